Source: an optimization exercise on an open RTL-to-GDS flow (aim: small area and a short achievable clock period). Production flows keep margins and buffers that such runs may drop. RTL that was checked went through simulation tests only; none was proved equivalent to the original. The runs stand in the order in which they began. Some may have run side by side, so a run need not build on the results above it, and the first need not be the original design. The series may have gaps, and a smaller design here may also do less where the tests do not look. The RTL of runs 2 to 4, 6, 10, 11, 14, 15 and 21 to 23 was laid out without a check of its function.

$ cat flow/run.sh
#!/bin/bash
# synth_recipe.tcl (not shown) runs the flow's synth.tcl, then flattens the netlist and writes it again
# the make line also repeats each setting of config.mk as NAME=value (left out here)
make -C /OpenROAD-flow-scripts/flow DESIGN_CONFIG=/design/flow/config.mk WORK_HOME=/design/flow/orfs CLKGATE_MAP_FILE= SYNTH_SCRIPT=/design/flow/synth_recipe.tcl finish
$ cat flow/config.mk
export PLATFORM = sky130hd
export DESIGN_NAME = tdma_mac_dp
export DESIGN_NICKNAME = tdma_mac_dp
export VERILOG_FILES = /design/flow/design.v
export SDC_FILE = /design/flow/constraint.sdc
export NUM_CORES = 4
export LEC_CHECK = 0
export CAP_MARGIN = 20
export CORE_MARGIN = 2
export CORE_UTILIZATION = 40
export SLEW_MARGIN = 20
$ cat flow/constraint.sdc
create_clock -name core_clock -period 20.0 [get_ports {clk}]
set_input_delay 4.0000 -clock core_clock [delete_from_list [all_inputs] [get_ports {clk}]]
set_output_delay 4.0000 -clock core_clock [all_outputs]
set_load 0.01 [all_outputs]
$ cat flow/design.v
module tdma_mac_dp (
    input  wire        clk,
    input  wire        rst,             
    input  wire        cap_valid,       
    input  wire [15:0] cap_value,
    input  wire        upd_valid,       
    input  wire        active_pll,      
    input  wire        period_wr,       
    input  wire [15:0] period_wr_value,
    input  wire [1:0]  ring_idx,        
    output wire [15:0] ring_word,
    output reg  [15:0] period,
    output reg  [15:0] last_beacon_time,
    output reg  [2:0]  ring_count,
    output reg  [1:0]  ring_cursor,
    input  wire        slot_wr,         
    input  wire [1:0]  slot_wr_idx,
    input  wire [7:0]  slot_wr_data,
    input  wire [7:0]  num_clients,
    input  wire [15:0] short_addr,
    input  wire [7:0]  local_in,
    input  wire        build_beacon,    
    input  wire        build_response,  
    input  wire        upload,          
    input  wire [4:0]  stage_idx,       
    output wire [7:0]  stage_byte,
    output reg  [7:0]  tx_len,
    output reg  [7:0]  seq_no
);
    localparam integer RB_CAP       = 4;
    localparam integer N_SLOTS      = 3;
    localparam integer PERIOD_SHIFT = 2;
    localparam integer BEACON_LEN   = 13 + 4 * N_SLOTS;    
    localparam integer RESP_LEN     = 16;
    localparam [15:0] BEACON_FCF       = 16'h8000;
    localparam [15:0] RESPONSE_FCF     = 16'h8841;
    localparam [15:0] PAN_ID           = 16'hBEEF;
    localparam [15:0] COORD_SHORT_ADDR = 16'h0001;
    reg [15:0] ring_buf [0:RB_CAP-1];
    wire [1:0]  idx_recent1 = ring_cursor - 2'd1;
    wire [1:0]  idx_recent2 = ring_cursor - 2'd2;
    wire [15:0] recent1     = ring_buf[idx_recent1];
    wire [15:0] recent2     = ring_buf[idx_recent2];
    wire [15:0] latest_diff = recent1 - recent2;
    wire [20:0] ema_sum     = 21'd19 * {5'd0, period} + {5'd0, latest_diff};
    wire [20:0] ema_quot    = ema_sum / 21'd20;
    wire [15:0] ema_period  = ema_quot[15:0];
    wire [15:0] pll_period  = latest_diff >> PERIOD_SHIFT;
    assign ring_word = ring_buf[ring_idx];
    always @(posedge clk) begin
        if (cap_valid) begin
            ring_buf[ring_cursor] <= cap_value;
        end
    end
    always @(posedge clk) begin
        if (rst) begin
            ring_cursor      <= 2'd0;
            ring_count       <= 3'd0;
            last_beacon_time <= 16'd0;
            period           <= 16'd0;
        end else begin
            if (cap_valid) begin
                ring_cursor      <= ring_cursor + 2'd1;
                last_beacon_time <= cap_value;
                if (ring_count < RB_CAP[2:0])
                    ring_count <= ring_count + 3'd1;
            end
            if (period_wr) begin
                period <= period_wr_value;
            end else if (upd_valid && ring_count >= 3'd2) begin
                if (active_pll)
                    period <= pll_period;
                else
                    period <= ema_period;
            end
        end
    end
    reg [7:0] slot_state [0:N_SLOTS-1];
    reg [7:0] tx_stage   [0:BEACON_LEN-1];
    integer i;
    always @(posedge clk) begin
        if (rst) begin
            for (i = 0; i < N_SLOTS; i = i + 1)
                slot_state[i] <= 8'd0;
        end else if (slot_wr && slot_wr_idx < N_SLOTS[1:0]) begin
            slot_state[slot_wr_idx] <= slot_wr_data;
        end
    end
    always @(posedge clk) begin
        if (build_beacon) begin
            tx_stage[0]  <= BEACON_FCF[7:0];
            tx_stage[1]  <= BEACON_FCF[15:8];
            tx_stage[2]  <= seq_no;
            tx_stage[3]  <= PAN_ID[7:0];
            tx_stage[4]  <= PAN_ID[15:8];
            tx_stage[5]  <= short_addr[7:0];
            tx_stage[6]  <= short_addr[15:8];
            tx_stage[7]  <= period[7:0];
            tx_stage[8]  <= period[15:8];
            tx_stage[9]  <= num_clients;
            tx_stage[10] <= 8'd0;
            for (i = 0; i < N_SLOTS; i = i + 1) begin
                tx_stage[11 + 4*i] <= slot_state[i];
                tx_stage[12 + 4*i] <= 8'd0;
                tx_stage[13 + 4*i] <= 8'd0;
                tx_stage[14 + 4*i] <= 8'd0;
            end
            tx_stage[11 + 4*N_SLOTS] <= 8'd0;
            tx_stage[12 + 4*N_SLOTS] <= 8'd0;
        end else if (build_response) begin
            tx_stage[0]  <= RESPONSE_FCF[7:0];
            tx_stage[1]  <= RESPONSE_FCF[15:8];
            tx_stage[2]  <= seq_no;
            tx_stage[3]  <= PAN_ID[7:0];
            tx_stage[4]  <= PAN_ID[15:8];
            tx_stage[5]  <= COORD_SHORT_ADDR[7:0];
            tx_stage[6]  <= COORD_SHORT_ADDR[15:8];
            tx_stage[7]  <= short_addr[7:0];
            tx_stage[8]  <= short_addr[15:8];
            tx_stage[9]  <= 8'd4;
            tx_stage[10] <= local_in;
            tx_stage[11] <= 8'd0;
            tx_stage[12] <= 8'd0;
            tx_stage[13] <= 8'd0;
            tx_stage[14] <= 8'd0;
            tx_stage[15] <= 8'd0;
        end
    end
    always @(posedge clk) begin
        if (rst) begin
            tx_len <= 8'd0;
            seq_no <= 8'd0;
        end else if (build_beacon) begin
            tx_len <= BEACON_LEN[7:0];
            seq_no <= seq_no + 8'd1;
        end else if (build_response) begin
            tx_len <= RESP_LEN[7:0];
            seq_no <= seq_no + 8'd1;
        end else if (upload) begin
            tx_len <= 8'd0;
        end
    end
    assign stage_byte = (stage_idx < BEACON_LEN[4:0]) ? tx_stage[stage_idx] : 8'd0;
endmodule
==> summary.md, run 1 <==
| Metric | Value |
|---|---|
| Pin count of the biggest net entering global routing | `76` |
| Flops & latches, synth | `roughly 220` |
| Crit path time final | `roughly 15 ns` |
| Post-route DRC violation count | `0` |
| Most frequent cells in the layout | `edfxtp_1, clkdlybuf4s50_1, nor2_1, and2_1` |
| Clock root cell | `clkbuf_16` |
| Post-CTS Setup Bufs | `0` |
| Max H-tree Level | `1` |
| Quantity of gates resized following cts | `0` |
| Hold Crit Depth | `0` |
| Critical path class | `flip-flop to flip-flop` |
| Ys flop type | `edfxtp_1` |
| Router iterations before antenna repair | `7` |
| Final hold viol count | `0` |
| Post-Syn Area | `between 15,000 and 20,000 um2` |
| Vias in the first global route | `approximately 12,000` |
| Row count | `between 70 and 80` |
| Gpl congestion | `around 0.90` |
| Critical path required time | `~20 ns` |
| DRT iter0 DRCs | `around 1,000` |
| CP max stage delay | `approximately 0.83 ns` |
| Die area | `approximately 39,000 um2` |
| Reg2reg start | `ring_cursor[0]` |
| Worst hold path type | `flip-flop to flip-flop` |
| Hold Crit Start | `slot_state[2][4]` |
| WHS Endpoint | `tx_stage[19][4]` |
| Slew Viols, Final | `0` |
| CP max-delay cell | `ha_1` |
| Post-synth EDFFs | `160` |
| R2r setup slk | `roughly 5.1 ns` |
| Overflow after GRT | `0` |
| Final net count | `roughly 1,700` |
| Startpoint class of the critical path | `flip-flop` |
| Port Buffer Count | `about 160` |
| Synth async-reset ratio | `0%` |
| Unrepaired setup endpoints after global routing | `false` |
| Die Ht | `slightly below 200 um` |
| Fmax | `between 60 and 70 MHz` |
| Status | `no timing/DRC/antenna violations` |
| Period Utilization, post-route | `74.5%` |
| Critical Path Most Common Cell | `a21o_1` |
| CTS max path bufs | `3` |
| Num ports | `around 170` |
| Worst-margin pin slew | `approximately 1.1 ns` |
| Slew Limit Headroom | `between 20 and 30%` |
| Max-Cap Viols | `0` |
| Initial antenna violation count | `5` |
| Worst Path Max Fanout | `37` |
| DRT antenna net count | `0` |
| CTS Sinks | `between 200 and 250` |
| Fill cells | `between 3,000 and 4,000` |
| Worst R2R Path Depth | `52` |
| Total number of vias | `between 10,000 and 15,000` |
| Yosys warns | `2` |
| Num CTS Buffers | `24` |
| Post-CTS Hold Buffers | `0` |
| Setup TNS | `0 ns` |
| Critical Path AT | `around 15 ns` |
| Drt total wl | `around 43 mm` |
| Clock-pin slew on the worst setup and hold paths | `0.06 ns` |
| DR vias/cell | `5.84` |
| Mapped Cells | `1,441` |
| Clock Skew | `0.0213 ns` |
| Routed length per instance | `20.8 um` |
| Distinct cells, synth | `between 100 and 150` |
| Commonest non-fill, non-tap cell in the layout | `edfxtp_1` |
| Initial Util | `about two fifths` |
| Die width | `199 um` |
| Later-pin clock latency in the skew report | `0.53 ns` |
| HPWL after DPL | `roughly 32 mm` |
| TritonCTS clock tree | `done` |
| Core area | `37,500 um2` |
| Total Routing Usage GR | `between 20% and 30%` |
| Sequential fraction of the synthesis area | `between 30% and 40%` |
| Share of layout cells above drive strength 1 | `11.1%` |
| Setup-failing EPs final | `0` |
| RR Endpoint | `period[0]` |
| First-pass GRT wire length | `about 67 mm` |
| Synthesized area per cell | `10.5 um2` |
| CP Capture Type | `flip-flop` |
| P&R area growth vs syn | `18.1%` |
-- registers in the layout, indices dropped and copies added (netlist names) --
name and flops:
slot_state 24, seq_no 8, ring_cursor 2, period 16, last_beacon_time 16, ring_count 3
ring_buf 64, tx_stage 81, tx_len 2
-- cells in the mapped netlist (all sizes together) (22+ instances only) --
cell	count	area, um2
edfxtp	160	4800
a21oi	70	369
a21o	24	180
a211oi	22	198
xnor2	27	236
nor3	28	156
mux4	48	1080
nor2	127	482
dfxtp	56	1120
o21ai	60	308
clkbuf	62	233
and2	73	459
ha	57	713
mux2i	39	390
inv	63	236
fa	29	581
nand3	34	175
buf	40	241
nand2	67	251
-- metrics by stage --
stage               std cells  hold WS (ns)  util, %  cell area [um2]  setup slack, ns
detailed placement       2041         0.406     45.7            17100             5.25
CTS                      2084         0.419     47.7            17900             5.18
global placement         2041         0.401     45.7            17100             5.57
finish                   2087         0.423     47.7            17900             5.10
floorplan                1445         0.400        -            15200             6.95
global route             2084         0.437     47.7            17900             3.88
-- area by class of cell --
class	count	area, um2	area share, %
Antenna cell	3	7.51	0.0420
Clock buffer	30	644	3.60
Clock inverter	13	93.8	0.525
Inverter	63	236	1.32
Multi-Input combinational cell	1064	8540	47.8
Sequential cell	216	5930	33.1
Tap cell	511	639	3.57
Timing Repair Buffer	187	1790	10.0
-- critical path: cells and delay by family, from the launching register on --
family | cells | cell delay (ns)
AO/OA/AOI/OAI | 23 | 5.61
XOR/XNOR | 1 | 0.18
adder cells (fa/ha/maj) | 6 | 2.79
buffers and inverters | 2 | 0.64
flip-flops | 1 | 0.31
multiplexers | 1 | 0.44
AND/OR/NAND/NOR | 19 | 4.77
-- metal layers --
metal	GRT usage, %	share of wire [%]	vias to the layer above
met5	0	0.097	-
met4	4.92	1.9	6
met3	4.88	7.3	49
met2	33.6	45	411
met1	31.2	46	5981
li1	-	-	5734
-- how the worst max path moves through the flow --
stage,slack (ns),end,startpoint
2_1_floorplan,6.95,period[0],ring_cursor[0]
3_3_place_gp,5.57,period[0],ring_cursor[0]
3_5_place_dp,5.25,period[0],ring_cursor[0]
4_1_cts,5.18,period[0],ring_cursor[0]
5_1_grt,3.88,period[0],ring_cursor[0]
6_report,5.10,period[0],ring_cursor[0]
-- cell families (layout without fill, tap and decap cells) --
group	after synthesis	count (layout)	synth area share, %
DFF	216	216	39.1
adders and majority gates	89	89	8.74
xor gates and xnor gates	48	48	2.77
muxes	104	104	11.0
AOI/OAI and AO/OA	370	370	18.2
buffers and inverters	165	293	4.69
other	1	8	0.0248
and+or+nand+nor	448	448	15.5
Power of run 1 is left out: the tool's default activity adds up to more than one toggle a clock period on the data nets, which glitch-free logic cannot reach.
==> run 2: changes to the inputs <==
==> flow/design.v (replaced) <==
module tdma_mac_dp (
    input  wire        clk,
    input  wire        rst,             
    input  wire        cap_valid,       
    input  wire [15:0] cap_value,
    input  wire        upd_valid,       
    input  wire        active_pll,      
    input  wire        period_wr,       
    input  wire [15:0] period_wr_value,
    input  wire [1:0]  ring_idx,        
    output wire [15:0] ring_word,
    output reg  [15:0] period,
    output wire [15:0] last_beacon_time,
    output wire [2:0]  ring_count,
    output reg  [1:0]  ring_cursor,
    input  wire        slot_wr,         
    input  wire [1:0]  slot_wr_idx,
    input  wire [7:0]  slot_wr_data,
    input  wire [7:0]  num_clients,
    input  wire [15:0] short_addr,
    input  wire [7:0]  local_in,
    input  wire        build_beacon,    
    input  wire        build_response,  
    input  wire        upload,          
    input  wire [4:0]  stage_idx,       
    output reg  [7:0]  stage_byte,
    output wire [7:0]  tx_len,
    output reg  [7:0]  seq_no
);
    reg [15:0] s0, s1, s2, s3;    
    reg        full;              
    assign last_beacon_time = s0;
    assign ring_count       = {full, ring_cursor & {2{~full}}};
    wire [1:0] rsel = ring_cursor + ~ring_idx;    
    assign ring_word = (rsel == 2'd0) ? s0 :
                       (rsel == 2'd1) ? s1 :
                       (rsel == 2'd2) ? s2 : s3;
    always @(posedge clk) begin
        if (cap_valid) begin
            s1 <= s0;
            s2 <= s1;
            s3 <= s2;
        end
    end
    always @(posedge clk) begin
        if (rst) begin
            s0          <= 16'd0;
            ring_cursor <= 2'd0;
            full        <= 1'b0;
        end else if (cap_valid) begin
            s0          <= cap_value;
            ring_cursor <= ring_cursor + 2'd1;
            if (ring_cursor == 2'd3)
                full <= 1'b1;
        end
    end
    wire [15:0] d    = s0 - s1;
    wire [17:0] u4   = {2'b0, d} + {2'b0, ~period} + 18'd9;
    wire [15:0] w    = u4[17:2];
    wire [21:0] w51  = {6'd0, w} + {5'd0, w, 1'b0} + {2'd0, w, 4'd0} + {1'd0, w, 5'd0};
    wire [29:0] w257 = {8'd0, w51} + {w51, 8'd0};
    wire [12:0] q    = w257[28:16];
    wire [15:0] ema_period = period + {3'd0, q} + 16'd62259;    
    wire [15:0] pll_period = {2'b00, d[15:2]};
    always @(posedge clk) begin
        if (rst)
            period <= 16'd0;
        else if (period_wr)
            period <= period_wr_value;
        else if (upd_valid && (full || ring_cursor[1]))
            period <= active_pll ? pll_period : ema_period;
    end
    reg [7:0]  slot0, slot1, slot2;
    reg [7:0]  st_s0, st_s1, st_s2;    
    reg [15:0] st_56;                  
    reg [15:0] st_78;                  
    reg [7:0]  st_z;                   
    reg        len_nz;                 
    reg        len_b;                  
    assign tx_len = {3'b000, len_nz, len_b, 2'b00, len_b};
    always @(posedge clk) begin
        if (rst) begin
            slot0 <= 8'd0;
            slot1 <= 8'd0;
            slot2 <= 8'd0;
        end else if (slot_wr) begin
            if (slot_wr_idx == 2'd0) slot0 <= slot_wr_data;
            if (slot_wr_idx == 2'd1) slot1 <= slot_wr_data;
            if (slot_wr_idx == 2'd2) slot2 <= slot_wr_data;
        end
    end
    always @(posedge clk) begin
        if (build_beacon) begin
            st_s0 <= slot0;
            st_s1 <= slot1;
            st_s2 <= slot2;
        end
        if (build_beacon || build_response) begin
            st_56 <= build_beacon ? short_addr : 16'h0001;
            st_78 <= build_beacon ? period : short_addr;
            st_z  <= build_beacon ? num_clients : local_in;
        end
    end
    always @(posedge clk) begin
        if (rst) begin
            len_nz <= 1'b0;
            len_b  <= 1'b0;
            seq_no <= 8'd0;
        end else if (build_beacon || build_response) begin
            len_nz <= 1'b1;
            len_b  <= build_beacon;
            seq_no <= seq_no + 8'd1;
        end else if (upload) begin
            len_nz <= 1'b0;
            len_b  <= 1'b0;
        end
    end
    wire [7:0] st_seq = seq_no - 8'd1;
    always @(*) begin
        case (stage_idx)
            5'd0:    stage_byte = len_b ? 8'h00 : 8'h41;
            5'd1:    stage_byte = len_b ? 8'h80 : 8'h88;
            5'd2:    stage_byte = st_seq;
            5'd3:    stage_byte = 8'hEF;
            5'd4:    stage_byte = 8'hBE;
            5'd5:    stage_byte = st_56[7:0];
            5'd6:    stage_byte = st_56[15:8];
            5'd7:    stage_byte = st_78[7:0];
            5'd8:    stage_byte = st_78[15:8];
            5'd9:    stage_byte = len_b ? st_z : 8'h04;
            5'd10:   stage_byte = len_b ? 8'h00 : st_z;
            5'd11:   stage_byte = len_b ? st_s0 : 8'h00;
            5'd15:   stage_byte = len_b ? st_s1 : 8'h00;
            5'd19:   stage_byte = st_s2;
            default: stage_byte = 8'h00;
        endcase
    end
endmodule
==> run 2 against run 1 <==
  * Clock-buffer cell count down 13
  * Worst setup slack better by 3.8 ns
  * First-iteration DRC count down 41%
  * Non-clock buffer count down 17
  * Maximum frequency up 34%
  * Critical path type is now input port to output pin
  * Flip-flop and latch count down 35
  * Worst hold slack better by 0.010 ns
  * Critical path depth down 44
  * Core utilization up 1.0 points
  * Still clean
==> summary.md, run 2 <==
| Metric | Value |
|---|---|
| Synthesized area per cell | `between 10 and 15 um2` |
| Worst Path Max Fanout | `11` |
| Status | `no timing/DRC/antenna violations` |
| Overflow after GRT | `0` |
| Setup TNS | `0 ns` |
| Total number of vias | `between 9,000 and 10,000` |
| Quantity of gates resized following cts | `0` |
| Port Buffer Count | `about 160` |
| Clock Skew | `between 0.007 and 0.008 ns` |
| Later-pin clock latency in the skew report | `around 0.43 ns` |
| Die Ht | `182 um` |
| Period Utilization, post-route | `between 50% and 60%` |
| Max H-tree Level | `4` |
| Worst hold path type | `flip-flop to flip-flop` |
| Yosys top cell by area | `edfxtp_1` |
| Sequential fraction of the synthesis area | `37.6%` |
| Slew Limit Headroom | `a little over a fifth` |
| Crit path time final | `11.10 ns` |
| Die width | `around 180 um` |
| Pin count of the biggest net entering global routing | `slightly above 70` |
| Drt total wl | `between 30 and 40 mm` |
| CTS Sinks | `181` |
| Post-synth EDFFs | `around 110` |
| Setup-failing EPs final | `0` |
| Placed cell areas | `around 15,000 um2` |
| Initial antenna violation count | `2` |
| Clock root cell | `clkbuf_16` |
| Final hold viol count | `0` |
| Num ports | `168` |
| Final net count | `around 1,600` |
| Synth top area share | `a little over a quarter` |
| Top post-synthesis cells by area | `edfxtp_1, ha_1, dfxtp_1` |
| DRT iter0 DRCs | `613` |
| Critical path class | `input port to output pin` |
| Die area | `33,000 um2` |
| Storage cell area | `around 4700 um2` |
| Top-count cell post-synth | `ha_1` |
| Gpl congestion | `between 0.8 and 0.9` |
| Post-Syn Area | `about 13,000 um2` |
| Total Routing Usage GR | `about a fifth` |
| Fill cells | `around 2,900` |
| Worst-margin pin slew | `1.18 ns` |
| Initial Util | `around two fifths` |
| Flops & latches, synth | `181` |
| Post-route DRC violation count | `0` |
| First-pass GRT wire length | `approximately 53 mm` |
| CP Capture Type | `output pin` |
| Unrepaired setup endpoints after global routing | `false` |
| Post-route cell area | `between 15,000 and 20,000 um2` |
| Core area | `between 30,000 and 40,000 um2` |
| HPWL after DPL | `about 27 mm` |
| Most frequent cells in the layout | `clkdlybuf4s50_1, ha_1, inv_1, edfxtp_1, nor2_1` |
| Distinct cells, synth | `85` |
| Synth async-reset ratio | `0%` |
| Num CTS Buffers | `17` |
| CP max stage delay | `between 0.9 and 1 ns` |
| CTS max path bufs | `2` |
| TritonCTS clock tree | `done` |
| Clock-pin slew on the worst setup and hold paths | `0.07 ns` |
| Commonest non-fill, non-tap cell in the layout | `clkdlybuf4s50_1` |
| Post-CTS Setup Bufs | `0` |
| Vias in the first global route | `between 9,000 and 10,000` |
| Critical Path AT | `between 7 and 8 ns` |
| Mapped Cells | `1,222` |
| Routed length per instance | `~19 um` |
| Row count | `65` |
| Synth top cells by count | `ha_1, inv_1, edfxtp_1` |
| Ys flop type | `edfxtp_1` |
| Share of layout cells above drive strength 1 | `9.49%` |
| Max-Cap Viols | `0` |
| DRT antenna net count | `0` |
| Router iterations before antenna repair | `8` |
| Worst-path cell chain | `clkdlybuf4s50_1, inv_1, nand3_1, nor3_1, a22oi_1, nand3_1, a221o_1, clkdlybuf4s50_1` |
| Fmax | `roughly 90 MHz` |
| Critical path required time | `between 15 and 20 ns` |
| DR vias/cell | `5.32` |
| Startpoint class of the critical path | `input port` |
| P&R area growth vs syn | `20.9%` |
| Multi-input logic area | `7290 um2` |
| Post-CTS Hold Buffers | `0` |
| CP max-delay cell | `nor3_1` |
| Yosys warns | `1` |
| Slew Viols, Final | `0` |
-- run 2: final timing paths --
check               start  slack, ns  cells after the start             to
max          stage_idx[2]       8.90                      8  stage_byte[7]
min reg2reg      slot0[6]       0.43                      0       st_s0[6]
min              slot0[6]       0.43                      0       st_s0[6]
max reg2reg         s0[0]       9.13                     48     period[14]
-- run 2: layer usage --
metal  up-vias  wire length (um)  track usage [%]
met5         -                 0                0
met4         0               956             7.80
met3        38              1470             3.47
met2       250             16100             34.7
met1      4513             15500             27.3
li1       4681                 -                -
-- run 2: layout make-up --
type | count | share of cell area, %
Clock inverter | 15 | 1.29
Inverter | 115 | 2.83
Clock buffer | 17 | 2.79
Antenna cell | 2 | 0.0328
Tap cell | 402 | 3.30
Sequential cell | 181 | 31.1
Multi-Input combinational cell | 882 | 47.8
Timing Repair Buffer | 170 | 10.9
-- run 2: worst max-delay path, delay by kind of cell --
kind / cells / cell delay, ns
compound gates: 2 / 0.34
buf+inv: 3 / 1.46
simple gates: 3 / 1.30
-- run 2: kinds of logic (layout without fill, tap and decap cells) --
logic type               count (synthesis)  count (layout)  synth area share (%)
buffers and inverters                  163             317                  5.12
flip-flops                             181             181                  37.6
other                                    1               7                0.0297
adder cells (fa/ha/maj)                148             148                  15.8
AO/OA/AOI/OAI                          250             250                  14.3
AND/OR/NAND/NOR                        296             296                  11.3
XOR/XNOR                                95              95                  6.89
multiplexers                            88              88                  8.85
-- run 2: per-stage QoR --
step                      std cells  hold WS, ns  setup slack (ns)  util (%)
after CTS                      1782        0.435              8.99      48.7
after detailed placement       1750        0.418              9.00      46.7
after global placement         1750        0.411              8.56      46.6
final                          1784        0.434              8.90      48.7
after global routing           1783        0.441              8.32      48.7
after floorplan                1226        0.408             10.18         -
Power of run 2 is left out for the same reason.
==> run 3: changes to the inputs <==
==> flow/flow/run.sh (new file) <==
#!/bin/bash
# Standard ORFS layout with smaller port buffers and a tighter setup repair target.
set -euo pipefail
bash standard.sh SETUP_SLACK_MARGIN=10 "BUFFER_PORTS_ARGS=-buffer_cell sky130_fd_sc_hd__buf_1" finish > make_finish.log 2>&1
==> flow/standard.sh (new file) <==
#!/bin/bash
# synth_recipe.tcl (not shown) runs the flow's synth.tcl, then flattens the netlist and writes it again
# the make line also repeats each setting of config.mk as NAME=value (left out here)
make -C /OpenROAD-flow-scripts/flow DESIGN_CONFIG=/design/flow/config.mk WORK_HOME=/design/flow/orfs CLKGATE_MAP_FILE= SYNTH_SCRIPT=/design/flow/synth_recipe.tcl "${@:-finish}"
--- a/flow/config.mk
+++ b/flow/config.mk
@@ -7,5 +7,5 @@
 export LEC_CHECK = 0
 export CAP_MARGIN = 20
 export CORE_MARGIN = 2
-export CORE_UTILIZATION = 40
+export CORE_UTILIZATION = 30
 export SLEW_MARGIN = 20
removed: flow/run.sh
==> run 3 against run 2 <==
  * Clock skew is 0.0050 ns higher
  * Register-to-register slack better by 1.0 ns
  * Flip-flop and latch count unchanged
  * Largest cell class unchanged
  * Via count rose by 5.4%
  * Non-clock buffer count up 58
==> summary.md, run 3 <==
| Metric | Value |
|---|---|
| Unrepaired setup endpoints after global routing | `true` |
| Critical Path AT | `slightly below 6 ns` |
| Distinct cells, synth | `85` |
| Top post-synthesis cells by area | `edfxtp_1, ha_1, dfxtp_1` |
| Die area | `between 40,000 and 50,000 um2` |
| Core area | `approximately 42,000 um2` |
| Fmax | `~100 MHz` |
| Synth async-reset ratio | `0%` |
| Router iterations before antenna repair | `5` |
| Routed length per instance | `between 15 and 20 um` |
| Top-count cell post-synth | `ha_1` |
| Setup slack after layout | `10.10 ns` |
| Synth top area share | `about a quarter` |
| Critical path class | `input port to output pin` |
| Worst-path cell chain | `buf_2, inv_1, or3_1, nor2_2, a221oi_1, nand3_1, a21oi_1, o21ai_0, buf_1` |
| Num CTS Buffers | `17` |
| Clock Skew | `between 0.01 and 0.015 ns` |
| Post-place setup slack | `approximately 9.2 ns` |
| Commonest non-fill, non-tap cell in the layout | `buf_1` |
| Final net count | `approximately 1,700` |
| Mapped Cells | `between 1,000 and 1,500` |
| Overflow after GRT | `0` |
| Port Buffer Count | `roughly 160` |
| CP Capture Type | `output pin` |
| DR vias/cell | `approximately 5.1` |
| Post-route DRC violation count | `0` |
| Flops & latches, synth | `181` |
| Post-CTS Hold Buffers | `0` |
| CTS Sinks | `between 150 and 200` |
| Worst-margin pin slew | `roughly 0.95 ns` |
| Worst Path Max Fanout | `11` |
| Crit path time final | `9.90 ns` |
| Share of layout cells above drive strength 1 | `21.1%` |
| Setup TNS | `0 ns` |
| TritonCTS clock tree | `done` |
| Gpl congestion | `approximately 0.9` |
| Synth top cells by count | `ha_1, inv_1, edfxtp_1` |
| Post-Syn Area | `12,600 um2` |
| Period Utilization, post-route | `roughly half` |
| P&R area growth vs syn | `24.5%` |
| DRT antenna net count | `0` |
| Setup-failing EPs final | `0` |
| Sequential fraction of the synthesis area | `between 30% and 40%` |
| Yosys top cell by area | `edfxtp_1` |
| HPWL after DPL | `roughly 28 mm` |
| Total number of vias | `approximately 10,000` |
| Vias in the first global route | `about 9,600` |
| Status | `no timing/DRC/antenna violations` |
| Max-Cap Viols | `0` |
| Worst R2R Path Depth | `46` |
| Final hold viol count | `0` |
| Die Ht | `between 200 and 250 um` |
| Later-pin clock latency in the skew report | `between 0.4 and 0.5 ns` |
| First-pass GRT wire length | `56.1 mm` |
| Drt total wl | `roughly 38 mm` |
| Slew Limit Headroom | `between 30% and 40%` |
| CP max-delay cell | `or3_1` |
| Startpoint class of the critical path | `input port` |
| Most frequent cells in the layout | `buf_1, edfxtp_1, inv_1, nor2_1, ha_1` |
| Pin count of the biggest net entering global routing | `72` |
| Total Routing Usage GR | `16.7%` |
| CTS max path bufs | `2` |
| Max H-tree Level | `4` |
| Initial antenna violation count | `3` |
| Synthesized area per cell | `about 10 um2` |
| Die width | `approximately 210 um` |
| Initial Util | `between 30% and 40%` |
| Hold Crit Depth | `0` |
| Clock root cell | `clkbuf_16` |
| Yosys warns | `1` |
| Row count | `75` |
| Clock-pin slew on the worst setup and hold paths | `around 0.070 ns` |
| Ys flop type | `edfxtp_1` |
| Post-synth EDFFs | `between 100 and 150` |
| CP max stage delay | `roughly 0.45 ns` |
| Num ports | `between 150 and 200` |
| Slew Viols, Final | `0` |
| Critical path required time | `about 16 ns` |
| Worst hold path type | `flip-flop to flip-flop` |
| DRT iter0 DRCs | `681` |
==> run 3: cell counts after synthesis <==
No cell type changed its count.
==> run 3: path summary, 6_finish.rpt <==
path / startpoint / end / slack (ns)
max: stage_idx[2] / stage_byte[3] / 10.10
min: slot1[6] / st_s1[6] / 0.43
max reg2reg: s0[0] / period[14] / 10.16
min reg2reg: slot1[6] / st_s1[6] / 0.43
==> run 3: worst max-delay path: cells and delay by family <==
kind	cells	cell delay (ns)
AND/OR/NAND/NOR	3	0.90
buffers and inverters	3	0.63
AO/OA/AOI/OAI	3	0.38
==> run 3: final cells by class <==
type / instances / area [um2]
Multi-Input combinational cell: 882 / 8100
Timing Repair Buffer: 228 / 1150
Sequential cell: 181 / 4750
Tap cell: 539 / 674
Inverter: 115 / 432
Clock inverter: 15 / 176
Clock buffer: 17 / 425
Antenna cell: 2 / 5.00
Fill cell: 4111 / 26100
==> run 3: what timing repair did <==
action                                  4_1_cts  5_1_grt
endpoints found under the setup margin       20       18
setup buffers                                25       30
pin swaps                                    30       66
gates resized for setup                      59       95
hold endpoints to repair                      0        0
==> run 3: per-layer routing <==
metal / wire [um] / vias to the layer above / GRT usage [%] / share of wire, %
met2: 17500 / 317 / 27.1 / 46
met4: 706 / 2 / 4.14 / 1.9
met1: 17100 / 4841 / 22.6 / 46
met3: 2220 / 41 / 3.79 / 5.9
li1: - / 4795 / - / -
met5: 12 / - / 0 / 0.032
==> run 3: per-stage QoR <==
step / hold slack, ns / instance area, um2 / util, % / cells
2_1_floorplan: 0.408 / 12600 / - / 1226
3_3_place_gp: 0.412 / 13800 / 33.0 / 1890
3_5_place_dp: 0.416 / 13800 / 33.1 / 1890
4_1_cts: 0.435 / 15000 / 35.9 / 1947
5_1_grt: 0.439 / 15700 / 37.6 / 1977
6_report: 0.435 / 15700 / 37.6 / 1979
==> run 3: cell families after synthesis <==
group,synth area share (%)
simple gates,11.3
compound gates,14.3
flops,37.6
buf+inv,5.12
fa+ha+maj,15.8
xor+xnor,6.89
mux,8.85
other cells,0.0297
Power of run 3 is left out for the same reason.
==> run 4: changes to the inputs <==
==> flow/flow/run.sh (replaced) <==
#!/bin/bash
# Standard ORFS layout with smaller port buffers and a tighter setup repair target.
set -euo pipefail
bash standard.sh SETUP_SLACK_MARGIN=10 "BUFFER_PORTS_ARGS=-buffer_cell sky130_fd_sc_hd__buf_2" finish > make_finish.log 2>&1
--- a/flow/config.mk
+++ b/flow/config.mk
@@ -7,5 +7,5 @@
 export LEC_CHECK = 0
 export CAP_MARGIN = 20
 export CORE_MARGIN = 2
-export CORE_UTILIZATION = 30
+export CORE_UTILIZATION = 40
 export SLEW_MARGIN = 20
==> run 4 against run 3 <==
  * Critical endpoint unchanged
  * First-iteration DRC count fell by 8.5%
  * Synthesized area unchanged
  * Sequential share of layout area rose by 0.32 points
  * Clock skew grew 0.0052 ns
  * Register-to-register slack improved by 0.12 ns
  * Synthesized cell count unchanged
==> summary.md, run 4 <==
| Metric | Value |
|---|---|
| Status | `no timing/DRC/antenna violations` |
| Core area | `31,300 um2` |
| Critical Path AT | `between 5 and 6 ns` |
| Sequential fraction of the synthesis area | `between 30% and 40%` |
| Crit path time final | `9.96 ns` |
| DR vias/cell | `5.41` |
| Setup-failing EPs final | `0` |
| Pin count of the biggest net entering global routing | `72` |
| Max-Cap Viols | `0` |
| Worst Path Max Fanout | `12` |
| Distinct cells, synth | `85` |
| Total Routing Usage GR | `around a fifth` |
| Worst-margin pin slew | `just over 0.9 ns` |
| Num CTS Buffers | `17` |
| Vias in the first global route | `about 9,400` |
| Row count | `65` |
| Routed length per instance | `about 19 um` |
| Clock root cell | `clkbuf_16` |
| Die area | `between 30,000 and 40,000 um2` |
| Post-Syn Area | `between 10,000 and 15,000 um2` |
| Clock-pin slew on the worst setup and hold paths | `roughly 0.07 ns` |
| Critical path required time | `16.00 ns` |
| Overflow after GRT | `0` |
| Share of layout cells above drive strength 1 | `between 30% and 40%` |
| Startpoint class of the critical path | `input port` |
| DRT antenna net count | `0` |
| Gpl congestion | `between 0.9 and 1` |
| Period Utilization, post-route | `~50%` |
| Critical Path Most Common Cell | `buf_2` |
| Slew Limit Headroom | `between 30% and 40%` |
| Slew Viols, Final | `0` |
| Flops & latches, synth | `roughly 180` |
| Most frequent cells in the layout | `buf_2, edfxtp_1, nor2_1, inv_1, ha_1` |
| Ys flop type | `edfxtp_1` |
| CP Capture Type | `output pin` |
| Critical path class | `input port to output pin` |
| CP max stage delay | `approximately 0.67 ns` |
| CTS Sinks | `181` |
| Worst-path cell chain | `buf_2, nand2_1, nor4_2, a221oi_1, nand3_1, a21oi_1, o21ai_0, buf_2` |
| Max H-tree Level | `4` |
| Mapped Cells | `1,222` |
| Num ports | `between 150 and 200` |
| Drt total wl | `~35 mm` |
| Synth async-reset ratio | `0%` |
| Hold Crit Start | `slot1[6]` |
| Total number of vias | `approximately 9,900` |
| Fill cells | `about 2,900` |
| Post-synth EDFFs | `112` |
| Post-route DRC violation count | `0` |
| Clock Skew | `approximately 0.018 ns` |
| Top-count cell post-synth | `ha_1` |
| CP max-delay cell | `nor4_2` |
| Yosys warns | `1` |
| CP Launch Point | `stage_idx[1]` |
| Worst hold path type | `flip-flop to flip-flop` |
| Yosys top cell by area | `edfxtp_1` |
| Synthesized area per cell | `~10 um2` |
| DRT iter0 DRCs | `between 600 and 700` |
| Router iterations before antenna repair | `5` |
| Top post-synthesis cells by area | `edfxtp_1, ha_1, dfxtp_1` |
| Commonest non-fill, non-tap cell in the layout | `buf_2` |
| Fmax | `~100 MHz` |
| Setup TNS | `0 ns` |
| CTS max path bufs | `2` |
| Later-pin clock latency in the skew report | `about 0.44 ns` |
| Die width | `182 um` |
| Final hold viol count | `0` |
| Initial antenna violation count | `3` |
| TritonCTS clock tree | `done` |
| HPWL after DPL | `~26 mm` |
| Port Buffer Count | `around 160` |
| Post-CTS Hold Buffers | `0` |
| Die Ht | `182 um` |
| Final net count | `about 1,700` |
| Synth top cells by count | `ha_1, inv_1, edfxtp_1` |
| Storage cell area | `around 4700 um2` |
| Multi-input logic area | `7990 um2` |
| First-pass GRT wire length | `about 52 mm` |
| Unrepaired setup endpoints after global routing | `true` |
| Synth top area share | `26.7%` |
| Initial Util | `approximately two fifths` |
| Reg2reg start | `s1[1]` |
| P&R area growth vs syn | `23.2%` |
[run 4: cell count changes in the layout (fill, tap and decap cells not counted), sizes merged]
| cell | change |
|---|---|
| clkinv | -5 |
| clkbuf | +1 |
| bufinv | +1 |
| buf | -5 |
| inv | -2 |
[run 4: final timing paths]
path	to	slack [ns]	cells past startpoint
min	st_s1[6]	0.43	0
min reg2reg	st_s1[6]	0.43	0
max	stage_byte[3]	10.04	8
max reg2reg	period[9]	10.28	43
[run 4: area by class of cell]
cell class,instances,area share (%)
clock inverter,9,0.660
clock buffer,23,3.29
multi-input combinational,882,51.4
tap,402,3.24
antenna,2,0.0322
sequential,181,30.6
inverter,115,2.78
timing repair buffer,218,8.03
[run 4: timing repair]
action                                  CTS  global route
gates resized for setup                  61            63
pin swaps                                31            69
endpoints found under the setup margin   18            21
setup buffers                            21            28
cloned                                    0             0
[run 4: per-stage QoR]
step	area (um2)	util [%]	worst slack, ns	cells	hold slack, ns
after floorplan	12600	-	10.18	1226	0.408
after global placement	13800	44.1	9.14	1749	0.410
after detailed placement	13800	44.1	9.07	1749	0.415
after CTS	15000	47.8	9.99	1802	0.432
after global routing	15500	49.6	9.82	1830	0.440
final	15500	49.6	10.04	1832	0.431
[run 4: routing by layer]
layer | routed length [um] | up-vias | global-route usage (%)
li1 | - | 4764 | -
met1 | 15200 | 4770 | 26.6
met2 | 16500 | 319 | 34.8
met3 | 1800 | 58 | 3.51
met4 | 1110 | 0 | 7.58
met5 | 0 | - | 0
[run 4: cell families (layout without fill, tap and decap cells)]
kind of cell	after synthesis	after routing	synth area share, %
adders and majority gates	148	148	15.8
buffers and inverters	163	365	5.12
xor gates and xnor gates	95	95	6.89
other	1	7	0.0297
AOI/OAI and AO/OA	250	250	14.3
DFF	181	181	37.6
and+or+nand+nor	296	296	11.3
muxes	88	88	8.85
[run 4: worst max-delay path: cells and delay by family]
family	cells	cell delay (ns)
buffers and inverters	2	0.42
and+or+nand+nor	3	1.07
AOI/OAI and AO/OA	3	0.46
Power of run 4 is left out for the same reason.
==> run 5: changes to the inputs <==
--- a/flow/design.v
+++ b/flow/design.v
@@ -54,13 +54,61 @@
                 full <= 1'b1;
         end
     end
-    wire [15:0] d    = s0 - s1;
-    wire [17:0] u4   = {2'b0, d} + {2'b0, ~period} + 18'd9;
-    wire [15:0] w    = u4[17:2];
-    wire [21:0] w51  = {6'd0, w} + {5'd0, w, 1'b0} + {2'd0, w, 4'd0} + {1'd0, w, 5'd0};
-    wire [29:0] w257 = {8'd0, w51} + {w51, 8'd0};
-    wire [12:0] q    = w257[28:16];
-    wire [15:0] ema_period = period + {3'd0, q} + 16'd62259;    
+    function [31:0] bk;
+        input [31:0] a;
+        input [31:0] b;
+        input        ci;
+        reg   [31:0] g, p, x;
+        integer s, i;
+        begin
+            x = a ^ b;
+            g = a & b;
+            p = x;
+            g[0] = g[0] | (p[0] & ci);
+            for (s = 1; s < 32; s = s * 2)
+                for (i = 2 * s - 1; i < 32; i = i + 2 * s) begin
+                    g[i] = g[i] | (p[i] & g[i - s]);
+                    p[i] = p[i] & p[i - s];
+                end
+            for (s = 8; s >= 1; s = s / 2)
+                for (i = 3 * s - 1; i < 32; i = i + 2 * s) begin
+                    g[i] = g[i] | (p[i] & g[i - s]);
+                    p[i] = p[i] & p[i - s];
+                end
+            bk = x ^ {g[30:0], ci};
+        end
+    endfunction
+    function [15:0] div5;
+        input [18:0] w;
+        reg   [2:0]  r;
+        reg          b;
+        integer i;
+        begin
+            r = w[18:16];
+            for (i = 15; i >= 0; i = i - 1) begin
+                b = w[i];
+                div5[i] = r[2] | (r[1] & (r[0] | b));
+                r = {(r[1] & ~r[0] & ~b) | (r[2] & b),
+                     (~r[1] & r[0]) | (r[1] & r[0] & b) | (r[2] & ~b),
+                     (~r[1] & ~r[2] & b) | (r[1] & r[0] & ~b) | (r[2] & ~b)};
+            end
+        end
+    endfunction
+    function [63:0] csa;
+        input [31:0] a;
+        input [31:0] b;
+        input [31:0] c;
+        begin
+            csa[31:0]  = a ^ b ^ c;
+            csa[63:32] = {(a[30:0] & b[30:0]) | (a[30:0] & c[30:0]) | (b[30:0] & c[30:0]), 1'b0};
+        end
+    endfunction
+    wire [31:0] d32  = bk({16'd0, s0}, {16'd0, ~s1}, 1'b1);
+    wire [15:0] d    = d32[15:0];
+    wire [63:0] c1   = csa({16'd0, period}, {15'd0, period, 1'b0}, {12'd0, period, 4'd0});
+    wire [63:0] c2   = csa(c1[31:0], c1[63:32], {16'd0, d});
+    wire [31:0] x    = bk(c2[31:0], c2[63:32], 1'b0);
+    wire [15:0] ema_period = div5(x[20:2]);
     wire [15:0] pll_period = {2'b00, d[15:2]};
     always @(posedge clk) begin
         if (rst)
==> flow/flow/run.sh (replaced) <==
#!/bin/bash
# Standard ORFS layout (standard.sh) with small port buffers and a tighter
# setup-repair target; make's full output goes to make_finish.log.
set -euo pipefail
bash standard.sh SETUP_SLACK_MARGIN=10.5 "BUFFER_PORTS_ARGS=-buffer_cell sky130_fd_sc_hd__buf_1" finish > make_finish.log 2>&1
--- a/flow/config.mk
+++ b/flow/config.mk
@@ -5,7 +5,9 @@
 export SDC_FILE = /design/flow/constraint.sdc
 export NUM_CORES = 4
 export LEC_CHECK = 0
+export ABC_AREA = 1
 export CAP_MARGIN = 20
 export CORE_MARGIN = 2
-export CORE_UTILIZATION = 40
+export CORE_UTILIZATION = 30
+export CTS_BUF_LIST = sky130_fd_sc_hd__clkbuf_4 sky130_fd_sc_hd__clkbuf_8
 export SLEW_MARGIN = 20
==> run 5 against run 4 <==
  * Worst hold slack improved by 0.0070 ns
  * Final area is 13% lower
  * Synthesized area is 13% lower
  * Via count shrank 5.1%
  * Core utilization is 13 points lower
  * Critical path depth rose by 7
  * Cell count rose by 5.9%
==> summary.md, run 5 <==
| Metric | Value |
|---|---|
| DR vias/cell | `just under 5` |
| Worst hold path type | `flip-flop to flip-flop` |
| Fill cells | `between 3,000 and 4,000` |
| Unrepaired setup endpoints after global routing | `true` |
| Die width | `a little under 200 um` |
| Ys flop type | `edfxtp_1` |
| Setup crit end | `ring_word[6]` |
| Storage cell area | `4740 um2` |
| Top-count cell post-synth | `nand2_1` |
| Final hold viol count | `0` |
| Flops & latches, synth | `around 180` |
| Worst Path Max Fanout | `7` |
| Total number of vias | `roughly 9,400` |
| Num ports | `roughly 170` |
| Router iterations before antenna repair | `6` |
| Worst-margin pin slew | `roughly 1.1 ns` |
| Slew Viols, Final | `0` |
| Num CTS Buffers | `17` |
| Final net count | `~1,600` |
| DRT iter0 DRCs | `roughly 480` |
| Fmax | `around 100 MHz` |
| TritonCTS clock tree | `done` |
| Clock Skew | `around 0.014 ns` |
| Later-pin clock latency in the skew report | `about 0.47 ns` |
| Die area | `~38,000 um2` |
| Clock root cell | `clkbuf_8` |
| R2r setup slk | `approximately 11 ns` |
| Synth top area share | `a little over 30%` |
| Initial antenna violation count | `5` |
| CP Capture Type | `output pin` |
| Row count | `70` |
| Core area | `roughly 36,000 um2` |
| Slew Limit Headroom | `between 20% and 30%` |
| Drt total wl | `between 30 and 40 mm` |
| Routed length per instance | `between 15 and 20 um` |
| CTS Sinks | `around 180` |
| CTS max path bufs | `2` |
| Synth top cells by count | `nand2_1, inv_1, edfxtp_1` |
| Total Routing Usage GR | `around 16%` |
| Period Utilization, post-route | `48.9%` |
| Pin count of the biggest net entering global routing | `67` |
| HPWL after DPL | `23.9 mm` |
| Vias in the first global route | `just under 9,000` |
| Critical path required time | `16.00 ns` |
| DRT antenna net count | `0` |
| Clock-pin slew on the worst setup and hold paths | `roughly 0.11 ns` |
| Synth async-reset ratio | `0%` |
| Share of layout cells above drive strength 1 | `~20%` |
| First-pass GRT wire length | `~49 mm` |
| Post-Syn Area | `roughly 11,000 um2` |
| Synthesized area per cell | `between 8 and 9 um2` |
| P&R area growth vs syn | `22.2%` |
| Startpoint class of the critical path | `input port` |
| Overflow after GRT | `0` |
| Gpl congestion | `about 0.86` |
| Critical path class | `input port to output pin` |
| Initial Util | `between 30% and 40%` |
| Mapped Cells | `1,283` |
| Distinct cells, synth | `48` |
| Placed cell areas | `roughly 12,000 um2` |
| Max-Cap Viols | `0` |
| Top post-synthesis cells by area | `edfxtp_1, dfxtp_1, nand2_1` |
| Most frequent cells in the layout | `nand2_1, inv_1, buf_1, edfxtp_1, nor2_1` |
| RR Endpoint | `period[0]` |
| Post-route DRC violation count | `0` |
| Post-synth EDFFs | `~110` |
| Critical Path AT | `just under 6 ns` |
| Max H-tree Level | `4` |
| Reg2reg start | `s1[0]` |
| Setup TNS | `0 ns` |
| Yosys top cell by area | `edfxtp_1` |
| Status | `no timing/DRC/antenna violations` |
| Post-layout util | `a little under two fifths` |
| CP Launch Point | `ring_idx[0]` |
| Worst R2R Path Depth | `just under 70` |
| Crit path time final | `between 9 and 10 ns` |
| Commonest non-fill, non-tap cell in the layout | `nand2_1` |
| Sequential fraction of the synthesis area | `~43%` |
| Port Buffer Count | `around 160` |
| Setup-failing EPs final | `0` |
| Die Ht | `slightly below 200 um` |
| Multi-input logic area | `just over 6000 um2` |
| Yosys warns | `1` |
| Post-route cell area | `~13,000 um2` |
-- run 5: cell types whose count changed after synthesis, sizes merged, moves of 26 or more --
cell,change
xnor2,-51
mux2i,-46
mux2,-26
inv,+59
nand2,+239
nand3,+58
o21ai,+80
ha,-86
xor2,-26
-- run 5: metrics by stage --
step / instances / setup WS (ns) / hold WS, ns
after detailed placement: 1878 / 9.79 / 0.412
after CTS: 1921 / 10.24 / 0.440
after floorplan: 1287 / 10.48 / 0.403
final: 1940 / 10.22 / 0.438
after global placement: 1878 / 9.88 / 0.406
after global routing: 1939 / 10.13 / 0.450
-- run 5: logic make-up after synthesis --
family / synth area share, %
and+or+nand+nor: 20.7
AOI/OAI and AO/OA: 14.3
buffers and inverters: 7.83
DFF: 43.0
adders and majority gates: 12.5
xor gates and xnor gates: 1.60
other: 0.0340
-- run 5: cell type report --
cell class	instances	area share [%]
Clock buffer	17	1.74
Tap cell	468	4.35
Sequential cell	181	35.2
Antenna cell	2	0.0372
Inverter	177	5.02
Multi-Input combinational cell	885	45.5
Timing Repair Buffer	195	6.98
Clock inverter	15	1.20
-- run 5: worst min-delay path by stage --
stage | startpoint | to | slack (ns) | cells after the start
CTS | slot2[4] | st_s2[4] | 0.44 | 0
global placement | slot0[4] | st_s0[4] | 0.41 | 0
finish | slot2[4] | st_s2[4] | 0.44 | 0
global route | slot0[2] | st_s0[2] | 0.45 | 0
floorplan | slot0[0] | st_s0[0] | 0.40 | 0
detailed placement | slot2[4] | st_s2[4] | 0.41 | 0
-- run 5: what timing repair did --
| action | in CTS | in global routing |
|---|---|---|
| hold buffers | 0 | 0 |
| gates resized for setup | 54 | 177 |
| pin swaps | 11 | 63 |
| endpoints found under the setup margin | 27 | 29 |
| setup buffers | 11 | 16 |
| cloned | 0 | 1 |
| hold endpoints to repair | 0 | 0 |
-- run 5: per-layer routing --
| layer | up-vias | part of all wire, % | GRT usage (%) |
|---|---|---|---|
| met2 | 251 | 46 | 26.0 |
| met4 | 6 | 2.6 | 5.84 |
| met1 | 4472 | 46 | 22.5 |
| met3 | 47 | 5.2 | 3.15 |
| li1 | 4627 | - | - |
| met5 | - | 0.13 | 0 |
-- run 5: worst max-delay path, cell delays in order --
cell and delay, ns:
buf_1 0.07, inv_1 0.04, ha_2 0.18, xnor2_2 0.14, or2_4 0.26, nand2_4 0.07
inv_4 0.04, nor2_4 0.15, clkinvlp_4 0.17, buf_6 0.16, nand2_1 0.05, nand3_1 0.07
o211ai_1 0.11, o21ai_1 0.10, buf_2 0.15
Power of run 5 is left out for the same reason.
==> run 6: changes to the inputs <==
--- a/flow/design.v
+++ b/flow/design.v
@@ -31,10 +31,12 @@
     reg        full;              
     assign last_beacon_time = s0;
     assign ring_count       = {full, ring_cursor & {2{~full}}};
-    wire [1:0] rsel = ring_cursor + ~ring_idx;    
-    assign ring_word = (rsel == 2'd0) ? s0 :
-                       (rsel == 2'd1) ? s1 :
-                       (rsel == 2'd2) ? s2 : s3;
+    wire [1:0] t0 = ring_cursor - 2'd1, t1 = ring_cursor - 2'd2,
+               t2 = ring_cursor - 2'd3, t3 = ring_cursor;
+    wire h0 = (ring_idx == t0), h1 = (ring_idx == t1),
+         h2 = (ring_idx == t2), h3 = (ring_idx == t3);
+    assign ring_word = ({16{h0}} & s0) | ({16{h1}} & s1) |
+                       ({16{h2}} & s2) | ({16{h3}} & s3);
     always @(posedge clk) begin
         if (cap_valid) begin
             s1 <= s0;
@@ -164,23 +166,20 @@
         end
     end
     wire [7:0] st_seq = seq_no - 8'd1;
+    wire [7:0] d0  = len_b ? 8'h00 : 8'h41;
+    wire [7:0] d1  = len_b ? 8'h80 : 8'h88;
+    wire [7:0] d9  = len_b ? st_z : 8'h04;
+    wire [7:0] d10 = len_b ? 8'h00 : st_z;
+    wire [7:0] d11 = len_b ? st_s0 : 8'h00;
+    wire [7:0] d15 = len_b ? st_s1 : 8'h00;
+    wire [31:0] sel = 32'd1 << stage_idx;
     always @(*) begin
-        case (stage_idx)
-            5'd0:    stage_byte = len_b ? 8'h00 : 8'h41;
-            5'd1:    stage_byte = len_b ? 8'h80 : 8'h88;
-            5'd2:    stage_byte = st_seq;
-            5'd3:    stage_byte = 8'hEF;
-            5'd4:    stage_byte = 8'hBE;
-            5'd5:    stage_byte = st_56[7:0];
-            5'd6:    stage_byte = st_56[15:8];
-            5'd7:    stage_byte = st_78[7:0];
-            5'd8:    stage_byte = st_78[15:8];
-            5'd9:    stage_byte = len_b ? st_z : 8'h04;
-            5'd10:   stage_byte = len_b ? 8'h00 : st_z;
-            5'd11:   stage_byte = len_b ? st_s0 : 8'h00;
-            5'd15:   stage_byte = len_b ? st_s1 : 8'h00;
-            5'd19:   stage_byte = st_s2;
-            default: stage_byte = 8'h00;
-        endcase
+        stage_byte = ({8{sel[0]}}  & d0)          | ({8{sel[1]}}  & d1)          |
+                     ({8{sel[2]}}  & st_seq)      | ({8{sel[3]}}  & 8'hEF)       |
+                     ({8{sel[4]}}  & 8'hBE)       | ({8{sel[5]}}  & st_56[7:0])  |
+                     ({8{sel[6]}}  & st_56[15:8]) | ({8{sel[7]}}  & st_78[7:0])  |
+                     ({8{sel[8]}}  & st_78[15:8]) | ({8{sel[9]}}  & d9)          |
+                     ({8{sel[10]}} & d10)         | ({8{sel[11]}} & d11)         |
+                     ({8{sel[15]}} & d15)         | ({8{sel[19]}} & st_s2);
     end
 endmodule
==> run 6 against run 5 <==
  * Flip-flop and latch count unchanged
  * Routed wire length is 0.57% lower
  * Critical path depth decreased by 4
  * Synthesized cell count fell by 2.0%
==> summary.md, run 6 <==
| Metric | Value |
|---|---|
| Status | `no timing/DRC/antenna violations` |
| Share of layout cells above drive strength 1 | `15.6%` |
| Distinct cells, synth | `48` |
| Unrepaired setup endpoints after global routing | `true` |
| Final net count | `1,609` |
| Clock Skew | `~0.019 ns` |
| Flops & latches, synth | `approximately 180` |
| Initial antenna violation count | `3` |
| Max layer used | `met5` |
| Die area | `37,900 um2` |
| Main combinational cell family by area after synthesis | `simple AND/OR/NAND/NOR gates` |
| Adder-Cell Fraction of Synth Area | `between 10 and 15%` |
| Max H-tree Level | `4` |
| Clock root cell | `clkbuf_8` |
| Yosys top cell by area | `edfxtp_1` |
| Synthesized area per cell | `just under 9 um2` |
| Placed Instances | `approximately 1,900` |
| Num CTS Buffers | `17` |
| Most frequent cells in the layout | `nand2_1, buf_1, inv_1, nor2_1, edfxtp_1` |
| Post-synthesis xor/xnor area fraction | `1.84%` |
| Core area | `35,700 um2` |
| CTS Sinks | `~180` |
| Fmax | `between 100 and 150 MHz` |
| Worst hold path type | `flip-flop to flip-flop` |
| Setup-failing EPs final | `0` |
| P&R area growth vs syn | `19.6%` |
| Post-layout util | `36.6%` |
| Num ports | `between 150 and 200` |
| Slew Limit Headroom | `between 30 and 40%` |
| Gpl congestion | `approximately 0.88` |
| CTS max path bufs | `2` |
| Die width | `slightly below 200 um` |
| Die Ht | `about 200 um` |
| CP Capture Type | `output pin` |
| Synth top area share | `a little under a third` |
| TritonCTS clock tree | `done` |
| Top-count cell post-synth | `nand2_1` |
| Reg2reg start | `s0[0]` |
| CP Launch Point | `stage_idx[4]` |
| Mapped Cells | `1,257` |
| Post-synthesis simple-gate area fraction | `a little under a quarter` |
| Crit path time final | `roughly 9.4 ns` |
| Multiplexer share of the synthesized area | `0%` |
| Top post-synthesis cells by area | `edfxtp_1, dfxtp_1, nand2_1` |
| Final hold viol count | `0` |
| Critical path required time | `16.00 ns` |
| Worst Path Max Fanout | `7` |
| Hold Crit Start | `slot0[6]` |
| Setup TNS | `0 ns` |
| Met2 wire length | `14.4 mm` |
| Router iterations before antenna repair | `5` |
| R2r setup slk | `around 11 ns` |
| Slew Viols, Final | `0` |
| Initial Util | `30.6%` |
| Max-Cap Viols | `0` |
| Startpoint class of the critical path | `input port` |
| Routed length per instance | `16.8 um` |
| Later-pin clock latency in the skew report | `between 0.4 and 0.5 ns` |
| Drt total wl | `about 32 mm` |
| Period Utilization, post-route | `between 40% and 50%` |
| Critical path class | `input port to output pin` |
| Ys flop type | `edfxtp_1` |
| First-pass GRT wire length | `48.5 mm` |
| Clock-pin slew on the worst setup and hold paths | `~0.10 ns` |
| Layout Cells excl Fill | `roughly 1,900` |
| Routed length on met3 | `~1.6 mm` |
| HPWL after DPL | `~24 mm` |
| DRT met1 WL | `roughly 15 mm` |
| Worst-margin pin slew | `0.986 ns` |
| Compound-Gate Fraction of Synth Area | `about an eighth` |
| Critical Path AT | `5.45 ns` |
| Commonest non-fill, non-tap cell in the layout | `nand2_1` |
| Pin count of the biggest net entering global routing | `67` |
| Total Routing Usage GR | `roughly 17%` |
| Post-route DRC violation count | `0` |
| Post-synth EDFFs | `around 110` |
| Post-CTS Hold Buffers | `0` |
| Synth async-reset ratio | `0%` |
| Total number of vias | `9,215` |
| Synth top cells by count | `nand2_1, inv_1, nor2_1` |
| Row count | `69` |
| Yosys warns | `1` |
| Overflow after GRT | `0` |
| Sequential fraction of the synthesis area | `a little over two fifths` |
| Port Buffer Count | `162` |
| DR vias/cell | `roughly 4.8` |
| DRT iter0 DRCs | `a little over 600` |
| Vias in the first global route | `approximately 8,700` |
| DRT antenna net count | `0` |
| Post-Syn Area | `around 11,000 um2` |
-- run 6: changes by cell type after synthesis, moves of 6 or more --
cell       previous run  this run
o211ai_1             23         6
nand2_1             252       274
nor2_1              107       136
o2111ai_1             2        16
o21ai_0             102        78
inv_1               171       153
a32o_1                6         0
nand3_1              66        53
a21oi_1              84        65
-- run 6: final timing paths --
kind | endpoint | cells past startpoint
worst max-delay path | stage_byte[0] | 11
worst min-delay path | st_s0[6] | 0
worst max register to register | period[0] | 73
worst min register to register | st_s0[6] | 0
-- run 6: layout make-up --
type                       instances  area [um2]
multi-input combinational        886        5890
inverter                         157         599
tap                              461         577
antenna                            1        2.50
sequential                       181        4750
fill                            3697       22600
timing repair buffer             192         841
clock buffer                      17         234
clock inverter                    15         146
-- run 6: cell families (layout without fill, tap and decap cells) --
| logic type | Yosys count | count (layout) |
|---|---|---|
| simple gates | 553 | 553 |
| compound gates | 223 | 223 |
| buf+inv | 194 | 381 |
| flops | 181 | 181 |
| fa+ha+maj | 83 | 83 |
| xor+xnor | 22 | 22 |
| other cells | 1 | 6 |
-- run 6: metrics by stage --
stage	instance area [um2]	worst slack [ns]	hold slack (ns)
final	13000	10.55	0.436
after global routing	13000	10.37	0.449
after CTS	12500	10.49	0.436
after detailed placement	12000	10.04	0.410
after global placement	12000	10.05	0.407
after floorplan	10900	10.86	0.403
-- run 6: repair_timing --
action,CTS,global route
setup buffers,5,19
setup endpoints to repair,11,27
pin swaps,2,48
gates resized for setup,16,103
-- run 6: routing by layer --
metal	vias to the layer above	GRT usage (%)
li1	4536	-
met1	4394	23.6
met2	238	25.5
met3	43	2.79
met4	4	5.81
met5	-	0
-- run 6: worst max-delay path: stages --
cell and delay, ns:
buf_1 0.13, nor2_2 0.07, inv_2 0.09, nor2_2 0.05, inv_2 0.12, nor2_4 0.08
buf_4 0.14, nand2_1 0.05, nand3_1 0.14, a2111o_1 0.42, buf_1 0.14
Power of run 6 is left out for the same reason.
==> run 7: changes to the inputs <==
--- a/flow/design.v
+++ b/flow/design.v
@@ -25,7 +25,7 @@
     input  wire [4:0]  stage_idx,       
     output reg  [7:0]  stage_byte,
     output wire [7:0]  tx_len,
-    output reg  [7:0]  seq_no
+    output wire [7:0]  seq_no
 );
     reg [15:0] s0, s1, s2, s3;    
     reg        full;              
@@ -122,11 +122,14 @@
     end
     reg [7:0]  slot0, slot1, slot2;
     reg [7:0]  st_s0, st_s1, st_s2;    
-    reg [15:0] st_56;                  
-    reg [15:0] st_78;                  
+    reg [15:0] st_sa;                  
+    reg [15:0] st_per;                 
     reg [7:0]  st_z;                   
     reg        len_nz;                 
     reg        len_b;                  
+    reg  [7:0] seq_last;               
+    assign seq_no = seq_last + 8'd1;
+    wire [7:0] st_seq = seq_last;
     assign tx_len = {3'b000, len_nz, len_b, 2'b00, len_b};
     always @(posedge clk) begin
         if (rst) begin
@@ -141,13 +144,13 @@
     end
     always @(posedge clk) begin
         if (build_beacon) begin
-            st_s0 <= slot0;
-            st_s1 <= slot1;
-            st_s2 <= slot2;
+            st_s0  <= slot0;
+            st_s1  <= slot1;
+            st_s2  <= slot2;
+            st_per <= period;
         end
         if (build_beacon || build_response) begin
-            st_56 <= build_beacon ? short_addr : 16'h0001;
-            st_78 <= build_beacon ? period : short_addr;
+            st_sa <= short_addr;
             st_z  <= build_beacon ? num_clients : local_in;
         end
     end
@@ -155,31 +158,37 @@
         if (rst) begin
             len_nz <= 1'b0;
             len_b  <= 1'b0;
-            seq_no <= 8'd0;
+            seq_last <= 8'hFF;
         end else if (build_beacon || build_response) begin
             len_nz <= 1'b1;
             len_b  <= build_beacon;
-            seq_no <= seq_no + 8'd1;
+            seq_last <= seq_no;
         end else if (upload) begin
             len_nz <= 1'b0;
             len_b  <= 1'b0;
         end
     end
-    wire [7:0] st_seq = seq_no - 8'd1;
-    wire [7:0] d0  = len_b ? 8'h00 : 8'h41;
-    wire [7:0] d1  = len_b ? 8'h80 : 8'h88;
-    wire [7:0] d9  = len_b ? st_z : 8'h04;
-    wire [7:0] d10 = len_b ? 8'h00 : st_z;
-    wire [7:0] d11 = len_b ? st_s0 : 8'h00;
-    wire [7:0] d15 = len_b ? st_s1 : 8'h00;
     wire [31:0] sel = 32'd1 << stage_idx;
+    wire       bcn = len_b;
+    wire       rsp = ~len_b;
+    wire       s_sa_lo  = (sel[5] & bcn) | (sel[7] & rsp);
+    wire       s_sa_hi  = (sel[6] & bcn) | (sel[8] & rsp);
+    wire       s_z      = (sel[9] & bcn) | (sel[10] & rsp);
     always @(*) begin
-        stage_byte = ({8{sel[0]}}  & d0)          | ({8{sel[1]}}  & d1)          |
-                     ({8{sel[2]}}  & st_seq)      | ({8{sel[3]}}  & 8'hEF)       |
-                     ({8{sel[4]}}  & 8'hBE)       | ({8{sel[5]}}  & st_56[7:0])  |
-                     ({8{sel[6]}}  & st_56[15:8]) | ({8{sel[7]}}  & st_78[7:0])  |
-                     ({8{sel[8]}}  & st_78[15:8]) | ({8{sel[9]}}  & d9)          |
-                     ({8{sel[10]}} & d10)         | ({8{sel[11]}} & d11)         |
-                     ({8{sel[15]}} & d15)         | ({8{sel[19]}} & st_s2);
+        stage_byte = ({8{sel[0] & rsp}}  & 8'h41) |
+                     ({8{sel[1]}}        & (bcn ? 8'h80 : 8'h88)) |
+                     ({8{sel[2]}}        & st_seq) |
+                     ({8{sel[3]}}        & 8'hEF) |
+                     ({8{sel[4]}}        & 8'hBE) |
+                     ({8{sel[5] & rsp}}  & 8'h01) |
+                     ({8{sel[9] & rsp}}  & 8'h04) |
+                     ({8{s_sa_lo}}       & st_sa[7:0]) |
+                     ({8{s_sa_hi}}       & st_sa[15:8]) |
+                     ({8{sel[7] & bcn}}  & st_per[7:0]) |
+                     ({8{sel[8] & bcn}}  & st_per[15:8]) |
+                     ({8{s_z}}           & st_z) |
+                     ({8{sel[11] & bcn}} & st_s0) |
+                     ({8{sel[15] & bcn}} & st_s1) |
+                     ({8{sel[19]}}       & st_s2);
     end
 endmodule
==> flow/flow/run.sh (replaced) <==
#!/bin/bash
# Standard ORFS layout (standard.sh) with small port buffers and a tighter
# setup-repair target; make's full output goes to make_finish.log.
set -euo pipefail
bash standard.sh SETUP_SLACK_MARGIN=10 "BUFFER_PORTS_ARGS=-buffer_cell sky130_fd_sc_hd__buf_1" finish > make_finish.log 2>&1
--- a/flow/config.mk
+++ b/flow/config.mk
@@ -9,5 +9,5 @@
 export CAP_MARGIN = 20
 export CORE_MARGIN = 2
 export CORE_UTILIZATION = 30
-export CTS_BUF_LIST = sky130_fd_sc_hd__clkbuf_4 sky130_fd_sc_hd__clkbuf_8
+export CTS_BUF_LIST = sky130_fd_sc_hd__clkbuf_8 sky130_fd_sc_hd__clkbuf_16
 export SLEW_MARGIN = 20
==> run 7 against run 6 <==
  * Via count decreased by 6.0%
  * Clock skew shrank 0.0068 ns
  * Sequential share of layout area up 1.8 points
  * Synthesized area is 3.7% lower
  * Routed wire length shrank 11%
  * Maximum frequency fell by 3.4%
  * First-iteration DRC count is 6.9% lower
  * Non-clock buffer count decreased by 19
  * Largest cell class unchanged
==> summary.md, run 7 <==
| Metric | Value |
|---|---|
| Status | `no timing/DRC/antenna violations` |
| Share of layout cells above drive strength 1 | `roughly 11%` |
| Top-count cell post-synth | `nand2_1` |
| Slew Viols, Final | `0` |
| DRT antenna net count | `0` |
| Die width | `roughly 190 um` |
| CTS Sinks | `between 150 and 200` |
| Initial antenna violation count | `2` |
| Synthesized area per cell | `8.95 um2` |
| Layout Cells excl Fill | `~1,800` |
| Post-route cell area | `12,400 um2` |
| Ys flop type | `edfxtp_1` |
| Startpoint class of the critical path | `input port` |
| Sum of buffers and inverters on the critical path | `5` |
| Max H-tree Level | `4` |
| Fmax | `102 MHz` |
| Clock Skew | `~0.012 ns` |
| CP max-delay cell | `a221oi_1` |
| Critical Path AT | `approximately 5.8 ns` |
| Worst Path Max Fanout | `8` |
| Initial Util | `a little under a third` |
| First-pass GRT wire length | `~44 mm` |
| Yosys warns | `1` |
| Setup TNS | `0 ns` |
| Later-pin clock latency in the skew report | `~0.44 ns` |
| Fill cells | `3,502` |
| Placed cell areas | `approximately 12,000 um2` |
| Crit path time final | `slightly below 10 ns` |
| Final hold viol count | `0` |
| Critical path required time | `between 15 and 20 ns` |
| Num ports | `roughly 170` |
| Worst-margin pin slew | `0.984 ns` |
| Vias in the first global route | `8,254` |
| CP Capture Type | `output pin` |
| Worst hold path type | `flip-flop to flip-flop` |
| Clock root cell | `clkbuf_16` |
| Router iterations before antenna repair | `7` |
| Final net count | `approximately 1,500` |
| Post-Syn Area | `~10,000 um2` |
| Post-route DRC violation count | `0` |
| Period Utilization, post-route | `48.9%` |
| Gpl congestion | `approximately 0.88` |
| Placed Instances | `between 1,500 and 2,000` |
| Commonest non-fill, non-tap cell in the layout | `nand2_1` |
| DR vias/cell | `approximately 4.8` |
| Synth async-reset ratio | `0%` |
| Largest delay contributor family on the critical path | `compound AO/OA/AOI/OAI gates` |
| Most frequent cells in the layout | `nand2_1, buf_1, inv_1, nor2_1, edfxtp_1` |
| Synth top cells by count | `nand2_1, inv_1, nor2_1` |
| Worst-path cell chain | `buf_1, nor2_1, inv_1, nor2_1, inv_1, nor3_1, a31oi_1, inv_2, a221oi_2, nand4_1, a221oi_1, nand3_1, buf_1` |
| CTS max path bufs | `2` |
| P&R area growth vs syn | `18.2%` |
| Clock-pin slew on the worst setup and hold paths | `0.06 ns` |
| Post-CTS Hold Buffers | `0` |
| Overflow after GRT | `0` |
| Top post-synthesis cells by area | `edfxtp_1, dfxtp_1, nand2_1` |
| Die Ht | `191 um` |
| Distinct cells, synth | `between 40 and 50` |
| Flops & latches, synth | `between 150 and 200` |
| Slew Limit Headroom | `about a third` |
| Pin count of the biggest net entering global routing | `66` |
| Synth top area share | `between 30% and 40%` |
| Total Routing Usage GR | `between 15 and 20%` |
| Die area | `about 36,000 um2` |
| Routed length per instance | `between 15 and 20 um` |
| CP max stage delay | `0.25 ns` |
| Mapped Cells | `approximately 1,200` |
| Post-synth EDFFs | `approximately 110` |
| DRT iter0 DRCs | `567` |
| Max-Cap Viols | `0` |
| TritonCTS clock tree | `done` |
| Critical path class | `input port to output pin` |
| Row count | `68` |
| Core area | `between 30,000 and 40,000 um2` |
| Total number of vias | `between 8,000 and 9,000` |
| Num CTS Buffers | `17` |
| Drt total wl | `~29 mm` |
| Yosys top cell by area | `edfxtp_1` |
| Unrepaired setup endpoints after global routing | `true` |
| HPWL after DPL | `around 21 mm` |
| Port Buffer Count | `about 160` |
| Setup-failing EPs final | `0` |
| Sequential fraction of the synthesis area | `between 40% and 50%` |
==> run 7: worst reg2reg max path, delay by kind of cell (launching register included) <==
family          cells  cell delay, ns
simple gates       51            4.13
fa+ha+maj           6            2.14
compound gates     11            1.47
xor+xnor            3            0.71
flops               1            0.35
buf+inv             5            0.31
==> run 7: final timing paths <==
check	to	from	slack [ns]	cells past startpoint
max reg2reg	period[0]	s0[0]	10.81	76
max	stage_byte[4]	stage_idx[4]	10.22	13
min	st_s2[0]	slot2[0]	0.43	0
min reg2reg	st_s2[0]	slot2[0]	0.43	0
==> run 7: per-stage QoR <==
step	setup slack, ns	utilization (%)	hold WS (ns)
4_1_cts	10.03	35.5	0.429
6_report	10.22	36.0	0.430
3_3_place_gp	10.07	33.7	0.408
5_1_grt	9.91	36.0	0.435
2_1_floorplan	10.69	-	0.403
3_5_place_dp	10.03	33.7	0.411
==> run 7: routing by layer <==
layer | up-vias | share of wire, % | global-route usage, %
li1 | 4255 | - | -
met1 | 4084 | 45 | 20.5
met2 | 277 | 46 | 25.3
met3 | 44 | 6.4 | 3.62
met4 | 0 | 3.0 | 6.47
met5 | - | 0 | 0
==> run 7: what timing repair did <==
| item | CTS | global route |
|---|---|---|
| endpoints found under the hold margin | 0 | 0 |
| resized for setup | 0 | 36 |
| setup buffers | 0 | 2 |
| endpoints found under the setup margin | 0 | 13 |
==> run 7: final cells by class <==
class	instances	area [um2]	area share (%)
Multi-Input combinational cell	817	5220	42.0
Tap cell	455	569	4.59
Clock inverter	14	189	1.52
Timing Repair Buffer	173	693	5.59
Clock buffer	18	439	3.54
Inverter	146	548	4.42
Antenna cell	2	5.00	0.0404
Sequential cell	181	4740	38.3
==> run 7: cells by family (layout without fill, tap and decap cells) <==
kind of cell / after synthesis / after routing / share of synthesized area (%)
and+or+nand+nor: 494 / 494 / 20.9
DFF: 181 / 181 / 45.2
buffers and inverters: 178 / 351 / 6.69
AOI/OAI and AO/OA: 210 / 210 / 12.0
other: 1 / 7 / 0.0357
xor gates and xnor gates: 26 / 26 / 2.24
adders and majority gates: 82 / 82 / 12.9
Power of run 7 is left out for the same reason.
==> run 8: changes to the inputs <==
--- a/flow/config.mk
+++ b/flow/config.mk
@@ -8,6 +8,7 @@
 export ABC_AREA = 1
 export CAP_MARGIN = 20
 export CORE_MARGIN = 2
-export CORE_UTILIZATION = 30
-export CTS_BUF_LIST = sky130_fd_sc_hd__clkbuf_8 sky130_fd_sc_hd__clkbuf_16
+export CORE_UTILIZATION = 35
+export CTS_BUF_LIST = sky130_fd_sc_hd__clkbuf_4 sky130_fd_sc_hd__clkbuf_8
+export CTS_CLUSTER_SIZE = 10
 export SLEW_MARGIN = 20
==> run 8 against run 7 <==
  * Via count fell by 1.4%
  * Global-route usage rose by 2.0 points
  * Worst hold slack got worse by 0.0060 ns
  * Routed wire length fell by 4.3%
  * Worst setup slack improved by 0.075 ns
  * Die area fell by 14%
  * Sequential share of layout area rose by 0.87 points
  * Still clean on timing, DRC and antenna
  * Synthesized area did not move
  * Maximum frequency rose by 0.77%
  * Synthesized cell count did not move
  * Critical path depth did not move
==> summary.md, run 8 <==
| Metric | Value |
|---|---|
| ANT cells | `0` |
| CTS Sinks | `181` |
| Yosys warns | `1` |
| Worst R2R Path Depth | `between 70 and 80` |
| Crit path time final | `between 9 and 10 ns` |
| Gpl congestion | `a little under 0.9` |
| Startpoint class of the critical path | `input port` |
| Die width | `between 150 and 200 um` |
| Sum of buffers and inverters on the critical path | `5` |
| Fill cells | `2,986` |
| Largest delay contributor family on the critical path | `compound AO/OA/AOI/OAI gates` |
| P&R area growth vs syn | `15.6%` |
| Post-synthesis simple-gate area fraction | `a little over a fifth` |
| Slew Viols, Final | `0` |
| TritonCTS clock tree | `done` |
| Later-pin clock latency in the skew report | `roughly 0.48 ns` |
| Post-synth EDFFs | `112` |
| Total number of vias | `8,541` |
| Most frequent cells in the layout | `nand2_1, buf_1, inv_1, nor2_1, edfxtp_1` |
| Yosys top cell by area | `edfxtp_1` |
| Initial antenna violation count | `3` |
| Post-synthesis xor/xnor area fraction | `about 2.2%` |
| Slew Limit Headroom | `38.0%` |
| DRT antenna net count | `0` |
| RR Endpoint | `period[1]` |
| Max H-tree Level | `4` |
| Initial Util | `35.5%` |
| Post-route DRC violation count | `0` |
| Num ports | `~170` |
| Top post-synthesis cells by area | `edfxtp_1, dfxtp_1, nand2_1` |
| Critical path class | `input port to output pin` |
| Synth async-reset ratio | `0%` |
| Clock Skew | `approximately 0.015 ns` |
| Clock root cell | `clkbuf_8` |
| Post-Syn Area | `between 10,000 and 15,000 um2` |
| CP Capture Type | `output pin` |
| Die area | `about 31,000 um2` |
| Clock-pin slew on the worst setup and hold paths | `approximately 0.12 ns` |
| Drt total wl | `between 20 and 30 mm` |
| Post-CTS Hold Buffers | `0` |
| Overflow after GRT | `0` |
| Synthesized area per cell | `~9 um2` |
| WHS Endpoint | `st_s0[5]` |
| Ys flop type | `edfxtp_1` |
| First-pass GRT wire length | `between 40 and 50 mm` |
| Storage cell area | `around 4700 um2` |
| Worst-margin pin slew | `between 0.9 and 1 ns` |
| Synth top area share | `around a third` |
| Period Utilization, post-route | `48.5%` |
| Critical Path AT | `roughly 5.7 ns` |
| Max-Cap Viols | `0` |
| Port Buffer Count | `roughly 160` |
| Distinct cells, synth | `44` |
| HPWL after DPL | `21.0 mm` |
| Multi-input logic area | `~5200 um2` |
| CP max-delay cell | `a221oi_2` |
| Worst hold path type | `flip-flop to flip-flop` |
| Top-count cell post-synth | `nand2_1` |
| Total Routing Usage GR | `17.8%` |
| Hold Crit Depth | `0` |
| Num CTS Buffers | `17` |
| Status | `no timing/DRC/antenna violations` |
| DRT iter0 DRCs | `568` |
| Setup TNS | `0 ns` |
| Final net count | `1,513` |
| Commonest non-fill, non-tap cell in the layout | `nand2_1` |
| Worst Path Max Fanout | `8` |
| Mapped Cells | `1,172` |
| Sequential fraction of the synthesis area | `45.2%` |
| Reg2reg start | `s0[0]` |
| Final hold viol count | `0` |
| Synth top cells by count | `nand2_1, inv_1, nor2_1` |
| Unrepaired setup endpoints after global routing | `false` |
| Flops & latches, synth | `181` |
| Vias in the first global route | `just over 8,000` |
| Adder-Cell Fraction of Synth Area | `about 13%` |
| R2r setup slk | `between 10 and 15 ns` |
| Fmax | `103 MHz` |
| Core area | `29,600 um2` |
| Multiplexer share of the synthesized area | `0%` |
| Row count | `63` |
| Main combinational cell family by area after synthesis | `simple AND/OR/NAND/NOR gates` |
| Critical path required time | `approximately 16 ns` |
| Pin count of the biggest net entering global routing | `between 60 and 70` |
| Setup-failing EPs final | `0` |
| Share of layout cells above drive strength 1 | `~11%` |
| CTS max path bufs | `2` |
| CP max stage delay | `between 0.2 and 0.25 ns` |
| Worst-path cell chain | `buf_1, nor2_1, inv_1, nor2_1, inv_1, nor3_1, a31oi_1, inv_2, a221oi_2, nand4_1, a221oi_2, nand3_1, buf_1` |
| Die Ht | `177 um` |
| Router iterations before antenna repair | `5` |
| Hold Crit Start | `slot0[5]` |
| DR vias/cell | `a little under 5` |
| Compound-Gate Fraction of Synth Area | `~12%` |
| Routed length per instance | `approximately 16 um` |
run 8: cell counts after synthesis:
No cell type changed its count.
run 8: how the worst max path moves through the flow:
| stage | startpoint | endpoint | depth (start not counted) |
|---|---|---|---|
| finish | stage_idx[4] | stage_byte[4] | 13 |
| detailed placement | stage_idx[4] | stage_byte[3] | 11 |
| CTS | stage_idx[4] | stage_byte[3] | 11 |
| global route | s0[0] | period[1] | 72 |
| global placement | stage_idx[3] | stage_byte[4] | 11 |
| floorplan | stage_idx[3] | stage_byte[3] | 9 |
run 8: repair_timing:
item	4_1_cts	5_1_grt
setup buffers	0	5
resized for setup	0	28
setup endpoints to repair	0	13
run 8: metal layers:
layer	GRT usage, %	vias to the layer above	part of all wire [%]
li1	-	4256	-
met1	23.5	4000	45
met2	30.0	252	48
met3	3.61	27	6.1
met4	4.34	6	1.5
met5	0	-	0.14
run 8: layout make-up:
type | instances | area share (%)
Multi-Input combinational cell | 817 | 42.8
Sequential cell | 181 | 39.1
Timing Repair Buffer | 177 | 5.96
Clock inverter | 15 | 1.63
Inverter | 146 | 4.52
Clock buffer | 17 | 1.93
Tap cell | 390 | 4.02
run 8: logic make-up after synthesis:
| group | after synthesis |
|---|---|
| flip-flops | 181 |
| XOR/XNOR | 26 |
| AND/OR/NAND/NOR | 494 |
| buffers and inverters | 178 |
| AO/OA/AOI/OAI | 210 |
| other | 1 |
| adder cells (fa/ha/maj) | 82 |
run 8: per-stage QoR:
stage / hold slack, ns / area, um2 / worst slack (ns) / util, % / std cells
CTS: 0.428 / 12000 / 10.04 / 40.5 / 1738
floorplan: 0.403 / 10500 / 10.69 / - / 1176
finish: 0.424 / 12100 / 10.29 / 41.0 / 1743
global placement: 0.408 / 11500 / 10.08 / 39.0 / 1706
global route: 0.433 / 12100 / 9.98 / 41.0 / 1743
detailed placement: 0.410 / 11500 / 10.04 / 39.0 / 1706
Power of run 8 is left out for the same reason.
==> run 9: changes to the inputs <==
==> flow/flow/run.sh (replaced) <==
#!/bin/bash
# Standard ORFS layout (standard.sh) with small port buffers and a tighter
# setup-repair target; make's full output goes to make_finish.log.
set -euo pipefail
bash standard.sh SETUP_SLACK_MARGIN=9.5 "BUFFER_PORTS_ARGS=-buffer_cell sky130_fd_sc_hd__buf_1" finish > make_finish.log 2>&1
==> run 9 against run 8 <==
  * Die area stayed put
  * Final area is 1.0% lower
  * Synthesized cell count stayed put
  * Critical endpoint is now stage_byte[3]
  * Largest cell class unchanged
  * Still clean on timing, DRC and antenna
  * Global-route usage stayed put
  * Clock-buffer cell count stayed put
  * Worst setup slack worse by 0.29 ns
  * Critical path type unchanged
  * Flip-flop and latch count stayed put
  * Critical path depth is 2 lower
==> summary.md, run 9 <==
| Metric | Value |
|---|---|
| Core area | `29,600 um2` |
| Worst Path Max Fanout | `8` |
| Vias in the first global route | `~8,100` |
| Unrepaired setup endpoints after global routing | `false` |
| Critical Path AT | `~6 ns` |
| Total number of vias | `8,483` |
| Worst R2R Path Depth | `71` |
| Synth top cells by count | `nand2_1, inv_1, nor2_1` |
| Fill cells | `between 3,000 and 4,000` |
| Setup-failing EPs final | `0` |
| Slew Viols, Final | `0` |
| ANT cells | `0` |
| Num CTS Buffers | `17` |
| Drt total wl | `~27 mm` |
| Pin count of the biggest net entering global routing | `between 60 and 70` |
| Final hold viol count | `0` |
| Setup TNS | `0 ns` |
| Placed cell areas | `11,500 um2` |
| CTS max path bufs | `2` |
| Routed length per instance | `between 15 and 20 um` |
| Top-count cell post-synth | `nand2_1` |
| Storage cell area | `between 4000 and 5000 um2` |
| Yosys top cell by area | `edfxtp_1` |
| Die area | `between 30,000 and 40,000 um2` |
| DRT iter0 DRCs | `597` |
| Total Routing Usage GR | `between 10% and 20%` |
| Multi-input logic area | `just over 5000 um2` |
| Row count | `63` |
| Die width | `177 um` |
| Worst-path cell chain | `buf_1, nor2_1, inv_1, nor2_1, inv_1, nor3_1, nand2_1, nand4_1, a221oi_1, nand3_1, buf_1` |
| Flops & latches, synth | `roughly 180` |
| CP max-delay cell | `nor3_1` |
| Fmax | `100 MHz` |
| HPWL after DPL | `about 21 mm` |
| Hold_ws | `between 0.4 and 0.5 ns` |
| Post-route cell area | `between 10,000 and 15,000 um2` |
| P&R area growth vs syn | `14.4%` |
| Hold Crit Depth | `0` |
| Die Ht | `around 180 um` |
| Ys flop type | `edfxtp_1` |
| Post-route DRC violation count | `0` |
| Mapped Cells | `1,172` |
| Distinct cells, synth | `44` |
| Crit path time final | `approximately 10 ns` |
| Slew Limit Headroom | `between 30% and 40%` |
| Critical path class | `input port to output pin` |
| Critical path required time | `~16 ns` |
| Top post-synthesis cells by area | `edfxtp_1, dfxtp_1, nand2_1` |
| R2r setup slk | `between 10 and 15 ns` |
| Startpoint class of the critical path | `input port` |
| Post-layout util | `40.6%` |
| Synth async-reset ratio | `0%` |
| Sequential fraction of the synthesis area | `between 40% and 50%` |
| Num ports | `roughly 170` |
| Gpl congestion | `0.880` |
| Yosys warns | `1` |
| CP max stage delay | `0.61 ns` |
| Most frequent cells in the layout | `nand2_1, buf_1, inv_1, nor2_1, edfxtp_1` |
| CTS Sinks | `roughly 180` |
| RR Endpoint | `period[0]` |
| Router iterations before antenna repair | `5` |
| Worst-margin pin slew | `about 0.94 ns` |
| Clock root cell | `clkbuf_8` |
| Period Utilization, post-route | `50.0%` |
| Reg2reg start | `s0[0]` |
| Clock Skew | `about 0.015 ns` |
| Post-synth EDFFs | `roughly 110` |
| DRT antenna net count | `0` |
| Clock-pin slew on the worst setup and hold paths | `~0.12 ns` |
| First-pass GRT wire length | `43.5 mm` |
| Status | `no timing/DRC/antenna violations` |
| Overflow after GRT | `0` |
| Synthesized area per cell | `a little under 9 um2` |
| Share of layout cells above drive strength 1 | `a little under a tenth` |
| Synth top area share | `approximately 32%` |
| Commonest non-fill, non-tap cell in the layout | `nand2_1` |
| CP Capture Type | `output pin` |
| TritonCTS clock tree | `done` |
| Worst hold path type | `flip-flop to flip-flop` |
| Hold Crit Start | `slot0[5]` |
| Max H-tree Level | `4` |
| Final net count | `around 1,500` |
| Initial antenna violation count | `3` |
| DR vias/cell | `slightly below 5` |
| Initial Util | `a little over a third` |
| Post-Syn Area | `about 10,000 um2` |
| Post-CTS Hold Buffers | `0` |
| WHS Endpoint | `st_s0[5]` |
| Port Buffer Count | `162` |
| Later-pin clock latency in the skew report | `0.48 ns` |
| Max-Cap Viols | `0` |
## run 9: cell count changes in the layout (fill, tap and decap cells not counted), sizes merged
cell	change
buf	-3
## run 9: timing repair
action,4_1_cts,5_1_grt
gates resized for setup,0,5
setup buffers,0,2
endpoints found under the setup margin,0,3
hold endpoints to repair,0,0
## run 9: worst max-delay path by stage
stage                         end  cells after the start          from
floorplan           stage_byte[3]                      9  stage_idx[3]
global placement    stage_byte[4]                     11  stage_idx[3]
detailed placement  stage_byte[3]                     11  stage_idx[4]
CTS                 stage_byte[3]                     11  stage_idx[4]
global route            period[0]                     71         s0[0]
finish              stage_byte[3]                     11  stage_idx[4]
## run 9: kinds of logic after synthesis
family                     Yosys count  share of synthesized area (%)
AOI/OAI and AO/OA                  210                           12.0
xor gates and xnor gates            26                           2.24
adders and majority gates           82                           12.9
buffers and inverters              178                           6.69
DFF                                181                           45.2
other                                1                         0.0357
and+or+nand+nor                    494                           20.9
## run 9: critical path: cells and delay by family
kind,cells,cell delay (ns)
AO/OA/AOI/OAI,1,0.07
buffers and inverters,4,0.47
AND/OR/NAND/NOR,6,1.46
## run 9: cell type report
class,instances,area share [%]
Tap cell,390,4.07
Sequential cell,181,39.5
Inverter,146,4.57
Clock buffer,17,1.95
Clock inverter,15,1.65
Timing Repair Buffer,174,5.84
Multi-Input combinational cell,817,42.4
## run 9: through the flow
step,std cells,worst slack [ns]
6_report,1740,10.00
5_1_grt,1740,9.54
4_1_cts,1738,10.04
3_5_place_dp,1706,10.04
3_3_place_gp,1706,10.08
2_1_floorplan,1176,10.69
## run 9: routing by layer
metal  routed length (um)  track usage [%]  vias up
met2                12900             30.0      249
met5                   39                0        -
met1                12400             23.5     3951
li1                     -                -     4248
met3                 1600             3.61       29
met4                  391             4.34        6
Power of run 9 is left out for the same reason.
==> run 10: changes to the inputs <==
==> flow/design.v (replaced) <==
module tdma_mac_dp (
    input  wire        clk,
    input  wire        rst,             
    input  wire        cap_valid,       
    input  wire [15:0] cap_value,
    input  wire        upd_valid,       
    input  wire        active_pll,      
    input  wire        period_wr,       
    input  wire [15:0] period_wr_value,
    input  wire [1:0]  ring_idx,        
    output wire [15:0] ring_word,
    output reg  [15:0] period,
    output wire [15:0] last_beacon_time,
    output wire [2:0]  ring_count,
    output reg  [1:0]  ring_cursor,
    input  wire        slot_wr,         
    input  wire [1:0]  slot_wr_idx,
    input  wire [7:0]  slot_wr_data,
    input  wire [7:0]  num_clients,
    input  wire [15:0] short_addr,
    input  wire [7:0]  local_in,
    input  wire        build_beacon,    
    input  wire        build_response,  
    input  wire        upload,          
    input  wire [4:0]  stage_idx,       
    output wire [7:0]  stage_byte,
    output wire [7:0]  tx_len,
    output wire [7:0]  seq_no
);
    reg [15:0] s0, s1, s2, s3;    
    reg        full;              
    assign last_beacon_time = s0;
    assign ring_count       = {full, ring_cursor & {2{~full}}};
    tdma_ring_rd u_ring_rd (
        .idx(ring_idx), .cursor(ring_cursor),
        .s0(s0), .s1(s1), .s2(s2), .s3(s3), .word(ring_word)
    );
    always @(posedge clk) begin
        if (cap_valid) begin
            s1 <= s0;
            s2 <= s1;
            s3 <= s2;
        end
    end
    always @(posedge clk) begin
        if (rst) begin
            s0          <= 16'd0;
            ring_cursor <= 2'd0;
            full        <= 1'b0;
        end else if (cap_valid) begin
            s0          <= cap_value;
            ring_cursor <= ring_cursor + 2'd1;
            if (ring_cursor == 2'd3)
                full <= 1'b1;
        end
    end
    wire [15:0] d;
    wire [15:0] ema_period;
    tdma_ema u_ema (.p(period), .s0(s0), .s1(s1), .d(d), .ema(ema_period));
    always @(posedge clk) begin
        if (rst)
            period <= 16'd0;
        else if (period_wr)
            period <= period_wr_value;
        else if (upd_valid && (full || ring_cursor[1]))
            period <= active_pll ? {2'b00, d[15:2]} : ema_period;
    end
    reg [7:0]  slot0, slot1, slot2;
    reg [7:0]  st_s0, st_s1, st_s2;    
    reg [15:0] st_sa;                  
    reg [15:0] st_per;                 
    reg [7:0]  st_z;                   
    reg        len_nz;                 
    reg        len_b;                  
    reg [7:0]  seq_last;               
    assign tx_len = {3'b000, len_nz, len_b, 2'b00, len_b};
    assign seq_no = seq_last + 8'd1;
    always @(posedge clk) begin
        if (rst) begin
            slot0 <= 8'd0;
            slot1 <= 8'd0;
            slot2 <= 8'd0;
        end else if (slot_wr) begin
            if (slot_wr_idx == 2'd0) slot0 <= slot_wr_data;
            if (slot_wr_idx == 2'd1) slot1 <= slot_wr_data;
            if (slot_wr_idx == 2'd2) slot2 <= slot_wr_data;
        end
    end
    always @(posedge clk) begin
        if (build_beacon) begin
            st_s0  <= slot0;
            st_s1  <= slot1;
            st_s2  <= slot2;
            st_per <= period;
        end
        if (build_beacon || build_response) begin
            st_sa <= short_addr;
            st_z  <= build_beacon ? num_clients : local_in;
        end
    end
    always @(posedge clk) begin
        if (rst) begin
            len_nz   <= 1'b0;
            len_b    <= 1'b0;
            seq_last <= 8'hFF;
        end else if (build_beacon || build_response) begin
            len_nz   <= 1'b1;
            len_b    <= build_beacon;
            seq_last <= seq_no;
        end else if (upload) begin
            len_nz   <= 1'b0;
            len_b    <= 1'b0;
        end
    end
    tdma_stage_rd u_stage_rd (
        .idx(stage_idx), .bcn(len_b), .seq(seq_last), .sa(st_sa),
        .per(st_per), .z(st_z), .sl0(st_s0), .sl1(st_s1), .sl2(st_s2),
        .byte_o(stage_byte)
    );
endmodule
module tdma_ring_rd (
    input  wire [1:0]  idx,
    input  wire [1:0]  cursor,
    input  wire [15:0] s0,
    input  wire [15:0] s1,
    input  wire [15:0] s2,
    input  wire [15:0] s3,
    output wire [15:0] word
);
    wire [1:0] t0 = cursor - 2'd1, t1 = cursor - 2'd2, t2 = cursor - 2'd3;
    wire h0 = (idx == t0), h1 = (idx == t1), h2 = (idx == t2), h3 = (idx == cursor);
    assign word = ({16{h0}} & s0) | ({16{h1}} & s1) |
                  ({16{h2}} & s2) | ({16{h3}} & s3);
endmodule
module tdma_stage_rd (
    input  wire [4:0]  idx,
    input  wire        bcn,
    input  wire [7:0]  seq,
    input  wire [15:0] sa,
    input  wire [15:0] per,
    input  wire [7:0]  z,
    input  wire [7:0]  sl0,
    input  wire [7:0]  sl1,
    input  wire [7:0]  sl2,
    output wire [7:0]  byte_o
);
    wire [31:0] sel = 32'd1 << idx;
    wire rsp = ~bcn;
    wire s_sa_lo = (sel[5] & bcn) | (sel[7] & rsp);
    wire s_sa_hi = (sel[6] & bcn) | (sel[8] & rsp);
    wire s_z     = (sel[9] & bcn) | (sel[10] & rsp);
    assign byte_o = ({8{sel[0] & rsp}}  & 8'h41) |
                    ({8{sel[1]}}        & (bcn ? 8'h80 : 8'h88)) |
                    ({8{sel[2]}}        & seq) |
                    ({8{sel[3]}}        & 8'hEF) |
                    ({8{sel[4]}}        & 8'hBE) |
                    ({8{sel[5] & rsp}}  & 8'h01) |
                    ({8{sel[9] & rsp}}  & 8'h04) |
                    ({8{s_sa_lo}}       & sa[7:0]) |
                    ({8{s_sa_hi}}       & sa[15:8]) |
                    ({8{sel[7] & bcn}}  & per[7:0]) |
                    ({8{sel[8] & bcn}}  & per[15:8]) |
                    ({8{s_z}}           & z) |
                    ({8{sel[11] & bcn}} & sl0) |
                    ({8{sel[15] & bcn}} & sl1) |
                    ({8{sel[19]}}       & sl2);
endmodule
module tdma_ema (
    input  wire [15:0] p,
    input  wire [15:0] s0,
    input  wire [15:0] s1,
    output wire [15:0] d,
    output wire [15:0] ema
);
    function [31:0] bk;
        input [31:0] a;
        input [31:0] b;
        input        ci;
        reg   [31:0] g, pr, x;
        integer s, i;
        begin
            x  = a ^ b;
            g  = a & b;
            pr = x;
            g[0] = g[0] | (pr[0] & ci);
            for (s = 1; s < 32; s = s * 2)
                for (i = 2 * s - 1; i < 32; i = i + 2 * s) begin
                    g[i]  = g[i] | (pr[i] & g[i - s]);
                    pr[i] = pr[i] & pr[i - s];
                end
            for (s = 8; s >= 1; s = s / 2)
                for (i = 3 * s - 1; i < 32; i = i + 2 * s) begin
                    g[i]  = g[i] | (pr[i] & g[i - s]);
                    pr[i] = pr[i] & pr[i - s];
                end
            bk = x ^ {g[30:0], ci};
        end
    endfunction
    function [63:0] csa;
        input [31:0] a;
        input [31:0] b;
        input [31:0] c;
        begin
            csa[31:0]  = a ^ b ^ c;
            csa[63:32] = {(a[30:0] & b[30:0]) | (a[30:0] & c[30:0]) | (b[30:0] & c[30:0]), 1'b0};
        end
    endfunction
    function [15:0] div5;
        input [18:0] w;
        reg   [2:0]  r;
        reg          b;
        integer i;
        begin
            r = w[18:16];
            for (i = 15; i >= 0; i = i - 1) begin
                b = w[i];
                div5[i] = r[2] | (r[1] & (r[0] | b));
                r = {(r[1] & ~r[0] & ~b) | (r[2] & b),
                     (~r[1] & r[0]) | (r[1] & r[0] & b) | (r[2] & ~b),
                     (~r[1] & ~r[2] & b) | (r[1] & r[0] & ~b) | (r[2] & ~b)};
            end
        end
    endfunction
    wire [31:0] d32 = bk({16'd0, s0}, {16'd0, ~s1}, 1'b1);
    wire [63:0] c1  = csa({16'd0, p}, {15'd0, p, 1'b0}, {12'd0, p, 4'd0});
    wire [63:0] c2  = csa(c1[31:0], c1[63:32], {16'd0, d32[15:0]});
    wire [31:0] x   = bk(c2[31:0], c2[63:32], 1'b0);
    assign d   = d32[15:0];
    assign ema = div5(x[20:2]);
endmodule
==> flow/flow/run.sh (replaced) <==
#!/bin/bash
# Standard ORFS layout (standard.sh) with small port buffers and a tighter
# setup-repair target; make's full output goes to make_finish.log.
set -euo pipefail
bash standard.sh SETUP_SLACK_MARGIN=10 "BUFFER_PORTS_ARGS=-buffer_cell sky130_fd_sc_hd__buf_1" finish > make_finish.log 2>&1
--- a/flow/config.mk
+++ b/flow/config.mk
@@ -11,4 +11,5 @@
 export CORE_UTILIZATION = 35
 export CTS_BUF_LIST = sky130_fd_sc_hd__clkbuf_4 sky130_fd_sc_hd__clkbuf_8
 export CTS_CLUSTER_SIZE = 10
+export PLACE_DENSITY = 0.8
 export SLEW_MARGIN = 20
==> run 10 against run 9 <==
  * Still clean
  * Core utilization rose by 0.52 points
  * Synthesized cell count decreased by 0.51%
  * Clock skew up 0.00056 ns
  * Sequential share of layout area decreased by 0.59 points
  * Die area grew 0.19%
  * Global-route usage grew 0.61 points
  * First-iteration DRC count increased by 27%
  * Synthesized area up 0.19%
  * Critical path type unchanged
  * Largest cell class unchanged
  * Highest routed layer is now met4
==> summary.md, run 10 <==
| Metric | Value |
|---|---|
| Status | `no timing/DRC/antenna violations` |
| Total Routing Usage GR | `18.4%` |
| Worst Path Max Fanout | `8` |
| Final net count | `1,504` |
| Fill cells | `around 3,000` |
| Gpl congestion | `a little over 0.9` |
| Clock root cell | `clkbuf_8` |
| Startpoint class of the critical path | `input port` |
| Max H-tree Level | `4` |
| First-pass GRT wire length | `44.9 mm` |
| Slew Limit Headroom | `a little under half` |
| Most frequent cells in the layout | `nand2_1, buf_1, inv_1, nor2_1, edfxtp_1` |
| Final hold viol count | `0` |
| Fmax | `approximately 100 MHz` |
| Clock-pin slew on the worst setup and hold paths | `approximately 0.10 ns` |
| DR vias/cell | `around 5.2` |
| Critical Path AT | `just under 6 ns` |
| Pin count of the biggest net entering global routing | `66` |
| Post-CTS Hold Buffers | `0` |
| Flops & latches, synth | `around 180` |
| Clock Skew | `around 0.016 ns` |
| Synth async-reset ratio | `0%` |
| Vias in the first global route | `roughly 8,500` |
| Commonest non-fill, non-tap cell in the layout | `nand2_1` |
| CTS max path bufs | `2` |
| Placed cell areas | `between 10,000 and 15,000 um2` |
| Share of layout cells above drive strength 1 | `11.8%` |
| Synth top cells by count | `nand2_1, inv_1, nor2_1` |
| Critical path class | `input port to output pin` |
| Setup-failing EPs final | `0` |
| Period Utilization, post-route | `approximately half` |
| Drt total wl | `29.1 mm` |
| Initial antenna violation count | `1` |
| Num ports | `approximately 170` |
| Synthesized area per cell | `9.02 um2` |
| Top-count cell post-synth | `nand2_1` |
| Core area | `29,600 um2` |
| Die Ht | `177 um` |
| Router iterations before antenna repair | `5` |
| Ys flop type | `edfxtp_1` |
| HPWL after DPL | `around 22 mm` |
| Post-Syn Area | `between 10,000 and 15,000 um2` |
| Post-route cell area | `roughly 12,000 um2` |
| Critical path required time | `16.00 ns` |
| Row count | `63` |
| Top post-synthesis cells by area | `edfxtp_1, dfxtp_1, nand2_1` |
| Slew Viols, Final | `0` |
| Die width | `177 um` |
| Distinct cells, synth | `46` |
| Storage cell area | `between 4000 and 5000 um2` |
| Port Buffer Count | `162` |
| Yosys top cell by area | `edfxtp_1` |
| Routed length per instance | `~17 um` |
| Later-pin clock latency in the skew report | `around 0.47 ns` |
| CP Capture Type | `output pin` |
| Multi-input logic area | `roughly 5300 um2` |
| Num CTS Buffers | `17` |
| Setup slack after layout | `just over 10 ns` |
| CP max stage delay | `between 0.3 and 0.4 ns` |
| Worst-path cell chain | `buf_1, nor2_1, inv_1, nor2_1, inv_1, nor2_1, o21ai_0, inv_1, nand2_1, nand4_1, a221oi_1, nand4_1, buf_1` |
| Total number of vias | `roughly 8,900` |
| Overflow after GRT | `0` |
| Hold_ws | `around 0.43 ns` |
| Synth top area share | `between 30% and 40%` |
| Post-synth EDFFs | `about 110` |
| Setup TNS | `0 ns` |
| Post-place setup slack | `approximately 10 ns` |
| Worst-margin pin slew | `0.795 ns` |
| Worst hold path type | `flip-flop to flip-flop` |
| CP max-delay cell | `a221oi_1` |
| Post-route DRC violation count | `0` |
| Initial Util | `35.5%` |
| Sequential fraction of the synthesis area | `between 40% and 50%` |
| DRT iter0 DRCs | `between 700 and 800` |
| Yosys warns | `2` |
| DRT antenna net count | `0` |
| Crit path time final | `9.77 ns` |
| P&R area growth vs syn | `15.9%` |
| Max-Cap Viols | `0` |
| TritonCTS clock tree | `done` |
| Mapped Cells | `1,166` |
| Die area | `about 31,000 um2` |
| Unrepaired setup endpoints after global routing | `true` |
| CTS Sinks | `between 150 and 200` |
[run 10: what timing repair did]
action	in CTS	in global routing
gates resized for setup	0	45
setup buffers	0	4
endpoints found under the setup margin	0	7
[run 10: critical path, delay by kind of cell]
kind | cells | cell delay [ns]
AOI/OAI and AO/OA | 2 | 0.50
buffers and inverters | 5 | 0.66
and+or+nand+nor | 6 | 0.59
[run 10: cell type report]
| cell class | instances | share of cell area [%] |
|---|---|---|
| multi-input combinational | 814 | 43.2 |
| sequential | 181 | 38.9 |
| timing repair buffer | 175 | 5.81 |
| inverter | 142 | 4.37 |
| tap | 390 | 4.00 |
| clock buffer | 17 | 1.92 |
| clock inverter | 15 | 1.76 |
| antenna | 1 | 0.0205 |
[run 10: final timing paths]
path | from | endpoint | slack (ns) | depth (start not counted)
setup / recovery | stage_idx[4] | stage_byte[2] | 10.23 | 13
hold / removal | slot0[3] | st_s0[3] | 0.43 | 0
setup reg to reg | s0[0] | period[0] | 10.67 | 73
hold reg to reg | slot0[3] | st_s0[3] | 0.43 | 0
[run 10: per-stage QoR]
stage | util (%) | cells
finish | 41.1 | 1735
global route | 41.1 | 1735
CTS | 40.4 | 1730
detailed placement | 38.9 | 1698
global placement | 38.9 | 1698
floorplan | - | 1170
[run 10: cell families after synthesis]
family	Yosys count	synth area share, %
other cells	1	0.0357
simple gates	479	20.5
compound gates	222	12.5
buf+inv	175	6.57
fa+ha+maj	82	12.8
flops	181	45.1
xor+xnor	26	2.34
[run 10: routing by layer]
metal | wire (um) | global-route usage, %
met1 | 11800 | 22.9
met3 | 2210 | 3.98
met4 | 826 | 6.39
met5 | 0 | 0
met2 | 14200 | 31.6
Power of run 10 is left out for the same reason.
==> run 11: changes to the inputs <==
==> flow/design.v (replaced) <==
module tdma_mac_dp (
    input  wire        clk,
    input  wire        rst,             
    input  wire        cap_valid,       
    input  wire [15:0] cap_value,
    input  wire        upd_valid,       
    input  wire        active_pll,      
    input  wire        period_wr,       
    input  wire [15:0] period_wr_value,
    input  wire [1:0]  ring_idx,        
    output wire [15:0] ring_word,
    output reg  [15:0] period,
    output wire [15:0] last_beacon_time,
    output wire [2:0]  ring_count,
    output reg  [1:0]  ring_cursor,
    input  wire        slot_wr,         
    input  wire [1:0]  slot_wr_idx,
    input  wire [7:0]  slot_wr_data,
    input  wire [7:0]  num_clients,
    input  wire [15:0] short_addr,
    input  wire [7:0]  local_in,
    input  wire        build_beacon,    
    input  wire        build_response,  
    input  wire        upload,          
    input  wire [4:0]  stage_idx,       
    output wire [7:0]  stage_byte,
    output wire [7:0]  tx_len,
    output wire [7:0]  seq_no
);
    reg [15:0] s0, s1, s2, s3;    
    reg        full;              
    assign last_beacon_time = s0;
    assign ring_count       = {full, ring_cursor & {2{~full}}};
    wire [3:0] rh;
    tdma_ring_dec u_ring_dec (.idx(ring_idx), .cursor(ring_cursor), .hit(rh));
    assign ring_word = ({16{rh[0]}} & s0) | ({16{rh[1]}} & s1) |
                       ({16{rh[2]}} & s2) | ({16{rh[3]}} & s3);
    always @(posedge clk) begin
        if (cap_valid) begin
            s1 <= s0;
            s2 <= s1;
            s3 <= s2;
        end
    end
    always @(posedge clk) begin
        if (rst) begin
            s0          <= 16'd0;
            ring_cursor <= 2'd0;
            full        <= 1'b0;
        end else if (cap_valid) begin
            s0          <= cap_value;
            ring_cursor <= ring_cursor + 2'd1;
            if (ring_cursor == 2'd3)
                full <= 1'b1;
        end
    end
    function [31:0] bk;
        input [31:0] a;
        input [31:0] b;
        input        ci;
        reg   [31:0] g, pr, x;
        integer s, i;
        begin
            x  = a ^ b;
            g  = a & b;
            pr = x;
            g[0] = g[0] | (pr[0] & ci);
            for (s = 1; s < 32; s = s * 2)
                for (i = 2 * s - 1; i < 32; i = i + 2 * s) begin
                    g[i]  = g[i] | (pr[i] & g[i - s]);
                    pr[i] = pr[i] & pr[i - s];
                end
            for (s = 8; s >= 1; s = s / 2)
                for (i = 3 * s - 1; i < 32; i = i + 2 * s) begin
                    g[i]  = g[i] | (pr[i] & g[i - s]);
                    pr[i] = pr[i] & pr[i - s];
                end
            bk = x ^ {g[30:0], ci};
        end
    endfunction
    function [63:0] csa;
        input [31:0] a;
        input [31:0] b;
        input [31:0] c;
        begin
            csa[31:0]  = a ^ b ^ c;
            csa[63:32] = {(a[30:0] & b[30:0]) | (a[30:0] & c[30:0]) | (b[30:0] & c[30:0]), 1'b0};
        end
    endfunction
    function [15:0] div5;
        input [18:0] w;
        reg   [2:0]  r;
        reg          b;
        integer i;
        begin
            r = w[18:16];
            for (i = 15; i >= 0; i = i - 1) begin
                b = w[i];
                div5[i] = r[2] | (r[1] & (r[0] | b));
                r = {(r[1] & ~r[0] & ~b) | (r[2] & b),
                     (~r[1] & r[0]) | (r[1] & r[0] & b) | (r[2] & ~b),
                     (~r[1] & ~r[2] & b) | (r[1] & r[0] & ~b) | (r[2] & ~b)};
            end
        end
    endfunction
    wire [31:0] d32 = bk({16'd0, s0}, {16'd0, ~s1}, 1'b1);
    wire [63:0] c1  = csa({16'd0, period}, {15'd0, period, 1'b0}, {12'd0, period, 4'd0});
    wire [63:0] c2  = csa(c1[31:0], c1[63:32], {16'd0, d32[15:0]});
    wire [31:0] x   = bk(c2[31:0], c2[63:32], 1'b0);
    wire [15:0] d          = d32[15:0];
    wire [15:0] ema_period = div5(x[20:2]);
    always @(posedge clk) begin
        if (rst)
            period <= 16'd0;
        else if (period_wr)
            period <= period_wr_value;
        else if (upd_valid && (full || ring_cursor[1]))
            period <= active_pll ? {2'b00, d[15:2]} : ema_period;
    end
    reg [7:0]  slot0, slot1, slot2;
    reg [7:0]  st_s0, st_s1, st_s2;    
    reg [15:0] st_sa;                  
    reg [15:0] st_per;                 
    reg [7:0]  st_z;                   
    reg        len_nz;                 
    reg        len_b;                  
    reg [7:0]  seq_last;               
    assign tx_len = {3'b000, len_nz, len_b, 2'b00, len_b};
    assign seq_no = seq_last + 8'd1;
    always @(posedge clk) begin
        if (rst) begin
            slot0 <= 8'd0;
            slot1 <= 8'd0;
            slot2 <= 8'd0;
        end else if (slot_wr) begin
            if (slot_wr_idx == 2'd0) slot0 <= slot_wr_data;
            if (slot_wr_idx == 2'd1) slot1 <= slot_wr_data;
            if (slot_wr_idx == 2'd2) slot2 <= slot_wr_data;
        end
    end
    always @(posedge clk) begin
        if (build_beacon) begin
            st_s0  <= slot0;
            st_s1  <= slot1;
            st_s2  <= slot2;
            st_per <= period;
        end
        if (build_beacon || build_response) begin
            st_sa <= short_addr;
            st_z  <= build_beacon ? num_clients : local_in;
        end
    end
    always @(posedge clk) begin
        if (rst) begin
            len_nz   <= 1'b0;
            len_b    <= 1'b0;
            seq_last <= 8'hFF;
        end else if (build_beacon || build_response) begin
            len_nz   <= 1'b1;
            len_b    <= build_beacon;
            seq_last <= seq_no;
        end else if (upload) begin
            len_nz   <= 1'b0;
            len_b    <= 1'b0;
        end
    end
    wire [7:0] k;       
    wire [8:0] ss;      
    tdma_stage_dec u_stage_dec (.idx(stage_idx), .bcn(len_b), .k(k), .sel(ss));
    tdma_stage_mux u_stage_mux (
        .k(k), .sel(ss),
        .d0(seq_last), .d1(st_sa[7:0]), .d2(st_sa[15:8]), .d3(st_per[7:0]),
        .d4(st_per[15:8]), .d5(st_z), .d6(st_s0), .d7(st_s1), .d8(st_s2),
        .q(stage_byte)
    );
endmodule
module tdma_ring_dec (
    input  wire [1:0] idx,
    input  wire [1:0] cursor,
    output wire [3:0] hit
);
    wire [1:0] t0 = cursor - 2'd1, t1 = cursor - 2'd2, t2 = cursor - 2'd3;
    assign hit = {idx == cursor, idx == t2, idx == t1, idx == t0};
endmodule
module tdma_stage_dec (
    input  wire [4:0] idx,
    input  wire       bcn,
    output wire [7:0] k,
    output wire [8:0] sel
);
    wire [31:0] e = 32'd1 << idx;
    wire rsp = ~bcn;
    assign k = ({8{e[0] & rsp}} & 8'h41) |
               ({8{e[1]}}       & (bcn ? 8'h80 : 8'h88)) |
               ({8{e[3]}}       & 8'hEF) |
               ({8{e[4]}}       & 8'hBE) |
               ({8{e[5] & rsp}} & 8'h01) |
               ({8{e[9] & rsp}} & 8'h04);
    assign sel = {e[19], e[15] & bcn, e[11] & bcn,
                  (e[9] & bcn) | (e[10] & rsp),
                  e[8] & bcn, e[7] & bcn,
                  (e[6] & bcn) | (e[8] & rsp),
                  (e[5] & bcn) | (e[7] & rsp),
                  e[2]};
endmodule
module tdma_stage_mux (
    input  wire [7:0] k,
    input  wire [8:0] sel,
    input  wire [7:0] d0, d1, d2, d3, d4, d5, d6, d7, d8,
    output wire [7:0] q
);
    assign q = k |
               ({8{sel[0]}} & d0) | ({8{sel[1]}} & d1) | ({8{sel[2]}} & d2) |
               ({8{sel[3]}} & d3) | ({8{sel[4]}} & d4) | ({8{sel[5]}} & d5) |
               ({8{sel[6]}} & d6) | ({8{sel[7]}} & d7) | ({8{sel[8]}} & d8);
endmodule
--- a/flow/config.mk
+++ b/flow/config.mk
@@ -13,3 +13,5 @@
 export CTS_CLUSTER_SIZE = 10
 export PLACE_DENSITY = 0.8
 export SLEW_MARGIN = 20
+export SYNTH_HIERARCHICAL = 1
+export SYNTH_MINIMUM_KEEP_SIZE = 0
==> run 11 against run 10 <==
  * Largest cell class unchanged
  * Critical path type unchanged
  * Die area rose by 2.9%
  * Core utilization fell by 0.94 points
  * Clock skew rose by 0.0057 ns
  * Critical path depth fell by 4
  * Critical endpoint is now stage_byte[1]
  * Synthesized area rose by 3.0%
  * Still clean on timing, DRC and antenna
  * Flip-flop and latch count did not move
  * Register-to-register slack got worse by 0.15 ns
  * Synthesized cell count rose by 7.0%
  * Non-clock buffer count fell by 2
==> summary.md, run 11 <==
| Metric | Value |
|---|---|
| Die Ht | `180 um` |
| Post-synth EDFFs | `112` |
| Core area | `about 30,000 um2` |
| Worst hold path type | `flip-flop to flip-flop` |
| Max-Cap Viols | `0` |
| Clock-pin slew on the worst setup and hold paths | `0.10 ns` |
| Share of layout cells above drive strength 1 | `under 10%` |
| Synth top area share | `31.1%` |
| HPWL after DPL | `~22 mm` |
| TritonCTS clock tree | `done` |
| Router iterations before antenna repair | `8` |
| Sequential fraction of the synthesis area | `around 44%` |
| Total number of vias | `between 9,000 and 10,000` |
| Clock root cell | `clkbuf_8` |
| Critical path required time | `16.00 ns` |
| Vias in the first global route | `between 8,000 and 9,000` |
| Total Routing Usage GR | `between 10% and 20%` |
| Overflow after GRT | `0` |
| Sum of buffers and inverters on the critical path | `3` |
| Final net count | `roughly 1,600` |
| Drt total wl | `about 28 mm` |
| CP Capture Type | `output pin` |
| Slew Limit Headroom | `between 30% and 40%` |
| Post-CTS Hold Buffers | `0` |
| Synth top cells by count | `nand2_1, nor2_1, inv_1` |
| Flops & latches, synth | `around 180` |
| DRT antenna net count | `0` |
| Reg2reg start | `s0[0]` |
| CP max stage delay | `0.80 ns` |
| Worst-margin pin slew | `0.970 ns` |
| Initial Util | `between 30% and 40%` |
| Synthesized area per cell | `8.67 um2` |
| Clock Skew | `roughly 0.021 ns` |
| Worst-path cell chain | `buf_1, inv_1, nand2_1, nor3_1, nand2_1, nand2_1, nor2_1, nand3_1, buf_1` |
| Unrepaired setup endpoints after global routing | `true` |
| Distinct cells, synth | `43` |
| CP max-delay cell | `nor3_1` |
| Final hold viol count | `0` |
| DRT iter0 DRCs | `649` |
| Port Buffer Count | `162` |
| Post-Syn Area | `10,800 um2` |
| CTS Sinks | `roughly 180` |
| CP Launch Point | `stage_idx[0]` |
| Setup-failing EPs final | `0` |
| Startpoint class of the critical path | `input port` |
| CTS max path bufs | `2` |
| Num ports | `168` |
| Synth async-reset ratio | `0%` |
| Top-count cell post-synth | `nand2_1` |
| P&R area growth vs syn | `13.2%` |
| Routed length per instance | `15.7 um` |
| Largest delay contributor family on the critical path | `simple AND/OR/NAND/NOR gates` |
| Gpl congestion | `between 0.8 and 0.9` |
| First-pass GRT wire length | `between 40 and 50 mm` |
| Hold Crit Start | `slot0[4]` |
| Pin count of the biggest net entering global routing | `64` |
| Fmax | `approximately 100 MHz` |
| Critical Path Most Common Cell | `nand2_1` |
| Ys flop type | `edfxtp_1` |
| Row count | `between 60 and 70` |
| Period Utilization, post-route | `between 40% and 50%` |
| Status | `no timing/DRC/antenna violations` |
| Yosys top cell by area | `edfxtp_1` |
| DR vias/cell | `roughly 5` |
| Critical path class | `input port to output pin` |
| Initial antenna violation count | `1` |
| Later-pin clock latency in the skew report | `around 0.48 ns` |
| Critical Path AT | `about 5.8 ns` |
| Worst Path Max Fanout | `8` |
| Fill cells | `2,990` |
| Most frequent cells in the layout | `nand2_1, buf_1, nor2_1, inv_1, edfxtp_1` |
| Commonest non-fill, non-tap cell in the layout | `nand2_1` |
| Num CTS Buffers | `17` |
| Max H-tree Level | `4` |
| Yosys warns | `7` |
| Crit path time final | `between 9 and 10 ns` |
| Mapped Cells | `1,248` |
| Die width | `roughly 180 um` |
| Slew Viols, Final | `0` |
| Post-route DRC violation count | `0` |
| Setup TNS | `0 ns` |
| Die area | `32,300 um2` |
| Top post-synthesis cells by area | `edfxtp_1, dfxtp_1, nand2_1` |
## run 11: cell types whose count changed after synthesis, sizes merged, moves of 3 or more
cell,before,now
buf,11,23
nor3,5,9
inv,139,122
nand2,278,356
a221oi,10,0
xnor2,17,14
nor2,122,140
nand4,18,9
nand3,55,72
## run 11: logic make-up after synthesis
| logic type | synth area share (%) |
|---|---|
| AOI/OAI and AO/OA | 10.6 |
| xor gates and xnor gates | 2.08 |
| adders and majority gates | 12.5 |
| buffers and inverters | 6.97 |
| DFF | 43.8 |
| other | 0.0346 |
| and+or+nand+nor | 24.0 |
## run 11: what timing repair did
| item | in CTS | in global routing |
|---|---|---|
| hold endpoints to repair | 0 | 0 |
| setup buffers | 0 | 2 |
| gates resized for setup | 0 | 21 |
| endpoints found under the setup margin | 0 | 13 |
## run 11: per-stage QoR
step / util (%) / hold slack [ns] / setup slack [ns] / std cells / cell area (um2)
floorplan: - / 0.403 / 11.00 / 1252 / 10800
global placement: 38.4 / 0.410 / 10.01 / 1772 / 11700
detailed placement: 38.4 / 0.412 / 10.08 / 1772 / 11700
CTS: 39.7 / 0.433 / 10.05 / 1804 / 12100
global route: 40.2 / 0.452 / 9.81 / 1808 / 12300
finish: 40.2 / 0.433 / 10.23 / 1808 / 12300
## run 11: per-layer routing
metal	global-route usage (%)	routed length, um	part of all wire (%)
met3	3.44	1730	6.1
met2	28.3	13200	46
met4	4.78	628	2.2
met5	0	0	0
met1	23.6	12900	45
## run 11: Yosys stat by module (local to each module, per instance)
| module | copies in the design | cells | area [um2] |
|---|---|---|---|
| tdma_mac_dp | 1 | 1036 | 9840 |
| tdma_ring_dec | 1 | 23 | 106 |
| tdma_stage_dec | 1 | 52 | 269 |
| tdma_stage_mux | 1 | 137 | 611 |
## run 11: path summary, 6_finish.rpt
check | endpoint | slack, ns | cells after the start
max | stage_byte[1] | 10.23 | 9
min | st_s0[4] | 0.43 | 0
max reg2reg | period[0] | 10.52 | 67
min reg2reg | st_s0[4] | 0.43 | 0
## run 11: layout make-up
| type | count | area (um2) | share of cell area [%] |
|---|---|---|---|
| inverters | 125 | 469 | 3.83 |
| repair buffers | 173 | 693 | 5.66 |
| well taps | 396 | 495 | 4.04 |
| flip-flops and latches | 181 | 4740 | 38.7 |
| diodes | 1 | 2.50 | 0.0204 |
| multi-input cells | 900 | 5450 | 44.5 |
| clock inverters | 15 | 166 | 1.36 |
| clock buffers | 17 | 234 | 1.91 |
## run 11: worst register-to-register path: cells and delay by family, from the launching register on
| kind | cells | cell delay [ns] |
|---|---|---|
| and+or+nand+nor | 43 | 4.01 |
| DFF | 1 | 0.35 |
| adders and majority gates | 6 | 2.20 |
| buffers and inverters | 3 | 0.20 |
| AOI/OAI and AO/OA | 12 | 1.86 |
| xor gates and xnor gates | 3 | 0.74 |
Power of run 11 is left out for the same reason.
==> run 12: changes to the inputs <==
==> flow/design.v: back to that of run 7 <==
==> flow/flow/run.sh (replaced) <==
#!/bin/bash
# Standard ORFS layout (standard.sh) with small port buffers and a tighter
# setup-repair target; make's full output goes to make_finish.log.
set -euo pipefail
bash standard.sh SETUP_SLACK_MARGIN=10.3 "BUFFER_PORTS_ARGS=-buffer_cell sky130_fd_sc_hd__buf_1" finish > make_finish.log 2>&1
--- a/flow/config.mk
+++ b/flow/config.mk
@@ -13,5 +13,3 @@
 export CTS_CLUSTER_SIZE = 10
 export PLACE_DENSITY = 0.8
 export SLEW_MARGIN = 20
-export SYNTH_HIERARCHICAL = 1
-export SYNTH_MINIMUM_KEEP_SIZE = 0
==> run 12 against run 11 <==
  * Critical path type unchanged
  * Via count down 2.2%
  * Still clean on timing, DRC and antenna
  * Synthesized cell count down 6.1%
  * Routed wire length down 3.0%
  * Worst setup slack better by 0.13 ns
==> summary.md, run 12 <==
| Metric | Value |
|---|---|
| DRT antenna net count | `0` |
| Num ports | `around 170` |
| Share of layout cells above drive strength 1 | `12.9%` |
| Pin count of the biggest net entering global routing | `between 60 and 70` |
| Mapped Cells | `about 1,200` |
| Critical Path AT | `5.64 ns` |
| CP Launch Point | `ring_idx[0]` |
| Flops & latches, synth | `181` |
| Fill cells | `approximately 2,900` |
| Fmax | `104 MHz` |
| Compound-Gate Fraction of Synth Area | `12.0%` |
| Setup-failing EPs final | `0` |
| Router iterations before antenna repair | `5` |
| TritonCTS clock tree | `done` |
| Gpl congestion | `0.903` |
| Max H-tree Level | `4` |
| Port Buffer Count | `162` |
| Top-count cell post-synth | `nand2_1` |
| M3 GR Usage | `under 10%` |
| First-pass GRT wire length | `between 40 and 50 mm` |
| Ys flop type | `edfxtp_1` |
| Startpoint class of the critical path | `input port` |
| Final hold viol count | `0` |
| Initial antenna violation count | `0` |
| Placed Instances | `~1,700` |
| Max-Cap Viols | `0` |
| Die Ht | `between 150 and 200 um` |
| CP max-delay cell | `inv_1` |
| Post-synth EDFFs | `112` |
| Later-pin clock latency in the skew report | `between 0.4 and 0.5 ns` |
| Crit path time final | `between 9 and 10 ns` |
| Clock root cell | `clkbuf_8` |
| Period Utilization, post-route | `48.2%` |
| Sequential fraction of the synthesis area | `45.2%` |
| Synth top cells by count | `nand2_1, inv_1, nor2_1` |
| Post-route DRC violation count | `0` |
| Slew Limit Headroom | `between 30% and 40%` |
| Post-CTS Hold Buffers | `0` |
| Synth async-reset ratio | `0%` |
| GR Util met1 | `around 23%` |
| GRT Max-Usage Layer | `met2` |
| Worst-path cell chain | `buf_1, xnor2_1, inv_1, nor2_1, inv_1, o2111ai_1, buf_1` |
| HPWL after DPL | `20.7 mm` |
| Post-synthesis xor/xnor area fraction | `about 2.2%` |
| Worst R2R Path Depth | `71` |
| Num CTS Buffers | `17` |
| Post-Syn Area | `10,500 um2` |
| Main combinational cell family by area after synthesis | `simple AND/OR/NAND/NOR gates` |
| Vias in the first global route | `8,396` |
| GR Util met2 | `between 20 and 30%` |
| Setup TNS | `0 ns` |
| Multiplexer share of the synthesized area | `0%` |
| Hold Crit Start | `slot0[4]` |
| Die area | `~31,000 um2` |
| WHS Endpoint | `st_s0[4]` |
| Drt total wl | `27.6 mm` |
| Critical path class | `input port to output pin` |
| Layout Cells excl Fill | `~1,700` |
| Worst Path Max Fanout | `14` |
| Synthesized area per cell | `approximately 9.0 um2` |
| Row count | `63` |
| Sum of buffers and inverters on the critical path | `4` |
| Commonest non-fill, non-tap cell in the layout | `nand2_1` |
| DR vias/cell | `5.06` |
| Worst hold path type | `flip-flop to flip-flop` |
| Distinct cells, synth | `between 40 and 50` |
| Core area | `around 30,000 um2` |
| Clock Skew | `approximately 0.01 ns` |
| Clock-pin slew on the worst setup and hold paths | `roughly 0.1 ns` |
| RR Endpoint | `period[0]` |
| Hold Crit Depth | `0` |
| Most frequent cells in the layout | `nand2_1, buf_1, inv_1, nor2_1, edfxtp_1` |
| DRT iter0 DRCs | `between 500 and 600` |
| Total number of vias | `slightly below 9,000` |
| ANT cells | `0` |
| Largest delay contributor family on the critical path | `buffers and inverters` |
| CP Capture Type | `output pin` |
| Adder-Cell Fraction of Synth Area | `12.9%` |
| CP max stage delay | `about 0.34 ns` |
| Initial Util | `35.5%` |
| Synth top area share | `roughly 32%` |
| Slew Viols, Final | `0` |
| Reg2reg start | `s0[0]` |
| Critical path required time | `between 15 and 20 ns` |
| Unrepaired setup endpoints after global routing | `true` |
| Routed length per instance | `roughly 16 um` |
| Yosys warns | `1` |
| Post-layout util | `around two fifths` |
| CTS max path bufs | `2` |
| Top post-synthesis cells by area | `edfxtp_1, dfxtp_1, nand2_1` |
| Die width | `between 150 and 200 um` |
| Worst-margin pin slew | `0.908 ns` |
| R2r setup slk | `roughly 11 ns` |
| Status | `no timing/DRC/antenna violations` |
| Yosys top cell by area | `edfxtp_1` |
| CTS Sinks | `around 180` |
| P&R area growth vs syn | `16.2%` |
| Post-synthesis simple-gate area fraction | `roughly a fifth` |
| Total Routing Usage GR | `between 15 and 20%` |
| Final net count | `around 1,500` |
| Overflow after GRT | `0` |
[run 12: changes by cell type after synthesis, moves of 3 or more]
cell / previous run / this run
a21oi_1: 74 / 63
a221oi_1: 0 / 11
buf_6: 9 / 0
inv_1: 119 / 139
nand2_1: 311 / 238
nand2_4: 8 / 4
nand3_1: 63 / 49
nand3_2: 8 / 11
nand4_1: 9 / 18
nor2_1: 130 / 124
nor3_2: 3 / 0
o21a_1: 5 / 2
o21ai_2: 2 / 5
o22ai_1: 0 / 3
[run 12: cell families after synthesis]
kind of cell               Yosys count
AOI/OAI and AO/OA                  210
xor gates and xnor gates            26
adders and majority gates           82
buffers and inverters              178
DFF                                181
other                                1
and+or+nand+nor                    494
[run 12: worst max path at each step]
stage,end,slack (ns),cells past startpoint
global placement,stage_byte[3],9.95,11
global route,period[0],10.09,73
finish,ring_word[6],10.36,7
detailed placement,stage_byte[3],9.90,11
CTS,stage_byte[4],10.31,13
floorplan,stage_byte[3],10.69,9
[run 12: cell type report]
class | instances | area (um2) | area share, %
repair buffers | 177 | 728 | 5.97
well taps | 390 | 488 | 4.00
clock inverters | 15 | 130 | 1.07
clock buffers | 17 | 234 | 1.92
flip-flops and latches | 181 | 4750 | 38.9
multi-input cells | 817 | 5320 | 43.6
inverters | 146 | 548 | 4.49
[run 12: timing repair]
action                                  4_1_cts  5_1_grt
endpoints found under the setup margin        8       13
resized for setup                             6       63
pin swaps                                     1       18
hold endpoints to repair                      0        0
setup buffers                                 2        6
[run 12: routing by layer]
metal  part of all wire (%)  vias to the layer above
met3                    8.3                       50
met2                     47                      367
met4                    2.7                        0
li1                       -                     4261
met5                      0                        -
met1                     42                     4148
[run 12: per-stage QoR]
| stage | instance area, um2 | setup WS [ns] | hold WS, ns |
|---|---|---|---|
| finish | 12200 | 10.36 | 0.429 |
| global route | 12200 | 10.09 | 0.454 |
| CTS | 11900 | 10.31 | 0.433 |
| detailed placement | 11500 | 9.90 | 0.410 |
| global placement | 11500 | 9.95 | 0.411 |
| floorplan | 10500 | 10.69 | 0.403 |
Power of run 12 is left out for the same reason.
==> run 13: changes to the inputs <==
==> flow/flow/run.sh (replaced) <==
#!/bin/bash
# Standard ORFS layout (standard.sh) with small port buffers and a tighter
# setup-repair target; make's full output goes to make_finish.log.
set -euo pipefail
bash standard.sh SETUP_SLACK_MARGIN=10 "BUFFER_PORTS_ARGS=-buffer_cell sky130_fd_sc_hd__buf_1" finish > make_finish.log 2>&1
--- a/flow/config.mk
+++ b/flow/config.mk
@@ -11,5 +11,6 @@
 export CORE_UTILIZATION = 35
 export CTS_BUF_LIST = sky130_fd_sc_hd__clkbuf_4 sky130_fd_sc_hd__clkbuf_8
 export CTS_CLUSTER_SIZE = 10
+export GPL_ROUTABILITY_DRIVEN = 0
 export PLACE_DENSITY = 0.8
 export SLEW_MARGIN = 20
==> run 13 against run 12 <==
  * Still clean
  * Global-route usage rose by 0.20 points
  * Die area stayed put
  * Worst setup slack worse by 0.22 ns
  * Clock-buffer cell count is the same
  * Core utilization shrank 0.48 points
==> summary.md, run 13 <==
| Metric | Value |
|---|---|
| Fill cells | `approximately 2,900` |
| Critical path required time | `16.00 ns` |
| Post-Syn Area | `about 10,000 um2` |
| CTS max path bufs | `2` |
| Max H-tree Level | `4` |
| Post-route DRC violation count | `0` |
| Pin count of the biggest net entering global routing | `66` |
| Synth top cells by count | `nand2_1, inv_1, nor2_1` |
| Routed length per instance | `about 16 um` |
| R2r setup slk | `between 10 and 15 ns` |
| Post-CTS Hold Buffers | `0` |
| Total number of vias | `roughly 9,000` |
| Clock Skew | `between 0.02 and 0.025 ns` |
| Die Ht | `~180 um` |
| Yosys warns | `1` |
| Vias in the first global route | `about 8,400` |
| Critical Path Most Common Cell | `buf_1` |
| Synth top area share | `about a third` |
| Overflow after GRT | `0` |
| Max-Cap Viols | `0` |
| Adder-Cell Fraction of Synth Area | `~13%` |
| WHS Endpoint | `st_s1[3]` |
| Top-count cell post-synth | `nand2_1` |
| Drt total wl | `~28 mm` |
| Sequential fraction of the synthesis area | `roughly 45%` |
| Final net count | `1,509` |
| DRT antenna net count | `0` |
| Main combinational cell family by area after synthesis | `simple AND/OR/NAND/NOR gates` |
| Initial Util | `a little over a third` |
| Most frequent cells in the layout | `nand2_1, buf_1, inv_1, nor2_1, edfxtp_1` |
| Sum of buffers and inverters on the critical path | `3` |
| HPWL after DPL | `between 20 and 25 mm` |
| Router iterations before antenna repair | `6` |
| Die area | `roughly 31,000 um2` |
| Initial antenna violation count | `1` |
| CTS Sinks | `around 180` |
| Worst-margin pin slew | `0.901 ns` |
| Distinct cells, synth | `44` |
| Top post-synthesis cells by area | `edfxtp_1, dfxtp_1, nand2_1` |
| TritonCTS clock tree | `done` |
| Status | `no timing/DRC/antenna violations` |
| Setup-failing EPs final | `0` |
| Num ports | `approximately 170` |
| Final hold viol count | `0` |
| Post-synthesis simple-gate area fraction | `a little over a fifth` |
| Worst hold path type | `flip-flop to flip-flop` |
| Post-synth EDFFs | `~110` |
| Setup TNS | `0 ns` |
| Compound-Gate Fraction of Synth Area | `12.0%` |
| Later-pin clock latency in the skew report | `between 0.5 and 0.6 ns` |
| DR vias/cell | `slightly above 5` |
| Multiplexer share of the synthesized area | `0%` |
| First-pass GRT wire length | `approximately 43 mm` |
| Clock root cell | `clkbuf_8` |
| Clock-pin slew on the worst setup and hold paths | `about 0.10 ns` |
| Die width | `177 um` |
| Hold Crit Depth | `0` |
| Fmax | `101 MHz` |
| Worst-path cell chain | `buf_1, nor3_1, inv_1, o22ai_1, nand2_1, nand3_1, a221oi_1, nand4_1, buf_1` |
| Hold Crit Start | `slot1[3]` |
| Total Routing Usage GR | `around 18%` |
| RR Endpoint | `period[0]` |
| Core area | `between 20,000 and 30,000 um2` |
| Share of layout cells above drive strength 1 | `between 10 and 15%` |
| CP max-delay cell | `o22ai_1` |
| Post-synthesis xor/xnor area fraction | `under 10%` |
| Crit path time final | `roughly 10 ns` |
| Critical Path AT | `5.86 ns` |
| Commonest non-fill, non-tap cell in the layout | `nand2_1` |
| CP max stage delay | `between 0.6 and 0.7 ns` |
| Unrepaired setup endpoints after global routing | `true` |
| Yosys top cell by area | `edfxtp_1` |
| Worst Path Max Fanout | `8` |
| Synthesized area per cell | `8.95 um2` |
| Synth async-reset ratio | `0%` |
| Row count | `63` |
| Largest delay contributor family on the critical path | `simple AND/OR/NAND/NOR gates` |
| Num CTS Buffers | `17` |
| DRT iter0 DRCs | `772` |
| P&R area growth vs syn | `14.9%` |
| Mapped Cells | `between 1,000 and 1,500` |
| Period Utilization, post-route | `just under 50%` |
| Reg2reg start | `s0[0]` |
| Slew Limit Headroom | `about two fifths` |
| Critical path class | `input port to output pin` |
| Ys flop type | `edfxtp_1` |
| Worst R2R Path Depth | `74` |
| Flops & latches, synth | `181` |
| Slew Viols, Final | `0` |
| Port Buffer Count | `162` |
| CP Capture Type | `output pin` |
| Startpoint class of the critical path | `input port` |
[run 13: worst reg2reg max path, delay by kind of cell, from the launching register on]
| family | cells | cell delay (ns) |
|---|---|---|
| compound gates | 11 | 1.54 |
| xor+xnor | 3 | 0.66 |
| fa+ha+maj | 6 | 2.02 |
| buf+inv | 5 | 0.42 |
| flops | 1 | 0.36 |
| simple gates | 49 | 4.19 |
[run 13: per-stage QoR]
stage / setup slack, ns / area (um2) / std cells / hold slack (ns) / util, %
after floorplan: 10.69 / 10500 / 1176 / 0.403 / -
after global placement: 10.08 / 11500 / 1703 / 0.409 / 38.9
after detailed placement: 9.96 / 11500 / 1703 / 0.413 / 38.9
after CTS: 10.08 / 11900 / 1735 / 0.445 / 40.3
after global routing: 9.94 / 12100 / 1740 / 0.448 / 40.8
final: 10.14 / 12100 / 1740 / 0.443 / 40.8
[run 13: repair_timing]
item / in CTS / in global routing
setup buffers: 0 / 4
gates resized for setup: 1 / 22
hold endpoints to repair: 0 / 0
pin swaps: 0 / 9
setup endpoints to repair: 2 / 6
[run 13: layer usage]
layer	routed length [um]	global-route usage, %	vias to the layer above
met5	0	0	-
met4	607	5.72	0
met3	2450	4.30	54
met2	13100	29.2	431
met1	11500	22.8	4241
li1	-	-	4256
[run 13: area by class of cell]
cell class              count  area [um2]  share of cell area, %
well taps                 390         488                   4.05
clock buffers              17         234                   1.94
multi-input cells         817        5160                   42.8
clock inverters            15         183                   1.52
diodes                      1        2.50                 0.0208
flip-flops and latches    181        4750                   39.4
inverters                 146         548                   4.55
repair buffers            173         693                   5.75
[run 13: cell families after synthesis]
| logic type | after synthesis |
|---|---|
| other cells | 1 |
| simple gates | 494 |
| compound gates | 210 |
| fa+ha+maj | 82 |
| flops | 181 |
| buf+inv | 178 |
| xor+xnor | 26 |
[run 13: worst max-delay path by stage]
stage / start / cells past startpoint / to / slack (ns)
finish: stage_idx[4] / 9 / stage_byte[7] / 10.14
global route: s0[0] / 78 / period[0] / 9.94
CTS: stage_idx[4] / 13 / stage_byte[3] / 10.08
detailed placement: stage_idx[4] / 11 / stage_byte[3] / 9.96
global placement: stage_idx[4] / 11 / stage_byte[4] / 10.08
floorplan: stage_idx[3] / 9 / stage_byte[3] / 10.69
Power of run 13 is left out for the same reason.
==> run 14: changes to the inputs <==
--- a/flow/design.v
+++ b/flow/design.v
@@ -82,17 +82,15 @@
     endfunction
     function [15:0] div5;
         input [18:0] w;
-        reg   [2:0]  r;
+        reg   [4:0]  r;
         reg          b;
         integer i;
         begin
-            r = w[18:16];
+            r = 5'd1 << w[18:16];
             for (i = 15; i >= 0; i = i - 1) begin
                 b = w[i];
-                div5[i] = r[2] | (r[1] & (r[0] | b));
-                r = {(r[1] & ~r[0] & ~b) | (r[2] & b),
-                     (~r[1] & r[0]) | (r[1] & r[0] & b) | (r[2] & ~b),
-                     (~r[1] & ~r[2] & b) | (r[1] & r[0] & ~b) | (r[2] & ~b)};
+                div5[i] = r[3] | r[4] | (r[2] & b);
+                r = b ? {r[4], r[1], r[3], r[0], r[2]} : {r[2], r[4], r[1], r[3], r[0]};
             end
         end
     endfunction
==> flow/flow/run.sh (replaced) <==
#!/bin/bash
# Standard ORFS layout (standard.sh) with small port buffers and a tighter
# setup-repair target; make's full output goes to make_finish.log.
set -euo pipefail
bash standard.sh SETUP_SLACK_MARGIN=10.5 "BUFFER_PORTS_ARGS=-buffer_cell sky130_fd_sc_hd__buf_1" finish > make_finish.log 2>&1
--- a/flow/config.mk
+++ b/flow/config.mk
@@ -11,6 +11,5 @@
 export CORE_UTILIZATION = 35
 export CTS_BUF_LIST = sky130_fd_sc_hd__clkbuf_4 sky130_fd_sc_hd__clkbuf_8
 export CTS_CLUSTER_SIZE = 10
-export GPL_ROUTABILITY_DRIVEN = 0
 export PLACE_DENSITY = 0.8
 export SLEW_MARGIN = 20
==> run 14 against run 13 <==
  * Synthesized area rose by 1.1%
  * Register-to-register slack improved by 0.81 ns
  * Cell count rose by 2.5%
  * Global-route usage rose by 0.53 points
  * Flip-flop and latch count did not move
  * First-iteration DRC count fell by 2.1%
  * Worst setup slack improved by 0.31 ns
  * Final area rose by 3.1%
  * Sequential share of layout area fell by 1.2 points
  * Non-clock buffer count rose by 17
  * Critical path type unchanged
==> summary.md, run 14 <==
| Metric | Value |
|---|---|
| Status | `no timing/DRC/antenna violations` |
| Initial Util | `35.7%` |
| Post-route DRC violation count | `0` |
| Later-pin clock latency in the skew report | `0.48 ns` |
| Hold Crit Depth | `0` |
| Final net count | `1,552` |
| Sequential fraction of the synthesis area | `between 40% and 50%` |
| Slew Limit Headroom | `33.5%` |
| Largest delay contributor family on the critical path | `compound AO/OA/AOI/OAI gates` |
| CP Capture Type | `output pin` |
| First-pass GRT wire length | `44.7 mm` |
| Worst R2R Path Depth | `57` |
| Slew Viols, Final | `0` |
| Total Routing Usage GR | `between 10% and 20%` |
| Initial antenna violation count | `2` |
| Die width | `between 150 and 200 um` |
| Gpl congestion | `0.922` |
| CP max stage delay | `~0.28 ns` |
| Setup-failing EPs final | `0` |
| Mapped Cells | `1,199` |
| Worst Path Max Fanout | `3` |
| TritonCTS clock tree | `done` |
| Worst hold path type | `flip-flop to flip-flop` |
| Row count | `63` |
| P&R area growth vs syn | `17.2%` |
| Synthesized area per cell | `8.85 um2` |
| Clock-pin slew on the worst setup and hold paths | `0.11 ns` |
| Critical path required time | `between 15 and 20 ns` |
| Share of layout cells above drive strength 1 | `between 10% and 20%` |
| Critical Path Most Common Cell | `inv_2` |
| Critical Path AT | `roughly 5.6 ns` |
| Yosys warns | `1` |
| Die area | `approximately 32,000 um2` |
| Routed length per instance | `around 16 um` |
| Yosys top cell by area | `edfxtp_1` |
| Hold Crit Start | `slot0[1]` |
| Flops & latches, synth | `181` |
| Post-Syn Area | `around 11,000 um2` |
| Top post-synthesis cells by area | `edfxtp_1, dfxtp_1, nand2_1` |
| Post-place setup slack | `10.01 ns` |
| Unrepaired setup endpoints after global routing | `true` |
| Commonest non-fill, non-tap cell in the layout | `nand2_1` |
| Overflow after GRT | `0` |
| Pin count of the biggest net entering global routing | `66` |
| HPWL after DPL | `21.8 mm` |
| Total number of vias | `~9,300` |
| Post-CTS Hold Buffers | `0` |
| Top-count cell post-synth | `nand2_1` |
| Synth top area share | `a little under a third` |
| Die Ht | `about 180 um` |
| Critical path class | `input port to output pin` |
| CP max-delay cell | `a2111oi_4` |
| DR vias/cell | `5.20` |
| Num CTS Buffers | `17` |
| Synth async-reset ratio | `0%` |
| R2r setup slk | `around 12 ns` |
| Fmax | `between 100 and 150 MHz` |
| Final hold viol count | `0` |
| Hold_ws | `approximately 0.43 ns` |
| Clock root cell | `clkbuf_8` |
| Stages on the worst setup path | `13` |
| Setup slack after layout | `between 10 and 15 ns` |
| DRT antenna net count | `0` |
| Drt total wl | `29.4 mm` |
| Worst-path cell chain | `buf_8, nor2_4, inv_2, nor2_4, inv_2, nor2_1, o21ai_1, inv_2, a2111oi_4, nand4_1, a221oi_2, nand3_1, buf_2` |
| DRT iter0 DRCs | `around 760` |
| Distinct cells, synth | `46` |
| Ys flop type | `edfxtp_1` |
| Setup TNS | `0 ns` |
| RR Endpoint | `period[0]` |
| Port Buffer Count | `162` |
| Synth top cells by count | `nand2_1, inv_1, nor2_1` |
| Reg2reg start | `s0[0]` |
| Router iterations before antenna repair | `5` |
| Startpoint class of the critical path | `input port` |
| Max-Cap Viols | `0` |
| CTS max path bufs | `2` |
| Post-layout util | `41.8%` |
| Num ports | `168` |
| Max H-tree Level | `4` |
| Post-synth EDFFs | `approximately 110` |
| Vias in the first global route | `around 8,600` |
| Clock Skew | `about 0.012 ns` |
| Period Utilization, post-route | `between 40% and 50%` |
| CTS Sinks | `roughly 180` |
| WHS Endpoint | `st_s0[1]` |
| Worst-margin pin slew | `approximately 1 ns` |
| Crit path time final | `roughly 9.6 ns` |
| Core area | `around 30,000 um2` |
| Most frequent cells in the layout | `nand2_1, buf_1, inv_1, edfxtp_1, nor2_1` |
| Sum of buffers and inverters on the critical path | `5` |
-- run 14: cell types whose count changed after synthesis, moves of 3 or more --
cell and change:
nand3_1 +56, o21ai_2 -5, nand2_2 -24, inv_2 -4
a21oi_1 -9, o21ai_1 -3, xor2_1 +4, o21ai_0 -8
nand3_2 +4, xnor2_1 -5, nand4_1 +11, nand2_1 +20
-- run 14: worst reg2reg max path, delay by kind of cell (launching register included) --
family / cells / cell delay [ns]
AND/OR/NAND/NOR: 34 / 3.34
adder cells (fa/ha/maj): 6 / 2.23
AO/OA/AOI/OAI: 9 / 1.32
XOR/XNOR: 3 / 0.74
buffers and inverters: 5 / 0.45
flip-flops: 1 / 0.36
-- run 14: area by class of cell --
class                      instances  area (um2)
fill                            2853       17300
multi-input combinational        850        5370
sequential                       181        4740
timing repair buffer             190         891
inverter                         139         536
tap                              390         488
clock buffer                      18         248
clock inverter                    14         140
antenna                            2        5.00
-- run 14: cell families after synthesis --
kind of cell | count (synthesis) | share of synthesized area [%]
AO/OA/AOI/OAI | 180 | 10.3
XOR/XNOR | 26 | 2.29
adder cells (fa/ha/maj) | 82 | 12.7
buffers and inverters | 172 | 6.44
flip-flops | 181 | 44.7
other | 1 | 0.0354
AND/OR/NAND/NOR | 557 | 23.4
-- run 14: per-layer routing --
layer  up-vias  GRT usage (%)  routed length [um]
met3        59           3.82                2280
met4         2           6.97                 897
met5         -              0                  13
met1      4336           23.8               12400
met2       453           29.7               13800
li1       4433              -                   -
-- run 14: stage by stage --
step	cell area, um2	std cells
floorplan	10600	1203
global placement	11600	1727
detailed placement	11600	1727
CTS	12200	1769
global route	12400	1782
finish	12400	1784
-- run 14: worst max-delay path by stage --
stage                 startpoint             to
global placement    stage_idx[4]  stage_byte[7]
finish              stage_idx[4]  stage_byte[7]
floorplan           stage_idx[3]  stage_byte[7]
global route        stage_idx[4]  stage_byte[7]
detailed placement  stage_idx[4]  stage_byte[7]
CTS                 stage_idx[4]  stage_byte[7]
-- run 14: timing repair --
action | in CTS | in global routing
setup buffers | 10 | 13
pin swaps | 11 | 15
resized for setup | 42 | 37
endpoints found under the setup margin | 8 | 22
Power of run 14 is left out for the same reason.
==> run 15: changes to the inputs <==
==> flow/flow/run.sh (replaced) <==
#!/bin/bash
# Standard ORFS layout (standard.sh) with small port buffers and a tighter
# setup-repair target; make's full output goes to make_finish.log.
set -euo pipefail
bash standard.sh SETUP_SLACK_MARGIN=11 "BUFFER_PORTS_ARGS=-buffer_cell sky130_fd_sc_hd__buf_1" finish > make_finish.log 2>&1
==> run 15 against run 14 <==
  * Die area did not move
  * Flip-flop and latch count did not move
  * Clock skew rose by 0.0027 ns
  * Synthesized cell count did not move
  * Clock-buffer cell count fell by 1
  * Maximum frequency rose by 0.14%
  * Worst hold slack improved by 0.0056 ns
  * First-iteration DRC count fell by 5.8%
  * Worst setup slack improved by 0.013 ns
  * Core utilization rose by 1.4 points
  * Cell count rose by 0.34%
  * Final area rose by 3.3%
  * Critical endpoint is now stage_byte[1]
==> summary.md, run 15 <==
| Metric | Value |
|---|---|
| Sequential fraction of the synthesis area | `approximately 45%` |
| Top-count cell post-synth | `nand2_1` |
| Unrepaired setup endpoints after global routing | `true` |
| P&R area growth vs syn | `21.1%` |
| Worst Path Max Fanout | `8` |
| DR vias/cell | `about 5.2` |
| Die area | `31,700 um2` |
| TritonCTS clock tree | `done` |
| Startpoint class of the critical path | `input port` |
| Total number of vias | `approximately 9,000` |
| Row count | `63` |
| Most frequent cells in the layout | `nand2_1, buf_1, inv_1, edfxtp_1, nor2_1` |
| Flops & latches, synth | `181` |
| Slew Viols, Final | `0` |
| Share of layout cells above drive strength 1 | `15.4%` |
| Die Ht | `178 um` |
| Synthesized area per cell | `~8.8 um2` |
| Mapped Cells | `1,199` |
| R2r setup slk | `roughly 12 ns` |
| Top post-synthesis cells by area | `edfxtp_1, dfxtp_1, nand2_1` |
| Routed length per instance | `approximately 17 um` |
| Period Utilization, post-route | `47.7%` |
| Clock-pin slew on the worst setup and hold paths | `around 0.1 ns` |
| Post-route DRC violation count | `0` |
| Final net count | `~1,600` |
| Drt total wl | `approximately 30 mm` |
| Pin count of the biggest net entering global routing | `66` |
| Yosys top cell by area | `edfxtp_1` |
| Num CTS Buffers | `17` |
| Die width | `178 um` |
| First-pass GRT wire length | `approximately 47 mm` |
| CTS Sinks | `between 150 and 200` |
| DRT antenna net count | `0` |
| Ys flop type | `edfxtp_1` |
| Critical path class | `input port to output pin` |
| Num ports | `about 170` |
| Max-Cap Viols | `0` |
| Initial antenna violation count | `2` |
| Critical Path AT | `around 5.5 ns` |
| Critical path required time | `~16 ns` |
| Status | `no timing/DRC/antenna violations` |
| Setup-failing EPs final | `0` |
| Synth top cells by count | `nand2_1, inv_1, nor2_1` |
| Synth top area share | `around a third` |
| CTS max path bufs | `2` |
| Vias in the first global route | `roughly 9,000` |
| Post-synth EDFFs | `approximately 110` |
| Worst hold path type | `flip-flop to flip-flop` |
| Core area | `29,700 um2` |
| Fmax | `around 100 MHz` |
| Gpl congestion | `about 0.91` |
| Slew Limit Headroom | `42.2%` |
| Yosys warns | `1` |
| Port Buffer Count | `approximately 160` |
| Router iterations before antenna repair | `7` |
| CP Capture Type | `output pin` |
| Initial Util | `a little over a third` |
| Overflow after GRT | `0` |
| DRT iter0 DRCs | `712` |
| Clock Skew | `about 0.015 ns` |
| HPWL after DPL | `21.9 mm` |
| Synth async-reset ratio | `0%` |
| Distinct cells, synth | `46` |
| Commonest non-fill, non-tap cell in the layout | `nand2_1` |
| Crit path time final | `between 9 and 10 ns` |
| Final hold viol count | `0` |
| Total Routing Usage GR | `19.1%` |
| Setup TNS | `0 ns` |
| Post-Syn Area | `about 11,000 um2` |
| Worst-margin pin slew | `0.860 ns` |
| Later-pin clock latency in the skew report | `slightly below 0.5 ns` |
| Max H-tree Level | `4` |
| Clock root cell | `clkbuf_8` |
-- run 15: cell counts after synthesis --
No cell type changed its count.
-- run 15: logic make-up (layout without fill, tap and decap cells) --
logic type	Yosys count	after routing	share of synthesized area, %
other cells	1	6	0.0354
fa+ha+maj	82	82	12.7
buf+inv	172	368	6.44
compound gates	180	180	10.3
xor+xnor	26	26	2.29
simple gates	557	557	23.4
flops	181	181	44.7
-- run 15: cell type report --
type / count / area, um2
Antenna cell: 1 / 2.50
Clock buffer: 17 / 234
Clock inverter: 15 / 166
Fill cell: 2788 / 16900
Inverter: 139 / 539
Multi-Input combinational cell: 850 / 5620
Sequential cell: 181 / 4740
Tap cell: 390 / 488
Timing Repair Buffer: 196 / 1040
Timing Repair inverter: 1 / 8.76
-- run 15: through the flow --
| step | util [%] | hold WS [ns] | std cells | area (um2) | worst slack [ns] |
|---|---|---|---|---|---|
| floorplan | - | 0.403 | 1203 | 10700 | 10.72 |
| global placement | 39.2 | 0.409 | 1728 | 11700 | 10.06 |
| detailed placement | 39.2 | 0.412 | 1728 | 11700 | 10.06 |
| CTS | 42.7 | 0.437 | 1783 | 12700 | 10.46 |
| global route | 43.2 | 0.458 | 1789 | 12800 | 10.34 |
| finish | 43.2 | 0.439 | 1790 | 12800 | 10.46 |
-- run 15: path summary, 6_finish.rpt --
path / startpoint / to / cells past startpoint
worst min-delay path: slot2[3] / st_s2[3] / 0
worst max-delay path: stage_idx[0] / stage_byte[1] / 11
worst max register to register: s1[0] / period[0] / 58
worst min register to register: slot2[3] / st_s2[3] / 0
-- run 15: routing by layer --
layer	GRT usage, %	part of all wire, %	vias to the layer above
met5	0	0.056	-
met4	6.90	3.1	2
met3	4.07	6.9	59
met2	32.4	48	343
met1	24.0	42	4381
li1	-	-	4440
-- run 15: worst max-delay path: stages --
cell and delay, ns:
buf_2 0.13, inv_2 0.06, nor2_2 0.04, nand2_1 0.10, buf_4 0.13, o21ai_4 0.09, a22o_1 0.21, a221oi_2 0.18
nand4_1 0.18, a221o_1 0.29, clkbuf_2 0.14
-- run 15: what timing repair did --
action | CTS | global route
gates resized for setup | 118 | 26
endpoints found under the setup margin | 24 | 28
hold buffers | 0 | 0
cloned | 2 | 0
pin swaps | 27 | 17
setup buffers | 21 | 6
Power of run 15 is left out for the same reason.
==> run 16: changes to the inputs <==
--- a/flow/design.v
+++ b/flow/design.v
@@ -82,15 +82,17 @@
     endfunction
     function [15:0] div5;
         input [18:0] w;
-        reg   [4:0]  r;
+        reg   [2:0]  r;
         reg          b;
         integer i;
         begin
-            r = 5'd1 << w[18:16];
+            r = w[18:16];
             for (i = 15; i >= 0; i = i - 1) begin
                 b = w[i];
-                div5[i] = r[3] | r[4] | (r[2] & b);
-                r = b ? {r[4], r[1], r[3], r[0], r[2]} : {r[2], r[4], r[1], r[3], r[0]};
+                div5[i] = r[2] | (r[1] & (r[0] | b));
+                r = {(r[1] & ~r[0] & ~b) | (r[2] & b),
+                     (~r[1] & r[0]) | (r[1] & r[0] & b) | (r[2] & ~b),
+                     (~r[1] & ~r[2] & b) | (r[1] & r[0] & ~b) | (r[2] & ~b)};
             end
         end
     endfunction
==> flow/flow/run.sh (replaced) <==
#!/bin/bash
# Standard ORFS layout (standard.sh) with small port buffers and a tighter
# setup-repair target; make's full output goes to make_finish.log.
set -euo pipefail
bash standard.sh SETUP_SLACK_MARGIN=10 "BUFFER_PORTS_ARGS=-buffer_cell sky130_fd_sc_hd__buf_1" finish > make_finish.log 2>&1
==> run 16 against run 15 <==
  * Worst setup slack worse by 0.22 ns
  * Final area shrank 6.3%
  * First-iteration DRC count down 20%
  * Flip-flop and latch count stayed put
  * Still clean
  * Cell count shrank 3.0%
  * Non-clock buffer count shrank 25
  * Clock-buffer cell count is the same
==> summary.md, run 16 <==
| Metric | Value |
|---|---|
| Die area | `31,400 um2` |
| Router iterations before antenna repair | `5` |
| Unrepaired setup endpoints after global routing | `true` |
| Fmax | `about 100 MHz` |
| Multi-input logic area | `~5200 um2` |
| CTS Sinks | `approximately 180` |
| ANT cells | `0` |
| Clock root cell | `clkbuf_8` |
| R2r setup slk | `10.68 ns` |
| WHS Endpoint | `st_s0[4]` |
| Commonest non-fill, non-tap cell in the layout | `nand2_1` |
| Flops & latches, synth | `between 150 and 200` |
| Core area | `around 30,000 um2` |
| Yosys top cell by area | `edfxtp_1` |
| DRT iter0 DRCs | `570` |
| Later-pin clock latency in the skew report | `0.49 ns` |
| Gpl congestion | `between 0.9 and 1` |
| CTS max path bufs | `2` |
| Synthesized area per cell | `about 9.0 um2` |
| CP max stage delay | `approximately 0.24 ns` |
| Drt total wl | `27.3 mm` |
| Worst Path Max Fanout | `8` |
| Slew Viols, Final | `0` |
| CP max-delay cell | `a221oi_1` |
| Num CTS Buffers | `17` |
| Die width | `about 180 um` |
| Post-route DRC violation count | `0` |
| TritonCTS clock tree | `done` |
| Num ports | `168` |
| Die Ht | `~180 um` |
| DR vias/cell | `5.04` |
| Critical path required time | `approximately 16 ns` |
| Storage cell area | `roughly 4700 um2` |
| Sum of buffers and inverters on the critical path | `5` |
| Share of layout cells above drive strength 1 | `10.0%` |
| Overflow after GRT | `0` |
| DRT antenna net count | `0` |
| Largest delay contributor family on the critical path | `compound AO/OA/AOI/OAI gates` |
| Placed cell areas | `roughly 12,000 um2` |
| Slew Limit Headroom | `a little over a third` |
| Final net count | `between 1,500 and 2,000` |
| Sequential fraction of the synthesis area | `between 40% and 50%` |
| Status | `no timing/DRC/antenna violations` |
| Max H-tree Level | `4` |
| Reg2reg start | `s0[0]` |
| Critical Path AT | `between 5 and 6 ns` |
| Clock Skew | `between 0.01 and 0.015 ns` |
| Post-route cell area | `approximately 12,000 um2` |
| Vias in the first global route | `approximately 8,400` |
| Total Routing Usage GR | `between 10% and 20%` |
| Max-Cap Viols | `0` |
| Ys flop type | `edfxtp_1` |
| Mapped Cells | `between 1,000 and 1,500` |
| Post-synth EDFFs | `~110` |
| Layout Cells excl Fill | `between 1,500 and 2,000` |
| Distinct cells, synth | `44` |
| Hold_ws | `between 0.4 and 0.5 ns` |
| Worst R2R Path Depth | `between 70 and 80` |
| Crit path time final | `9.76 ns` |
| Yosys warns | `1` |
| Period Utilization, post-route | `about half` |
| P&R area growth vs syn | `14.7%` |
| Worst hold path type | `flip-flop to flip-flop` |
| Synth async-reset ratio | `0%` |
| Fill cells | `between 2,000 and 3,000` |
| Final hold viol count | `0` |
| Routed length per instance | `roughly 16 um` |
| CP Capture Type | `output pin` |
| Clock-pin slew on the worst setup and hold paths | `0.10 ns` |
| Post-Syn Area | `~10,000 um2` |
| Hold Crit Start | `slot0[4]` |
| Synth top area share | `approximately 32%` |
| Total number of vias | `8,758` |
| Top-count cell post-synth | `nand2_1` |
| RR Endpoint | `period[0]` |
| Initial Util | `a little over a third` |
| Hold Crit Depth | `0` |
| Worst-path cell chain | `buf_1, nor2_1, inv_1, nor2_1, inv_2, nor3_1, a31oi_1, inv_2, a221oi_1, nand4_1, a221oi_2, nand3_1, buf_1` |
| Placed Instances | `between 1,500 and 2,000` |
| Initial antenna violation count | `0` |
| Port Buffer Count | `162` |
| Most frequent cells in the layout | `nand2_1, buf_1, inv_1, nor2_1, edfxtp_1` |
| Top post-synthesis cells by area | `edfxtp_1, dfxtp_1, nand2_1` |
| Worst-margin pin slew | `approximately 0.95 ns` |
| Row count | `63` |
| Setup TNS | `0 ns` |
| Startpoint class of the critical path | `input port` |
| First-pass GRT wire length | `between 40 and 50 mm` |
| Setup-failing EPs final | `0` |
| Synth top cells by count | `nand2_1, inv_1, nor2_1` |
| HPWL after DPL | `between 20 and 25 mm` |
| Pin count of the biggest net entering global routing | `66` |
| Critical path class | `input port to output pin` |
## run 16: metrics by stage
step	setup slack (ns)	utilization [%]
after global routing	9.83	40.7
final	10.24	40.7
after floorplan	10.69	-
after CTS	10.14	40.2
after global placement	9.95	38.9
after detailed placement	9.90	38.9
## run 16: cells by family after synthesis
kind of cell             Yosys count  synth area share (%)
AND/OR/NAND/NOR                  494                  20.9
adder cells (fa/ha/maj)           82                  12.9
buffers and inverters            178                  6.69
other                              1                0.0357
XOR/XNOR                          26                  2.24
AO/OA/AOI/OAI                    210                  12.0
flip-flops                       181                  45.2
## run 16: worst max-delay path by stage
| stage | startpoint | to | cells after the start |
|---|---|---|---|
| after floorplan | stage_idx[3] | stage_byte[3] | 9 |
| after global placement | stage_idx[4] | stage_byte[3] | 11 |
| after detailed placement | stage_idx[4] | stage_byte[3] | 11 |
| after CTS | stage_idx[4] | stage_byte[4] | 13 |
| after global routing | s0[0] | period[0] | 78 |
| final | stage_idx[4] | stage_byte[4] | 13 |
## run 16: area by class of cell
cell class | count | share of cell area, %
clock buffer | 17 | 1.94
clock inverter | 15 | 1.08
inverter | 146 | 4.56
multi-input combinational | 817 | 43.3
sequential | 181 | 39.4
tap | 390 | 4.06
timing repair buffer | 171 | 5.64
## run 16: repair_timing
action,CTS,global route
pin swaps,0,10
setup buffers,0,2
resized for setup,1,28
cloned,0,0
hold endpoints to repair,0,0
hold buffers,0,0
setup endpoints to repair,5,8
## run 16: layer usage
| layer | global-route usage [%] | vias to the layer above | wire length [um] |
|---|---|---|---|
| li1 | - | 4245 | - |
| met1 | 22.8 | 4154 | 11900 |
| met2 | 28.5 | 309 | 12800 |
| met3 | 3.69 | 50 | 1860 |
| met4 | 6.34 | 0 | 675 |
| met5 | 0 | - | 0 |
## run 16: worst register-to-register path, delay by kind of cell, from the launching register on
kind | cells | cell delay [ns]
and+or+nand+nor | 50 | 4.28
adders and majority gates | 6 | 2.10
AOI/OAI and AO/OA | 10 | 1.37
xor gates and xnor gates | 3 | 0.68
buffers and inverters | 7 | 0.50
DFF | 1 | 0.36
Power of run 16 is left out for the same reason.
==> run 17: changes to the inputs <==
==> flow/design.v (replaced) <==
module tdma_mac_dp (
    input  wire        clk,
    input  wire        rst,             
    input  wire        cap_valid,       
    input  wire [15:0] cap_value,
    input  wire        upd_valid,       
    input  wire        active_pll,      
    input  wire        period_wr,       
    input  wire [15:0] period_wr_value,
    input  wire [1:0]  ring_idx,        
    output wire [15:0] ring_word,
    output reg  [15:0] period,
    output wire [15:0] last_beacon_time,
    output wire [2:0]  ring_count,
    output reg  [1:0]  ring_cursor,
    input  wire        slot_wr,         
    input  wire [1:0]  slot_wr_idx,
    input  wire [7:0]  slot_wr_data,
    input  wire [7:0]  num_clients,
    input  wire [15:0] short_addr,
    input  wire [7:0]  local_in,
    input  wire        build_beacon,    
    input  wire        build_response,  
    input  wire        upload,          
    input  wire [4:0]  stage_idx,       
    output wire [7:0]  stage_byte,
    output wire [7:0]  tx_len,
    output wire [7:0]  seq_no
);
    reg [15:0] s0, s1, s2, s3;    
    reg        full;              
    assign last_beacon_time = s0;
    assign ring_count       = {full, ring_cursor & {2{~full}}};
    wire [3:0] rh;
    tdma_ring_dec u_ring_dec (.idx(ring_idx), .cursor(ring_cursor), .hit(rh));
    assign ring_word = ({16{rh[0]}} & s0) | ({16{rh[1]}} & s1) |
                       ({16{rh[2]}} & s2) | ({16{rh[3]}} & s3);
    always @(posedge clk) begin
        if (cap_valid) begin
            s1 <= s0;
            s2 <= s1;
            s3 <= s2;
        end
    end
    always @(posedge clk) begin
        if (rst) begin
            s0          <= 16'd0;
            ring_cursor <= 2'd0;
            full        <= 1'b0;
        end else if (cap_valid) begin
            s0          <= cap_value;
            ring_cursor <= ring_cursor + 2'd1;
            if (ring_cursor == 2'd3)
                full <= 1'b1;
        end
    end
    function [31:0] bk;
        input [31:0] a;
        input [31:0] b;
        input        ci;
        reg   [31:0] g, pr, x;
        integer s, i;
        begin
            x  = a ^ b;
            g  = a & b;
            pr = x;
            g[0] = g[0] | (pr[0] & ci);
            for (s = 1; s < 32; s = s * 2)
                for (i = 2 * s - 1; i < 32; i = i + 2 * s) begin
                    g[i]  = g[i] | (pr[i] & g[i - s]);
                    pr[i] = pr[i] & pr[i - s];
                end
            for (s = 8; s >= 1; s = s / 2)
                for (i = 3 * s - 1; i < 32; i = i + 2 * s) begin
                    g[i]  = g[i] | (pr[i] & g[i - s]);
                    pr[i] = pr[i] & pr[i - s];
                end
            bk = x ^ {g[30:0], ci};
        end
    endfunction
    function [63:0] csa;
        input [31:0] a;
        input [31:0] b;
        input [31:0] c;
        begin
            csa[31:0]  = a ^ b ^ c;
            csa[63:32] = {(a[30:0] & b[30:0]) | (a[30:0] & c[30:0]) | (b[30:0] & c[30:0]), 1'b0};
        end
    endfunction
    function [15:0] div5;
        input [18:0] w;
        reg   [4:0]  r;
        reg          b;
        integer i;
        begin
            r = 5'd1 << w[18:16];
            for (i = 15; i >= 0; i = i - 1) begin
                b = w[i];
                div5[i] = r[3] | r[4] | (r[2] & b);
                r = b ? {r[4], r[1], r[3], r[0], r[2]} : {r[2], r[4], r[1], r[3], r[0]};
            end
        end
    endfunction
    wire [31:0] d32 = bk({16'd0, s0}, {16'd0, ~s1}, 1'b1);
    wire [63:0] c1  = csa({16'd0, period}, {15'd0, period, 1'b0}, {12'd0, period, 4'd0});
    wire [63:0] c2  = csa(c1[31:0], c1[63:32], {16'd0, d32[15:0]});
    wire [31:0] x   = bk(c2[31:0], c2[63:32], 1'b0);
    wire [15:0] d          = d32[15:0];
    wire [15:0] ema_period = div5(x[20:2]);
    always @(posedge clk) begin
        if (rst)
            period <= 16'd0;
        else if (period_wr)
            period <= period_wr_value;
        else if (upd_valid && (full || ring_cursor[1]))
            period <= active_pll ? {2'b00, d[15:2]} : ema_period;
    end
    reg [7:0]  slot0, slot1, slot2;
    reg [7:0]  st_s0, st_s1, st_s2;    
    reg [15:0] st_sa;                  
    reg [15:0] st_per;                 
    reg [7:0]  st_z;                   
    reg        len_nz;                 
    reg        len_b;                  
    reg [7:0]  seq_last;               
    assign tx_len = {3'b000, len_nz, len_b, 2'b00, len_b};
    assign seq_no = seq_last + 8'd1;
    always @(posedge clk) begin
        if (rst) begin
            slot0 <= 8'd0;
            slot1 <= 8'd0;
            slot2 <= 8'd0;
        end else if (slot_wr) begin
            if (slot_wr_idx == 2'd0) slot0 <= slot_wr_data;
            if (slot_wr_idx == 2'd1) slot1 <= slot_wr_data;
            if (slot_wr_idx == 2'd2) slot2 <= slot_wr_data;
        end
    end
    always @(posedge clk) begin
        if (build_beacon) begin
            st_s0  <= slot0;
            st_s1  <= slot1;
            st_s2  <= slot2;
            st_per <= period;
        end
        if (build_beacon || build_response) begin
            st_sa <= short_addr;
            st_z  <= build_beacon ? num_clients : local_in;
        end
    end
    always @(posedge clk) begin
        if (rst) begin
            len_nz   <= 1'b0;
            len_b    <= 1'b0;
            seq_last <= 8'hFF;
        end else if (build_beacon || build_response) begin
            len_nz   <= 1'b1;
            len_b    <= build_beacon;
            seq_last <= seq_no;
        end else if (upload) begin
            len_nz   <= 1'b0;
            len_b    <= 1'b0;
        end
    end
    wire [7:0] k;       
    wire [8:0] ss;      
    tdma_stage_dec u_stage_dec (.idx(stage_idx), .bcn(len_b), .k(k), .sel(ss));
    tdma_stage_mux u_stage_mux (
        .k(k), .sel(ss),
        .d0(seq_last), .d1(st_sa[7:0]), .d2(st_sa[15:8]), .d3(st_per[7:0]),
        .d4(st_per[15:8]), .d5(st_z), .d6(st_s0), .d7(st_s1), .d8(st_s2),
        .q(stage_byte)
    );
endmodule
module tdma_ring_dec (
    input  wire [1:0] idx,
    input  wire [1:0] cursor,
    output wire [3:0] hit
);
    wire [1:0] t0 = cursor - 2'd1, t1 = cursor - 2'd2, t2 = cursor - 2'd3;
    assign hit = {idx == cursor, idx == t2, idx == t1, idx == t0};
endmodule
module tdma_stage_dec (
    input  wire [4:0] idx,
    input  wire       bcn,
    output wire [7:0] k,
    output wire [8:0] sel
);
    wire [31:0] e = 32'd1 << idx;
    wire rsp = ~bcn;
    assign k = ({8{e[0] & rsp}} & 8'h41) |
               ({8{e[1]}}       & (bcn ? 8'h80 : 8'h88)) |
               ({8{e[3]}}       & 8'hEF) |
               ({8{e[4]}}       & 8'hBE) |
               ({8{e[5] & rsp}} & 8'h01) |
               ({8{e[9] & rsp}} & 8'h04);
    assign sel = {e[19], e[15] & bcn, e[11] & bcn,
                  (e[9] & bcn) | (e[10] & rsp),
                  e[8] & bcn, e[7] & bcn,
                  (e[6] & bcn) | (e[8] & rsp),
                  (e[5] & bcn) | (e[7] & rsp),
                  e[2]};
endmodule
module tdma_stage_mux (
    input  wire [7:0] k,
    input  wire [8:0] sel,
    input  wire [7:0] d0, d1, d2, d3, d4, d5, d6, d7, d8,
    output wire [7:0] q
);
    assign q = k |
               ({8{sel[0]}} & d0) | ({8{sel[1]}} & d1) | ({8{sel[2]}} & d2) |
               ({8{sel[3]}} & d3) | ({8{sel[4]}} & d4) | ({8{sel[5]}} & d5) |
               ({8{sel[6]}} & d6) | ({8{sel[7]}} & d7) | ({8{sel[8]}} & d8);
endmodule
==> flow/flow/run.sh (replaced) <==
#!/bin/bash
# Standard ORFS layout (standard.sh) with small port buffers and a tighter
# setup-repair target; make's full output goes to make_finish.log.
set -euo pipefail
bash standard.sh SETUP_SLACK_MARGIN=11 "BUFFER_PORTS_ARGS=-buffer_cell sky130_fd_sc_hd__buf_1" finish > make_finish.log 2>&1
--- a/flow/config.mk
+++ b/flow/config.mk
@@ -13,3 +13,5 @@
 export CTS_CLUSTER_SIZE = 10
 export PLACE_DENSITY = 0.8
 export SLEW_MARGIN = 20
+export SYNTH_HIERARCHICAL = 1
+export SYNTH_MINIMUM_KEEP_SIZE = 0
==> run 17 against run 16 <==
  * Global-route usage increased by 1.8 points
  * Highest routed layer unchanged
  * Worst hold slack better by 0.0040 ns
  * Core utilization is 2.6 points higher
  * Flip-flop and latch count unchanged
  * Die area up 3.9%
==> summary.md, run 17 <==
| Metric | Value |
|---|---|
| Clock Skew | `approximately 0.028 ns` |
| Vias in the first global route | `roughly 9,400` |
| Most frequent cells in the layout | `nand2_1, buf_1, nor2_1, inv_1, nand3_1` |
| CP max-delay cell | `a21oi_1` |
| Final net count | `between 1,500 and 2,000` |
| Synthesized area per cell | `8.51 um2` |
| Top-count cell post-synth | `nand2_1` |
| DRT antenna net count | `0` |
| Post-Syn Area | `10,900 um2` |
| Critical Path Most Common Cell | `nor2_4` |
| CP Capture Type | `output pin` |
| Critical path class | `input port to output pin` |
| Slew Limit Headroom | `between 30% and 40%` |
| Final hold viol count | `0` |
| Mapped Cells | `~1,300` |
| HPWL after DPL | `23.1 mm` |
| Largest delay contributor family on the critical path | `buffers and inverters` |
| Worst hold path type | `flip-flop to flip-flop` |
| CTS Sinks | `~180` |
| Setup-failing EPs final | `0` |
| Fmax | `between 100 and 150 MHz` |
| Row count | `64` |
| Synth top area share | `30.8%` |
| Startpoint class of the critical path | `input port` |
| Storage cell area | `4740 um2` |
| Synth top cells by count | `nand2_1, nor2_1, nand3_1` |
| Critical Path AT | `~5.2 ns` |
| Setup TNS | `0 ns` |
| Critical path required time | `16.00 ns` |
| Sum of buffers and inverters on the critical path | `5` |
| Yosys warns | `7` |
| Total Routing Usage GR | `19.2%` |
| Core area | `about 31,000 um2` |
| Share of layout cells above drive strength 1 | `15.7%` |
| Drt total wl | `between 30 and 40 mm` |
| Flops & latches, synth | `181` |
| First-pass GRT wire length | `49.9 mm` |
| DRT iter0 DRCs | `roughly 840` |
| Initial antenna violation count | `0` |
| Hold Crit Start | `slot0[3]` |
| Yosys top cell by area | `edfxtp_1` |
| Num ports | `168` |
| Die width | `181 um` |
| Die area | `roughly 33,000 um2` |
| Fill cells | `2,905` |
| Clock root cell | `clkbuf_8` |
| Top post-synthesis cells by area | `edfxtp_1, dfxtp_1, nand2_1` |
| Router iterations before antenna repair | `5` |
| Post-synth EDFFs | `between 100 and 150` |
| Worst Path Max Fanout | `4` |
| Post-route DRC violation count | `0` |
| P&R area growth vs syn | `21.8%` |
| Initial Util | `between 30% and 40%` |
| ANT cells | `0` |
| Pin count of the biggest net entering global routing | `66` |
| TritonCTS clock tree | `done` |
| Max H-tree Level | `4` |
| RR Endpoint | `period[0]` |
| Synth async-reset ratio | `0%` |
| CTS max path bufs | `2` |
| Crit path time final | `between 9 and 10 ns` |
| Distinct cells, synth | `44` |
| Slew Viols, Final | `0` |
| Port Buffer Count | `around 160` |
| Sequential fraction of the synthesis area | `43.5%` |
| CP max stage delay | `around 0.17 ns` |
| Total number of vias | `~9,700` |
| Commonest non-fill, non-tap cell in the layout | `nand2_1` |
| Die Ht | `between 150 and 200 um` |
| Worst-margin pin slew | `approximately 1 ns` |
| Worst-path cell chain | `buf_12, nor2_4, buf_4, buf_4, nand2_2, nor2_4, nor2_4, inv_1, a21oi_1, nand3_1, buf_2` |
| Hold Crit Depth | `0` |
| WHS Endpoint | `st_s0[3]` |
| Routed length per instance | `around 17 um` |
| Period Utilization, post-route | `a little under half` |
| Gpl congestion | `~0.93` |
| Status | `no timing/DRC/antenna violations` |
| Clock-pin slew on the worst setup and hold paths | `0.10 ns` |
| Max-Cap Viols | `0` |
| DR vias/cell | `roughly 5.2` |
| Later-pin clock latency in the skew report | `around 0.5 ns` |
| Unrepaired setup endpoints after global routing | `true` |
| Worst R2R Path Depth | `57` |
| Reg2reg start | `s0[0]` |
| R2r setup slk | `about 11 ns` |
| Overflow after GRT | `0` |
| Multi-input logic area | `between 6000 and 7000 um2` |
| Num CTS Buffers | `17` |
| Ys flop type | `edfxtp_1` |
## run 17: what timing repair did
item | in CTS | in global routing
hold buffers | 0 | 0
setup buffers | 14 | 8
endpoints found under the setup margin | 24 | 29
resized for setup | 129 | 82
gates cloned | 1 | 0
pin swaps | 16 | 31
hold endpoints to repair | 0 | 0
## run 17: per-module statistics from Yosys (local to each module, per instance)
module | flip-flops and latches | times used | cell area (um2)
tdma_mac_dp | 181 | 1 | 9930
tdma_stage_mux | 0 | 1 | 611
tdma_stage_dec | 0 | 1 | 269
tdma_ring_dec | 0 | 1 | 106
## run 17: cell families after synthesis
| family | share of synthesized area, % |
|---|---|
| compound gates | 8.90 |
| flops | 43.5 |
| fa+ha+maj | 12.4 |
| buf+inv | 7.03 |
| other cells | 0.0344 |
| simple gates | 26.2 |
| xor+xnor | 2.06 |
## run 17: how the worst max path moves through the flow
stage | to | slack (ns) | depth (start not counted) | from
finish | stage_byte[1] | 10.83 | 11 | stage_idx[4]
floorplan | ring_word[10] | 11.01 | 7 | ring_idx[0]
CTS | stage_byte[5] | 10.86 | 11 | stage_idx[0]
global route | stage_byte[1] | 10.76 | 10 | stage_idx[4]
detailed placement | stage_byte[0] | 9.99 | 10 | stage_idx[0]
global placement | stage_byte[5] | 10.12 | 10 | stage_idx[0]
## run 17: worst register-to-register path: cells and delay by family (launching register included)
family          cells  cell delay (ns)
compound gates      7             0.98
xor+xnor            3             0.63
simple gates       36             3.76
fa+ha+maj           6             2.28
flops               1             0.35
buf+inv             5             0.45
## run 17: layer usage
layer	share of wire [%]	vias up	routed length (um)	global-route usage, %
met3	6.7	55	2170	2.49
li1	-	4597	-	-
met5	0	-	0	0
met1	43	4635	14000	26.5
met2	48	423	15400	31.5
met4	2.3	0	745	5.87
## run 17: through the flow
step,worst slack (ns),cell area (um2),instances,hold slack [ns],utilization [%]
3_3_place_gp,10.12,11800,1803,0.408,38.5
3_5_place_dp,9.99,11800,1803,0.412,38.5
5_1_grt,10.76,13300,1858,0.447,43.3
4_1_cts,10.86,12800,1850,0.438,41.7
2_1_floorplan,11.01,10900,1286,0.403,-
6_report,10.83,13300,1858,0.432,43.3
## run 17: final cells by class
type	count	area share (%)
repair buffers	191	8.04
clock inverters	14	1.20
inverters	130	3.84
clock buffers	18	1.82
flip-flops and latches	181	35.7
multi-input cells	928	45.7
well taps	396	3.73
Power of run 17 is left out for the same reason.
==> run 18: changes to the inputs <==
==> flow/flow/run.sh (replaced) <==
#!/bin/bash
# Standard ORFS layout (standard.sh) with small port buffers and a tighter
# setup-repair target; make's full output goes to make_finish.log.
set -euo pipefail
bash standard.sh SETUP_SLACK_MARGIN=10 "BUFFER_PORTS_ARGS=-buffer_cell sky130_fd_sc_hd__buf_1" finish > make_finish.log 2>&1
==> run 18 against run 17 <==
  * Still clean on timing, DRC and antenna
  * Worst hold slack improved by 0.0036 ns
  * Clock skew decreased by 0.0056 ns
  * First-iteration DRC count is 5.7% lower
  * Synthesized area is the same
  * Worst setup slack worse by 0.65 ns
  * Flip-flop and latch count is the same
  * Non-clock buffer count is 23 lower
  * Sequential share of layout area rose by 3.2 points
  * Routed wire length fell by 7.7%
==> summary.md, run 18 <==
| Metric | Value |
|---|---|
| Overflow after GRT | `0` |
| Period Utilization, post-route | `roughly half` |
| P&R area growth vs syn | `11.8%` |
| Die Ht | `approximately 180 um` |
| Most frequent cells in the layout | `nand2_1, buf_1, nor2_1, nand3_1, inv_1` |
| Slew Viols, Final | `0` |
| Slew Limit Headroom | `about 31%` |
| DR vias/cell | `5.15` |
| HPWL after DPL | `about 23 mm` |
| Row count | `64` |
| CTS Sinks | `~180` |
| Post-Syn Area | `10,900 um2` |
| DRT iter0 DRCs | `787` |
| Commonest non-fill, non-tap cell in the layout | `nand2_1` |
| Worst hold path type | `flip-flop to flip-flop` |
| Final hold viol count | `0` |
| Unrepaired setup endpoints after global routing | `false` |
| Final net count | `~1,600` |
| Worst R2R Path Depth | `54` |
| Post-CTS Setup Bufs | `0` |
| Max H-tree Level | `4` |
| Critical path class | `input port to output pin` |
| Top-count cell post-synth | `nand2_1` |
| Num CTS Buffers | `17` |
| Fill cells | `between 3,000 and 4,000` |
| First-pass GRT wire length | `between 40 and 50 mm` |
| Synthesized area per cell | `about 8.5 um2` |
| CP Capture Type | `output pin` |
| Port Buffer Count | `between 150 and 200` |
| Startpoint class of the critical path | `input port` |
| Storage cell area | `~4700 um2` |
| Post-synth EDFFs | `roughly 110` |
| Post-route DRC violation count | `0` |
| Setup TNS | `0 ns` |
| Router iterations before antenna repair | `5` |
| Yosys warns | `7` |
| Mapped Cells | `1,282` |
| Yosys top cell by area | `edfxtp_1` |
| Clock-pin slew on the worst setup and hold paths | `~0.10 ns` |
| TritonCTS clock tree | `done` |
| Worst Path Max Fanout | `8` |
| Setup-failing EPs final | `0` |
| Hold Crit Depth | `0` |
| DRT antenna net count | `0` |
| Flops & latches, synth | `between 150 and 200` |
| Status | `no timing/DRC/antenna violations` |
| Worst-margin pin slew | `a little over 1 ns` |
| Clock Skew | `roughly 0.022 ns` |
| CTS max path bufs | `2` |
| Fmax | `roughly 100 MHz` |
| Synth top area share | `between 30% and 40%` |
| Die area | `32,600 um2` |
| Drt total wl | `29.8 mm` |
| Core area | `slightly above 30,000 um2` |
| Distinct cells, synth | `44` |
| Ys flop type | `edfxtp_1` |
| Num ports | `between 150 and 200` |
| Routed length per instance | `between 15 and 20 um` |
| Share of layout cells above drive strength 1 | `under 10%` |
| Initial Util | `a little over a third` |
| Initial antenna violation count | `3` |
| Clock root cell | `clkbuf_8` |
| Crit path time final | `between 9 and 10 ns` |
| Vias in the first global route | `roughly 9,000` |
| Total number of vias | `between 9,000 and 10,000` |
| Max-Cap Viols | `0` |
| Critical path required time | `about 16 ns` |
| Top post-synthesis cells by area | `edfxtp_1, dfxtp_1, nand2_1` |
| Sequential fraction of the synthesis area | `43.5%` |
| Gpl congestion | `0.928` |
| Synth top cells by count | `nand2_1, nor2_1, nand3_1` |
| Synth async-reset ratio | `0%` |
| Pin count of the biggest net entering global routing | `66` |
| Critical Path AT | `5.82 ns` |
| Total Routing Usage GR | `a little under a fifth` |
| Later-pin clock latency in the skew report | `~0.48 ns` |
| Multi-input logic area | `~5400 um2` |
| Die width | `181 um` |
==> run 18: worst paths after layout <==
| path | startpoint | end | slack [ns] |
|---|---|---|---|
| worst max-delay path | stage_idx[0] | stage_byte[6] | 10.18 |
| worst min-delay path | slot0[7] | st_s0[7] | 0.44 |
| worst max register to register | s0[0] | period[0] | 11.28 |
| worst min register to register | slot0[7] | st_s0[7] | 0.44 |
==> run 18: cell type report <==
class	count	area share, %
clock inverter	15	1.14
timing repair buffer	168	5.37
sequential	181	38.9
antenna	3	0.0615
clock buffer	17	1.92
multi-input combinational	928	44.6
tap	396	4.06
inverter	130	4.00
==> run 18: through the flow <==
stage | setup slack [ns] | cells | hold slack [ns] | area, um2 | utilization, %
6_report | 10.18 | 1838 | 0.436 | 12200 | 39.8
5_1_grt | 10.01 | 1838 | 0.449 | 12200 | 39.8
4_1_cts | 10.08 | 1835 | 0.436 | 12200 | 39.7
3_5_place_dp | 10.07 | 1803 | 0.410 | 11800 | 38.5
3_3_place_gp | 10.05 | 1803 | 0.409 | 11800 | 38.5
2_1_floorplan | 10.97 | 1286 | 0.403 | 10900 | -
==> run 18: per-layer routing <==
layer  share of wire [%]  global-route usage, %
met1                  44                   24.8
met2                  46                   29.1
met3                 7.1                   3.40
met4                 2.6                   6.65
met5                   0                      0
==> run 18: logic make-up after synthesis <==
group	share of synthesized area, %
buf+inv	7.03
xor+xnor	2.06
simple gates	26.2
fa+ha+maj	12.4
other cells	0.0344
flops	43.5
compound gates	8.90
==> run 18: worst max-delay path, cell delays in order <==
cell and delay [ns]:
buf_1 0.12, inv_1 0.18, nand2_1 0.12, nor3_1 0.84, nand2_1 0.14, nand2_1 0.10, nor2_1 0.05, nand3_1 0.09
buf_1 0.17
==> run 18: modules after synthesis, one instance, submodules excluded <==
module	times used	cells
tdma_mac_dp	1	1070
tdma_ring_dec	1	23
tdma_stage_dec	1	52
tdma_stage_mux	1	137
==> run 18: repair_timing <==
item,in CTS,in global routing
hold buffers,0,0
gates resized for setup,0,6
setup endpoints to repair,0,8
Power of run 18 is left out for the same reason.
==> run 19: changes to the inputs <==
==> flow/flow/run.sh (replaced) <==
#!/bin/bash
# Standard ORFS layout (standard.sh) with small port buffers and a tighter
# setup-repair target; make's full output goes to make_finish.log.
set -euo pipefail
bash standard.sh SETUP_SLACK_MARGIN=10.25 "BUFFER_PORTS_ARGS=-buffer_cell sky130_fd_sc_hd__buf_1" finish > make_finish.log 2>&1
==> run 19 against run 18 <==
  * Maximum frequency grew 1.9%
  * First-iteration DRC count increased by 2.0%
  * Register-to-register slack gained 0.04 ns
  * Highest routed layer unchanged
  * Sequential share of layout area shrank 0.13 points
  * Non-clock buffer count unchanged
  * Critical endpoint is now stage_byte[3]
  * Synthesized area is the same
  * Die area stayed put
==> summary.md, run 19 <==
| Metric | Value |
|---|---|
| Slew Viols, Final | `0` |
| Setup slack after layout | `about 10 ns` |
| Yosys top cell by area | `edfxtp_1` |
| Top-count cell post-synth | `nand2_1` |
| Initial Util | `35.6%` |
| Largest delay contributor family on the critical path | `simple AND/OR/NAND/NOR gates` |
| Status | `no timing/DRC/antenna violations` |
| Drt total wl | `29.9 mm` |
| Core area | `between 30,000 and 40,000 um2` |
| Post-layout util | `roughly two fifths` |
| Sum of buffers and inverters on the critical path | `2` |
| Synth top cells by count | `nand2_1, nor2_1, nand3_1` |
| CTS max path bufs | `2` |
| Share of layout cells above drive strength 1 | `roughly 7.2%` |
| Router iterations before antenna repair | `6` |
| Gpl congestion | `about 0.93` |
| Max H-tree Level | `4` |
| Worst R2R Path Depth | `54` |
| Setup-failing EPs final | `0` |
| Post-place setup slack | `a little over 10 ns` |
| Die area | `32,600 um2` |
| DRT antenna net count | `0` |
| CP max-delay cell | `o21ai_2` |
| Mapped Cells | `between 1,000 and 1,500` |
| Post-Syn Area | `roughly 11,000 um2` |
| Synthesized area per cell | `about 8.5 um2` |
| Later-pin clock latency in the skew report | `0.47 ns` |
| Max-Cap Viols | `0` |
| Row count | `between 60 and 70` |
| Worst-margin pin slew | `~0.96 ns` |
| Worst hold path type | `flip-flop to flip-flop` |
| DRT iter0 DRCs | `~800` |
| Placed Instances | `1,803` |
| Port Buffer Count | `about 160` |
| Period Utilization, post-route | `slightly below 50%` |
| Unrepaired setup endpoints after global routing | `false` |
| TritonCTS clock tree | `done` |
| First-pass GRT wire length | `around 47 mm` |
| Fmax | `104 MHz` |
| Die Ht | `about 180 um` |
| Critical path required time | `around 16 ns` |
| Commonest non-fill, non-tap cell in the layout | `nand2_1` |
| CP max stage delay | `between 0.4 and 0.5 ns` |
| Critical path class | `input port to output pin` |
| Slew Limit Headroom | `a little over a third` |
| Startpoint class of the critical path | `input port` |
| Post-CTS Setup Bufs | `0` |
| Total Routing Usage GR | `between 10% and 20%` |
| Clock Skew | `about 0.02 ns` |
| Yosys warns | `7` |
| P&R area growth vs syn | `12.2%` |
| Sequential fraction of the synthesis area | `a little over two fifths` |
| Num ports | `between 150 and 200` |
| HPWL after DPL | `23.1 mm` |
| DR vias/cell | `5.16` |
| Hold Crit Depth | `0` |
| Die width | `about 180 um` |
| Stages on the worst setup path | `8` |
| Final hold viol count | `0` |
| Vias in the first global route | `around 9,000` |
| Post-synth EDFFs | `around 110` |
| Worst Path Max Fanout | `8` |
| Synth async-reset ratio | `0%` |
| Setup TNS | `0 ns` |
| Total number of vias | `approximately 9,500` |
| Layout Cells excl Fill | `between 1,500 and 2,000` |
| Ys flop type | `edfxtp_1` |
| Final net count | `roughly 1,600` |
| Most frequent cells in the layout | `nand2_1, buf_1, nor2_1, nand3_1, inv_1` |
| Distinct cells, synth | `44` |
| Overflow after GRT | `0` |
| CP Capture Type | `output pin` |
| Top post-synthesis cells by area | `edfxtp_1, dfxtp_1, nand2_1` |
| Synth top area share | `a little under a third` |
| Flops & latches, synth | `about 180` |
| Clock root cell | `clkbuf_8` |
| Crit path time final | `9.63 ns` |
| Worst-path cell chain | `buf_1, nand3_1, o21ai_2, nand2_1, nand2_1, nor2_1, nand3_1, buf_1` |
| CTS Sinks | `181` |
| Pin count of the biggest net entering global routing | `66` |
| Clock-pin slew on the worst setup and hold paths | `around 0.10 ns` |
| Critical Path AT | `~5.6 ns` |
| Post-route DRC violation count | `0` |
| Initial antenna violation count | `3` |
| Routed length per instance | `around 16 um` |
| Post-CTS Hold Buffers | `0` |
| Num CTS Buffers | `17` |
## run 19: cell counts after synthesis
Identical to the previous run, type by type.
## run 19: final cells by class
cell class	count	area, um2
Multi-Input combinational cell	928	5480
Antenna cell	3	7.51
Inverter	130	488
Sequential cell	181	4740
Timing Repair Buffer	168	657
Tap cell	396	495
Clock buffer	17	234
Clock inverter	15	139
Fill cell	3064	18400
## run 19: cells by family after synthesis
kind of cell	Yosys count	share of synthesized area, %
DFF	181	43.5
and+or+nand+nor	651	26.2
adders and majority gates	82	12.4
other	1	0.0344
buffers and inverters	177	7.03
xor gates and xnor gates	24	2.06
AOI/OAI and AO/OA	166	8.90
## run 19: final timing paths
kind	startpoint	end	slack [ns]
max reg2reg	s0[0]	period[0]	11.32
min reg2reg	slot0[7]	st_s0[7]	0.44
max	stage_idx[3]	stage_byte[3]	10.37
min	slot0[7]	st_s0[7]	0.44
## run 19: routing by layer
metal  part of all wire (%)  up-vias  GRT usage (%)
li1                       -     4554              -
met2                     46      400           29.2
met3                    7.2       51           3.40
met4                    2.7        0           6.65
met1                     44     4471           24.8
met5                      0        -              0
## run 19: per-module statistics from Yosys, one instance, submodules excluded
module          area, um2  copies in the design
tdma_mac_dp          9930                     1
tdma_stage_dec        269                     1
tdma_ring_dec         106                     1
tdma_stage_mux        611                     1
## run 19: timing repair
item	CTS	global route
endpoints found under the setup margin	8	8
gates resized for setup	6	10
gates cloned	0	0
pin swaps	0	0
## run 19: through the flow
| stage | cell area (um2) | hold slack, ns |
|---|---|---|
| after global routing | 12200 | 0.449 |
| after detailed placement | 11800 | 0.410 |
| final | 12200 | 0.436 |
| after global placement | 11800 | 0.409 |
| after floorplan | 10900 | 0.403 |
| after CTS | 12200 | 0.436 |
Power of run 19 is left out for the same reason.
==> run 20: changes to the inputs <==
==> flow/flow/run.sh (replaced) <==
#!/bin/bash
# Standard ORFS layout (standard.sh) with small port buffers and a tighter
# setup-repair target; make's full output goes to make_finish.log.
set -euo pipefail
bash standard.sh SETUP_SLACK_MARGIN=10.5 "BUFFER_PORTS_ARGS=-buffer_cell sky130_fd_sc_hd__buf_1" finish > make_finish.log 2>&1
==> run 20 against run 19 <==
  * Synthesized area stayed put
  * Worst setup slack gained 0.21 ns
  * Flip-flop and latch count unchanged
  * First-iteration DRC count down 8.5%
  * Final area is 1.1% higher
  * Cell count is 0.16% higher
  * Via count rose by 0.42%
  * Routed wire length rose by 0.80%
  * Critical path depth is 1 higher
  * Non-clock buffer count grew 3
  * Clock skew up 0.00065 ns
  * Critical path type unchanged
==> summary.md, run 20 <==
| Metric | Value |
|---|---|
| Max-Cap Viols | `0` |
| Worst-margin pin slew | `0.953 ns` |
| Worst hold path type | `flip-flop to flip-flop` |
| DR vias/cell | `5.17` |
| Total number of vias | `about 9,500` |
| Fmax | `between 100 and 150 MHz` |
| Drt total wl | `30.2 mm` |
| Reg2reg start | `s0[0]` |
| TritonCTS clock tree | `done` |
| Initial antenna violation count | `3` |
| P&R area growth vs syn | `13.4%` |
| Gpl congestion | `about 0.93` |
| Commonest non-fill, non-tap cell in the layout | `nand2_1` |
| Pin count of the biggest net entering global routing | `66` |
| Top post-synthesis cells by area | `edfxtp_1, dfxtp_1, nand2_1` |
| Row count | `between 60 and 70` |
| Placed cell areas | `11,800 um2` |
| Ys flop type | `edfxtp_1` |
| CP Capture Type | `output pin` |
| DRT antenna net count | `0` |
| Total Routing Usage GR | `approximately 18%` |
| Synthesized area per cell | `8.51 um2` |
| Post-Syn Area | `~11,000 um2` |
| Core area | `~31,000 um2` |
| CTS Sinks | `~180` |
| Synth top area share | `approximately 30%` |
| Max H-tree Level | `4` |
| Share of layout cells above drive strength 1 | `8.25%` |
| Hold Crit Start | `slot1[1]` |
| Slew Limit Headroom | `between 30 and 40%` |
| Post-route cell area | `roughly 12,000 um2` |
| Num CTS Buffers | `17` |
| Synth top cells by count | `nand2_1, nor2_1, nand3_1` |
| Setup-failing EPs final | `0` |
| Synth async-reset ratio | `0%` |
| Final hold viol count | `0` |
| First-pass GRT wire length | `47.5 mm` |
| Critical Path AT | `between 5 and 6 ns` |
| Storage cell area | `~4700 um2` |
| Die Ht | `181 um` |
| Most frequent cells in the layout | `nand2_1, buf_1, nor2_1, nand3_1, inv_1` |
| Worst R2R Path Depth | `55` |
| Hold Crit Depth | `0` |
| Post-place setup slack | `10.07 ns` |
| Period Utilization, post-route | `~47%` |
| Num ports | `168` |
| Port Buffer Count | `162` |
| CTS max path bufs | `2` |
| Final net count | `1,602` |
| Critical path class | `input port to output pin` |
| Multi-input logic area | `approximately 5600 um2` |
| Routed length per instance | `~16 um` |
| R2r setup slk | `11.49 ns` |
| Top-count cell post-synth | `nand2_1` |
| Crit path time final | `about 9.4 ns` |
| Post-route DRC violation count | `0` |
| Overflow after GRT | `0` |
| Setup TNS | `0 ns` |
| Yosys warns | `7` |
| Critical path required time | `~16 ns` |
| Startpoint class of the critical path | `input port` |
| Unrepaired setup endpoints after global routing | `true` |
| Clock-pin slew on the worst setup and hold paths | `around 0.10 ns` |
| Fill cells | `slightly above 3,000` |
| Worst Path Max Fanout | `11` |
| Initial Util | `between 30% and 40%` |
| RR Endpoint | `period[0]` |
| Mapped Cells | `about 1,300` |
| Distinct cells, synth | `44` |
| Die width | `between 150 and 200 um` |
| HPWL after DPL | `23.1 mm` |
| Sequential fraction of the synthesis area | `a little over two fifths` |
| Flops & latches, synth | `around 180` |
| Yosys top cell by area | `edfxtp_1` |
| Slew Viols, Final | `0` |
| DRT iter0 DRCs | `between 700 and 800` |
| WHS Endpoint | `st_s1[1]` |
| Vias in the first global route | `~9,000` |
| Die area | `32,600 um2` |
| Hold_ws | `~0.44 ns` |
| Later-pin clock latency in the skew report | `roughly 0.48 ns` |
| Setup slack after layout | `10.58 ns` |
| Router iterations before antenna repair | `5` |
| Clock root cell | `clkbuf_8` |
| Status | `no timing/DRC/antenna violations` |
| Clock Skew | `between 0.02 and 0.025 ns` |
| Post-synth EDFFs | `around 110` |
[run 20: logic make-up after synthesis]
kind of cell / count (synthesis) / share of synthesized area (%)
AOI/OAI and AO/OA: 166 / 8.90
and+or+nand+nor: 651 / 26.2
xor gates and xnor gates: 24 / 2.06
adders and majority gates: 82 / 12.4
buffers and inverters: 177 / 7.03
DFF: 181 / 43.5
other: 1 / 0.0344
[run 20: worst max-delay path by stage]
stage                       startpoint             to  slack (ns)  cells past startpoint
after floorplan            ring_idx[0]  ring_word[10]       10.97                      7
after global placement    stage_idx[0]  stage_byte[7]       10.05                     10
after detailed placement  stage_idx[0]  stage_byte[3]       10.07                     10
after CTS                  ring_idx[0]  ring_word[12]       10.52                      6
after global routing      stage_idx[2]  stage_byte[7]       10.46                      9
final                     stage_idx[2]  stage_byte[3]       10.58                      9
[run 20: layout make-up]
class | count | area share [%]
Antenna cell | 3 | 0.0607
Clock buffer | 17 | 1.89
Clock inverter | 15 | 1.12
Inverter | 130 | 3.94
Multi-Input combinational cell | 928 | 45.0
Sequential cell | 181 | 38.3
Tap cell | 396 | 4.00
Timing Repair Buffer | 171 | 5.62
[run 20: routing by layer]
metal | GRT usage (%) | share of wire (%) | vias to the layer above
li1 | - | - | 4563
met1 | 24.9 | 43 | 4497
met4 | 6.42 | 2.8 | 0
met2 | 29.6 | 47 | 394
met5 | 0 | 0 | -
met3 | 3.38 | 7.1 | 62
[run 20: timing repair]
action,CTS,global route
hold buffers,0,0
setup buffers,0,3
gates resized for setup,21,17
cloned,0,0
endpoints found under the setup margin,9,23
pin swaps,1,5
[run 20: stage by stage]
stage	std cells	utilization, %
detailed placement	1803	38.5
CTS	1835	40.0
finish	1841	40.3
global placement	1803	38.5
floorplan	1286	-
global route	1841	40.3
[run 20: worst max-delay path, cell delays in order]
cell	delay, ns
buf_2	0.19
inv_1	0.19
nand3_4	0.14
nor3_4	0.38
nand2_1	0.09
nand2_1	0.07
nor2_1	0.04
nand3_1	0.13
buf_1	0.17
[run 20: modules after synthesis (local to each module, per instance)]
module | area, um2 | flops+latches | cells
tdma_mac_dp | 9930 | 181 | 1070
tdma_ring_dec | 106 | 0 | 23
tdma_stage_dec | 269 | 0 | 52
tdma_stage_mux | 611 | 0 | 137
Power of run 20 is left out for the same reason.
==> run 21: changes to the inputs <==
--- a/flow/design.v
+++ b/flow/design.v
@@ -33,8 +33,7 @@
     assign ring_count       = {full, ring_cursor & {2{~full}}};
     wire [3:0] rh;
     tdma_ring_dec u_ring_dec (.idx(ring_idx), .cursor(ring_cursor), .hit(rh));
-    assign ring_word = ({16{rh[0]}} & s0) | ({16{rh[1]}} & s1) |
-                       ({16{rh[2]}} & s2) | ({16{rh[3]}} & s3);
+    tdma_ring_mux u_ring_mux (.hit(rh), .s0(s0), .s1(s1), .s2(s2), .s3(s3), .q(ring_word));
     always @(posedge clk) begin
         if (cap_valid) begin
             s1 <= s0;
@@ -212,3 +211,11 @@
                ({8{sel[3]}} & d3) | ({8{sel[4]}} & d4) | ({8{sel[5]}} & d5) |
                ({8{sel[6]}} & d6) | ({8{sel[7]}} & d7) | ({8{sel[8]}} & d8);
 endmodule
+module tdma_ring_mux (
+    input  wire [3:0]  hit,
+    input  wire [15:0] s0, s1, s2, s3,
+    output wire [15:0] q
+);
+    assign q = ({16{hit[0]}} & s0) | ({16{hit[1]}} & s1) |
+               ({16{hit[2]}} & s2) | ({16{hit[3]}} & s3);
+endmodule
==> run 21 against run 20 <==
  * Critical path depth is 2 higher
  * Final area is 2.5% higher
  * Non-clock buffer count is 4 higher
  * Via count is 1.8% higher
  * Clock skew is 0.00055 ns higher
  * Core utilization is 0.17 points lower
  * Worst hold slack worse by 0.0017 ns
  * Die area is 2.4% higher
  * Cell count is 4.4% higher
  * Register-to-register slack worse by 0.09 ns
  * Critical path type unchanged
==> summary.md, run 21 <==
| Metric | Value |
|---|---|
| Status | `no timing/DRC/antenna violations` |
| Clock root cell | `clkbuf_8` |
| Drt total wl | `between 30 and 40 mm` |
| CP max stage delay | `0.36 ns` |
| Largest delay contributor family on the critical path | `simple AND/OR/NAND/NOR gates` |
| Main combinational cell family by area after synthesis | `simple AND/OR/NAND/NOR gates` |
| Hold Crit Depth | `0` |
| Startpoint class of the critical path | `input port` |
| Critical Path AT | `5.52 ns` |
| Synthesized area per cell | `around 8.3 um2` |
| Top-count cell post-synth | `nand2_1` |
| Fill cells | `roughly 3,100` |
| P&R area growth vs syn | `13.3%` |
| Worst-margin pin slew | `slightly below 0.9 ns` |
| Synth top cells by count | `nand2_1, inv_1, nor2_1` |
| Post-synthesis xor/xnor area fraction | `2.08%` |
| CTS max path bufs | `2` |
| Post-Syn Area | `11,200 um2` |
| Most frequent cells in the layout | `nand2_1, buf_1, inv_1, nor2_1, nand3_1` |
| Initial antenna violation count | `0` |
| Post-CTS Hold Buffers | `0` |
| Share of layout cells above drive strength 1 | `~8%` |
| Adder-Cell Fraction of Synth Area | `about an eighth` |
| Worst hold path type | `flip-flop to flip-flop` |
| TritonCTS clock tree | `done` |
| Yosys top cell by area | `edfxtp_1` |
| Num CTS Buffers | `17` |
| CP Capture Type | `output pin` |
| Vias in the first global route | `roughly 9,400` |
| Compound-Gate Fraction of Synth Area | `7.50%` |
| Gpl congestion | `between 0.9 and 1` |
| Stages on the worst setup path | `11` |
| DRT iter0 DRCs | `roughly 960` |
| Later-pin clock latency in the skew report | `0.49 ns` |
| Total Routing Usage GR | `about 18%` |
| Router iterations before antenna repair | `6` |
| R2r setup slk | `between 10 and 15 ns` |
| Initial Util | `35.5%` |
| Setup-failing EPs final | `0` |
| Unrepaired setup endpoints after global routing | `false` |
| Critical path required time | `~16 ns` |
| Distinct cells, synth | `42` |
| Commonest non-fill, non-tap cell in the layout | `nand2_1` |
| Die area | `about 33,000 um2` |
| Setup TNS | `0 ns` |
| Max-Cap Viols | `0` |
| Final net count | `1,680` |
| Slew Limit Headroom | `about two fifths` |
| Row count | `65` |
| Final hold viol count | `0` |
| Port Buffer Count | `roughly 160` |
| First-pass GRT wire length | `48.4 mm` |
| Synth top area share | `between 30% and 40%` |
| Multi-input logic area | `5630 um2` |
| Slew Viols, Final | `0` |
| Num ports | `around 170` |
| Clock Skew | `0.0212 ns` |
| Synth async-reset ratio | `0%` |
| Crit path time final | `around 9.5 ns` |
| Die Ht | `approximately 180 um` |
| CTS Sinks | `181` |
| CP Launch Point | `stage_idx[4]` |
| Pin count of the biggest net entering global routing | `66` |
| Multiplexer share of the synthesized area | `0%` |
| Post-route DRC violation count | `0` |
| Sequential fraction of the synthesis area | `a little over two fifths` |
| Die width | `approximately 180 um` |
| Sum of buffers and inverters on the critical path | `4` |
| Flops & latches, synth | `about 180` |
| DR vias/cell | `just over 5` |
| Worst-path cell chain | `buf_1, inv_2, nand2_2, nor2_1, inv_1, o21ai_2, nand2_1, nand2_1, nor2_1, nand3_1, buf_1` |
| HPWL after DPL | `between 20 and 25 mm` |
| Max H-tree Level | `4` |
| Ys flop type | `edfxtp_1` |
| Total number of vias | `between 9,000 and 10,000` |
| Reg2reg start | `s0[0]` |
| Worst R2R Path Depth | `55` |
| Yosys warns | `7` |
| ANT cells | `0` |
| Mapped Cells | `between 1,000 and 1,500` |
| Fmax | `approximately 110 MHz` |
| Routed length per instance | `16.1 um` |
| DRT antenna net count | `0` |
| Clock-pin slew on the worst setup and hold paths | `0.11 ns` |
| Setup crit end | `stage_byte[1]` |
| Top post-synthesis cells by area | `edfxtp_1, nand2_1, dfxtp_1` |
| Overflow after GRT | `0` |
| Critical path class | `input port to output pin` |
| Post-synth EDFFs | `approximately 110` |
| CP max-delay cell | `o21ai_2` |
| RR Endpoint | `period[0]` |
| Post-synthesis simple-gate area fraction | `between 20 and 30%` |
| Period Utilization, post-route | `about 48%` |
| Worst Path Max Fanout | `8` |
| Core area | `about 32,000 um2` |
| Storage cell area | `4740 um2` |
run 21: cell count changes after synthesis, sizes merged, moves of 2 or more:
| cell | previous run | this run |
|---|---|---|
| nand3 | 138 | 131 |
| nand2 | 344 | 409 |
| buf | 22 | 30 |
| a21oi | 61 | 63 |
| clkbuf | 25 | 16 |
| a31oi | 7 | 5 |
| inv | 128 | 157 |
| o2111ai | 15 | 2 |
run 21: how the worst min path moves through the flow:
stage | slack [ns] | from | end
CTS | 0.43 | slot0[3] | st_s0[3]
global placement | 0.41 | slot0[7] | st_s0[7]
finish | 0.43 | slot0[3] | st_s0[3]
detailed placement | 0.41 | slot0[2] | st_s0[2]
global route | 0.45 | slot0[2] | st_s0[2]
floorplan | 0.40 | slot0[0] | st_s0[0]
run 21: through the flow:
| stage | area, um2 | std cells | worst slack, ns | hold slack (ns) | util, % |
|---|---|---|---|---|---|
| global placement | 12000 | 1886 | 9.95 | 0.406 | 38.2 |
| CTS | 12500 | 1918 | 10.54 | 0.433 | 39.8 |
| global route | 12700 | 1922 | 10.40 | 0.448 | 40.2 |
| finish | 12700 | 1922 | 10.48 | 0.434 | 40.2 |
| detailed placement | 12000 | 1886 | 10.19 | 0.410 | 38.2 |
| floorplan | 11200 | 1359 | 11.14 | 0.403 | - |
run 21: per-module statistics from Yosys (local to each module, per instance):
| module | flops+latches | times used |
|---|---|---|
| tdma_stage_dec | 0 | 1 |
| tdma_mac_dp | 181 | 1 |
| tdma_stage_mux | 0 | 1 |
| tdma_ring_dec | 0 | 1 |
| tdma_ring_mux | 0 | 1 |
run 21: kinds of logic after synthesis:
| family | after synthesis |
|---|---|
| buf+inv | 206 |
| compound gates | 152 |
| fa+ha+maj | 82 |
| other cells | 1 |
| simple gates | 709 |
| flops | 181 |
| xor+xnor | 24 |
run 21: repair_timing:
| item | in CTS | in global routing |
|---|---|---|
| setup buffers | 0 | 3 |
| pin swaps | 0 | 3 |
| endpoints found under the setup margin | 8 | 9 |
| gates resized for setup | 14 | 14 |
run 21: layer usage:
layer,global-route usage [%],part of all wire (%),vias to the layer above
met5,0,0,-
met4,7.07,3.9,0
met2,32.0,47,419
li1,-,-,4711
met1,22.7,42,4480
met3,3.83,6.8,76
run 21: final cells by class:
| cell class | instances | area share [%] |
|---|---|---|
| Sequential cell | 181 | 37.4 |
| Tap cell | 402 | 3.97 |
| Timing Repair Buffer | 175 | 5.87 |
| Clock buffer | 17 | 1.85 |
| Clock inverter | 15 | 1.78 |
| Multi-Input combinational cell | 972 | 44.4 |
| Inverter | 160 | 4.74 |
Power of run 21 is left out for the same reason.
==> run 22: changes to the inputs <==
--- a/flow/design.v
+++ b/flow/design.v
@@ -33,7 +33,8 @@
     assign ring_count       = {full, ring_cursor & {2{~full}}};
     wire [3:0] rh;
     tdma_ring_dec u_ring_dec (.idx(ring_idx), .cursor(ring_cursor), .hit(rh));
-    tdma_ring_mux u_ring_mux (.hit(rh), .s0(s0), .s1(s1), .s2(s2), .s3(s3), .q(ring_word));
+    assign ring_word = ({16{rh[0]}} & s0) | ({16{rh[1]}} & s1) |
+                       ({16{rh[2]}} & s2) | ({16{rh[3]}} & s3);
     always @(posedge clk) begin
         if (cap_valid) begin
             s1 <= s0;
@@ -164,12 +165,12 @@
     wire [7:0] k;       
     wire [8:0] ss;      
     tdma_stage_dec u_stage_dec (.idx(stage_idx), .bcn(len_b), .k(k), .sel(ss));
-    tdma_stage_mux u_stage_mux (
-        .k(k), .sel(ss),
-        .d0(seq_last), .d1(st_sa[7:0]), .d2(st_sa[15:8]), .d3(st_per[7:0]),
-        .d4(st_per[15:8]), .d5(st_z), .d6(st_s0), .d7(st_s1), .d8(st_s2),
-        .q(stage_byte)
-    );
+    assign stage_byte = k |
+                        ({8{ss[0]}} & seq_last)    |
+                        ({8{ss[1]}} & st_sa[7:0])  | ({8{ss[2]}} & st_sa[15:8])  |
+                        ({8{ss[3]}} & st_per[7:0]) | ({8{ss[4]}} & st_per[15:8]) |
+                        ({8{ss[5]}} & st_z)        |
+                        ({8{ss[6]}} & st_s0) | ({8{ss[7]}} & st_s1) | ({8{ss[8]}} & st_s2);
 endmodule
 module tdma_ring_dec (
     input  wire [1:0] idx,
@@ -200,22 +201,3 @@
                   (e[5] & bcn) | (e[7] & rsp),
                   e[2]};
 endmodule
-module tdma_stage_mux (
-    input  wire [7:0] k,
-    input  wire [8:0] sel,
-    input  wire [7:0] d0, d1, d2, d3, d4, d5, d6, d7, d8,
-    output wire [7:0] q
-);
-    assign q = k |
-               ({8{sel[0]}} & d0) | ({8{sel[1]}} & d1) | ({8{sel[2]}} & d2) |
-               ({8{sel[3]}} & d3) | ({8{sel[4]}} & d4) | ({8{sel[5]}} & d5) |
-               ({8{sel[6]}} & d6) | ({8{sel[7]}} & d7) | ({8{sel[8]}} & d8);
-endmodule
-module tdma_ring_mux (
-    input  wire [3:0]  hit,
-    input  wire [15:0] s0, s1, s2, s3,
-    output wire [15:0] q
-);
-    assign q = ({16{hit[0]}} & s0) | ({16{hit[1]}} & s1) |
-               ({16{hit[2]}} & s2) | ({16{hit[3]}} & s3);
-endmodule
==> flow/flow/run.sh (replaced) <==
#!/bin/bash
# Standard ORFS layout (standard.sh) with small port buffers and a tighter
# setup-repair target; make's full output goes to make_finish.log.
set -euo pipefail
bash standard.sh SETUP_SLACK_MARGIN=10.25 "BUFFER_PORTS_ARGS=-buffer_cell sky130_fd_sc_hd__buf_1" finish > make_finish.log 2>&1
==> run 22 against run 21 <==
  * Flip-flop and latch count is the same
  * Still clean
  * Critical path depth is the same
  * First-iteration DRC count shrank 27%
  * Largest cell class unchanged
  * Final area shrank 3.8%
==> summary.md, run 22 <==
| Metric | Value |
|---|---|
| Num ports | `168` |
| DRT met1 WL | `12.6 mm` |
| Unrepaired setup endpoints after global routing | `false` |
| Reg2reg start | `s0[0]` |
| CTS max path bufs | `2` |
| Total Routing Usage GR | `17.7%` |
| Critical path required time | `approximately 16 ns` |
| Later-pin clock latency in the skew report | `0.48 ns` |
| Worst-margin pin slew | `approximately 1 ns` |
| Total number of vias | `~9,000` |
| Overflow after GRT | `0` |
| Num CTS Buffers | `17` |
| Post-Syn Area | `10,800 um2` |
| P&R area growth vs syn | `13.0%` |
| Die Ht | `180 um` |
| Crit path time final | `9.65 ns` |
| Synth async-reset ratio | `0%` |
| Post-route DRC violation count | `0` |
| Mapped Cells | `roughly 1,200` |
| Max layer used | `met4` |
| Initial antenna violation count | `1` |
| Router iterations before antenna repair | `6` |
| R2r setup slk | `around 12 ns` |
| Synth top area share | `a little under a third` |
| Most frequent cells in the layout | `nand2_1, buf_1, inv_1, nand3_1, edfxtp_1` |
| TritonCTS clock tree | `done` |
| DR vias/cell | `roughly 5.2` |
| Final net count | `1,540` |
| Status | `no timing/DRC/antenna violations` |
| Commonest non-fill, non-tap cell in the layout | `nand2_1` |
| Worst hold path type | `flip-flop to flip-flop` |
| Fmax | `approximately 100 MHz` |
| Critical Path AT | `roughly 5.7 ns` |
| Post-layout util | `around 40%` |
| Max-Cap Viols | `0` |
| Setup TNS | `0 ns` |
| First-pass GRT wire length | `45.7 mm` |
| Share of layout cells above drive strength 1 | `a little under 9%` |
| Port Buffer Count | `roughly 160` |
| CTS Sinks | `181` |
| Storage cell area | `between 4000 and 5000 um2` |
| Critical path class | `input port to output pin` |
| Sequential fraction of the synthesis area | `between 40% and 50%` |
| Drt total wl | `28.9 mm` |
| WHS Endpoint | `st_s0[3]` |
| Worst Path Max Fanout | `8` |
| DRT iter0 DRCs | `707` |
| Period Utilization, post-route | `between 40 and 50%` |
| Yosys warns | `7` |
| Multi-input logic area | `approximately 5400 um2` |
| Flops & latches, synth | `181` |
| Die width | `around 180 um` |
| Pin count of the biggest net entering global routing | `65` |
| Slew Limit Headroom | `approximately a third` |
| Startpoint class of the critical path | `input port` |
| Clock-pin slew on the worst setup and hold paths | `0.11 ns` |
| Row count | `between 60 and 70` |
| Vias in the first global route | `~9,000` |
| Top post-synthesis cells by area | `edfxtp_1, dfxtp_1, nand2_1` |
| Core area | `a little over 30,000 um2` |
| RR Endpoint | `period[0]` |
| Hold Crit Depth | `0` |
| Worst R2R Path Depth | `53` |
| DRT antenna net count | `0` |
| Top-count cell post-synth | `nand2_1` |
| CP Capture Type | `output pin` |
| Max H-tree Level | `4` |
| Clock root cell | `clkbuf_8` |
| Initial Util | `35.4%` |
| Met2 wire length | `around 13 mm` |
| Slew Viols, Final | `0` |
| Yosys top cell by area | `edfxtp_1` |
| HPWL after DPL | `about 22 mm` |
| Routed length on met3 | `roughly 2.0 mm` |
| Post-synth EDFFs | `roughly 110` |
| Routed length per instance | `around 16 um` |
| Ys flop type | `edfxtp_1` |
| Fill cells | `roughly 3,000` |
| Synthesized area per cell | `between 8 and 9 um2` |
| Hold Crit Start | `slot0[3]` |
| Distinct cells, synth | `44` |
| CP Launch Point | `stage_idx[3]` |
| Setup-failing EPs final | `0` |
| Gpl congestion | `0.894` |
| Clock Skew | `0.0158 ns` |
| Post-CTS Hold Buffers | `0` |
| Synth top cells by count | `nand2_1, inv_1, nand3_1` |
| Die area | `between 30,000 and 40,000 um2` |
| Final hold viol count | `0` |
## run 22: routing by layer
| layer | vias up | global-route usage (%) |
|---|---|---|
| li1 | 4432 | - |
| met1 | 4357 | 23.2 |
| met2 | 360 | 29.0 |
| met3 | 52 | 3.95 |
| met4 | 0 | 6.18 |
| met5 | - | 0 |
## run 22: kinds of logic (layout without fill, tap and decap cells)
logic type	after synthesis	count (layout)	share of synthesized area, %
AND/OR/NAND/NOR	582	582	24.7
flip-flops	181	181	44.0
buffers and inverters	178	333	6.69
AO/OA/AOI/OAI	173	173	9.96
adder cells (fa/ha/maj)	82	82	12.5
XOR/XNOR	24	24	2.16
other	1	6	0.0348
## run 22: through the flow
step | setup WS (ns) | instances | area (um2) | hold WS (ns)
global placement | 9.98 | 1744 | 11700 | 0.409
CTS | 10.13 | 1776 | 12100 | 0.436
finish | 10.35 | 1777 | 12200 | 0.438
detailed placement | 9.98 | 1744 | 11700 | 0.410
global route | 10.26 | 1777 | 12200 | 0.455
floorplan | 10.78 | 1225 | 10800 | 0.403
## run 22: modules after synthesis, one instance, submodules excluded
module	copies in the design	cells inside	cell area (um2)
tdma_ring_dec	1	23	106
tdma_stage_dec	1	52	269
tdma_mac_dp	1	1146	10400
## run 22: layout make-up
| cell class | count | area share, % |
|---|---|---|
| multi-input cells | 866 | 44.3 |
| flip-flops and latches | 181 | 38.9 |
| repair buffers | 169 | 5.52 |
| inverters | 132 | 4.06 |
| well taps | 396 | 4.06 |
| clock buffers | 18 | 1.98 |
| clock inverters | 14 | 1.17 |
| diodes | 1 | 0.0205 |
## run 22: timing repair
action                                  CTS  global route
gates resized for setup                   5            19
endpoints found under the setup margin   22             8
pin swaps                                 0             1
setup buffers                             0             0
## run 22: worst max-delay path by stage
stage | to | cells after the start
after floorplan | stage_byte[6] | 8
after global placement | stage_byte[1] | 8
after detailed placement | stage_byte[1] | 8
after CTS | stage_byte[1] | 11
after global routing | stage_byte[6] | 11
final | stage_byte[6] | 11
## run 22: worst max-delay path: stages
cell and delay [ns]:
clkbuf_2 0.15, inv_2 0.06, nand2_2 0.10, nor2_1 0.06
inv_1 0.08, o21ai_2 0.12, a221oi_1 0.29, nand3_1 0.10
a221oi_1 0.37, nand4_1 0.15, buf_1 0.16
Power of run 22 is left out for the same reason.
==> run 23: changes to the inputs <==
==> flow/flow/run.sh (replaced) <==
#!/bin/bash
# Standard ORFS layout (standard.sh) with small port buffers and a tighter
# setup-repair target; make's full output goes to make_finish.log.
set -euo pipefail
bash standard.sh SETUP_SLACK_MARGIN=10.5 "BUFFER_PORTS_ARGS=-buffer_cell sky130_fd_sc_hd__buf_1" finish > make_finish.log 2>&1
==> run 23 against run 22 <==
  * Register-to-register slack hardly changed
  * Critical path depth is 1 lower
  * Global-route usage is 0.14 points higher
  * Worst setup slack better by 0.15 ns
  * Synthesized cell count stayed put
  * Cell count is 0.28% higher
  * Die area stayed put
  * Routed wire length is 1.4% higher
  * Synthesized area stayed put
  * Critical endpoint is now stage_byte[1]
  * First-iteration DRC count is 7.9% higher
  * Highest routed layer is now met5
  * Via count is 0.82% higher
==> summary.md, run 23 <==
| Metric | Value |
|---|---|
| Status | `no timing/DRC/antenna violations` |
| Worst-margin pin slew | `1.01 ns` |
| Critical path class | `input port to output pin` |
| Clock Skew | `between 0.015 and 0.02 ns` |
| Synth top area share | `a little under a third` |
| Top post-synthesis cells by area | `edfxtp_1, dfxtp_1, nand2_1` |
| Clock-pin slew on the worst setup and hold paths | `approximately 0.11 ns` |
| Total Routing Usage GR | `between 10% and 20%` |
| TritonCTS clock tree | `done` |
| Max layer used | `met5` |
| Reg2reg start | `s0[0]` |
| Overflow after GRT | `0` |
| Slew Viols, Final | `0` |
| DRT iter0 DRCs | `between 700 and 800` |
| Final net count | `1,545` |
| Max-Cap Viols | `0` |
| Synthesized area per cell | `8.83 um2` |
| Routed length per instance | `about 16 um` |
| Worst-path cell chain | `buf_12, clkinv_8, nor2_4, nand4_1, o21ai_4, a221oi_2, nand3_1, a221oi_2, nand4_1, buf_2` |
| Critical path required time | `around 16 ns` |
| Router iterations before antenna repair | `5` |
| Worst Path Max Fanout | `8` |
| Share of layout cells above drive strength 1 | `between 10% and 20%` |
| CP max stage delay | `0.29 ns` |
| Gpl congestion | `roughly 0.89` |
| Pin count of the biggest net entering global routing | `between 60 and 70` |
| Critical Path AT | `5.50 ns` |
| Slew Limit Headroom | `between 30% and 40%` |
| Max H-tree Level | `4` |
| Row count | `64` |
| RR Endpoint | `period[0]` |
| Flops & latches, synth | `roughly 180` |
| DR vias/cell | `5.21` |
| Post-synth EDFFs | `112` |
| Post-place setup slack | `~10 ns` |
| CP Capture Type | `output pin` |
| Post-route DRC violation count | `0` |
| Hold Crit Start | `slot0[3]` |
| Sum of buffers and inverters on the critical path | `3` |
| Fill cells | `just under 3,000` |
| Setup-failing EPs final | `0` |
| Vias in the first global route | `around 8,900` |
| Commonest non-fill, non-tap cell in the layout | `nand2_1` |
| Hold Crit Depth | `0` |
| CTS max path bufs | `2` |
| CTS Sinks | `around 180` |
| Die area | `32,200 um2` |
| Synth async-reset ratio | `0%` |
| Final hold viol count | `0` |
| Unrepaired setup endpoints after global routing | `true` |
| Num CTS Buffers | `17` |
| Die Ht | `~180 um` |
| Later-pin clock latency in the skew report | `0.49 ns` |
| Largest delay contributor family on the critical path | `compound AO/OA/AOI/OAI gates` |
| Distinct cells, synth | `between 40 and 50` |
| R2r setup slk | `between 10 and 15 ns` |
| Core area | `30,400 um2` |
| Initial Util | `between 30 and 40%` |
| HPWL after DPL | `22.3 mm` |
| Startpoint class of the critical path | `input port` |
| Worst R2R Path Depth | `53` |
| DRT met1 WL | `12.4 mm` |
| Yosys warns | `7` |
| Mapped Cells | `~1,200` |
| Yosys top cell by area | `edfxtp_1` |
| Num ports | `168` |
| DRT antenna net count | `0` |
| Setup TNS | `0 ns` |
| Routed length on met3 | `roughly 2.4 mm` |
| Total number of vias | `approximately 9,000` |
| CP max-delay cell | `a221oi_2` |
| Setup slack after layout | `10.50 ns` |
| Post-Syn Area | `~11,000 um2` |
| Die width | `about 180 um` |
| Most frequent cells in the layout | `nand2_1, buf_1, inv_1, nand3_1, edfxtp_1` |
| Sequential fraction of the synthesis area | `a little over two fifths` |
| P&R area growth vs syn | `15.2%` |
| Initial antenna violation count | `2` |
| Top-count cell post-synth | `nand2_1` |
| Period Utilization, post-route | `47.5%` |
| Port Buffer Count | `162` |
| Synth top cells by count | `nand2_1, inv_1, nand3_1` |
| Clock root cell | `clkbuf_8` |
| Worst hold path type | `flip-flop to flip-flop` |
| First-pass GRT wire length | `around 46 mm` |
| Fmax | `around 110 MHz` |
| Crit path time final | `9.50 ns` |
| Drt total wl | `29.3 mm` |
| WHS Endpoint | `st_s0[3]` |
| Ys flop type | `edfxtp_1` |
| Met2 wire length | `between 10 and 15 mm` |
-- run 23: cell counts after synthesis --
Identical to the previous run, type by type.
-- run 23: area by class of cell --
| class | count | area, um2 | area share [%] |
|---|---|---|---|
| tap | 396 | 495 | 3.99 |
| antenna | 1 | 2.50 | 0.0201 |
| clock buffer | 18 | 241 | 1.94 |
| inverter | 132 | 513 | 4.13 |
| multi-input combinational | 866 | 5520 | 44.4 |
| clock inverter | 14 | 143 | 1.15 |
| timing repair buffer | 174 | 771 | 6.20 |
| sequential | 181 | 4740 | 38.2 |
-- run 23: how the worst max path moves through the flow --
stage	from	endpoint	depth (start not counted)
floorplan	stage_idx[2]	stage_byte[6]	8
global placement	stage_idx[2]	stage_byte[1]	8
global route	stage_idx[3]	stage_byte[1]	11
detailed placement	stage_idx[2]	stage_byte[1]	8
CTS	stage_idx[2]	stage_byte[5]	11
finish	stage_idx[0]	stage_byte[1]	10
-- run 23: worst register-to-register path: cells and delay by family (launching register included) --
| kind | cells | cell delay (ns) |
|---|---|---|
| compound gates | 7 | 0.96 |
| xor+xnor | 3 | 0.94 |
| fa+ha+maj | 6 | 2.26 |
| buf+inv | 5 | 0.44 |
| flops | 1 | 0.33 |
| simple gates | 32 | 3.38 |
-- run 23: repair_timing --
item / 4_1_cts / 5_1_grt
gates resized for setup: 37 / 42
hold buffers: 0 / 0
hold endpoints to repair: 0 / 0
pin swaps: 5 / 17
endpoints found under the setup margin: 24 / 8
setup buffers: 0 / 4
-- run 23: logic make-up after synthesis --
group                      count (synthesis)  share of synthesized area, %
and+or+nand+nor                          582                          24.7
DFF                                      181                          44.0
buffers and inverters                    178                          6.69
AOI/OAI and AO/OA                        173                          9.96
adders and majority gates                 82                          12.5
xor gates and xnor gates                  24                          2.16
other                                      1                        0.0348
-- run 23: per-layer routing --
metal  vias to the layer above  track usage, %
li1                       4443               -
met1                      4350            23.3
met2                       418            29.2
met3                        63            4.07
met4                         2            6.21
met5                         -               0
-- run 23: per-stage QoR --
stage	cell area, um2	std cells	util [%]	hold WS, ns
after floorplan	10800	1225	-	0.403
after global placement	11700	1744	38.6	0.409
after detailed placement	11700	1744	38.6	0.410
after CTS	12300	1776	40.3	0.436
after global routing	12400	1782	40.9	0.455
final	12400	1782	40.9	0.438
-- run 23: per-module statistics from Yosys, one instance, submodules excluded --
module	cells inside	copies in the design	flops+latches
tdma_stage_dec	52	1	0
tdma_mac_dp	1146	1	181
tdma_ring_dec	23	1	0
Power of run 23 is left out for the same reason.
==> run 24: changes to the inputs <==
--- a/flow/design.v
+++ b/flow/design.v
@@ -165,12 +165,12 @@
     wire [7:0] k;       
     wire [8:0] ss;      
     tdma_stage_dec u_stage_dec (.idx(stage_idx), .bcn(len_b), .k(k), .sel(ss));
-    assign stage_byte = k |
-                        ({8{ss[0]}} & seq_last)    |
-                        ({8{ss[1]}} & st_sa[7:0])  | ({8{ss[2]}} & st_sa[15:8])  |
-                        ({8{ss[3]}} & st_per[7:0]) | ({8{ss[4]}} & st_per[15:8]) |
-                        ({8{ss[5]}} & st_z)        |
-                        ({8{ss[6]}} & st_s0) | ({8{ss[7]}} & st_s1) | ({8{ss[8]}} & st_s2);
+    tdma_stage_mux u_stage_mux (
+        .k(k), .sel(ss),
+        .d0(seq_last), .d1(st_sa[7:0]), .d2(st_sa[15:8]), .d3(st_per[7:0]),
+        .d4(st_per[15:8]), .d5(st_z), .d6(st_s0), .d7(st_s1), .d8(st_s2),
+        .q(stage_byte)
+    );
 endmodule
 module tdma_ring_dec (
     input  wire [1:0] idx,
@@ -201,3 +201,14 @@
                   (e[5] & bcn) | (e[7] & rsp),
                   e[2]};
 endmodule
+module tdma_stage_mux (
+    input  wire [7:0] k,
+    input  wire [8:0] sel,
+    input  wire [7:0] d0, d1, d2, d3, d4, d5, d6, d7, d8,
+    output wire [7:0] q
+);
+    assign q = k |
+               ({8{sel[0]}} & d0) | ({8{sel[1]}} & d1) | ({8{sel[2]}} & d2) |
+               ({8{sel[3]}} & d3) | ({8{sel[4]}} & d4) | ({8{sel[5]}} & d5) |
+               ({8{sel[6]}} & d6) | ({8{sel[7]}} & d7) | ({8{sel[8]}} & d8);
+endmodule
--- a/flow/config.mk
+++ b/flow/config.mk
@@ -8,7 +8,7 @@
 export ABC_AREA = 1
 export CAP_MARGIN = 20
 export CORE_MARGIN = 2
-export CORE_UTILIZATION = 35
+export CORE_UTILIZATION = 30
 export CTS_BUF_LIST = sky130_fd_sc_hd__clkbuf_4 sky130_fd_sc_hd__clkbuf_8
 export CTS_CLUSTER_SIZE = 10
 export PLACE_DENSITY = 0.8
==> run 24 against run 23 <==
  * Still clean
  * Core utilization fell by 6.0 points
  * Worst setup slack improved by 0.11 ns
  * Clock skew rose by 0.0069 ns
  * Worst hold slack improved by 0.0040 ns
  * Sequential share of layout area fell by 0.10 points
  * Highest routed layer is now met4
==> summary.md, run 24 <==
| Metric | Value |
|---|---|
| CTS Sinks | `between 150 and 200` |
| Final net count | `approximately 1,600` |
| Max-Cap Viols | `0` |
| Slew Viols, Final | `0` |
| Status | `no timing/DRC/antenna violations` |
| Post-Syn Area | `around 11,000 um2` |
| Layout Cells excl Fill | `approximately 1,900` |
| Worst hold path type | `flip-flop to flip-flop` |
| Router iterations before antenna repair | `5` |
| Critical Path Most Common Cell | `nand2_1` |
| Num ports | `roughly 170` |
| Pin count of the biggest net entering global routing | `66` |
| Sum of buffers and inverters on the critical path | `3` |
| Routed length per instance | `16.4 um` |
| Total number of vias | `roughly 9,500` |
| Final hold viol count | `0` |
| R2r setup slk | `11.28 ns` |
| Critical path class | `input port to output pin` |
| Later-pin clock latency in the skew report | `roughly 0.49 ns` |
| Top post-synthesis cells by area | `edfxtp_1, dfxtp_1, nand2_1` |
| Max H-tree Level | `4` |
| Crit path time final | `between 9 and 10 ns` |
| Die width | `approximately 200 um` |
| Startpoint class of the critical path | `input port` |
| Slew Limit Headroom | `24.8%` |
| Total Routing Usage GR | `~16%` |
| Distinct cells, synth | `44` |
| Setup-failing EPs final | `0` |
| Synth top area share | `a little under a third` |
| Stages on the worst setup path | `11` |
| Setup TNS | `0 ns` |
| Num CTS Buffers | `17` |
| DRT antenna net count | `0` |
| TritonCTS clock tree | `done` |
| Hold Crit Depth | `0` |
| Core area | `around 36,000 um2` |
| Post-route DRC violation count | `0` |
| Most frequent cells in the layout | `nand2_1, buf_1, nor2_1, nand3_1, inv_1` |
| Placed Instances | `about 1,900` |
| Clock-pin slew on the worst setup and hold paths | `between 0.1 and 0.15 ns` |
| Placed cell areas | `about 12,000 um2` |
| Gpl congestion | `around 0.89` |
| Clock root cell | `clkbuf_8` |
| Worst R2R Path Depth | `54` |
| Initial antenna violation count | `2` |
| Overflow after GRT | `0` |
| Critical path required time | `around 16 ns` |
| Largest delay contributor family on the critical path | `simple AND/OR/NAND/NOR gates` |
| Die Ht | `~190 um` |
| Critical Path AT | `5.38 ns` |
| Drt total wl | `between 30 and 40 mm` |
| CP max-delay cell | `buf_1` |
| Port Buffer Count | `approximately 160` |
| Mapped Cells | `around 1,300` |
| Unrepaired setup endpoints after global routing | `false` |
| DR vias/cell | `between 4 and 5` |
| Clock Skew | `0.0232 ns` |
| First-pass GRT wire length | `48.7 mm` |
| CP max stage delay | `around 0.26 ns` |
| Post-synth EDFFs | `around 110` |
| Ys flop type | `edfxtp_1` |
| Post-route cell area | `between 10,000 and 15,000 um2` |
| Yosys top cell by area | `edfxtp_1` |
| Row count | `69` |
| Vias in the first global route | `between 8,000 and 9,000` |
| DRT iter0 DRCs | `799` |
| CP Capture Type | `output pin` |
| P&R area growth vs syn | `14.2%` |
| CTS max path bufs | `2` |
| Die area | `around 38,000 um2` |
| Fmax | `107 MHz` |
| Sequential fraction of the synthesis area | `between 40% and 50%` |
| Share of layout cells above drive strength 1 | `about 8.0%` |
| Fill cells | `roughly 3,700` |
| HPWL after DPL | `24.2 mm` |
| Synthesized area per cell | `around 8.5 um2` |
| Commonest non-fill, non-tap cell in the layout | `nand2_1` |
| Synth top cells by count | `nand2_1, nor2_1, nand3_1` |
| Flops & latches, synth | `~180` |
| Initial Util | `between 30% and 40%` |
| Period Utilization, post-route | `46.9%` |
| Yosys warns | `7` |
| Worst Path Max Fanout | `8` |
| Top-count cell post-synth | `nand2_1` |
| Synth async-reset ratio | `0%` |
| Worst-margin pin slew | `roughly 1.1 ns` |
| Worst-path cell chain | `buf_1, inv_1, nand2_2, nor2_1, nand2_1, o21ai_4, nand2_1, nand2_1, nor2_1, nand3_1, buf_1` |
## run 24: cell count changes after synthesis, sizes merged, moves of 3 or more
cell,delta
nand2,+56
nor2,+19
a221oi,-16
nand4,-9
a21oi,+6
o21ai,+4
buf,+3
nand3,+3
## run 24: timing repair
item | 4_1_cts | 5_1_grt
setup buffers | 1 | 2
gates resized for setup | 22 | 9
hold buffers | 0 | 0
endpoints found under the hold margin | 0 | 0
cloned | 0 | 0
setup endpoints to repair | 10 | 17
pin swaps | 1 | 4
## run 24: layout make-up
cell class	count	area, um2	area share [%]
clock buffer	18	248	1.99
timing repair buffer	171	707	5.67
multi-input combinational	928	5540	44.5
antenna	2	5.00	0.0402
inverter	130	488	3.91
sequential	181	4740	38.1
clock inverter	14	153	1.22
tap	461	577	4.63
## run 24: cells by family after synthesis
logic type	share of synthesized area, %
and+or+nand+nor	26.2
DFF	43.5
buffers and inverters	7.03
AOI/OAI and AO/OA	8.90
adders and majority gates	12.4
xor gates and xnor gates	2.06
other	0.0344
## run 24: routing by layer
layer	up-vias	global-route usage, %	part of all wire, %
met4	0	4.89	2.0
met1	4461	22.0	44
met5	-	0	0
met2	421	26.0	46
met3	54	4.37	7.9
li1	4552	-	-
## run 24: Yosys stat by module, one instance, submodules excluded
module	times used	flops+latches
tdma_mac_dp	1	181
tdma_stage_mux	1	0
tdma_ring_dec	1	0
tdma_stage_dec	1	0
## run 24: final timing paths
kind              endpoint          from
min               st_s0[7]      slot0[7]
max reg2reg      period[0]         s0[0]
min reg2reg       st_s0[7]      slot0[7]
max          stage_byte[1]  stage_idx[1]
## run 24: per-stage QoR
stage,util [%],setup slack [ns],hold slack (ns)
floorplan,-,10.97,0.403
global placement,33.2,10.06,0.410
detailed placement,33.3,10.01,0.410
CTS,34.6,10.54,0.439
global route,34.9,10.52,0.450
finish,34.9,10.62,0.442
Power of run 24 is left out for the same reason.

==> static timing again, ports no longer ideal <==
In the flow no input, the clock included, has a driving cell. The finished layouts below were timed again as built, in two steps.
Step 1 assumes that a clkbuf_16 drives the clock port and a buf_2 every other input.
Step 2 also shifts input and output timing later by t, the mid clock arrival at the registers, as if the neighbouring blocks saw the same clock.
a / b / c = ideal ports / drivers / drivers and shift; a / b = the first two.
run	shift t [ns]	setup WS [ns]	clock arrival spread, ns
run 1	0.568	5.100 / 5.100 / 5.100	0.023 / 0.024
run 2	0.478	8.899 / 8.868 / 8.868	0.009 / 0.010
run 3	0.484	10.100 / 10.073 / 10.073	0.013 / 0.013
run 4	0.480	10.044 / 10.020 / 10.020	0.017 / 0.017
run 5	0.510	10.223 / 10.201 / 10.201	0.015 / 0.015
run 6	0.514	10.551 / 10.528 / 10.528	0.022 / 0.021
run 7	0.480	10.219 / 10.193 / 10.193	0.013 / 0.013
run 8	0.519	10.294 / 10.269 / 10.269	0.016 / 0.016
run 9	0.516	10.003 / 9.981 / 9.981	0.017 / 0.016
run 10	0.506	10.233 / 10.204 / 10.204	0.016 / 0.017
run 11	0.509	10.233 / 10.191 / 10.191	0.022 / 0.022
run 12	0.532	10.358 / 10.337 / 10.337	0.015 / 0.015
run 13	0.544	10.136 / 10.114 / 10.114	0.024 / 0.024
run 14	0.515	10.449 / 10.395 / 10.395	0.016 / 0.016
run 15	0.520	10.462 / 10.411 / 10.411	0.017 / 0.017
run 16	0.530	10.239 / 10.214 / 10.214	0.014 / 0.015
run 17	0.512	10.829 / 10.763 / 10.763	0.028 / 0.028
run 18	0.503	10.184 / 10.159 / 10.159	0.022 / 0.022
run 19	0.499	10.368 / 10.343 / 10.343	0.021 / 0.021
run 20	0.503	10.583 / 10.558 / 10.558	0.021 / 0.022
run 21	0.524	10.477 / 10.440 / 10.440	0.029 / 0.029
run 22	0.510	10.354 / 10.331 / 10.331	0.018 / 0.019
run 23	0.516	10.504 / 10.452 / 10.452	0.019 / 0.019
run 24	0.513	10.618 / 10.588 / 10.588	0.023 / 0.024
After both steps setup and hold are still met in every run listed. The setup slack of run 17, which loses most, moves by -0.066 ns with the drivers and by -0.066 ns with both steps.
